From an optimization exercise on the open Yosys and OpenROAD flow, aimed at small area; shortcuts taken in it are not production practice. At most, simulation tests tie the RTL to the original design; equivalence was not proved. The runs stand in the order in which they began. Some may have run side by side, so a run need not build on the results above it, and the first need not be the original design. Not every run is shown, and edits may drop behaviour that the tests do not exercise. Only the layout flow was run in runs 3 and 11; the RTL was not checked for function there. The clock cells of runs 9 to 20 come from the design's own scripts or RTL, not from TritonCTS. No driver is modelled on the clock port, so clock power and skew are understated where the tree is cut down; a real chip needs a root buffer or a tree. Power is estimated from default activity; no workload was simulated.

--- flow/design.v ---
module sphc #(
    parameter W    = 20,    
    parameter DT   = 1,     
    parameter DT_W = 8      
) (
    input  wire         clk,
    input  wire         rst,      
    input  wire         tick,     
    input  wire [1:0]   mode,     
    input  wire [W-1:0] speed,    
    input  wire         dir,      
    input  wire         stop,     
    output wire [7:0]   out,      
    output wire [2:0]   pos,
    output wire [W-1:0] now,
    output wire         halted,
    output wire [1:0]   cause
);
    localparam [3:0] S_INIT  = 4'h0,
                     S_FETCH = 4'h1,
                     S_BREAK = 4'h2,
                     S_DEAD  = 4'h3,
                     S_MAKE  = 4'h4,
                     S_ADV   = 4'h5,
                     S_WENT  = 4'h6,
                     S_SPIN  = 4'h7,
                     S_HALT  = 4'h8;
    localparam [1:0] MODE_FULL = 2'b01,
                     MODE_HALF = 2'b10;
    localparam [1:0] C_NONE     = 2'b00,
                     C_BADMODE  = 2'b01,
                     C_BADSPEED = 2'b10,
                     C_STOP     = 2'b11;
    reg [3:0]      ctl;
    reg [2:0]      pos_r;
    reg [1:0]      mode_l;
    reg [7:0]      row;
    reg [1:0]      ph;
    reg [DT_W-1:0] dtc;
    reg [7:0]      out_r;
    reg [W-1:0]    tick_cnt;
    reg [W-1:0]    t0;
    reg [W-1:0]    speed_l;
    reg [1:0]      cause_r;
    reg [7:0] rom_data;
    always @(*) begin
        case ({mode_l[0], pos_r})
            4'd0:  rom_data = 8'h66;    
            4'd1:  rom_data = 8'h60;
            4'd2:  rom_data = 8'h69;
            4'd3:  rom_data = 8'h09;
            4'd4:  rom_data = 8'h99;
            4'd5:  rom_data = 8'h90;
            4'd6:  rom_data = 8'h96;
            4'd7:  rom_data = 8'h06;
            4'd8:  rom_data = 8'h66;    
            4'd9:  rom_data = 8'h69;
            4'd10: rom_data = 8'h99;
            4'd11: rom_data = 8'h96;
            default: rom_data = 8'h00;
        endcase
    end
    wire [3:0]   tab_len  = (mode_l == MODE_HALF) ? 4'd8 : 4'd4;
    wire [W-1:0] elapsed  = tick_cnt - t0;
    wire         mode_ok  = (mode == MODE_FULL) || (mode == MODE_HALF);
    wire         speed_ok = (speed != {W{1'b0}});
    always @(posedge clk) begin
        if (rst)
            tick_cnt <= {W{1'b0}};
        else if (tick)
            tick_cnt <= tick_cnt + 1'b1;
    end
    always @(posedge clk) begin
        if (rst) begin
            ctl     <= S_INIT;
            pos_r   <= 3'd0;
            mode_l  <= 2'b00;
            row     <= 8'h00;
            ph      <= 2'd0;
            dtc     <= {DT_W{1'b0}};
            out_r   <= 8'h00;
            t0      <= {W{1'b0}};
            speed_l <= {W{1'b0}};
            cause_r <= C_NONE;
        end else begin
            case (ctl)
                S_INIT: begin
                    if (!mode_ok) begin
                        out_r   <= 8'h00;
                        cause_r <= C_BADMODE;
                        ctl     <= S_HALT;
                    end else if (!speed_ok) begin
                        out_r   <= 8'h00;
                        cause_r <= C_BADSPEED;
                        ctl     <= S_HALT;
                    end else begin
                        mode_l  <= mode;
                        ctl     <= S_FETCH;
                    end
                end
                S_FETCH: begin
                    row <= rom_data;
                    ph  <= 2'd0;
                    ctl <= S_BREAK;
                end
                S_BREAK: begin
                    out_r[2*ph +: 2] <= 2'b00;
                    dtc <= DT[DT_W-1:0];
                    ctl <= S_DEAD;
                end
                S_DEAD: begin
                    if (dtc > 1) begin
                        dtc <= dtc - 1'b1;
                    end else begin
                        dtc <= {DT_W{1'b0}};
                        ctl <= S_MAKE;
                    end
                end
                S_MAKE: begin
                    out_r[2*ph +: 2] <= row[2*ph +: 2];
                    if (ph == 2'd3) begin
                        ctl <= S_ADV;
                    end else begin
                        ph  <= ph + 1'b1;
                        ctl <= S_BREAK;
                    end
                end
                S_ADV: begin
                    if (!dir) begin
                        if ({1'b0, pos_r} + 4'd1 == tab_len)
                            pos_r <= 3'd0;
                        else
                            pos_r <= pos_r + 1'b1;
                    end else begin
                        if (pos_r == 3'd0)
                            pos_r <= tab_len[2:0] - 1'b1;
                        else
                            pos_r <= pos_r - 1'b1;
                    end
                    ctl <= S_WENT;
                end
                S_WENT: begin
                    if (!speed_ok) begin
                        out_r   <= 8'h00;
                        cause_r <= C_BADSPEED;
                        ctl     <= S_HALT;
                    end else begin
                        t0      <= tick_cnt;
                        speed_l <= speed;
                        ctl     <= S_SPIN;
                    end
                end
                S_SPIN: begin
                    if (stop) begin
                        out_r   <= 8'h00;
                        cause_r <= C_STOP;
                        ctl     <= S_HALT;
                    end else if (elapsed >= speed_l) begin
                        ctl <= S_FETCH;
                    end
                end
                S_HALT: begin
                    ctl <= S_HALT;
                end
                default: begin
                    out_r <= 8'h00;
                    ctl   <= S_HALT;
                end
            endcase
        end
    end
    assign out    = out_r;
    assign pos    = pos_r;
    assign now    = tick_cnt;
    assign halted = (ctl == S_HALT);
    assign cause  = cause_r;
endmodule
--- flow/run.sh ---
#!/bin/bash
# synth_recipe.tcl (not shown) runs the flow's synth.tcl, then flattens the netlist and writes it again
# the make line also repeats each setting of config.mk as NAME=value (left out here)
make -C /OpenROAD-flow-scripts/flow DESIGN_CONFIG=/design/flow/config.mk WORK_HOME=/design/flow/orfs CLKGATE_MAP_FILE= SYNTH_SCRIPT=/design/flow/synth_recipe.tcl finish
--- flow/config.mk ---
export PLATFORM = sky130hd
export DESIGN_NAME = sphc
export DESIGN_NICKNAME = sphc
export VERILOG_FILES = /design/flow/design.v
export SDC_FILE = /design/flow/constraint.sdc
export NUM_CORES = 4
export LEC_CHECK = 0
export CAP_MARGIN = 20
export CORE_MARGIN = 2
export CORE_UTILIZATION = 40
export SLEW_MARGIN = 20
--- flow/constraint.sdc ---
create_clock -name core_clock -period 10.0 [get_ports {clk}]
set_input_delay 2.0000 -clock core_clock [delete_from_list [all_inputs] [get_ports {clk}]]
set_output_delay 2.0000 -clock core_clock [all_outputs]
set_load 0.01 [all_outputs]
==> results of run 1 <==
-- worst reg2reg max path, delay by kind of cell, from the launching register on --
family	cells	cell delay [ps]
buffers and inverters	2	130
adder cells (fa/ha/maj)	3	780
AO/OA/AOI/OAI	10	2460
AND/OR/NAND/NOR	1	60
XOR/XNOR	1	180
flip-flops	1	370
-- cell usage in the layout (no fill, tap or decap), drive strengths merged, types with 11 or more instances in the layout --
master         Yosys  routed
a21o              11      11
nor4              11      11
nor2              64      64
clkdlybuf4s50      0      59
nand3             13      13
nor3              14      14
inv               56      56
nand2            111     111
dfxtp             93      93
xor2              20      20
o21ai             23      23
xnor2             14      14
ha                51      51
a21oi             80      80
nand4             12      12
and3              12      12
a211oi            13      13
clkbuf            21      12
-- logic make-up after synthesis --
family | Yosys count | synth area share
simple gates | 272 | 0.2284
compound gates | 178 | 0.2014
flops | 93 | 0.3300
buf+inv | 88 | 0.06010
fa+ha+maj | 52 | 0.1167
xor+xnor | 34 | 0.05278
mux | 6 | 0.01065
-- registers in the layout, summed over array words and instances (netlist names) --
| signal | cells |
|---|---|
| tick_cnt | 20 |
| row | 4 |
| speed_l | 20 |
| ctl | 4 |
| pos_r | 3 |
| dtc | 8 |
| ph | 2 |
| cause_r | 2 |
| out_r | 8 |
| mode_l | 2 |
| t0 | 20 |
-- cell type report --
type | count | share of cell area
clock buffers | 12 | 0.03700
clock inverters | 4 | 0.007137
flip-flops and latches | 93 | 0.2795
well taps | 180 | 0.03381
inverters | 57 | 0.03212
repair buffers | 63 | 0.09279
multi-input cells | 542 | 0.5177
-- power by group through the flow --
stage	Combinational (uW)	Clock, uW	Sequential (uW)
floorplan	117	0	397
global placement	147	0	409
detailed placement	151	0	410
CTS	152	354	401
global route	169	371	404
finish	152	347	402
-- metal layers --
metal / GRT usage / vias up
met4: 0.04957 / 0
met3: 0.03996 / 17
met5: 0 / -
li1: - / 2608
met2: 0.2876 / 87
met1: 0.2364 / 2342
-- cells in the mapped netlist (10+ instances only) --
cell | count | area (um^2)
nand2_1 | 111 | 416.7
nand4_1 | 12 | 75.07
o21ai_0 | 13 | 65.06
and3_1 | 12 | 75.07
a211oi_1 | 12 | 90.09
a21o_1 | 11 | 82.58
nor3_1 | 13 | 65.06
nand3_1 | 13 | 65.06
nor2_1 | 63 | 236.5
a21oi_1 | 79 | 395.4
inv_1 | 55 | 206.5
dfxtp_1 | 93 | 1862
xnor2_1 | 14 | 122.6
ha_1 | 51 | 638.1
nor4_1 | 10 | 62.56
clkbuf_1 | 21 | 78.83
xor2_1 | 20 | 175.2
-- final timing paths --
| check | end | slack (ps) | cells past startpoint |
|---|---|---|---|
| setup / recovery | t0[18]$_SDFFE_PP0P_ | 5660 | 8 |
| hold / removal | speed_l[9]$_SDFFE_PP0P_ | 450 | 2 |
| setup reg to reg | ctl[2]$_SDFFE_PP0P_ | 5930 | 17 |
| hold reg to reg | speed_l[9]$_SDFFE_PP0P_ | 450 | 2 |
-- through the flow --
stage               setup WS, ps  power, uW    util
finish                      5664      900.9  0.4818
global route                5405      943.9  0.4818
CTS                         5608      907.1  0.4818
detailed placement          5251      560.6  0.4605
global placement            5337      556.6  0.4605
floorplan                   6396      513.6       -
==> notes.md, run 1 <==
Status = timing/DRC/antenna clean
Pin count of the biggest net entering global routing = 90
Post-DP HPWL = 9.596 mm
CTS Root Cell = clkbuf_16
Cts bufs inserted = 9
Fillcell total = 1,333
Hold Path Class = reg2reg
Port Buf Inserts = 60
Slew margin rel. = 0.3037
Clk slew on worst S/H paths = 60 ps
Fmax achieved = 230.7 MHz
Initial Util = 0.4080
Synth unique cells = 64
Final Cycle Share = 0.4336
Area of the multi-input gates = 0.003448 mm^2
Final setup fails = 0
Top sig layer = met4
Wire length on met3 = 501 um
YS warnings = 1
Tightest Pin Transition = 1036 ps
Worst vdd ir = 0.00007818 V
First DRT Iteration DRCs = 289
Clk buf depth = 2
Register share of total power = 0.446
Seq/Total Area, Yosys = 0.3300
CP Buf/Inv Count = 2
Vias in the first global route = 4,631
Area growth syn-to-layout = 18.07%
Max Cap Viol = 0
Crit Reg-Reg Startpoint = tick_cnt[0]$_SDFFE_PP0P_
Synth Flop Type = dfxtp_1
FF+latch count, synth = 93
Crit path max fanout = 24
Die width = 122.8 um
Fin Hold WS = 454.5 ps
Via Count = 5,054
Final Non-Filler Cells = 951
Pint = 648.9 uW
Switching Share = 0.2797
Die area = 0.01507 mm^2
CTS tree = built
Worst Setup SP = speed[15]
CORE AREA = 0.01383 mm^2
Final ANT Viol Nets = 0
Final wirelength = 12.97 mm
# hold bufs at CTS = 0
Final worst path period need = 4336 ps
Placed cell count = 935
Total GRT Usage = 0.1775
Mapped Nets = 802
Delay-heaviest family, CP = simple AND/OR/NAND/NOR gates
Fraction of layout cells with a size suffix above 1 = 0.04021
WL met1 = 6.337 mm
Setup TNS = 0 ps
Final Slew Violations = 0
CP startpoint kind = input port
Mapped Area = 0.005642 mm^2
Drt drc = 0
Gate Count Post-Synth = 723
Max H-tree Level = 3
Logic gate share of total power = 0.169
RePlAce Congestion = 0.8119
ANT cells = 0
Worst stage delay on the critical path = 530 ps
Syn_area_per_cell = 7.803 um^2
Sw Pwr = 252.0 uW
Row cnt = 43
Async set or reset register ratio after synthesis = 0
Pwr dens = 135.2 mW/mm^2
Via-to-Cell Ratio = 5.314
Initial antenna violation count = 0
Die height = 122.8 um
Post-route cell area = 0.006661 mm^2
Post-Route Skew = 5.969 ps
Setup Crit Path Kind = in2reg
Clk pwr share = 0.385
Clock latency (worst-skew pair) = 350 ps
Crit-path cells = clkdlybuf4s50_1 -> nor4_1 -> and3_1 -> and2_1 -> or3_1 -> buf_4 -> nand2_1 -> a21oi_1
Post-CTS resize count = 0
Post-DP Area = 0.006367 mm^2
Grt ovf = 0
Nets@finish = 845
I/O Pins = 61
Crit end category = flop
RSZ-0062 raised after global routing = no
FF/Latch Area = 0.001862 mm^2
Setup bufs post-CTS = 0
Met2 WL = 5.961 mm
Post-synth EDFFs = 0
WL/cell = 13.64 um
Critical path arrival = 4600 ps
CP max stage cell = or3_1
# clock sinks = 93
Hold Startpoint = speed_l[9]$_SDFFE_PP0P_
LEAKAGE = 0.002449 uW
CP required = 10,260 ps
Drt pass-1 iters = 4
Global-route wire length before repair = 21.58 mm
Final hold vios = 0
==> inputs of run 2 (changes only) <==
==> flow/design.v (replaced) <==
module sphc (
    input  wire        clk,
    input  wire        rst,
    input  wire        tick,
    input  wire [1:0]  mode,
    input  wire [19:0] speed,
    input  wire        dir,
    input  wire        stop,
    output wire [7:0]  out,
    output wire [2:0]  pos,
    output wire [19:0] now,
    output wire        halted,
    output wire [1:0]  cause
);
    reg [19:0] tick_cnt;
    reg [19:0] rem;
    reg [3:0]  seq;
    reg [2:0]  pos_r;
    reg [1:0]  mode_l;
    reg [1:0]  cause_r;
    reg [7:0]  out_r;
    wire halt = |cause_r;
    wire init = ~|mode_l & ~halt;
    wire spin = (seq == 4'd15);
    wire half = mode_l[1];
    wire [19:0] m = spin ? rem : speed;
    wire        z = ~|m;
    wire [2:0] h  = half ? pos_r : {pos_r[1:0], 1'b0};
    wire ap = (h == 3'd0) | (h == 3'd6) | (h == 3'd7);
    wire an = (h == 3'd2) | (h == 3'd3) | (h == 3'd4);
    wire bp = (h == 3'd0) | (h == 3'd1) | (h == 3'd2);
    wire bn = (h == 3'd4) | (h == 3'd5) | (h == 3'd6);
    wire [7:0] row = {bn, bp, bp, bn, an, ap, ap, an};
    wire [2:0] pos_step = dir ? pos_r - 3'd1 : pos_r + 3'd1;
    wire [20:0] ct, cz;
    assign ct[0] = tick;
    assign cz[0] = tick;
    genvar i;
    generate
        for (i = 0; i < 20; i = i + 1) begin : g_cnt
            assign ct[i+1] = ct[i] & tick_cnt[i];
            assign cz[i+1] = cz[i] & ~m[i];
            always @(posedge clk) begin
                tick_cnt[i] <= ~rst & (tick_cnt[i] ^ ct[i]);
                rem[i]      <= m[i] ^ cz[i];
            end
        end
    endgenerate
    integer k;
    always @(posedge clk) begin
        if (rst) begin
            seq     <= 4'd0;
            pos_r   <= 3'd0;
            mode_l  <= 2'b00;
            cause_r <= 2'b00;
            out_r   <= 8'h00;
        end else if (!halt) begin
            if (init) begin
                if (mode != 2'b01 && mode != 2'b10)
                    cause_r <= 2'b01;
                else if (z)
                    cause_r <= 2'b10;
                else
                    mode_l <= mode;
            end else begin
                if (!spin || z)
                    seq <= seq + 4'd1;
                for (k = 0; k < 4; k = k + 1) begin
                    if (seq == 3 * k + 1)
                        out_r[2*k +: 2] <= 2'b00;
                    if (seq == 3 * k + 3)
                        out_r[2*k +: 2] <= row[2*k +: 2];
                end
                if (seq == 4'd13)
                    pos_r <= {half & pos_step[2], pos_step[1:0]};
                if (seq == 4'd14 && z) begin
                    cause_r <= 2'b10;
                    out_r   <= 8'h00;
                end
                if (spin && stop) begin
                    cause_r <= 2'b11;
                    out_r   <= 8'h00;
                end
            end
        end
    end
    assign out    = out_r;
    assign pos    = pos_r;
    assign now    = tick_cnt;
    assign halted = halt;
    assign cause  = cause_r;
endmodule
==> notes.md, run 2 <==
Status = timing/DRC/antenna clean (unchanged)
Grt ovf = 0 (unchanged)
Row cnt = 31 (was 43)
Global-route wire length before repair = 10.44 mm (was 21.58 mm)
Nets@finish = 432 (was 845)
Hold Path Class = reg2reg (unchanged)
Commonest cells in the netlist = dfxtp_1 (59), ha_1 (42), inv_1 (28) (was nand2_1 (111), dfxtp_1 (93), a21oi_1 (79))
Crit path max fanout = 2 (was 24)
Max H-tree Level = 3 (unchanged)
Via Count = 2,335 (was 5,054)
Worst vdd ir = 0.00008140 V (was 0.00007818 V)
CTS tree = built (unchanged)
Drt pass-1 iters = 4 (unchanged)
Post-synth EDFFs = 0 (unchanged)
LEAKAGE = 0.001654 uW (was 0.002449 uW)
Fin Hold WS = 460.5 ps (was 454.5 ps)
First DRT Iteration DRCs = 77 (was 289)
Synth Flop Type = dfxtp_1 (unchanged)
Pwr dens = 134.4 mW/mm^2 (was 135.2 mW/mm^2)
Fraction of layout cells with a size suffix above 1 = 0.06540 (was 0.04021)
I/O Pins = 61 (unchanged)
Port Buf Inserts = 60 (unchanged)
Setup TNS = 0 ps (unchanged)
Final wirelength = 6.015 mm (was 12.97 mm)
Max Cap Viol = 0 (unchanged)
Fillcell total = 703 (was 1,333)
Post-DP HPWL = 4.568 mm (was 9.596 mm)
Die height = 90.16 um (was 122.8 um)
Area growth syn-to-layout = 29.58% (was 18.07%)
Clk slew on worst S/H paths = 70 ps (was 60 ps)
CP required = 10,230 ps (was 10,260 ps)
RePlAce Congestion = 0.7568 (was 0.8119)
Pin count of the biggest net entering global routing = 40 (was 90)
FF+latch count, synth = 59 (was 93)
Top flop regs = rem: 20 flops, tick_cnt: 20 flops, out_r: 8 flops (was speed_l: 20 flops, t0: 20 flops, tick_cnt: 20 flops)
Seq/Total Area, Yosys = 0.3978 (was 0.3300)
Synth unique cells = 45 (was 64)
Total GRT Usage = 0.1574 (was 0.1775)
Mapped Area = 0.002969 mm^2 (was 0.005642 mm^2)
# hold bufs at CTS = 0 (unchanged)
CP startpoint kind = input port (unchanged)
Final setup fails = 0 (unchanged)
CTS Root Cell = clkbuf_8 (was clkbuf_16)
Cts bufs inserted = 9 (unchanged)
Die width = 90.16 um (was 122.8 um)
Syn_area_per_cell = 9.831 um^2 (was 7.803 um^2)
RSZ-0062 raised after global routing = no (unchanged)
Die area = 0.008128 mm^2 (was 0.01507 mm^2)
Commonest non-fill, non-tap cell in the layout = clkdlybuf4s50_1 (was nand2_1)
Most frequent cells in the layout = clkdlybuf4s50_1 (60), dfxtp_1 (59), ha_1 (42), inv_1 (28), mux2i_1 (25) (was nand2_1 (111), dfxtp_1 (93), a21oi_1 (79), nor2_1 (63), clkdlybuf4s50_1 (59))
Mapped Nets = 372 (was 802)
Tightest Pin Transition = 638.7 ps (was 1036 ps)
Top cells by area, synth = dfxtp_1 (40%), ha_1 (18%), mux2i_1 (8.4%), nor2b_1 (4.6%), inv_1 (3.5%) (was dfxtp_1 (33%), ha_1 (11%), nand2_1 (7.4%), a21oi_1 (7.0%), nor2_1 (4.2%))
Drt drc = 0 (unchanged)
ANT cells = 0 (unchanged)
Final Slew Violations = 0 (unchanged)
WL/cell = 12.91 um (was 13.64 um)
Most frequent cell after synthesis = dfxtp_1 (was nand2_1)
Top cell type's share of synthesized area = 0.3978 (was 0.3300)
Post-CTS resize count = 0 (unchanged)
Vias in the first global route = 2,290 (was 4,631)
Crit end category = flop (unchanged)
Largest area contributor in the netlist = dfxtp_1 (unchanged)
Async set or reset register ratio after synthesis = 0 (unchanged)
Initial Util = 0.4116 (was 0.4080)
Slew margin rel. = 0.5742 (was 0.3037)
Setup Crit Path Kind = in2reg (unchanged)
# clock sinks = 59 (was 93)
Post-Route Skew = 5.738 ps (was 5.969 ps)
Final Cycle Share = 0.5965 (was 0.4336)
Initial antenna violation count = 0 (unchanged)
Setup bufs post-CTS = 0 (unchanged)
CORE AREA = 0.007214 mm^2 (was 0.01383 mm^2)
YS warnings = 1 (unchanged)
Gate Count Post-Synth = 302 (was 723)
Final ANT Viol Nets = 0 (unchanged)
Fmax achieved = 167.7 MHz (was 230.7 MHz)
Clock latency (worst-skew pair) = 340 ps (was 350 ps)
Final hold vios = 0 (unchanged)
Final worst path period need = 5965 ps (was 4336 ps)
Via-to-Cell Ratio = 5.011 (was 5.314)
Clk buf depth = 2 (unchanged)
Critical path arrival = 6190 ps (was 4600 ps)
[run 2: cell types whose count changed after synthesis, moves of 17 or more]
cell      change
nand2_1      -98
a21oi_1      -64
nor2_1       -45
dfxtp_1      -34
inv_1        -27
mux2i_1      +19
xor2_1       -19
clkbuf_1     -17
[run 2: cells by family (layout without fill, tap and decap cells)]
| logic type | after synthesis | count (layout) | synth area share |
|---|---|---|---|
| muxes | 28 | 28 | 0.09566 |
| buffers and inverters | 41 | 106 | 0.05689 |
| and+or+nand+nor | 89 | 89 | 0.1635 |
| xor gates and xnor gates | 4 | 4 | 0.01180 |
| adders and majority gates | 43 | 43 | 0.1837 |
| AOI/OAI and AO/OA | 38 | 38 | 0.09061 |
| DFF | 59 | 59 | 0.3978 |
[run 2: worst paths after layout]
| path | cells past startpoint | startpoint | to | slack, ps |
|---|---|---|---|---|
| worst max-delay path | 22 | speed[0] | rem[19]$_DFF_P_ | 4040 |
| worst min-delay path | 2 | out_r[1]$_SDFFE_PP0P_ | out_r[1]$_SDFFE_PP0P_ | 460 |
| worst max register to register | 23 | seq[0]$_SDFFE_PP0P_ | rem[19]$_DFF_P_ | 4660 |
| worst min register to register | 2 | out_r[1]$_SDFFE_PP0P_ | out_r[1]$_SDFFE_PP0P_ | 460 |
[run 2: per-stage QoR]
| stage | util | setup WS (ps) | cell area [um^2] | std cells | power [uW] |
|---|---|---|---|---|---|
| floorplan | - | 4416 | 2969 | 302 | 280.5 |
| global placement | 0.5052 | 3633 | 3645 | 450 | 302.5 |
| detailed placement | 0.5052 | 3650 | 3645 | 450 | 303.2 |
| CTS | 0.5333 | 4000 | 3847 | 466 | 524.9 |
| global route | 0.5333 | 3792 | 3847 | 466 | 542.2 |
| finish | 0.5333 | 4035 | 3847 | 466 | 517.1 |
[run 2: power by group]
group          internal (uW)  switching [uW]  total [uW]
combinational           24.4            24.4        48.8
clock                    116             104         220
sequential               243            5.56         249
[run 2: worst max-delay path, stage by stage]
cell and delay (ps):
clkdlybuf4s50_1 480, mux2i_1 70, ha_1 210, ha_1 180, ha_1 190, ha_1 180, ha_1 180, ha_1 190
ha_1 180, ha_1 180, ha_1 190, ha_1 190, ha_1 190, ha_1 180, ha_1 190, ha_1 180
ha_1 180, ha_1 180, ha_1 180, ha_1 180, ha_1 190, xnor2_1 120
[run 2: area by class of cell]
class | instances | area, um^2 | area share
well taps | 99 | 123.9 | 0.03220
clock inverters | 7 | 78.83 | 0.02049
inverters | 28 | 105.1 | 0.02732
multi-input cells | 202 | 1619 | 0.4208
clock buffers | 9 | 123.9 | 0.03220
repair buffers | 62 | 615.6 | 0.1600
flip-flops and latches | 59 | 1181 | 0.3070
[run 2: layer usage]
layer,wire [um],vias to the layer above,GRT usage,part of all wire
li1,-,1189,-,-
met1,2763,1079,0.1981,0.46
met2,2805,56,0.2494,0.47
met3,323,11,0.04023,0.054
met4,122,0,0.07949,0.020
met5,0,-,0,0
==> inputs of run 3 (changes only) <==
==> flow/design.v (replaced) <==
module sphc (
    input  wire        clk,
    input  wire        rst,
    input  wire        tick,
    input  wire [1:0]  mode,
    input  wire [19:0] speed,
    input  wire        dir,
    input  wire        stop,
    output wire [7:0]  out,
    output wire [2:0]  pos,
    output wire [19:0] now,
    output wire        halted,
    output wire [1:0]  cause
);
    reg [19:0] tick_cnt;
    reg [19:0] rem;
    reg [3:0]  seq;
    reg [2:0]  pos_r;
    reg [1:0]  mode_l;
    reg [1:0]  cause_r;
    reg        blank;      
    reg        lastdir;    
    wire halt = |cause_r;
    wire init = ~|mode_l & ~halt;
    wire spin = (seq == 4'd15);
    wire half = mode_l[1];
    wire [19:0] m = spin ? rem : speed;
    wire [20:0] ct, cz;
    assign ct[0] = tick;
    assign cz[0] = tick;
    genvar i;
    generate
        for (i = 0; i < 20; i = i + 1) begin : g_cnt
            assign ct[i+1] = ct[i] & tick_cnt[i];
            assign cz[i+1] = cz[i] & ~m[i];
            always @(posedge clk) begin
                tick_cnt[i] <= ~rst & (tick_cnt[i] ^ ct[i]);
                rem[i]      <= m[i] ^ cz[i];
            end
        end
    endgenerate
    wire z = ~|m;
    wire [2:0] h  = half ? pos_r : {pos_r[1:0], 1'b0};
    wire [2:0] hp = lastdir ? h + {1'b0, ~half, half} : h - {1'b0, ~half, half};
    wire ap = (h == 3'd0) | (h == 3'd6) | (h == 3'd7);
    wire an = (h == 3'd2) | (h == 3'd3) | (h == 3'd4);
    wire bp = (h == 3'd0) | (h == 3'd1) | (h == 3'd2);
    wire bn = (h == 3'd4) | (h == 3'd5) | (h == 3'd6);
    wire [7:0] row = {bn, bp, bp, bn, an, ap, ap, an};
    wire pap = ~blank & ((hp == 3'd0) | (hp == 3'd6) | (hp == 3'd7));
    wire pan = ~blank & ((hp == 3'd2) | (hp == 3'd3) | (hp == 3'd4));
    wire pbp = ~blank & ((hp == 3'd0) | (hp == 3'd1) | (hp == 3'd2));
    wire pbn = ~blank & ((hp == 3'd4) | (hp == 3'd5) | (hp == 3'd6));
    wire [7:0] prow = {pbn, pbp, pbp, pbn, pan, pap, pap, pan};
    reg [7:0] out_c;
    integer k;
    always @(*) begin
        for (k = 0; k < 4; k = k + 1) begin
            if (seq >= 3 * k + 4 && seq <= 13)
                out_c[2*k +: 2] = row[2*k +: 2];
            else if (seq == 3 * k + 2 || seq == 3 * k + 3)
                out_c[2*k +: 2] = 2'b00;
            else
                out_c[2*k +: 2] = prow[2*k +: 2];
        end
    end
    wire [2:0] pos_step = dir ? pos_r - 3'd1 : pos_r + 3'd1;
    always @(posedge clk) begin
        if (rst) begin
            seq     <= 4'd0;
            pos_r   <= 3'd0;
            mode_l  <= 2'b00;
            cause_r <= 2'b00;
            blank   <= 1'b1;
        end else if (!halt) begin
            if (init) begin
                if (mode != 2'b01 && mode != 2'b10)
                    cause_r <= 2'b01;
                else if (z)
                    cause_r <= 2'b10;
                else
                    mode_l <= mode;
            end else begin
                if (!spin || z)
                    seq <= seq + 4'd1;
                if (seq == 4'd13) begin
                    pos_r   <= {half & pos_step[2], pos_step[1:0]};
                    lastdir <= dir;
                    blank   <= 1'b0;
                end
                if (seq == 4'd14 && z) begin
                    cause_r <= 2'b10;
                    blank   <= 1'b1;
                end
                if (spin && stop) begin
                    cause_r <= 2'b11;
                    blank   <= 1'b1;
                end
            end
        end
    end
    assign out    = out_c;
    assign pos    = pos_r;
    assign now    = tick_cnt;
    assign halted = halt;
    assign cause  = cause_r;
endmodule
==> flow/flow/run.sh (new file) <==
#!/bin/bash
# Standard layout, with the smallest buffer on every input and output port.
set -euo pipefail
export BUFFER_PORTS_ARGS="-buffer_cell sky130_fd_sc_hd__buf_1"
bash standard.sh > standard.log 2>&1
==> flow/standard.sh (new file) <==
#!/bin/bash
# synth_recipe.tcl (not shown) runs the flow's synth.tcl, then flattens the netlist and writes it again
# the make line also repeats each setting of config.mk as NAME=value (left out here)
make -C /OpenROAD-flow-scripts/flow DESIGN_CONFIG=/design/flow/config.mk WORK_HOME=/design/flow/orfs CLKGATE_MAP_FILE= SYNTH_SCRIPT=/design/flow/synth_recipe.tcl "${@:-finish}"
removed: flow/run.sh
==> notes.md, run 3 <==
Drt pass-1 iters = 4 (unchanged)
Clk slew on worst S/H paths = 90 ps (was 70 ps)
Setup TNS = 0 ps (unchanged)
Async set or reset register ratio after synthesis = 0 (unchanged)
Simple-gate share of the synthesized area = 0.1611 (was 0.1635)
Fmax achieved = 179.1 MHz (was 167.7 MHz)
YS warnings = 1 (unchanged)
Worst vdd ir = 0.00006045 V (was 0.00008140 V)
Crit path max fanout = 2 (unchanged)
Clk pwr share = 0.303 (was 0.425)
RePlAce Congestion = 0.8305 (was 0.7568)
Die width = 88.99 um (was 90.16 um)
Drt drc = 0 (unchanged)
Area growth syn-to-layout = 13.25% (was 29.58%)
Initial Util = 0.4183 (was 0.4116)
Final hold vios = 0 (unchanged)
First DRT Iteration DRCs = 41 (was 77)
Finished Core Util = 0.4737 (was 0.5333)
Final setup fails = 0 (unchanged)
Commonest cells in the netlist = dfxtp_1 (52), ha_1 (42), inv_1 (28) (was dfxtp_1 (59), ha_1 (42), inv_1 (28))
Sw Pwr = 99.89 uW (was 133.5 uW)
Status = timing/DRC/antenna clean (unchanged)
Cts bufs inserted = 5 (was 9)
Switching Share = 0.2588 (was 0.2582)
Register share of total power = 0.591 (was 0.481)
Clock latency (worst-skew pair) = 300 ps (was 340 ps)
Mapped Area = 0.002889 mm^2 (was 0.002969 mm^2)
Via-to-Cell Ratio = 4.886 (was 5.011)
Most frequent cells in the layout = buf_1 (60), dfxtp_1 (52), ha_1 (42), inv_1 (28), mux2i_1 (26) (was clkdlybuf4s50_1 (60), dfxtp_1 (59), ha_1 (42), inv_1 (28), mux2i_1 (25))
CORE AREA = 0.006907 mm^2 (was 0.007214 mm^2)
Final Cycle Share = 0.5584 (was 0.5965)
XOR/XNOR share of the synthesized area = 0.02382 (was 0.01180)
Largest family of logic cells by synthesized area = adder cells (unchanged)
Commonest non-fill, non-tap cell in the layout = buf_1 (was clkdlybuf4s50_1)
Pint = 286.1 uW (was 383.6 uW)
Pin count of the biggest net entering global routing = 37 (was 40)
Most frequent cell after synthesis = dfxtp_1 (unchanged)
Post-synth EDFFs = 1 (was 0)
Synth Flop Type = dfxtp_1 (unchanged)
Max H-tree Level = 2 (was 3)
Die height = 88.99 um (was 90.16 um)
Critical path arrival = 5770 ps (was 6190 ps)
Final ANT Viol Nets = 0 (unchanged)
Post-Route Skew = 6.556 ps (was 5.738 ps)
RSZ-0062 raised after global routing = no (unchanged)
Port Buf Inserts = 60 (unchanged)
Clk buf depth = 2 (unchanged)
WL/cell = 12.44 um (was 12.91 um)
Grt ovf = 0 (unchanged)
CP startpoint kind = input port (unchanged)
Largest area contributor in the netlist = dfxtp_1 (unchanged)
Synth unique cells = 50 (was 45)
Post-DP HPWL = 4.385 mm (was 4.568 mm)
# hold bufs at CTS = 0 (unchanged)
Compound-Gate Fraction of Synth Area = 0.09528 (was 0.09060)
Adder-Cell Fraction of Synth Area = 0.1958 (was 0.1837)
Top flop regs = rem: 20 flops, tick_cnt: 20 flops, seq: 4 flops (was rem: 20 flops, tick_cnt: 20 flops, out_r: 8 flops)
LEAKAGE = 0.001433 uW (was 0.001654 uW)
Hold Path Class = reg2reg (unchanged)
Tightest Pin Transition = 423.9 ps (was 638.7 ps)
Top cells by area, synth = dfxtp_1 (36%), ha_1 (18%), mux2i_1 (9.0%), nor2b_1 (4.5%), inv_1 (3.6%) (was dfxtp_1 (40%), ha_1 (18%), mux2i_1 (8.4%), nor2b_1 (4.6%), inv_1 (3.5%))
Slew margin rel. = 0.7148 (was 0.5742)
Global-route wire length before repair = 9.432 mm (was 10.44 mm)
ANT cells = 0 (unchanged)
Initial antenna violation count = 0 (unchanged)
Pwr dens = 118.0 mW/mm^2 (was 134.4 mW/mm^2)
Crit end category = flop (unchanged)
Row cnt = 30 (was 31)
CTS tree = built (unchanged)
Logic gate share of total power = 0.107 (was 0.094)
Max Cap Viol = 0 (unchanged)
Die area = 0.007918 mm^2 (was 0.008128 mm^2)
Vias in the first global route = 2,084 (was 2,290)
Syn_area_per_cell = 9.860 um^2 (was 9.831 um^2)
Total GRT Usage = 0.1518 (was 0.1574)
I/O Pins = 61 (unchanged)
Final wirelength = 5.572 mm (was 6.015 mm)
Seq/Total Area, Yosys = 0.3707 (was 0.3978)
Final Slew Violations = 0 (unchanged)
CP required = 10,190 ps (was 10,230 ps)
Fraction of layout cells with a size suffix above 1 = 0.05114 (was 0.06540)
# clock sinks = 53 (was 59)
Setup bufs post-CTS = 0 (unchanged)
FF+latch count, synth = 53 (was 59)
Via Count = 2,189 (was 2,335)
Mapped Nets = 364 (was 372)
Post-CTS resize count = 0 (unchanged)
Top cell type's share of synthesized area = 0.3603 (was 0.3978)
Nets@finish = 422 (was 432)
Setup Crit Path Kind = in2reg (unchanged)
CTS Root Cell = clkbuf_8 (unchanged)
Gate Count Post-Synth = 293 (was 302)
Final worst path period need = 5584 ps (was 5965 ps)
Mux share of post-synthesis cell area = 0.09485 (was 0.09566)
## run 3: cell types whose count changed after synthesis, moves of 3 or more
| cell | previous run | this run |
|---|---|---|
| a21oi_1 | 15 | 8 |
| dfxtp_1 | 59 | 52 |
| o21ai_0 | 2 | 8 |
| nand4_1 | 6 | 1 |
| nor2_1 | 18 | 13 |
| nand2b_1 | 0 | 4 |
| nor4_1 | 12 | 8 |
| o22ai_1 | 0 | 4 |
| a22o_1 | 3 | 0 |
| buf_2 | 6 | 3 |
| or4_1 | 0 | 3 |
## run 3: per-stage QoR
step	std cells	hold slack [ps]	power [uW]	setup WS, ps	cell area, um^2
floorplan	293	468.9	260.4	4429	2889
global placement	440	491.7	273.7	4096	3189
detailed placement	440	503.6	274.3	4033	3189
CTS	448	516.8	391.2	4357	3272
global route	448	549.1	409.3	4208	3272
finish	448	514.3	386.0	4416	3272
## run 3: power by group through the flow
stage               Combinational [uW]  Sequential [uW]  Clock [uW]
finish                            41.1              228         117
global route                      47.8              229         132
CTS                               41.7              228         121
detailed placement                41.4              233           0
global placement                  40.9              233           0
floorplan                         29.7              231           0
## run 3: routing by layer
metal	vias up	track usage	share of wire
li1	1142	-	-
met4	0	0.05020	0.015
met2	47	0.2402	0.44
met5	-	0	0
met3	9	0.03047	0.039
met1	991	0.2079	0.50
## run 3: worst max-delay path, stage by stage
cell     delay [ps]
buf_1           120
ha_1            220
ha_1            180
ha_1            180
ha_1            180
ha_1            180
ha_1            180
ha_1            180
ha_1            180
ha_1            180
ha_1            180
ha_1            180
ha_1            180
ha_1            180
ha_1            180
ha_1            180
ha_1            180
ha_1            170
ha_1            180
ha_1            180
xnor2_1         160
nor2_1           50
## run 3: kinds of logic (layout without fill, tap and decap cells)
group / count (synthesis) / in the layout
mux: 27 / 27
compound gates: 40 / 40
flops: 53 / 53
simple gates: 82 / 82
fa+ha+maj: 44 / 44
buf+inv: 40 / 99
xor+xnor: 7 / 7
## run 3: cell type report
class,instances,area (um^2)
clock buffer,6,72.57
multi-input combinational,200,1649
fill,704,3635
sequential,53,1071
inverter,29,108.9
clock inverter,2,10.01
timing repair buffer,62,240.2
tap,96,120.1
## run 3: path summary, 6_finish.rpt
kind	startpoint	endpoint	slack, ps	depth (start not counted)
worst max-delay path	tick	tick_cnt[19]$_DFF_P_	4420	22
worst min-delay path	mode_l[0]$_SDFFE_PP0P_	mode_l[0]$_SDFFE_PP0P_	510	2
worst max register to register	seq[1]$_SDFFE_PP0P_	rem[19]$_DFF_P_	4880	24
worst min register to register	mode_l[0]$_SDFFE_PP0P_	mode_l[0]$_SDFFE_PP0P_	510	2
==> inputs of run 4 (changes only) <==
==> flow/design.v (replaced) <==
module sphc (
    input  wire        clk,
    input  wire        rst,
    input  wire        tick,
    input  wire [1:0]  mode,
    input  wire [19:0] speed,
    input  wire        dir,
    input  wire        stop,
    output wire [7:0]  out,
    output wire [2:0]  pos,
    output wire [19:0] now,
    output wire        halted,
    output wire [1:0]  cause
);
    reg [19:0] tick_cnt;
    reg [19:0] rem;
    reg [3:0]  seq;
    reg [2:0]  pos_r;
    reg [1:0]  mode_l;
    reg [1:0]  cause_r;
    reg [3:0]  prv;        
    wire halt = |cause_r;
    wire init = ~|mode_l & ~halt;
    wire spin = (seq == 4'd15);
    wire went = (seq == 4'd14);
    wire adv  = (seq == 4'd13);
    wire half = mode_l[1];
    wire [19:0] m = spin ? rem : speed;
    wire        z = ~|m;
    wire [20:0] ct, cz;
    assign ct[0] = tick;
    assign cz[0] = tick;
    genvar i;
    generate
        for (i = 0; i < 20; i = i + 1) begin : g_cnt
            assign ct[i+1] = ct[i] & tick_cnt[i];
            assign cz[i+1] = cz[i] & ~m[i];
            always @(posedge clk) begin
                tick_cnt[i] <= ~rst & (tick_cnt[i] ^ ct[i]);
                rem[i]      <= m[i] ^ cz[i];
            end
        end
    endgenerate
    wire h2 = half ? pos_r[2] : pos_r[1];
    wire h1 = half ? pos_r[1] : pos_r[0];
    wire h0 = half & pos_r[0];
    wire ap = (h2 & h1) | (~h2 & ~h1 & ~h0);      
    wire an = (~h2 & h1) | (h2 & ~h1 & ~h0);      
    wire bp = (~h2 & ~h1) | (~h2 & h1 & ~h0);     
    wire bn = (h2 & ~h1) | (h2 & h1 & ~h0);       
    wire [3:0] cur  = {bn, bp, an, ap};
    wire [7:0] row  = {bn, bp, bp, bn, an, ap, ap, an};
    wire [7:0] prow = {prv[3], prv[2], prv[2], prv[3], prv[1], prv[0], prv[0], prv[1]};
    genvar k;
    generate
        for (k = 0; k < 4; k = k + 1) begin : g_out
            wire cur_k = (seq >= 3 * k + 4) && (seq <= 13);
            wire prv_k = (seq <= 3 * k + 1) || (seq >= 14);
            assign out[2*k +: 2] = ({2{cur_k}} & row[2*k +: 2]) | ({2{prv_k}} & prow[2*k +: 2]);
        end
    endgenerate
    wire [2:0] pos_step = dir ? pos_r - 3'd1 : pos_r + 3'd1;
    wire       mode_ok  = mode[1] ^ mode[0];
    always @(posedge clk) begin
        if (rst) begin
            seq     <= 4'd0;
            pos_r   <= 3'd0;
            mode_l  <= 2'b00;
            cause_r <= 2'b00;
            prv     <= 4'd0;
        end else begin
            if (~|mode_l)
                mode_l <= mode;
            if (init) begin
                if (!mode_ok)
                    cause_r <= 2'b01;
                else if (z)
                    cause_r <= 2'b10;
            end
            if (!halt && !init && (!spin || z))
                seq <= seq + 4'd1;
            if (adv) begin
                pos_r <= {half & pos_step[2], pos_step[1:0]};
                prv   <= cur;
            end
            if (went && z) begin
                cause_r <= 2'b10;
                prv     <= 4'd0;
            end
            if (spin && stop) begin
                if (!halt)
                    cause_r <= 2'b11;
                prv <= 4'd0;
            end
        end
    end
    assign pos    = pos_r;
    assign now    = tick_cnt;
    assign halted = halt;
    assign cause  = cause_r;
endmodule
==> flow/flow/run.sh (replaced) <==
#!/bin/bash
# Own layout flow: the standard flow (standard.sh) with three changes:
#  - synthesis maps the logic with an area-oriented ABC script (flow/area.abc,
#    via flow/my_synth.tcl) and without the half/full adder cells;
#  - the port buffers are the smallest buffer, sky130_fd_sc_hd__buf_1.
# Each tool's output is in orfs/logs/; this script's in flow_run.log.
set -euo pipefail
here=$(pwd)
exec > >(tee -a "$here/flow_run.log") 2>&1
export AREA_ABC_SCRIPT="$here/flow/area.abc"
export BUFFER_PORTS_ARGS="-buffer_cell sky130_fd_sc_hd__buf_1"
sed -e "s#SYNTH_SCRIPT=[^ ]*#SYNTH_SCRIPT=$here/flow/my_synth.tcl ADDER_MAP_FILE=#" standard.sh > own.sh
grep -q "my_synth.tcl ADDER_MAP_FILE=" own.sh
bash own.sh > standard.log 2>&1
test -f out/final.def
==> flow/flow/area.abc (new file) <==
strash
dch -f
amap -m
topo
==> flow/flow/my_synth.tcl (new file) <==
# The standard synthesis script (synth_recipe.tcl), with one change: ABC maps
# the logic with the area-oriented script in area.abc instead of ORFS's
# delay-oriented one. Registers are mapped before ABC, so they are the same.
proc synth {args} { yosys synth -nofsm -noshare {*}$args }
proc abc {args} {
  set i [lsearch -exact $args -script]
  if { $i >= 0 } { set args [lreplace $args $i [expr {$i + 1}] -script $::env(AREA_ABC_SCRIPT)] }
  yosys abc {*}$args
}
source $::env(SCRIPTS_DIR)/synth.tcl
# left out here: clear keep_hierarchy, flatten, clean up, hide names made inside functions, write 1_2_yosys.v
==> notes.md, run 4 <==
Status = timing/DRC/antenna clean (unchanged)
Clk buf depth = 2 (unchanged)
Port Buf Inserts = 60 (unchanged)
Tightest Pin Transition = 818.3 ps (was 423.9 ps)
FF/Latch Area = 0.001101 mm^2 (was 0.001071 mm^2)
CP max stage cell = nor3_1 (was ha_1)
Max H-tree Level = 2 (unchanged)
Final ANT Viol Nets = 0 (unchanged)
I/O Pins = 61 (unchanged)
Mapped Area = 0.002308 mm^2 (was 0.002889 mm^2)
R2r setup slk = 5720 ps (was 4880 ps)
XOR/XNOR share of the synthesized area = 0 (was 0.02382)
Final Slew Violations = 0 (unchanged)
CP Buf/Inv Count = 2 (was 1)
Worst vdd ir = 0.00007161 V (was 0.00006045 V)
Synth unique cells = 25 (was 50)
Worst path depth = 5 (was 22)
Die width = 79.97 um (was 88.99 um)
Die area = 0.006395 mm^2 (was 0.007918 mm^2)
Area of the multi-input gates = 0.001076 mm^2 (was 0.001649 mm^2)
Worst Setup SP = seq[3]$_SDFFE_PP0P_ (was tick)
Top cell type's share of synthesized area = 0.4770 (was 0.3603)
Pin count of the biggest net entering global routing = 33 (was 37)
Most frequent cell after synthesis = nor2_1 (was dfxtp_1)
Delay-heaviest family, CP = simple AND/OR/NAND/NOR gates (was adder cells)
YS warnings = 1 (unchanged)
Seq/Total Area, Yosys = 0.4770 (was 0.3707)
Mux share of post-synthesis cell area = 0 (was 0.09485)
Critical path arrival = 2430 ps (was 5770 ps)
Syn_area_per_cell = 7.799 um^2 (was 9.860 um^2)
Max Cap Viol = 0 (unchanged)
CTS tree = built (unchanged)
Fillcell total = 564 (was 704)
Area growth syn-to-layout = 18.75% (was 13.25%)
Post-Route Skew = 5.970 ps (was 6.556 ps)
Total GRT Usage = 0.1686 (was 0.1518)
Top cells by area, synth = dfxtp_1 (48%), nor2_1 (9.1%), o22ai_1 (8.7%), clkinv_1 (5.7%), nor3_1 (5.0%) (was dfxtp_1 (36%), ha_1 (18%), mux2i_1 (9.0%), nor2b_1 (4.5%), inv_1 (3.6%))
Final wirelength = 5.064 mm (was 5.572 mm)
Async set or reset register ratio after synthesis = 0 (unchanged)
Largest family of logic cells by synthesized area = simple AND/OR/NAND/NOR gates (was adder cells)
Via-to-Cell Ratio = 5.188 (was 4.886)
Final Cycle Share = 0.4426 (was 0.5584)
First DRT Iteration DRCs = 70 (was 41)
Fraction of layout cells with a size suffix above 1 = 0.02192 (was 0.05114)
WL/cell = 11.59 um (was 12.44 um)
Worst setup path end = out[6] (was tick_cnt[19]$_DFF_P_)
Setup bufs post-CTS = 0 (unchanged)
RePlAce Congestion = 0.7552 (was 0.8305)
Final worst path period need = 4426 ps (was 5584 ps)
Final hold vios = 0 (unchanged)
Worst stage delay on the critical path = 690 ps (was 220 ps)
Crit Reg-Reg Startpoint = seq[1]$_SDFFE_PP0P_ (unchanged)
LEAKAGE = 0.0009859 uW (was 0.001433 uW)
Hold Path Class = reg2reg (unchanged)
Compound-Gate Fraction of Synth Area = 0.2087 (was 0.09528)
Vias in the first global route = 2,008 (was 2,084)
Drt drc = 0 (unchanged)
# hold bufs at CTS = 0 (unchanged)
CP required = 8000 ps (was 10,190 ps)
Largest area contributor in the netlist = dfxtp_1 (unchanged)
Cts bufs inserted = 5 (unchanged)
Setup Crit Path Kind = reg2out (was in2reg)
Top flop regs = rem: 20 flops, tick_cnt: 20 flops (was rem: 20 flops, tick_cnt: 20 flops, seq: 4 flops)
Die height = 79.97 um (was 88.99 um)
Grt ovf = 0 (unchanged)
Post-DP HPWL = 3.775 mm (was 4.385 mm)
CP startpoint kind = flop (was input port)
Slew margin rel. = 0.4503 (was 0.7148)
Placed cell count = 430 (was 440)
Fmax achieved = 226.0 MHz (was 179.1 MHz)
Mapped Nets = 323 (was 364)
Clk slew on worst S/H paths = 90 ps (about the same)
Gate Count Post-Synth = 296 (was 293)
FF+latch count, synth = 55 (was 53)
Global-route wire length before repair = 8.687 mm (was 9.432 mm)
Adder-Cell Fraction of Synth Area = 0 (was 0.1958)
Cells on worst reg2reg path = 17 (was 24)
Worst reg2reg endpoint = seq[3]$_SDFFE_PP0P_ (was rem[19]$_DFF_P_)
Crit-path cells = nand2_1 -> nor3_1 -> clkinv_1 -> o22ai_1 -> buf_1 (was buf_1 -> ha_1 -> ha_1 -> ha_1 -> ha_1 -> ha_1 -> ha_1 -> ha_1 -> ha_1 -> ha_1 -> ha_1 -> ha_1 -> ha_1 -> ha_1 -> ha_1 -> ha_1 -> ha_1 -> ha_1 -> ha_1 -> ha_1 -> xnor2_1 -> nor2_1)
Crit path max fanout = 10 (was 2)
Nets@finish = 392 (was 422)
Most frequent cells in the layout = buf_1 (60), nor2_1 (56), dfxtp_1 (55), clkinv_1 (35), o22ai_1 (32) (was buf_1 (60), dfxtp_1 (52), ha_1 (42), inv_1 (28), mux2i_1 (26))
RSZ-0062 raised after global routing = no (unchanged)
Initial Util = 0.4167 (was 0.4183)
Simple-gate share of the synthesized area = 0.2575 (was 0.1611)
CORE AREA = 0.005540 mm^2 (was 0.006907 mm^2)
Via Count = 2,267 (was 2,189)
Final setup fails = 0 (unchanged)
Crit end category = output pin (was flop)
Drt pass-1 iters = 4 (unchanged)
Final Non-Filler Cells = 437 (was 448)
ANT cells = 0 (unchanged)
CTS Root Cell = clkbuf_8 (unchanged)
Pwr dens = 147.1 mW/mm^2 (was 118.0 mW/mm^2)
Clock latency (worst-skew pair) = 300 ps (about the same)
Row cnt = 27 (was 30)
Synth Flop Type = dfxtp_1 (unchanged)
Finished Core Util = 0.4948 (was 0.4737)
Setup TNS = 0 ps (unchanged)
Commonest non-fill, non-tap cell in the layout = buf_1 (unchanged)
Commonest cells in the netlist = nor2_1 (56), dfxtp_1 (55), clkinv_1 (35) (was dfxtp_1 (52), ha_1 (42), inv_1 (28))
Post-synth EDFFs = 0 (was 1)
Initial antenna violation count = 0 (unchanged)
Post-CTS resize count = 0 (unchanged)
# clock sinks = 55 (was 53)
## run 4: metrics by stage
step	hold WS (ps)	power, uW	area [um^2]	worst slack [ps]
floorplan	437.4	255.5	2308	5573
global placement	458.2	267.4	2639	5406
detailed placement	462.5	267.4	2639	5281
CTS	476.6	410.3	2741	5578
global route	498.0	424.0	2741	5138
finish	467.0	403.3	2741	5574
## run 4: how the worst min path moves through the flow
stage | from | endpoint | slack, ps | cells after the start
floorplan | mode_l[0]$_SDFFE_PP0N_ | mode_l[0]$_SDFFE_PP0N_ | 440 | 2
global route | tick_cnt[19]$_DFF_P_ | tick_cnt[19]$_DFF_P_ | 500 | 1
finish | tick_cnt[19]$_DFF_P_ | tick_cnt[19]$_DFF_P_ | 470 | 1
global placement | tick_cnt[19]$_DFF_P_ | tick_cnt[19]$_DFF_P_ | 460 | 1
CTS | tick_cnt[19]$_DFF_P_ | tick_cnt[19]$_DFF_P_ | 480 | 1
detailed placement | tick_cnt[19]$_DFF_P_ | tick_cnt[19]$_DFF_P_ | 460 | 1
## run 4: metal layers
metal | global-route usage | vias to the layer above | routed length, um
li1 | - | 1203 | -
met1 | 0.2196 | 1007 | 2432
met2 | 0.2692 | 53 | 2269
met3 | 0.04977 | 4 | 326
met4 | 0.05085 | 0 | 37
met5 | 0 | - | 0
## run 4: cells by family (layout without fill, tap and decap cells)
logic type,count (synthesis),in the layout
AND/OR/NAND/NOR,128,128
flip-flops,55,55
buffers and inverters,35,104
AO/OA/AOI/OAI,78,78
## run 4: report_power, final
part	total [uW]	switching (uW)	internal, uW	leakage (uW)
Sequential	230	3.79	227	0.000452
Combinational	32.1	19.3	12.8	0.000482
Clock	141	67.4	73.5	0.0000513
## run 4: cell type report
class,count,area share
clock inverter,1,0.01095
inverter,35,0.04792
clock buffer,6,0.02647
sequential,55,0.4016
tap,72,0.03286
multi-input combinational,206,0.3925
timing repair buffer,62,0.08763
## run 4: worst register-to-register path, stage by stage (launching register included)
cell and delay, ps:
dfxtp_1 390, clkinv_1 160, nor2_1 170, clkinv_1 110, nor2_1 140, clkinv_1 500, o22ai_1 460, nand4_1 190
or4b_1 570, nor4_1 390, o21ai_0 190, nor2_1 170, clkinv_1 100, nor2_1 150, clkinv_1 100, nor2_1 160
nor2_1 60, a211oi_1 190
==> inputs of run 5 (changes only) <==
--- a/flow/flow/run.sh
+++ b/flow/flow/run.sh
@@ -1,5 +1,5 @@
 #!/bin/bash
-# Own layout flow: the standard flow (standard.sh) with three changes:
+# Own layout flow: the standard flow (standard.sh) with two changes:
 #  - synthesis maps the logic with an area-oriented ABC script (flow/area.abc,
 #    via flow/my_synth.tcl) and without the half/full adder cells;
 #  - the port buffers are the smallest buffer, sky130_fd_sc_hd__buf_1.
==> notes.md, run 5 <==
Port Buf Inserts = 60 (unchanged)
Post-route cell area = 0.002741 mm^2 (unchanged)
I/O Pins = 61 (unchanged)
Post-DP Area = 0.002639 mm^2 (unchanged)
Final worst path period need = 4426 ps (unchanged)
Drt drc = 0 (unchanged)
Grt ovf = 0 (unchanged)
Final setup fails = 0 (unchanged)
Initial antenna violation count = 0 (unchanged)
Commonest non-fill, non-tap cell in the layout = buf_1 (unchanged)
CTS tree = built (unchanged)
Max H-tree Level = 2 (unchanged)
Mapped Area = 0.002308 mm^2 (unchanged)
Pin count of the biggest net entering global routing = 33 (unchanged)
Fraction of layout cells with a size suffix above 1 = 0.02192 (unchanged)
CP startpoint kind = flop (unchanged)
Top cell type's share of synthesized area = 0.4770 (unchanged)
Cts bufs inserted = 5 (unchanged)
Synth Flop Type = dfxtp_1 (unchanged)
Area growth syn-to-layout = 18.75% (unchanged)
Hold Path Class = reg2reg (unchanged)
Max Cap Viol = 0 (unchanged)
Mapped Nets = 323 (unchanged)
Post-CTS resize count = 0 (unchanged)
Die width = 79.97 um (unchanged)
Syn_area_per_cell = 7.799 um^2 (unchanged)
# clock sinks = 55 (unchanged)
Initial Util = 0.4167 (unchanged)
Critical path arrival = 2430 ps (about the same)
LEAKAGE = 0.0009859 uW (unchanged)
Clock latency (worst-skew pair) = 300 ps (about the same)
Tightest Pin Transition = 818.3 ps (unchanged)
Top flop regs = rem: 20 flops, tick_cnt: 20 flops (unchanged)
CTS Root Cell = clkbuf_8 (unchanged)
Final Slew Violations = 0 (unchanged)
Clk slew on worst S/H paths = 90 ps (about the same)
Global-route wire length before repair = 8.687 mm (unchanged)
WL/cell = 11.59 um (unchanged)
Final ANT Viol Nets = 0 (unchanged)
Setup TNS = 0 ps (unchanged)
Post-DP HPWL = 3.775 mm (unchanged)
Clk buf depth = 2 (unchanged)
# hold bufs at CTS = 0 (unchanged)
Largest area contributor in the netlist = dfxtp_1 (unchanged)
Setup bufs post-CTS = 0 (unchanged)
RePlAce Congestion = 0.7552 (unchanged)
Crit path max fanout = 10 (unchanged)
CORE AREA = 0.005540 mm^2 (unchanged)
Final wirelength = 5.064 mm (unchanged)
Synth unique cells = 25 (unchanged)
Finished Core Util = 0.4948 (unchanged)
CP required = 8000 ps (about the same)
Most frequent cells in the layout = buf_1 (60), nor2_1 (56), dfxtp_1 (55), clkinv_1 (35), o22ai_1 (32) (unchanged)
Drt pass-1 iters = 4 (unchanged)
Async set or reset register ratio after synthesis = 0 (unchanged)
Final hold vios = 0 (unchanged)
Slew margin rel. = 0.4503 (unchanged)
Commonest cells in the netlist = nor2_1 (56), dfxtp_1 (55), clkinv_1 (35) (unchanged)
Nets@finish = 392 (unchanged)
Row cnt = 27 (unchanged)
Post-Route Skew = 5.970 ps (unchanged)
Die area = 0.006395 mm^2 (unchanged)
Seq/Total Area, Yosys = 0.4770 (unchanged)
Top cells by area, synth = dfxtp_1 (48%), nor2_1 (9.1%), o22ai_1 (8.7%), clkinv_1 (5.7%), nor3_1 (5.0%) (unchanged)
Pwr dens = 147.1 mW/mm^2 (unchanged)
Worst vdd ir = 0.00007161 V (unchanged)
FF+latch count, synth = 55 (unchanged)
Fmax achieved = 226.0 MHz (unchanged)
YS warnings = 1 (unchanged)
Post-synth EDFFs = 0 (unchanged)
Via-to-Cell Ratio = 5.188 (unchanged)
Gate Count Post-Synth = 296 (unchanged)
Via Count = 2,267 (unchanged)
Most frequent cell after synthesis = nor2_1 (unchanged)
First DRT Iteration DRCs = 70 (unchanged)
Die height = 79.97 um (unchanged)
Setup Crit Path Kind = reg2out (unchanged)
Status = timing/DRC/antenna clean (unchanged)
Total GRT Usage = 0.1686 (unchanged)
Vias in the first global route = 2,008 (unchanged)
Crit end category = output pin (unchanged)
Final Cycle Share = 0.4426 (unchanged)
ANT cells = 0 (unchanged)
RSZ-0062 raised after global routing = no (unchanged)
==> run 5: cell counts after synthesis <==
No cell type changed its count.
==> run 5: through the flow <==
| stage | setup WS [ps] | hold WS [ps] | total power, uW | cells |
|---|---|---|---|---|
| after floorplan | 5573 | 437.4 | 255.5 | 296 |
| after global placement | 5406 | 458.2 | 267.4 | 430 |
| after detailed placement | 5281 | 462.5 | 267.4 | 430 |
| after CTS | 5578 | 476.6 | 410.3 | 437 |
| after global routing | 5138 | 498.0 | 424.0 | 437 |
| final | 5574 | 467.0 | 403.3 | 437 |
==> run 5: cell families (layout without fill, tap and decap cells) <==
kind of cell | after synthesis | in the layout | synth area share
flops | 55 | 55 | 0.4770
buf+inv | 35 | 104 | 0.05691
simple gates | 128 | 128 | 0.2575
compound gates | 78 | 78 | 0.2087
==> run 5: routing by layer <==
metal  up-vias  wire, um  track usage
met3         4       326      0.04977
met5         -         0            0
met1      1007      2432       0.2196
met4         0        37      0.05085
met2        53      2269       0.2692
li1       1203         -            -
==> run 5: worst paths after layout <==
kind,slack [ps],end,cells past startpoint,from
max,5570,out[6],5,seq[3]$_SDFFE_PP0P_
min,470,tick_cnt[19]$_DFF_P_,1,tick_cnt[19]$_DFF_P_
max reg2reg,5720,seq[3]$_SDFFE_PP0P_,17,seq[1]$_SDFFE_PP0P_
min reg2reg,470,tick_cnt[19]$_DFF_P_,1,tick_cnt[19]$_DFF_P_
==> run 5: report_power, final <==
group / total [uW] / leakage, uW / switching (uW) / internal (uW)
clock: 141 / 0.0000513 / 67.4 / 73.5
combinational: 32.1 / 0.000482 / 19.3 / 12.8
sequential: 230 / 0.000452 / 3.79 / 227
total: 403 / 0.000986 / 90.5 / 313
==> run 5: worst max-delay path: stages, from the launching register on <==
cell,delay (ps)
dfxtp_1,420
nand2_1,130
nor3_1,690
clkinv_1,480
o22ai_1,240
buf_1,170
==> run 5: layout make-up <==
cell class                 instances  area, um^2
fill                             564        2799
sequential                        55        1101
multi-input combinational        206        1076
timing repair buffer              62       240.2
inverter                          35       131.4
tap                               72       90.09
clock buffer                       6       72.57
clock inverter                     1       30.03
==> inputs of run 6 (changes only) <==
--- a/flow/flow/run.sh
+++ b/flow/flow/run.sh
@@ -9,6 +9,7 @@
 exec > >(tee -a "$here/flow_run.log") 2>&1
 export AREA_ABC_SCRIPT="$here/flow/area.abc"
 export BUFFER_PORTS_ARGS="-buffer_cell sky130_fd_sc_hd__buf_1"
+export CTS_ARGS="-sink_clustering_enable -repair_clock_nets -dont_use_dummy_load"
 sed -e "s#SYNTH_SCRIPT=[^ ]*#SYNTH_SCRIPT=$here/flow/my_synth.tcl ADDER_MAP_FILE=#" standard.sh > own.sh
 grep -q "my_synth.tcl ADDER_MAP_FILE=" own.sh
 bash own.sh > standard.log 2>&1
==> notes.md, run 6 <==
Crit path max fanout = 10 (unchanged)
Top cells by area, synth = dfxtp_1 (48%), nor2_1 (9.1%), o22ai_1 (8.7%), clkinv_1 (5.7%), nor3_1 (5.0%) (unchanged)
Vias in the first global route = 2,003 (was 2,008)
Top cell type's share of synthesized area = 0.4770 (unchanged)
# hold bufs at CTS = 0 (unchanged)
Clk buf depth = 2 (unchanged)
Placed cell count = 430 (unchanged)
Post-route cell area = 0.002708 mm^2 (was 0.002741 mm^2)
Hold Crit Endpoint = tick_cnt[19]$_DFF_P_ (unchanged)
Post-DP Area = 0.002639 mm^2 (unchanged)
WL met1 = 2.422 mm (was 2.432 mm)
ANT cells = 0 (unchanged)
Hold Startpoint = tick_cnt[19]$_DFF_P_ (unchanged)
CP max stage cell = nor3_1 (unchanged)
Worst reg2reg endpoint = seq[3]$_SDFFE_PP0P_ (unchanged)
Async set or reset register ratio after synthesis = 0 (unchanged)
FF+latch count, synth = 55 (unchanged)
Final ANT Viol Nets = 0 (unchanged)
Met2 WL = 2.265 mm (was 2.269 mm)
Synth Flop Type = dfxtp_1 (unchanged)
LEAKAGE = 0.0009706 uW (was 0.0009859 uW)
Max Cap Viol = 0 (unchanged)
Crit Reg-Reg Startpoint = seq[1]$_SDFFE_PP0P_ (unchanged)
Synth unique cells = 25 (unchanged)
Grt ovf = 0 (unchanged)
Post-DP HPWL = 3.775 mm (unchanged)
Row cnt = 27 (unchanged)
Final Slew Violations = 0 (unchanged)
I/O Pins = 61 (unchanged)
Final Cycle Share = 0.4411 (was 0.4426)
Commonest cells in the netlist = nor2_1 (56), dfxtp_1 (55), clkinv_1 (35) (unchanged)
# clock sinks = 55 (unchanged)
Post-Route Skew = 15.42 ps (was 5.970 ps)
Setup TNS = 0 ps (unchanged)
Largest area contributor in the netlist = dfxtp_1 (unchanged)
Clk slew on worst S/H paths = 90 ps (about the same)
Top flop regs = rem: 20 flops, tick_cnt: 20 flops (unchanged)
Worst stage delay on the critical path = 690 ps (about the same)
Status = timing/DRC/antenna clean (unchanged)
Syn_area_per_cell = 7.799 um^2 (unchanged)
Area growth syn-to-layout = 17.29% (was 18.75%)
Global-route wire length before repair = 8.673 mm (was 8.687 mm)
RSZ-0062 raised after global routing = no (unchanged)
Fraction of layout cells with a size suffix above 1 = 0.01928 (was 0.02192)
Initial antenna violation count = 0 (unchanged)
Mapped Nets = 323 (unchanged)
Most frequent cells in the layout = buf_1 (60), nor2_1 (56), dfxtp_1 (55), clkinv_1 (35), o22ai_1 (32) (unchanged)
CTS tree = built (unchanged)
Final hold vios = 0 (unchanged)
Final setup fails = 0 (unchanged)
R2r setup slk = 5720 ps (about the same)
Tightest Pin Transition = 818.3 ps (about the same)
Nets@finish = 392 (unchanged)
Cts bufs inserted = 5 (unchanged)
Via-to-Cell Ratio = 5.198 (was 5.188)
Hold Path Class = reg2reg (unchanged)
Gate Count Post-Synth = 296 (unchanged)
Worst vdd ir = 0.00007029 V (was 0.00007161 V)
Wire length on met3 = 333 um (was 326 um)
Final wirelength = 5.059 mm (was 5.064 mm)
Critical path arrival = 2410 ps (was 2430 ps)
Top sig layer = met4 (unchanged)
Die area = 0.006395 mm^2 (unchanged)
Port Buf Inserts = 60 (unchanged)
Place WS = 5281 ps (unchanged)
CORE AREA = 0.005540 mm^2 (unchanged)
Setup bufs post-CTS = 0 (unchanged)
Crit-path cells = nand2_1 -> nor3_1 -> clkinv_1 -> o22ai_1 -> buf_1 (unchanged)
Pwr dens = 137.4 mW/mm^2 (was 147.1 mW/mm^2)
Initial Util = 0.4167 (unchanged)
Final WS setup = 5589 ps (was 5574 ps)
Final Non-Filler Cells = 435 (was 437)
Commonest non-fill, non-tap cell in the layout = buf_1 (unchanged)
Clock latency (worst-skew pair) = 300 ps (about the same)
Crit end category = output pin (unchanged)
CP startpoint kind = flop (unchanged)
Setup Crit Path Kind = reg2out (unchanged)
Cells on worst reg2reg path = 17 (unchanged)
Drt pass-1 iters = 4 (unchanged)
Seq/Total Area, Yosys = 0.4770 (unchanged)
Post-synth EDFFs = 0 (unchanged)
Final worst path period need = 4411 ps (was 4426 ps)
Max H-tree Level = 2 (unchanged)
Pin count of the biggest net entering global routing = 33 (unchanged)
Post-CTS resize count = 0 (unchanged)
Via Count = 2,261 (was 2,267)
YS warnings = 1 (unchanged)
WL/cell = 11.63 um (was 11.59 um)
Total GRT Usage = 0.1684 (was 0.1686)
Die height = 79.97 um (unchanged)
Die width = 79.97 um (unchanged)
Slew margin rel. = 0.4503 (unchanged)
Mapped Area = 0.002308 mm^2 (unchanged)
RePlAce Congestion = 0.7552 (unchanged)
First DRT Iteration DRCs = 65 (was 70)
Fin Hold WS = 467.0 ps (about the same)
Drt drc = 0 (unchanged)
CTS Root Cell = clkbuf_8 (unchanged)
Hold depth = 1 (unchanged)
Fmax achieved = 226.7 MHz (was 226.0 MHz)
Most frequent cell after synthesis = nor2_1 (unchanged)
CP required = 8000 ps (about the same)
## run 6: cell counts after synthesis
Identical to the previous run, type by type.
## run 6: routing by layer
| metal | up-vias | GRT usage |
|---|---|---|
| met4 | 0 | 0.05085 |
| met1 | 1001 | 0.2189 |
| li1 | 1201 | - |
| met2 | 55 | 0.2692 |
| met3 | 4 | 0.04977 |
| met5 | - | 0 |
## run 6: through the flow
step,power (uW),utilization
after floorplan,255.5,-
after global placement,267.4,0.4763
after detailed placement,267.4,0.4763
after CTS,378.8,0.4887
after global routing,392.0,0.4887
final,372.0,0.4887
## run 6: logic make-up (layout without fill, tap and decap cells)
family                 Yosys count  in the layout  share of synthesized area
AND/OR/NAND/NOR                128            128                     0.2575
AO/OA/AOI/OAI                   78             78                     0.2087
flip-flops                      55             55                     0.4770
buffers and inverters           35            102                    0.05691
## run 6: report_power, final
group | switching [uW] | leakage (uW) | internal (uW) | total, uW
registers | 3.78 | 0.000452 | 227 | 230
logic | 19.3 | 0.000482 | 12.8 | 32.1
clock network | 64.2 | 0.0000359 | 45.4 | 110
total | 87.3 | 0.000971 | 285 | 372
## run 6: how the worst max path moves through the flow
stage	start	endpoint	depth (start not counted)
3_5_place_dp	speed[12]	seq[3]$_SDFFE_PP0P_	13
6_report	seq[3]$_SDFFE_PP0P_	out[6]	5
5_1_grt	seq[1]$_SDFFE_PP0P_	seq[3]$_SDFFE_PP0P_	17
4_1_cts	speed[12]	seq[3]$_SDFFE_PP0P_	13
3_3_place_gp	speed[12]	seq[3]$_SDFFE_PP0P_	13
2_1_floorplan	seq[1]$_SDFFE_PP0P_	seq[3]$_SDFFE_PP0P_	17
## run 6: critical path: cells and delay by family, from the launching register on
family | cells | cell delay (ps)
DFF | 1 | 420
buffers and inverters | 2 | 650
AOI/OAI and AO/OA | 1 | 240
and+or+nand+nor | 2 | 820
## run 6: layout make-up
type | instances | area, um^2
fill | 566 | 2833
tap | 72 | 90.09
clock buffer | 5 | 68.82
multi-input combinational | 206 | 1076
inverter | 35 | 131.4
sequential | 55 | 1101
timing repair buffer | 62 | 240.2
==> inputs of run 7 (changes only) <==
--- a/flow/flow/run.sh
+++ b/flow/flow/run.sh
@@ -9,7 +9,7 @@
 exec > >(tee -a "$here/flow_run.log") 2>&1
 export AREA_ABC_SCRIPT="$here/flow/area.abc"
 export BUFFER_PORTS_ARGS="-buffer_cell sky130_fd_sc_hd__buf_1"
-export CTS_ARGS="-sink_clustering_enable -repair_clock_nets -dont_use_dummy_load"
+export CTS_ARGS="-sink_clustering_enable -repair_clock_nets -dont_use_dummy_load -buf_list sky130_fd_sc_hd__clkbuf_16 -sink_clustering_size 60 -sink_clustering_max_diameter 300"
 sed -e "s#SYNTH_SCRIPT=[^ ]*#SYNTH_SCRIPT=$here/flow/my_synth.tcl ADDER_MAP_FILE=#" standard.sh > own.sh
 grep -q "my_synth.tcl ADDER_MAP_FILE=" own.sh
 bash own.sh > standard.log 2>&1
==> notes.md, run 7 <==
Status = timing/DRC/antenna clean (unchanged)
Vias in the first global route = 1,988 (was 2,003)
Final Cycle Share = 0.4455 (was 0.4411)
ANT cells = 0 (unchanged)
WL/cell = 11.53 um (was 11.63 um)
Nets@finish = 392 (unchanged)
Initial antenna violation count = 0 (unchanged)
Pint = 328.1 uW (was 284.7 uW)
# hold bufs at CTS = 0 (unchanged)
Syn_area_per_cell = 7.799 um^2 (unchanged)
Tightest Pin Transition = 823.5 ps (was 818.3 ps)
CP required = 10,200 ps (was 8000 ps)
Mapped Nets = 323 (unchanged)
Final Slew Violations = 0 (unchanged)
Cts bufs inserted = 5 (unchanged)
Setup Crit Path Kind = in2reg (was reg2out)
Final Power = 421.1 uW (was 372.0 uW)
Commonest cells in the netlist = nor2_1 (56), dfxtp_1 (55), clkinv_1 (35) (unchanged)
Final ANT Viol Nets = 0 (unchanged)
Worst setup path end = seq[3]$_SDFFE_PP0P_ (was out[6])
Port Buf Inserts = 60 (unchanged)
Worst Setup SP = speed[12] (was seq[3]$_SDFFE_PP0P_)
Fmax achieved = 224.5 MHz (was 226.7 MHz)
Post-synth EDFFs = 0 (unchanged)
Most frequent cells in the layout = buf_1 (60), nor2_1 (56), dfxtp_1 (55), clkinv_1 (35), o22ai_1 (32) (unchanged)
Setup TNS = 0 ps (unchanged)
I/O Pins = 61 (unchanged)
Synth unique cells = 25 (unchanged)
CORE AREA = 0.005540 mm^2 (unchanged)
Worst reg2reg endpoint = seq[3]$_SDFFE_PP0P_ (unchanged)
Switching Share = 0.2207 (was 0.2347)
CTS Root Cell = clkbuf_16 (was clkbuf_8)
Post-DP HPWL = 3.775 mm (unchanged)
Hold Path Class = reg2reg (unchanged)
Fin Hold WS = 463.7 ps (was 467.0 ps)
Row cnt = 27 (unchanged)
Pin count of the biggest net entering global routing = 33 (unchanged)
Mapped Area = 0.002308 mm^2 (unchanged)
Grt ovf = 0 (unchanged)
Clk pwr share = 0.376 (was 0.295)
Clk buf depth = 2 (unchanged)
Placed cell count = 430 (unchanged)
CP startpoint kind = input port (was flop)
RSZ-0062 raised after global routing = no (unchanged)
Pwr dens = 152.4 mW/mm^2 (was 137.4 mW/mm^2)
Top cells by area, synth = dfxtp_1 (48%), nor2_1 (9.1%), o22ai_1 (8.7%), clkinv_1 (5.7%), nor3_1 (5.0%) (unchanged)
Gate Count Post-Synth = 296 (unchanged)
Post-Route Skew = 8.840 ps (was 15.42 ps)
# clock sinks = 55 (unchanged)
Drt pass-1 iters = 4 (unchanged)
Setup bufs post-CTS = 0 (unchanged)
Global-route wire length before repair = 8.590 mm (was 8.673 mm)
Critical path arrival = 4650 ps (was 2410 ps)
Worst vdd ir = 0.00006869 V (was 0.00007029 V)
Final setup fails = 0 (unchanged)
Hold depth = 1 (unchanged)
First DRT Iteration DRCs = 78 (was 65)
Slew margin rel. = 0.4468 (was 0.4503)
Die width = 79.97 um (unchanged)
Async set or reset register ratio after synthesis = 0 (unchanged)
YS warnings = 1 (unchanged)
Final wirelength = 5.015 mm (was 5.059 mm)
Max H-tree Level = 2 (unchanged)
Logic gate share of total power = 0.076 (was 0.086)
Register share of total power = 0.547 (was 0.619)
Die height = 79.97 um (unchanged)
Clk slew on worst S/H paths = 70 ps (was 90 ps)
Fraction of layout cells with a size suffix above 1 = 0.01928 (unchanged)
Top flop regs = rem: 20 flops, tick_cnt: 20 flops (unchanged)
Via Count = 2,267 (was 2,261)
Sw Pwr = 92.95 uW (was 87.32 uW)
Final worst path period need = 4455 ps (was 4411 ps)
Post-route cell area = 0.002764 mm^2 (was 0.002708 mm^2)
Final hold vios = 0 (unchanged)
Seq/Total Area, Yosys = 0.4770 (unchanged)
Max Cap Viol = 0 (unchanged)
Cells on worst reg2reg path = 17 (unchanged)
Clock latency (worst-skew pair) = 280 ps (was 300 ps)
LEAKAGE = 0.0009962 uW (was 0.0009706 uW)
Synth Flop Type = dfxtp_1 (unchanged)
Initial Util = 0.4167 (unchanged)
Crit Reg-Reg Startpoint = seq[1]$_SDFFE_PP0P_ (unchanged)
Crit end category = flop (was output pin)
Total GRT Usage = 0.1665 (was 0.1684)
Via-to-Cell Ratio = 5.211 (was 5.198)
Drt drc = 0 (unchanged)
CTS tree = built (unchanged)
Most frequent cell after synthesis = nor2_1 (unchanged)
Post-DP Area = 0.002639 mm^2 (unchanged)
Final Non-Filler Cells = 435 (unchanged)
Die area = 0.006395 mm^2 (unchanged)
Commonest non-fill, non-tap cell in the layout = buf_1 (unchanged)
Post-CTS resize count = 0 (unchanged)
FF+latch count, synth = 55 (unchanged)
R2r setup slk = 5680 ps (was 5720 ps)
Area growth syn-to-layout = 19.73% (was 17.29%)
Largest area contributor in the netlist = dfxtp_1 (unchanged)
Crit path max fanout = 4 (was 10)
RePlAce Congestion = 0.7552 (unchanged)
Top cell type's share of synthesized area = 0.4770 (unchanged)
==> run 7: cell types whose count changed in the layout (fill, tap and decap cells not counted) <==
cell	previous run	this run
clkbuf_16	0	5
clkbuf_8	5	0
==> run 7: worst max-delay path, cell delays in order <==
cell and delay, ps:
buf_1 70, o22ai_1 270, nand4_1 190, or4b_1 570, nor4_1 420, o21ai_0 200, nor2_1 170, clkinv_1 100
nor2_1 140, clkinv_1 100, nor2_1 160, nor2_1 60, a211oi_1 190
==> run 7: layer usage <==
metal	routed length (um)	track usage	part of all wire	vias up
li1	-	-	-	1200
met1	2383	0.2153	0.48	1007
met2	2248	0.2717	0.45	55
met3	330	0.04638	0.066	5
met4	53	0.04576	0.011	0
met5	0	0	0	-
==> run 7: cell type report <==
class	count	area (um^2)
clock buffers	5	125.1
fillers	550	2776
inverters	35	131.4
multi-input cells	206	1076
flip-flops and latches	55	1101
well taps	72	90.09
repair buffers	62	240.2
==> run 7: cell families after synthesis <==
group           synth area share
buf+inv                  0.05691
flops                     0.4770
simple gates              0.2575
compound gates            0.2087
==> run 7: per-stage QoR <==
stage,utilization,worst slack (ps)
final,0.4989,5545
after global routing,0.4989,5146
after CTS,0.4989,5547
after detailed placement,0.4763,5281
after global placement,0.4763,5406
after floorplan,-,5573
==> run 7: worst min path at each step <==
stage	from	to	slack, ps
after floorplan	mode_l[0]$_SDFFE_PP0N_	mode_l[0]$_SDFFE_PP0N_	440
after global placement	tick_cnt[19]$_DFF_P_	tick_cnt[19]$_DFF_P_	460
after detailed placement	tick_cnt[19]$_DFF_P_	tick_cnt[19]$_DFF_P_	460
after CTS	tick_cnt[19]$_DFF_P_	tick_cnt[19]$_DFF_P_	470
after global routing	tick_cnt[19]$_DFF_P_	tick_cnt[19]$_DFF_P_	490
final	tick_cnt[19]$_DFF_P_	tick_cnt[19]$_DFF_P_	460
==> run 7: power by group through the flow <==
stage | sequential [uW] | combinational [uW] | clock (uW)
6_report | 231 | 32.1 | 159
5_1_grt | 231 | 36.9 | 171
4_1_cts | 230 | 32.2 | 165
3_5_place_dp | 235 | 32.0 | 0
3_3_place_gp | 235 | 32.1 | 0
2_1_floorplan | 235 | 20.3 | 0
==> inputs of run 8 (changes only) <==
--- a/flow/design.v
+++ b/flow/design.v
@@ -21,9 +21,10 @@
     reg [3:0]  prv;        
     wire halt = |cause_r;
     wire init = ~|mode_l & ~halt;
-    wire spin = (seq == 4'd15);
-    wire went = (seq == 4'd14);
-    wire adv  = (seq == 4'd13);
+    localparam [3:0] FETCH = 4'd2, ADV = 4'd15, WENT = 4'd0, SPIN = 4'd1;
+    wire spin = (seq == SPIN);
+    wire went = (seq == WENT);
+    wire adv  = (seq == ADV);
     wire half = mode_l[1];
     wire [19:0] m = spin ? rem : speed;
     wire        z = ~|m;
@@ -54,8 +55,8 @@
     genvar k;
     generate
         for (k = 0; k < 4; k = k + 1) begin : g_out
-            wire cur_k = (seq >= 3 * k + 4) && (seq <= 13);
-            wire prv_k = (seq <= 3 * k + 1) || (seq >= 14);
+            wire cur_k = (seq >= 3 * k + 6);
+            wire prv_k = (seq <= 3 * k + 3);
             assign out[2*k +: 2] = ({2{cur_k}} & row[2*k +: 2]) | ({2{prv_k}} & prow[2*k +: 2]);
         end
     endgenerate
@@ -63,7 +64,7 @@
     wire       mode_ok  = mode[1] ^ mode[0];
     always @(posedge clk) begin
         if (rst) begin
-            seq     <= 4'd0;
+            seq     <= FETCH;
             pos_r   <= 3'd0;
             mode_l  <= 2'b00;
             cause_r <= 2'b00;
--- a/flow/flow/run.sh
+++ b/flow/flow/run.sh
@@ -9,7 +9,7 @@
 exec > >(tee -a "$here/flow_run.log") 2>&1
 export AREA_ABC_SCRIPT="$here/flow/area.abc"
 export BUFFER_PORTS_ARGS="-buffer_cell sky130_fd_sc_hd__buf_1"
-export CTS_ARGS="-sink_clustering_enable -repair_clock_nets -dont_use_dummy_load -buf_list sky130_fd_sc_hd__clkbuf_16 -sink_clustering_size 60 -sink_clustering_max_diameter 300"
+export CTS_ARGS="-sink_clustering_enable -repair_clock_nets -dont_use_dummy_load"
 sed -e "s#SYNTH_SCRIPT=[^ ]*#SYNTH_SCRIPT=$here/flow/my_synth.tcl ADDER_MAP_FILE=#" standard.sh > own.sh
 grep -q "my_synth.tcl ADDER_MAP_FILE=" own.sh
 bash own.sh > standard.log 2>&1
==> notes.md, run 8 <==
Pin count of the biggest net entering global routing = 32 (was 33)
LEAKAGE = 0.0009929 uW (was 0.0009962 uW)
Vias in the first global route = 1,882 (was 1,988)
YS warnings = 1 (unchanged)
Global-route wire length before repair = 8.521 mm (was 8.590 mm)
Max Cap Viol = 0 (unchanged)
Die height = 79.85 um (was 79.97 um)
Mapped Area = 0.002301 mm^2 (was 0.002308 mm^2)
Final Cycle Share = 0.4700 (was 0.4455)
Fraction of layout cells with a size suffix above 1 = 0.01657 (was 0.01928)
Via Count = 2,230 (was 2,267)
Max H-tree Level = 2 (unchanged)
Setup Crit Path Kind = reg2reg (was in2reg)
Post-CTS resize count = 0 (unchanged)
Hold depth = 1 (unchanged)
Total GRT Usage = 0.1679 (was 0.1665)
FF+latch count, synth = 55 (unchanged)
Final wirelength = 5.085 mm (was 5.015 mm)
Final Slew Violations = 0 (unchanged)
CTS tree = built (unchanged)
Status = timing/DRC/antenna clean (unchanged)
I/O Pins = 61 (unchanged)
Fin Hold WS = 479.2 ps (was 463.7 ps)
Worst vdd ir = 0.00007628 V (was 0.00006869 V)
Area growth syn-to-layout = 17.02% (was 19.73%)
# clock sinks = 55 (unchanged)
XOR/XNOR share of the synthesized area = 0 (unchanged)
Clock latency (worst-skew pair) = 300 ps (was 280 ps)
Gate Count Post-Synth = 296 (unchanged)
Syn_area_per_cell = 7.774 um^2 (was 7.799 um^2)
Final setup fails = 0 (unchanged)
Via-to-Cell Ratio = 5.138 (was 5.211)
Top flop regs = rem: 20 flops, tick_cnt: 20 flops (unchanged)
Hold Crit Endpoint = tick_cnt[19]$_DFF_P_ (unchanged)
RePlAce Congestion = 0.8262 (was 0.7552)
Clk buf depth = 2 (unchanged)
Clk slew on worst S/H paths = 90 ps (was 70 ps)
Crit end category = flop (unchanged)
First DRT Iteration DRCs = 97 (was 78)
Drt pass-1 iters = 4 (unchanged)
Hold Path Class = reg2reg (unchanged)
Initial Util = 0.4153 (was 0.4167)
Async set or reset register ratio after synthesis = 0 (unchanged)
Die area = 0.006375 mm^2 (was 0.006395 mm^2)
Grt ovf = 0 (unchanged)
Slew margin rel. = 0.4513 (was 0.4468)
Finished Core Util = 0.4860 (was 0.4989)
RSZ-0062 raised after global routing = no (unchanged)
Critical path arrival = 4890 ps (was 4650 ps)
Adder-Cell Fraction of Synth Area = 0 (unchanged)
Most frequent cells in the layout = nor2_1 (60), buf_1 (60), dfxtp_1 (55), clkinv_1 (30), o22ai_1 (30) (was buf_1 (60), nor2_1 (56), dfxtp_1 (55), clkinv_1 (35), o22ai_1 (32))
Largest family of logic cells by synthesized area = simple AND/OR/NAND/NOR gates (unchanged)
Mapped Nets = 323 (unchanged)
Setup bufs post-CTS = 0 (unchanged)
Hold Startpoint = tick_cnt[19]$_DFF_P_ (unchanged)
Final Non-Filler Cells = 434 (was 435)
Setup TNS = 0 ps (unchanged)
Pwr dens = 143.6 mW/mm^2 (was 152.4 mW/mm^2)
Post-DP HPWL = 3.856 mm (was 3.775 mm)
Top cell type's share of synthesized area = 0.4785 (was 0.4770)
R2r setup slk = 5300 ps (was 5680 ps)
Post-Route Skew = 13.24 ps (was 8.840 ps)
CTS Root Cell = clkbuf_8 (was clkbuf_16)
Port Buf Inserts = 60 (unchanged)
CP startpoint kind = flop (was input port)
Drt drc = 0 (unchanged)
Die width = 79.85 um (was 79.97 um)
Placed cell count = 429 (was 430)
Fillcell total = 614 (was 550)
Nets@finish = 391 (was 392)
Final Power = 386.6 uW (was 421.1 uW)
Commonest cells in the netlist = nor2_1 (60), dfxtp_1 (55), clkinv_1 (30), o22ai_1 (30), nor3_1 (21) (was nor2_1 (56), dfxtp_1 (55), clkinv_1 (35))
Fmax achieved = 212.8 MHz (was 224.5 MHz)
Worst reg2reg endpoint = rem[19]$_DFF_P_ (was seq[3]$_SDFFE_PP0P_)
Final hold vios = 0 (unchanged)
Initial antenna violation count = 0 (unchanged)
Cells on worst reg2reg path = 19 (was 17)
Cts bufs inserted = 5 (unchanged)
Crit Reg-Reg Startpoint = seq[3]$_SDFFE_PP0P_ (was seq[1]$_SDFFE_PP0P_)
Synth Flop Type = dfxtp_1 (unchanged)
Synth unique cells = 23 (was 25)
Largest area contributor in the netlist = dfxtp_1 (unchanged)
CORE AREA = 0.005540 mm^2 (unchanged)
Post-synth EDFFs = 0 (unchanged)
Row cnt = 27 (unchanged)
Simple-gate share of the synthesized area = 0.2621 (was 0.2575)
Final ANT Viol Nets = 0 (unchanged)
Compound-Gate Fraction of Synth Area = 0.2104 (was 0.2087)
Most frequent cell after synthesis = nor2_1 (unchanged)
Tightest Pin Transition = 820.7 ps (was 823.5 ps)
Final worst path period need = 4700 ps (was 4455 ps)
WL/cell = 11.72 um (was 11.53 um)
Crit path max fanout = 22 (was 4)
# hold bufs at CTS = 0 (unchanged)
Mux share of post-synthesis cell area = 0 (unchanged)
ANT cells = 0 (unchanged)
CP required = 10,190 ps (was 10,200 ps)
Top cells by area, synth = dfxtp_1 (48%), nor2_1 (9.8%), o22ai_1 (8.2%), clkinv_1 (4.9%), and3_1 (4.6%) (was dfxtp_1 (48%), nor2_1 (9.1%), o22ai_1 (8.7%), clkinv_1 (5.7%), nor3_1 (5.0%))
Seq/Total Area, Yosys = 0.4785 (was 0.4770)
## run 8: stage by stage
stage / cell area, um^2 / worst slack, ps
2_1_floorplan: 2301 / 5822
3_3_place_gp: 2624 / 5454
3_5_place_dp: 2624 / 5404
4_1_cts: 2693 / 5385
5_1_grt: 2693 / 4591
6_report: 2693 / 5300
## run 8: layer usage
layer	routed length [um]	track usage	vias up
met1	2536	0.2347	986
li1	-	-	1191
met4	70	0.05085	0
met3	247	0.03846	6
met2	2230	0.2580	47
met5	0	0	-
## run 8: cells by family (layout without fill, tap and decap cells)
family,Yosys count,in the layout
AOI/OAI and AO/OA,78,78
buffers and inverters,30,96
DFF,55,55
and+or+nand+nor,133,133
## run 8: cell type report
type	instances	area (um^2)	area share
Sequential cell	55	1101	0.4089
Multi-Input combinational cell	211	1087	0.4038
Timing Repair Buffer	61	232.7	0.08643
Tap cell	72	90.09	0.03346
Clock buffer	5	68.82	0.02556
Inverter	30	112.6	0.04182
## run 8: worst max-delay path by stage
stage          cells after the start                    to           startpoint  slack (ps)
2_1_floorplan                     16       rem[19]$_DFF_P_             speed[0]        5820
3_3_place_gp                      13  tick_cnt[19]$_DFF_P_                 tick        5450
3_5_place_dp                      19       rem[19]$_DFF_P_  seq[3]$_SDFFE_PP0P_        5400
4_1_cts                           19       rem[19]$_DFF_P_  seq[3]$_SDFFE_PP0P_        5390
5_1_grt                           19       rem[19]$_DFF_P_  seq[3]$_SDFFE_PP0P_        4590
6_report                          19       rem[19]$_DFF_P_  seq[3]$_SDFFE_PP0P_        5300
## run 8: critical path, stage by stage (launching register included)
cell and delay (ps):
dfxtp_1 400, clkinv_1 160, nand3_1 610, clkinv_1 770, o22ai_1 450, nand2_1 120, clkinv_1 70, nand2_1 80
nor2_1 180, nand2_1 120, nor2_1 190, nand2_1 110, nor2_1 190, nand4_1 150, nor2_1 200, nand4_1 160
nor2_1 200, nand4_1 150, nor2_1 180, o22ai_1 100
## run 8: power breakdown
| group | switching [uW] | total, uW | internal [uW] |
|---|---|---|---|
| combinational | 25.9 | 42.3 | 16.4 |
| sequential | 5.58 | 235 | 229 |
| clock | 64.4 | 110 | 45.4 |
==> inputs of run 9 (changes only) <==
==> flow/flow/run.sh (replaced) <==
#!/bin/bash
# Own layout flow: the standard flow (standard.sh) with three changes:
#  - synthesis maps the logic with an area-oriented ABC script (flow/area.abc,
#    via flow/my_synth.tcl) and without the half/full adder cells;
#  - the port buffers are the smallest buffer, sky130_fd_sc_hd__buf_1;
#  - the clock tree is one level of clock buffers driven by the clock port
#    (flow/kbuf.tcl replaces clock_tree_synthesis).
# Each tool's output is in orfs/logs/; this script's in flow_run.log.
set -euo pipefail
here=$(pwd)
exec > >(tee -a "$here/flow_run.log") 2>&1
export AREA_ABC_SCRIPT="$here/flow/area.abc"
export BUFFER_PORTS_ARGS="-buffer_cell sky130_fd_sc_hd__buf_1"
export PRE_CTS_TCL="$here/flow/kbuf.tcl"
export KBUF_COUNT=2 KBUF_CELL=sky130_fd_sc_hd__clkbuf_16 KBUF_CLOCK_PORT=clk
sed -e "s#SYNTH_SCRIPT=[^ ]*#SYNTH_SCRIPT=$here/flow/my_synth.tcl ADDER_MAP_FILE=#" standard.sh > own.sh
grep -q "my_synth.tcl ADDER_MAP_FILE=" own.sh
bash own.sh > standard.log 2>&1
test -f out/final.def
==> flow/flow/kbuf.tcl (new file) <==
proc clock_tree_synthesis {args} {
  set cell $::env(KBUF_CELL)
  set k $::env(KBUF_COUNT)
  set db [ord::get_db]
  set block [ord::get_db_block]
  set clknet [[$block findBTerm $::env(KBUF_CLOCK_PORT)] getNet]
  set master [$db findMaster $cell]
  set sinks {}
  foreach it [$clknet getITerms] {
    set loc [[$it getInst] getLocation]
    lappend sinks [list $it [lindex $loc 0] [lindex $loc 1]]
  }
  set n [llength $sinks]
  # initial centres: sinks spread along x
  set sorted [lsort -integer -index 1 $sinks]
  set cx {}; set cy {}
  for {set j 0} {$j < $k} {incr j} {
    set s [lindex $sorted [expr {int(($j + 0.5) * $n / $k)}]]
    lappend cx [lindex $s 1]; lappend cy [lindex $s 2]
  }
  for {set iter 0} {$iter < 20} {incr iter} {
    set assign {}
    foreach s $sinks {
      set best 0; set bd -1
      for {set j 0} {$j < $k} {incr j} {
        set d [expr {abs([lindex $s 1] - [lindex $cx $j]) + abs([lindex $s 2] - [lindex $cy $j])}]
        if { $bd < 0 || $d < $bd } { set bd $d; set best $j }
      }
      lappend assign $best
    }
    for {set j 0} {$j < $k} {incr j} { set sx($j) 0; set sy($j) 0; set cnt($j) 0 }
    foreach s $sinks a $assign {
      incr sx($a) [lindex $s 1]; incr sy($a) [lindex $s 2]; incr cnt($a)
    }
    set cx {}; set cy {}
    for {set j 0} {$j < $k} {incr j} {
      if { $cnt($j) == 0 } { set cnt($j) 1 }
      lappend cx [expr {$sx($j) / $cnt($j)}]; lappend cy [expr {$sy($j) / $cnt($j)}]
    }
  }
  for {set j 0} {$j < $k} {incr j} {
    set buf($j) [odb::dbInst_create $block $master clkbuf_leaf_$j]
    set net($j) [odb::dbNet_create $block clknet_leaf_$j]
    $net($j) setSigType CLOCK
    [$buf($j) findITerm X] connect $net($j)
    $buf($j) setLocation [lindex $cx $j] [lindex $cy $j]
    $buf($j) setPlacementStatus PLACED
  }
  foreach s $sinks a $assign {
    set it [lindex $s 0]
    $it disconnect
    $it connect $net($a)
  }
  for {set j 0} {$j < $k} {incr j} { [$buf($j) findITerm A] connect $clknet }
  $clknet setSigType CLOCK
  puts "clock tree: $k x $cell, clusters of [lmap j [lsort -integer [array names cnt]] {set cnt($j)}] clock pins"
  set_propagated_clock [all_clocks]
}
==> notes.md, run 9 <==
Initial antenna violation count = 0 (unchanged)
Hold Path Class = reg2reg (unchanged)
WL/cell = 11.57 um (was 11.72 um)
Commonest cells in the netlist = nor2_1 (60), dfxtp_1 (55), clkinv_1 (30), o22ai_1 (30), nor3_1 (21) (unchanged)
Worst vdd ir = 0.0001361 V (was 0.00007628 V)
CP required = 10,060 ps (was 10,190 ps)
ANT cells = 0 (unchanged)
Cells on worst reg2reg path = 19 (unchanged)
Post-synth EDFFs = 0 (unchanged)
Final Power = 366.7 uW (was 386.6 uW)
Fraction of layout cells with a size suffix above 1 = 0.008357 (was 0.01657)
Setup bufs post-CTS = 0 (unchanged)
Final hold vios = 0 (unchanged)
Max Cap Viol = 0 (unchanged)
Gate Count Post-Synth = 296 (unchanged)
Global-route wire length before repair = 8.445 mm (was 8.521 mm)
Synth Flop Type = dfxtp_1 (unchanged)
Grt ovf = 0 (unchanged)
Pint = 282.4 uW (was 290.8 uW)
RSZ-0062 raised after global routing = no (unchanged)
Sw Pwr = 84.22 uW (was 95.83 uW)
FF+latch count, synth = 55 (unchanged)
Setup TNS = 0 ps (unchanged)
Crit end category = flop (unchanged)
Drt drc = 0 (unchanged)
RePlAce Congestion = 0.8262 (unchanged)
Top flop regs = rem: 20 flops, tick_cnt: 20 flops (unchanged)
# hold bufs at CTS = 0 (unchanged)
Slew margin rel. = 0.4695 (was 0.4513)
Die area = 0.006375 mm^2 (unchanged)
Via Count = 2,210 (was 2,230)
Mapped Area = 0.002301 mm^2 (unchanged)
I/O Pins = 61 (unchanged)
Post-Route Skew = 7.538 ps (was 13.24 ps)
Mapped Nets = 323 (unchanged)
Logic gate share of total power = 0.115 (was 0.109)
Fmax achieved = 213.9 MHz (was 212.8 MHz)
Tightest Pin Transition = 793.5 ps (was 820.7 ps)
Syn_area_per_cell = 7.774 um^2 (unchanged)
CORE AREA = 0.005540 mm^2 (unchanged)
Pwr dens = 137.1 mW/mm^2 (was 143.6 mW/mm^2)
Async set or reset register ratio after synthesis = 0 (unchanged)
Clk slew on worst S/H paths = 100 ps (was 90 ps)
Most frequent cells in the layout = nor2_1 (60), buf_1 (60), dfxtp_1 (55), clkinv_1 (30), o22ai_1 (30) (unchanged)
Crit path max fanout = 22 (unchanged)
Drt pass-1 iters = 4 (unchanged)
Final Cycle Share = 0.4675 (was 0.4700)
Most frequent cell after synthesis = nor2_1 (unchanged)
Final setup fails = 0 (unchanged)
Met2 WL = 2.324 mm (was 2.230 mm)
Nets@finish = 388 (was 391)
Hold depth = 1 (unchanged)
Seq/Total Area, Yosys = 0.4785 (unchanged)
Post-CTS resize count = 0 (unchanged)
Post-DP HPWL = 3.856 mm (unchanged)
Final wirelength = 4.985 mm (was 5.085 mm)
Clock latency (worst-skew pair) = 160 ps (was 300 ps)
Initial Util = 0.4153 (unchanged)
Wire length on met3 = 186 um (was 247 um)
Pin count of the biggest net entering global routing = 32 (unchanged)
Top sig layer = met4 (unchanged)
Final worst path period need = 4675 ps (was 4700 ps)
First DRT Iteration DRCs = 90 (was 97)
Area growth syn-to-layout = 16.20% (was 17.02%)
Clk pwr share = 0.245 (was 0.284)
LEAKAGE = 0.0009816 uW (was 0.0009929 uW)
Vias in the first global route = 1,880 (was 1,882)
Row cnt = 27 (unchanged)
Critical path arrival = 4730 ps (was 4890 ps)
Final Slew Violations = 0 (unchanged)
Synth unique cells = 23 (unchanged)
Top cell type's share of synthesized area = 0.4785 (unchanged)
Top cells by area, synth = dfxtp_1 (48%), nor2_1 (9.8%), o22ai_1 (8.2%), clkinv_1 (4.9%), and3_1 (4.6%) (unchanged)
Setup Crit Path Kind = reg2reg (unchanged)
Switching Share = 0.2297 (was 0.2479)
Die width = 79.85 um (unchanged)
CP startpoint kind = flop (unchanged)
Status = timing/DRC/antenna clean (unchanged)
Largest area contributor in the netlist = dfxtp_1 (unchanged)
Final ANT Viol Nets = 0 (unchanged)
Port Buf Inserts = 60 (unchanged)
WL met1 = 2.441 mm (was 2.536 mm)
Register share of total power = 0.640 (was 0.607)
Via-to-Cell Ratio = 5.128 (was 5.138)
Die height = 79.85 um (unchanged)
Total GRT Usage = 0.1569 (was 0.1679)
YS warnings = 1 (unchanged)
[run 9: cell counts after synthesis]
Identical to the previous run, type by type.
[run 9: path summary, 6_finish.rpt]
path / startpoint / end / slack [ps]
worst max register to register: seq[3]$_SDFFE_PP0P_ / rem[19]$_DFF_P_ / 5320
worst min-delay path: tick_cnt[19]$_DFF_P_ / tick_cnt[19]$_DFF_P_ / 480
worst max-delay path: seq[3]$_SDFFE_PP0P_ / rem[19]$_DFF_P_ / 5320
worst min register to register: tick_cnt[19]$_DFF_P_ / tick_cnt[19]$_DFF_P_ / 480
[run 9: power groups by stage]
stage / combinational [uW] / clock [uW] / sequential (uW)
after floorplan: 27.7 / 0 / 239
after global placement: 42.0 / 0 / 240
after detailed placement: 42.1 / 0 / 240
after CTS: 42.4 / 94.5 / 235
after global routing: 48.3 / 104 / 236
final: 42.2 / 89.7 / 235
[run 9: layer usage]
layer,vias to the layer above,track usage
met5,-,0
met4,0,0.01017
met3,2,0.01131
met2,41,0.2681
met1,979,0.2276
li1,1188,-
[run 9: kinds of logic after synthesis]
logic type,share of synthesized area
AND/OR/NAND/NOR,0.2621
buffers and inverters,0.04894
flip-flops,0.4785
AO/OA/AOI/OAI,0.2104
[run 9: final cells by class]
class	count	area [um^2]
Timing Repair Buffer	61	232.7
Fill cell	611	2867
Tap cell	72	90.09
Inverter	30	112.6
Multi-Input combinational cell	211	1087
Sequential cell	55	1101
Buffer	2	50.05
[run 9: critical path: stages, from the launching register on]
cell and delay (ps):
dfxtp_1 410, clkinv_1 160, nand3_1 590, clkinv_1 750, o22ai_1 470, nand2_1 120, clkinv_1 70, nand2_1 80
nor2_1 180, nand2_1 120, nor2_1 190, nand2_1 110, nor2_1 180, nand4_1 150, nor2_1 210, nand4_1 160
nor2_1 200, nand4_1 140, nor2_1 180, o22ai_1 100
[run 9: through the flow]
step | area, um^2 | setup slack, ps | instances | hold slack [ps] | util
global placement | 2624 | 5454 | 429 | 453.2 | 0.4736
detailed placement | 2624 | 5404 | 429 | 464.9 | 0.4736
finish | 2674 | 5325 | 431 | 480.3 | 0.4826
CTS | 2674 | 5310 | 431 | 486.8 | 0.4826
floorplan | 2301 | 5822 | 296 | 437.7 | -
global route | 2674 | 4539 | 431 | 521.4 | 0.4826
==> inputs of run 10 (changes only) <==
--- a/flow/flow/run.sh
+++ b/flow/flow/run.sh
@@ -12,7 +12,7 @@
 export AREA_ABC_SCRIPT="$here/flow/area.abc"
 export BUFFER_PORTS_ARGS="-buffer_cell sky130_fd_sc_hd__buf_1"
 export PRE_CTS_TCL="$here/flow/kbuf.tcl"
-export KBUF_COUNT=2 KBUF_CELL=sky130_fd_sc_hd__clkbuf_16 KBUF_CLOCK_PORT=clk
+export KBUF_COUNT=4 KBUF_CELL=sky130_fd_sc_hd__clkbuf_8 KBUF_CLOCK_PORT=clk
 sed -e "s#SYNTH_SCRIPT=[^ ]*#SYNTH_SCRIPT=$here/flow/my_synth.tcl ADDER_MAP_FILE=#" standard.sh > own.sh
 grep -q "my_synth.tcl ADDER_MAP_FILE=" own.sh
 bash own.sh > standard.log 2>&1
==> notes.md, run 10 <==
Status = timing/DRC/antenna clean (unchanged)
Post-synth EDFFs = 0 (unchanged)
Synth unique cells = 23 (unchanged)
Max Cap Viol = 0 (unchanged)
Crit end category = flop (unchanged)
Seq/Total Area, Yosys = 0.4785 (unchanged)
Fmax achieved = 213.0 MHz (was 213.9 MHz)
Setup TNS = 0 ps (unchanged)
FF+latch count, synth = 55 (unchanged)
Register share of total power = 0.637 (was 0.640)
Fraction of layout cells with a size suffix above 1 = 0.01385 (was 0.008357)
Cell mode on critical path = nor2_1 (unchanged)
Crit-path cells = clkinv_1 -> nand3_1 -> clkinv_1 -> o22ai_1 -> nand2_1 -> clkinv_1 -> nand2_1 -> nor2_1 -> nand2_1 -> nor2_1 -> nand2_1 -> nor2_1 -> nand4_1 -> nor2_1 -> nand4_1 -> nor2_1 -> nand4_1 -> nor2_1 -> o22ai_1 (unchanged)
Hold Path Class = reg2reg (unchanged)
Top flop regs = rem: 20 flops, tick_cnt: 20 flops (unchanged)
Drt pass-1 iters = 4 (unchanged)
Via Count = 2,199 (was 2,210)
RePlAce Congestion = 0.8262 (unchanged)
Fillcell total = 612 (was 611)
Final setup fails = 0 (unchanged)
Port Buf Inserts = 60 (unchanged)
ANT cells = 0 (unchanged)
CP startpoint kind = flop (unchanged)
Clk pwr share = 0.248 (was 0.245)
Mapped Area = 0.002301 mm^2 (unchanged)
Post-Route Skew = 14.25 ps (was 7.538 ps)
Final WS setup = 5306 ps (was 5325 ps)
Place WS = 5404 ps (unchanged)
Setup Crit Path Kind = reg2reg (unchanged)
Nets@finish = 390 (was 388)
Switching Share = 0.2334 (was 0.2297)
Global-route wire length before repair = 8.507 mm (was 8.445 mm)
Total GRT Usage = 0.1574 (was 0.1569)
Logic gate share of total power = 0.115 (about the same)
Worst stage delay on the critical path = 760 ps (was 750 ps)
Gate Count Post-Synth = 296 (unchanged)
Syn_area_per_cell = 7.774 um^2 (unchanged)
CP max stage cell = clkinv_1 (unchanged)
I/O Pins = 61 (unchanged)
First DRT Iteration DRCs = 107 (was 90)
Synth Flop Type = dfxtp_1 (unchanged)
Final Cycle Share = 0.4694 (was 0.4675)
Final ANT Viol Nets = 0 (unchanged)
Initial antenna violation count = 0 (unchanged)
LEAKAGE = 0.0009857 uW (was 0.0009816 uW)
Area growth syn-to-layout = 16.42% (was 16.20%)
Most frequent cells in the layout = nor2_1 (60), buf_1 (60), dfxtp_1 (55), clkinv_1 (30), o22ai_1 (30) (unchanged)
Die height = 79.85 um (unchanged)
Mapped Nets = 323 (unchanged)
Top cells by area, synth = dfxtp_1 (48%), nor2_1 (9.8%), o22ai_1 (8.2%), clkinv_1 (4.9%), and3_1 (4.6%) (unchanged)
Top cell type's share of synthesized area = 0.4785 (unchanged)
Post-CTS resize count = 0 (unchanged)
Most frequent cell after synthesis = nor2_1 (unchanged)
Pint = 282.3 uW (was 282.4 uW)
Vias in the first global route = 1,890 (was 1,880)
Setup bufs post-CTS = 0 (unchanged)
WL/cell = 11.64 um (was 11.57 um)
YS warnings = 1 (unchanged)
Final Slew Violations = 0 (unchanged)
CORE AREA = 0.005540 mm^2 (unchanged)
Via-to-Cell Ratio = 5.079 (was 5.128)
Final hold vios = 0 (unchanged)
CP required = 10,040 ps (was 10,060 ps)
Async set or reset register ratio after synthesis = 0 (unchanged)
Critical path arrival = 4730 ps (about the same)
Slew margin rel. = 0.4595 (was 0.4695)
Clk slew on worst S/H paths = 90 ps (was 100 ps)
Largest area contributor in the netlist = dfxtp_1 (unchanged)
Commonest cells in the netlist = nor2_1 (60), dfxtp_1 (55), clkinv_1 (30), o22ai_1 (30), nor3_1 (21) (unchanged)
Final worst path period need = 4694 ps (was 4675 ps)
RSZ-0062 raised after global routing = no (unchanged)
Pwr dens = 137.5 mW/mm^2 (was 137.1 mW/mm^2)
Post-DP HPWL = 3.856 mm (unchanged)
Row cnt = 27 (unchanged)
Drt drc = 0 (unchanged)
Pin count of the biggest net entering global routing = 32 (unchanged)
Final wirelength = 5.038 mm (was 4.985 mm)
Sw Pwr = 85.94 uW (was 84.22 uW)
Worst vdd ir = 0.0001124 V (was 0.0001361 V)
Grt ovf = 0 (unchanged)
Die area = 0.006375 mm^2 (unchanged)
Die width = 79.85 um (unchanged)
Tightest Pin Transition = 808.4 ps (was 793.5 ps)
# hold bufs at CTS = 0 (unchanged)
Crit path max fanout = 22 (unchanged)
Initial Util = 0.4153 (unchanged)
Clock latency (worst-skew pair) = 150 ps (was 160 ps)
-- run 10: cell counts after synthesis --
No cell type changed its count.
-- run 10: power groups by stage --
stage	Combinational, uW	Clock (uW)	Sequential [uW]
6_report	42.3	91.3	235
5_1_grt	48.2	104	236
4_1_cts	42.3	94.4	235
3_5_place_dp	42.1	0	240
3_3_place_gp	42.0	0	240
2_1_floorplan	27.7	0	239
-- run 10: metal layers --
metal / up-vias / global-route usage / wire length (um)
li1: 1189 / - / -
met5: - / 0 / 0
met1: 965 / 0.2333 / 2556
met2: 42 / 0.2597 / 2230
met4: 0 / 0.01356 / 34
met3: 3 / 0.01357 / 216
-- run 10: logic make-up (layout without fill, tap and decap cells) --
family	after synthesis	in the layout	synth area share
and+or+nand+nor	133	133	0.2621
AOI/OAI and AO/OA	78	78	0.2104
DFF	55	55	0.4785
buffers and inverters	30	95	0.04894
-- run 10: path summary, 6_finish.rpt --
| kind | start | to | slack [ps] | cells past startpoint |
|---|---|---|---|---|
| worst max register to register | seq[3]$_SDFFE_PP0P_ | rem[19]$_DFF_P_ | 5310 | 19 |
| worst min register to register | tick_cnt[19]$_DFF_P_ | tick_cnt[19]$_DFF_P_ | 480 | 1 |
| worst min-delay path | tick_cnt[19]$_DFF_P_ | tick_cnt[19]$_DFF_P_ | 480 | 1 |
| worst max-delay path | seq[3]$_SDFFE_PP0P_ | rem[19]$_DFF_P_ | 5310 | 19 |
-- run 10: area by class of cell --
type,count,area (um^2),share of cell area
Multi-Input combinational cell,211,1087,0.4059
Timing Repair Buffer,61,232.7,0.08688
Buffer,4,55.05,0.02055
Tap cell,72,90.09,0.03363
Sequential cell,55,1101,0.4110
Inverter,30,112.6,0.04204
-- run 10: worst max-delay path, delay by kind of cell (launching register included) --
family	cells	cell delay, ps
simple gates	14	2620
buf+inv	3	990
compound gates	2	570
flops	1	410
-- run 10: through the flow --
stage	power [uW]	hold slack, ps	instance area, um^2	util	instances
floorplan	266.7	437.7	2301	-	296
global placement	281.6	453.2	2624	0.4736	429
detailed placement	281.8	464.9	2624	0.4736	429
CTS	371.4	485.2	2679	0.4835	433
global route	388.4	519.4	2679	0.4835	433
finish	368.2	479.0	2679	0.4835	433
==> inputs of run 11 (changes only) <==
--- a/flow/design.v
+++ b/flow/design.v
@@ -16,16 +16,16 @@
     reg [19:0] rem;
     reg [3:0]  seq;
     reg [2:0]  pos_r;
-    reg [1:0]  mode_l;
-    reg [1:0]  cause_r;
+    reg        run;        
+    reg [1:0]  st;         
     reg [3:0]  prv;        
-    wire halt = |cause_r;
-    wire init = ~|mode_l & ~halt;
+    wire halt = ~run & |st;
+    wire init = ~run & ~|st;
     localparam [3:0] FETCH = 4'd2, ADV = 4'd15, WENT = 4'd0, SPIN = 4'd1;
     wire spin = (seq == SPIN);
     wire went = (seq == WENT);
     wire adv  = (seq == ADV);
-    wire half = mode_l[1];
+    wire half = st[1];
     wire [19:0] m = spin ? rem : speed;
     wire        z = ~|m;
     wire [20:0] ct, cz;
@@ -66,37 +66,40 @@
         if (rst) begin
             seq     <= FETCH;
             pos_r   <= 3'd0;
-            mode_l  <= 2'b00;
-            cause_r <= 2'b00;
+            run     <= 1'b0;
+            st      <= 2'b00;
             prv     <= 4'd0;
         end else begin
-            if (~|mode_l)
-                mode_l <= mode;
             if (init) begin
                 if (!mode_ok)
-                    cause_r <= 2'b01;
+                    st <= 2'b01;
                 else if (z)
-                    cause_r <= 2'b10;
+                    st <= 2'b10;
+                else begin
+                    run <= 1'b1;
+                    st  <= {mode[1], 1'b0};
+                end
             end
-            if (!halt && !init && (!spin || z))
+            if (run && (!spin || z))
                 seq <= seq + 4'd1;
             if (adv) begin
                 pos_r <= {half & pos_step[2], pos_step[1:0]};
                 prv   <= cur;
             end
-            if (went && z) begin
-                cause_r <= 2'b10;
-                prv     <= 4'd0;
+            if (run && went && z) begin
+                run <= 1'b0;
+                st  <= 2'b10;
             end
-            if (spin && stop) begin
-                if (!halt)
-                    cause_r <= 2'b11;
+            if (run && spin && stop) begin
+                run <= 1'b0;
+                st  <= 2'b11;
+            end
+            if ((went && z) || (spin && stop))
                 prv <= 4'd0;
-            end
         end
     end
     assign pos    = pos_r;
     assign now    = tick_cnt;
     assign halted = halt;
-    assign cause  = cause_r;
+    assign cause  = run ? 2'b00 : st;
 endmodule
==> notes.md, run 11 <==
Status = timing/DRC/antenna clean (unchanged)
R2r setup slk = 5610 ps (was 5310 ps)
Post-route cell area = 0.002686 mm^2 (was 0.002679 mm^2)
Clock latency (worst-skew pair) = 150 ps (about the same)
Worst setup path end = seq[3]$_SDFFE_PP0P_ (was rem[19]$_DFF_P_)
Clk pwr share = 0.248 (about the same)
Simple-gate share of the synthesized area = 0.2480 (was 0.2621)
CP startpoint kind = input port (was flop)
Post-CTS resize count = 0 (unchanged)
Top cells by area, synth = dfxtp_1 (47%), o22ai_1 (9.3%), nor2_1 (8.8%), clkinv_1 (5.9%), nor3_1 (5.0%) (was dfxtp_1 (48%), nor2_1 (9.8%), o22ai_1 (8.2%), clkinv_1 (4.9%), and3_1 (4.6%))
Largest area contributor in the netlist = dfxtp_1 (unchanged)
Tightest Pin Transition = 713.2 ps (was 808.4 ps)
LEAKAGE = 0.0009731 uW (was 0.0009857 uW)
Post-DP HPWL = 3.734 mm (was 3.856 mm)
Mux share of post-synthesis cell area = 0 (unchanged)
Final Cycle Share = 0.4626 (was 0.4694)
First DRT Iteration DRCs = 84 (was 107)
Max Cap Viol = 0 (unchanged)
YS warnings = 1 (unchanged)
Total GRT Usage = 0.1549 (was 0.1574)
Die height = 79.76 um (was 79.85 um)
Final wirelength = 4.950 mm (was 5.038 mm)
Gate Count Post-Synth = 295 (was 296)
CP required = 10,060 ps (was 10,040 ps)
Mapped Nets = 322 (was 323)
Global-route wire length before repair = 8.390 mm (was 8.507 mm)
Post-Route Skew = 16.80 ps (was 14.25 ps)
Die area = 0.006362 mm^2 (was 0.006375 mm^2)
Initial Util = 0.4144 (was 0.4153)
Clk slew on worst S/H paths = 90 ps (about the same)
RSZ-0062 raised after global routing = no (unchanged)
Async set or reset register ratio after synthesis = 0 (unchanged)
Sw Pwr = 82.89 uW (was 85.94 uW)
Setup Crit Path Kind = in2reg (was reg2reg)
Via Count = 2,251 (was 2,199)
Final ANT Viol Nets = 0 (unchanged)
I/O Pins = 61 (unchanged)
Critical path arrival = 4690 ps (was 4730 ps)
RePlAce Congestion = 0.7820 (was 0.8262)
Final Slew Violations = 0 (unchanged)
FF+latch count, synth = 54 (was 55)
Commonest cells in the netlist = dfxtp_1 (54), nor2_1 (54), clkinv_1 (36) (was nor2_1 (60), dfxtp_1 (55), clkinv_1 (30), o22ai_1 (30), nor3_1 (21))
Syn_area_per_cell = 7.783 um^2 (was 7.774 um^2)
WL/cell = 11.43 um (was 11.64 um)
Final Non-Filler Cells = 433 (unchanged)
Final hold vios = 0 (unchanged)
Worst vdd ir = 0.00009153 V (was 0.0001124 V)
Post-DP Area = 0.002631 mm^2 (was 0.002624 mm^2)
Fmax achieved = 216.2 MHz (was 213.0 MHz)
Crit Reg-Reg Startpoint = seq[3]$_SDFFE_PP0P_ (unchanged)
Via-to-Cell Ratio = 5.199 (was 5.079)
Hold Path Class = reg2reg (unchanged)
Pwr dens = 134.0 mW/mm^2 (was 137.5 mW/mm^2)
Most frequent cells in the layout = buf_1 (60), nor2_1 (54), dfxtp_1 (54), clkinv_1 (36), o22ai_1 (34) (was nor2_1 (60), buf_1 (60), dfxtp_1 (55), clkinv_1 (30), o22ai_1 (30))
Crit end category = flop (unchanged)
Slew margin rel. = 0.5201 (was 0.4595)
Nets@finish = 390 (unchanged)
ANT cells = 0 (unchanged)
XOR/XNOR share of the synthesized area = 0.003815 (was 0)
Initial antenna violation count = 0 (unchanged)
Pin count of the biggest net entering global routing = 31 (was 32)
Area growth syn-to-layout = 17.00% (was 16.42%)
Final setup fails = 0 (unchanged)
Synth unique cells = 25 (was 23)
Setup TNS = 0 ps (unchanged)
Setup bufs post-CTS = 0 (unchanged)
Commonest non-fill, non-tap cell in the layout = buf_1
Drt pass-1 iters = 4 (unchanged)
Hold Startpoint = tick_cnt[19]$_DFF_P_ (unchanged)
Largest family of logic cells by synthesized area = simple AND/OR/NAND/NOR gates (unchanged)
Seq/Total Area, Yosys = 0.4708 (was 0.4785)
CORE AREA = 0.005540 mm^2 (unchanged)
Top flop regs = rem: 20 flops, tick_cnt: 20 flops (unchanged)
Top cell type's share of synthesized area = 0.4708 (was 0.4785)
Pint = 277.1 uW (was 282.3 uW)
Switching Share = 0.2303 (was 0.2334)
Mapped Area = 0.002296 mm^2 (was 0.002301 mm^2)
Fraction of layout cells with a size suffix above 1 = 0.01939 (was 0.01385)
Synth Flop Type = dfxtp_1 (unchanged)
Port Buf Inserts = 60 (unchanged)
Final worst path period need = 4626 ps (was 4694 ps)
Vias in the first global route = 1,933 (was 1,890)
Fin Hold WS = 465.6 ps (was 479.0 ps)
Register share of total power = 0.638 (was 0.637)
Cells on worst reg2reg path = 15 (was 19)
Compound-Gate Fraction of Synth Area = 0.2185 (was 0.2104)
Adder-Cell Fraction of Synth Area = 0 (unchanged)
Die width = 79.76 um (was 79.85 um)
Row cnt = 27 (unchanged)
Placed cell count = 429 (unchanged)
Grt ovf = 0 (unchanged)
Drt drc = 0 (unchanged)
Logic gate share of total power = 0.113 (was 0.115)
# hold bufs at CTS = 0 (unchanged)
Post-synth EDFFs = 0 (unchanged)
Worst reg2reg endpoint = seq[3]$_SDFFE_PP0P_ (was rem[19]$_DFF_P_)
Crit path max fanout = 4 (was 22)
Worst Setup SP = speed[1] (was seq[3]$_SDFFE_PP0P_)
run 11: cell count changes in the layout (fill, tap and decap cells not counted), sizes merged, moves of 3 or more:
cell / delta
nor2: -6
nand2: -4
clkinv: +6
o21ai: +3
nand3: -3
o22ai: +4
run 11: power groups by stage:
stage | sequential, uW | clock [uW] | combinational (uW)
after floorplan | 233 | 0 | 27.4
after global placement | 235 | 0 | 40.2
after detailed placement | 235 | 0 | 40.6
after CTS | 230 | 94.9 | 40.7
after global routing | 231 | 102 | 46.4
final | 230 | 89.4 | 40.8
run 11: metrics by stage:
stage          worst slack [ps]  utilization  total power, uW
5_1_grt                    5075       0.4849            379.9
4_1_cts                    5357       0.4849            365.4
2_1_floorplan              5097            -            260.8
3_3_place_gp               5235       0.4749            274.7
3_5_place_dp               5212       0.4749            275.2
6_report                   5374       0.4849            360.0
run 11: worst max-delay path, cell delays in order:
cell and delay [ps]:
buf_1 80, o22ai_1 240, nand4_1 170, or4b_1 560, nor4_1 620, o21ai_0 240
nor2_1 220, nand2_1 120, nor2_1 180, nor2_1 60, a211oi_1 190
run 11: worst min-delay path by stage:
| stage | cells past startpoint | slack [ps] | to |
|---|---|---|---|
| detailed placement | 1 | 460 | tick_cnt[19]$_DFF_P_ |
| global placement | 1 | 460 | tick_cnt[19]$_DFF_P_ |
| finish | 1 | 470 | tick_cnt[19]$_DFF_P_ |
| floorplan | 2 | 450 | prv[0]$_SDFFE_PP0P_ |
| global route | 1 | 480 | tick_cnt[19]$_DFF_P_ |
| CTS | 1 | 470 | tick_cnt[19]$_DFF_P_ |
run 11: area by class of cell:
| class | instances | area [um^2] |
|---|---|---|
| plain buffers | 4 | 55.05 |
| fillers | 572 | 2854 |
| inverters | 36 | 135.1 |
| flip-flops and latches | 54 | 1081 |
| well taps | 72 | 90.09 |
| multi-input cells | 205 | 1085 |
| repair buffers | 62 | 240.2 |
run 11: metal layers:
metal	share of wire	track usage
met1	0.49	0.2127
met2	0.44	0.2697
met3	0.056	0.02149
met4	0.011	0.01356
met5	0	0
run 11: kinds of logic after synthesis:
logic type | Yosys count
buf+inv | 36
xor+xnor | 1
simple gates | 123
flops | 54
compound gates | 81
==> inputs of run 12 (changes only) <==
--- a/flow/design.v
+++ b/flow/design.v
@@ -16,16 +16,15 @@
     reg [19:0] rem;
     reg [3:0]  seq;
     reg [2:0]  pos_r;
-    reg        run;        
-    reg [1:0]  st;         
+    reg        half;       
+    reg [1:0]  cause_r;
     reg [3:0]  prv;        
-    wire halt = ~run & |st;
-    wire init = ~run & ~|st;
+    wire halt = |cause_r;
+    wire init = pos_r[2] & ~half & ~halt;
     localparam [3:0] FETCH = 4'd2, ADV = 4'd15, WENT = 4'd0, SPIN = 4'd1;
     wire spin = (seq == SPIN);
     wire went = (seq == WENT);
     wire adv  = (seq == ADV);
-    wire half = st[1];
     wire [19:0] m = spin ? rem : speed;
     wire        z = ~|m;
     wire [20:0] ct, cz;
@@ -65,41 +64,40 @@
     always @(posedge clk) begin
         if (rst) begin
             seq     <= FETCH;
-            pos_r   <= 3'd0;
-            run     <= 1'b0;
-            st      <= 2'b00;
+            pos_r   <= 3'b100;
+            half    <= 1'b0;
+            cause_r <= 2'b00;
             prv     <= 4'd0;
         end else begin
             if (init) begin
                 if (!mode_ok)
-                    st <= 2'b01;
+                    cause_r <= 2'b01;
                 else if (z)
-                    st <= 2'b10;
+                    cause_r <= 2'b10;
                 else begin
-                    run <= 1'b1;
-                    st  <= {mode[1], 1'b0};
+                    half     <= mode[1];
+                    pos_r[2] <= 1'b0;
                 end
             end
-            if (run && (!spin || z))
+            if (!halt && !init && (!spin || z))
                 seq <= seq + 4'd1;
             if (adv) begin
                 pos_r <= {half & pos_step[2], pos_step[1:0]};
                 prv   <= cur;
             end
-            if (run && went && z) begin
-                run <= 1'b0;
-                st  <= 2'b10;
+            if (went && z) begin
+                cause_r <= 2'b10;
+                prv     <= 4'd0;
             end
-            if (run && spin && stop) begin
-                run <= 1'b0;
-                st  <= 2'b11;
+            if (spin && stop) begin
+                if (!halt)
+                    cause_r <= 2'b11;
+                prv <= 4'd0;
             end
-            if ((went && z) || (spin && stop))
-                prv <= 4'd0;
         end
     end
-    assign pos    = pos_r;
+    assign pos    = {pos_r[2] & half, pos_r[1:0]};
     assign now    = tick_cnt;
     assign halted = halt;
-    assign cause  = run ? 2'b00 : st;
+    assign cause  = cause_r;
 endmodule
==> notes.md, run 12 <==
Area growth syn-to-layout = 16.44% (was 17.00%)
Final setup fails = 0 (unchanged)
# hold bufs at CTS = 0 (unchanged)
RSZ-0062 raised after global routing = no (unchanged)
Crit-path cells = buf_1 -> clkinv_1 -> nor2b_1 -> and3_1 -> and3_1 -> and3_1 -> and3_1 -> and3_1 -> and3_1 -> and3_1 -> and3_1 -> and3_1 -> nor2_1 -> a211oi_1 (was buf_1 -> o22ai_1 -> nand4_1 -> or4b_1 -> nor4_1 -> o21ai_0 -> nor2_1 -> nand2_1 -> nor2_1 -> nor2_1 -> a211oi_1)
GR Util met3 = 0.02036 (was 0.02149)
I/O Pins = 61 (unchanged)
Switching Share = 0.2411 (was 0.2303)
ANT cells = 0 (unchanged)
CP max stage cell = and3_1 (was nor4_1)
Worst vdd ir = 0.00009242 V (was 0.00009153 V)
Via Count = 2,224 (was 2,251)
Hold Path Class = reg2reg (unchanged)
Cells on worst reg2reg path = 19 (was 15)
Largest area contributor in the netlist = dfxtp_1 (unchanged)
Met2 Usage GRT = 0.2655 (was 0.2697)
Mapped Nets = 320 (was 322)
Most frequent cell after synthesis = dfxtp_1
CP required = 10,070 ps (was 10,060 ps)
Clk pwr share = 0.249 (was 0.248)
Hold Startpoint = tick_cnt[19]$_DFF_P_ (unchanged)
Final worst path period need = 4550 ps (was 4626 ps)
Initial Util = 0.4147 (was 0.4144)
Logic gate share of total power = 0.124 (was 0.113)
Worst reg2reg endpoint = rem[19]$_DFF_P_ (was seq[3]$_SDFFE_PP0P_)
Vias in the first global route = 1,937 (was 1,933)
Pint = 279.3 uW (was 277.1 uW)
Setup TNS = 0 ps (unchanged)
Pwr dens = 138.4 mW/mm^2 (was 134.0 mW/mm^2)
Crit end category = flop (unchanged)
Post-CTS resize count = 0 (unchanged)
Final Slew Violations = 0 (unchanged)
Post-DP HPWL = 3.890 mm (was 3.734 mm)
Delay-heaviest family, CP = simple AND/OR/NAND/NOR gates (unchanged)
Commonest non-fill, non-tap cell in the layout = buf_1 (unchanged)
LEAKAGE = 0.0009700 uW (was 0.0009731 uW)
CP Buf/Inv Count = 2 (was 1)
Setup Crit Path Kind = in2reg (unchanged)
Grt ovf = 0 (unchanged)
Die area = 0.006329 mm^2 (was 0.006362 mm^2)
Clk slew on worst S/H paths = 80 ps (was 90 ps)
Seq/Total Area, Yosys = 0.4734 (was 0.4708)
Global-route wire length before repair = 8.362 mm (was 8.390 mm)
Top cells by area, synth = dfxtp_1 (47%), o22ai_1 (9.6%), nor2_1 (8.4%), clkinv_1 (5.6%), nor3_1 (5.0%) (was dfxtp_1 (47%), o22ai_1 (9.3%), nor2_1 (8.8%), clkinv_1 (5.9%), nor3_1 (5.0%))
Nets@finish = 386 (was 390)
Most frequent cells in the layout = buf_1 (60), dfxtp_1 (54), nor2_1 (51), o22ai_1 (35), clkinv_1 (34) (was buf_1 (60), nor2_1 (54), dfxtp_1 (54), clkinv_1 (36), o22ai_1 (34))
Drt pass-1 iters = 4 (unchanged)
Post-synth EDFFs = 0 (unchanged)
CP startpoint kind = input port (unchanged)
Max Cap Viol = 0 (unchanged)
Grt peak-use layer = met2 (unchanged)
Hold Crit Endpoint = tick_cnt[19]$_DFF_P_ (unchanged)
Total GRT Usage = 0.1571 (was 0.1549)
Top flop regs = rem: 20 flops, tick_cnt: 20 flops (unchanged)
Post-Route Skew = 29.38 ps (was 16.80 ps)
Met1 usage = 0.2196 (was 0.2127)
WL/cell = 11.87 um (was 11.43 um)
Drt drc = 0 (unchanged)
Register share of total power = 0.627 (was 0.638)
Syn_area_per_cell = 7.793 um^2 (was 7.783 um^2)
Worst stage delay on the critical path = 230 ps (was 620 ps)
Cell mode on critical path = and3_1 (was nor2_1)
Mapped Area = 0.002283 mm^2 (was 0.002296 mm^2)
Critical path arrival = 4610 ps (was 4690 ps)
Die height = 79.56 um (was 79.76 um)
Via-to-Cell Ratio = 5.184 (was 5.199)
Final hold vios = 0 (unchanged)
Clock latency (worst-skew pair) = 160 ps (was 150 ps)
Die width = 79.56 um (was 79.76 um)
Port Buf Inserts = 60 (unchanged)
Crit Reg-Reg Startpoint = seq[0]$_SDFFE_PP0P_ (was seq[3]$_SDFFE_PP0P_)
R2r setup slk = 6250 ps (was 5610 ps)
Final Cycle Share = 0.4550 (was 0.4626)
YS warnings = 1 (unchanged)
Gate Count Post-Synth = 293 (was 295)
Commonest cells in the netlist = dfxtp_1 (54), nor2_1 (51), o22ai_1 (35) (was dfxtp_1 (54), nor2_1 (54), clkinv_1 (36))
Pin count of the biggest net entering global routing = 32 (was 31)
Tightest Pin Transition = 550.5 ps (was 713.2 ps)
Fin Hold WS = 470.5 ps (was 465.6 ps)
First DRT Iteration DRCs = 116 (was 84)
FF+latch count, synth = 54 (unchanged)
Final wirelength = 5.091 mm (was 4.950 mm)
RePlAce Congestion = 0.7735 (was 0.7820)
Fmax achieved = 219.8 MHz (was 216.2 MHz)
Top cell type's share of synthesized area = 0.4734 (was 0.4708)
Async set or reset register ratio after synthesis = 0 (unchanged)
Fraction of layout cells with a size suffix above 1 = 0.01961 (was 0.01939)
Sw Pwr = 88.74 uW (was 82.89 uW)
Synth unique cells = 25 (unchanged)
Initial antenna violation count = 0 (unchanged)
Final ANT Viol Nets = 0 (unchanged)
Setup bufs post-CTS = 0 (unchanged)
Synth Flop Type = dfxtp_1 (unchanged)
Crit path max fanout = 5 (was 4)
Row cnt = 27 (unchanged)
CORE AREA = 0.005507 mm^2 (was 0.005540 mm^2)
Status = timing/DRC/antenna clean (unchanged)
Hold depth = 1 (unchanged)
Slew margin rel. = 0.6307 (was 0.5201)
[run 12: logic make-up after synthesis]
| family | synth area share |
|---|---|
| AND/OR/NAND/NOR | 0.2488 |
| AO/OA/AOI/OAI | 0.2154 |
| flip-flops | 0.4734 |
| buffers and inverters | 0.06246 |
[run 12: per-stage QoR]
step	total power (uW)	cells	instance area [um^2]	setup WS, ps	utilization
2_1_floorplan	265.3	293	2283	5326	-
3_3_place_gp	281.3	425	2604	5321	0.4728
3_5_place_dp	281.6	425	2604	5309	0.4728
4_1_cts	372.0	429	2659	5459	0.4828
5_1_grt	389.1	429	2659	5143	0.4828
6_report	368.1	429	2659	5450	0.4828
[run 12: power groups by stage]
| stage | registers (uW) | clock network (uW) | logic (uW) |
|---|---|---|---|
| 6_report | 231 | 91.7 | 45.6 |
| 3_5_place_dp | 236 | 0 | 45.7 |
| 2_1_floorplan | 235 | 0 | 30.1 |
| 5_1_grt | 232 | 104 | 52.3 |
| 3_3_place_gp | 236 | 0 | 45.8 |
| 4_1_cts | 231 | 95.3 | 45.8 |
[run 12: layout make-up]
cell class	instances	area, um^2
plain buffers	4	55.05
well taps	72	90.09
repair buffers	62	240.2
flip-flops and latches	54	1081
fillers	579	2848
multi-input cells	203	1065
inverters	34	127.6
[run 12: worst register-to-register path, stage by stage, from the launching register on]
cell and delay, ps:
dfxtp_1 380, clkinv_1 150, nor3_2 250, clkinv_1 490
o22ai_1 400, nand4_1 170, nor2_1 240, nand2_1 110
clkinv_1 70, nand2_1 60, clkinv_1 70, nand2_1 60
clkinv_1 70, nand4_1 120, nor2_1 230, nand4_1 160
nor2_1 200, nand4_1 150, nor2_1 180, o22ai_1 110
[run 12: metal layers]
layer	up-vias	part of all wire
li1	1185	-
met2	57	0.45
met1	978	0.48
met3	4	0.071
met4	0	0.0073
met5	-	0
[run 12: how the worst max path moves through the flow]
stage / slack [ps] / cells past startpoint / to / start
2_1_floorplan: 5330 / 19 / rem[19]$_DFF_P_ / seq[0]$_SDFFE_PP0P_
3_3_place_gp: 5320 / 14 / tick_cnt[19]$_DFF_P_ / tick
3_5_place_dp: 5310 / 14 / tick_cnt[19]$_DFF_P_ / tick
4_1_cts: 5460 / 14 / tick_cnt[19]$_DFF_P_ / tick
5_1_grt: 5140 / 14 / tick_cnt[19]$_DFF_P_ / tick
6_report: 5450 / 14 / tick_cnt[19]$_DFF_P_ / tick
==> inputs of run 13 (changes only) <==
--- a/flow/flow/kbuf.tcl
+++ b/flow/flow/kbuf.tcl
@@ -19,14 +19,23 @@
     lappend cx [lindex $s 1]; lappend cy [lindex $s 2]
   }
   for {set iter 0} {$iter < 20} {incr iter} {
-    set assign {}
+    # nearest centre, at most cap registers per cluster (greedy by distance)
+    set cap [expr {($n + $k - 1) / $k}]
+    set pairs {}
+    set si 0
     foreach s $sinks {
-      set best 0; set bd -1
       for {set j 0} {$j < $k} {incr j} {
-        set d [expr {abs([lindex $s 1] - [lindex $cx $j]) + abs([lindex $s 2] - [lindex $cy $j])}]
-        if { $bd < 0 || $d < $bd } { set bd $d; set best $j }
+        lappend pairs [list [expr {abs([lindex $s 1] - [lindex $cx $j]) + abs([lindex $s 2] - [lindex $cy $j])}] $si $j]
       }
-      lappend assign $best
+      incr si
+    }
+    for {set j 0} {$j < $k} {incr j} { set load($j) 0 }
+    set assign [lrepeat $n -1]
+    foreach p [lsort -integer -index 0 $pairs] {
+      lassign $p d si j
+      if { [lindex $assign $si] >= 0 || $load($j) >= $cap } { continue }
+      lset assign $si $j
+      incr load($j)
     }
     for {set j 0} {$j < $k} {incr j} { set sx($j) 0; set sy($j) 0; set cnt($j) 0 }
     foreach s $sinks a $assign {
==> notes.md, run 13 <==
Most frequent cells in the layout = buf_1 (60), dfxtp_1 (54), nor2_1 (51), o22ai_1 (35), clkinv_1 (34) (unchanged)
Setup Crit Path Kind = in2reg (unchanged)
Worst Setup SP = tick (unchanged)
Place WS = 5309 ps (unchanged)
Fraction of layout cells with a size suffix above 1 = 0.01961 (unchanged)
Final Cycle Share = 0.4547 (was 0.4550)
Grt peak-use layer = met2 (unchanged)
Status = timing/DRC/antenna clean (unchanged)
LEAKAGE = 0.0009700 uW (unchanged)
Fillcell total = 581 (was 579)
I/O Pins = 61 (unchanged)
Mapped Nets = 320 (unchanged)
Die area = 0.006329 mm^2 (unchanged)
Final WS setup = 5453 ps (was 5450 ps)
Global-route wire length before repair = 8.459 mm (was 8.362 mm)
Drt drc = 0 (unchanged)
Final hold vios = 0 (unchanged)
Initial antenna violation count = 0 (unchanged)
ANT cells = 0 (unchanged)
Post-Route Skew = 9.956 ps (was 29.38 ps)
Met2 Usage GRT = 0.2756 (was 0.2655)
Final Non-Filler Cells = 429 (unchanged)
Largest area contributor in the netlist = dfxtp_1 (unchanged)
Worst reg2reg endpoint = rem[19]$_DFF_P_ (unchanged)
Most frequent cell after synthesis = dfxtp_1 (unchanged)
Area growth syn-to-layout = 16.44% (unchanged)
Finished Core Util = 0.4828 (unchanged)
Total GRT Usage = 0.1597 (was 0.1571)
Commonest non-fill, non-tap cell in the layout = buf_1 (unchanged)
# hold bufs at CTS = 0 (unchanged)
Fmax achieved = 219.9 MHz (was 219.8 MHz)
RSZ-0062 raised after global routing = no (unchanged)
Top cells by area, synth = dfxtp_1 (47%), o22ai_1 (9.6%), nor2_1 (8.4%), clkinv_1 (5.6%), nor3_1 (5.0%) (unchanged)
Setup TNS = 0 ps (unchanged)
Final Slew Violations = 0 (unchanged)
Post-CTS resize count = 0 (unchanged)
Via Count = 2,244 (was 2,224)
FF+latch count, synth = 54 (unchanged)
Die height = 79.56 um (unchanged)
WL/cell = 12.11 um (was 11.87 um)
Slew margin rel. = 0.6227 (was 0.6307)
Met1 usage = 0.2196 (unchanged)
Synth Flop Type = dfxtp_1 (unchanged)
YS warnings = 1 (unchanged)
Cells on worst reg2reg path = 19 (unchanged)
Crit Reg-Reg Startpoint = seq[0]$_SDFFE_PP0P_ (unchanged)
Hold Path Class = reg2reg (unchanged)
Synth unique cells = 25 (unchanged)
Final setup fails = 0 (unchanged)
Crit path max fanout = 5 (unchanged)
Pin count of the biggest net entering global routing = 32 (unchanged)
Worst vdd ir = 0.00009568 V (was 0.00009242 V)
Pwr dens = 139.7 mW/mm^2 (was 138.4 mW/mm^2)
CP startpoint kind = input port (unchanged)
Top flop regs = rem: 20 flops, tick_cnt: 20 flops (unchanged)
CORE AREA = 0.005507 mm^2 (unchanged)
Vias in the first global route = 1,941 (was 1,937)
Top cell type's share of synthesized area = 0.4734 (unchanged)
Placed cell count = 425 (unchanged)
Seq/Total Area, Yosys = 0.4734 (unchanged)
Die width = 79.56 um (unchanged)
Final worst path period need = 4547 ps (was 4550 ps)
Mapped Area = 0.002283 mm^2 (unchanged)
Max Cap Viol = 0 (unchanged)
Via-to-Cell Ratio = 5.231 (was 5.184)
Async set or reset register ratio after synthesis = 0 (unchanged)
Port Buf Inserts = 60 (unchanged)
Drt pass-1 iters = 4 (unchanged)
RePlAce Congestion = 0.7735 (unchanged)
Worst setup path end = tick_cnt[19]$_DFF_P_ (unchanged)
CP required = 10,070 ps (about the same)
Clock latency (worst-skew pair) = 150 ps (was 160 ps)
Post-DP HPWL = 3.890 mm (unchanged)
Final wirelength = 5.196 mm (was 5.091 mm)
Hold depth = 1 (unchanged)
Post-route cell area = 0.002659 mm^2 (unchanged)
Gate Count Post-Synth = 293 (unchanged)
GR Util met3 = 0.01923 (was 0.02036)
Post-synth EDFFs = 0 (unchanged)
Commonest cells in the netlist = dfxtp_1 (54), nor2_1 (51), o22ai_1 (35) (unchanged)
Row cnt = 27 (unchanged)
Grt ovf = 0 (unchanged)
R2r setup slk = 6210 ps (was 6250 ps)
Post-DP Area = 0.002604 mm^2 (unchanged)
Crit end category = flop (unchanged)
Tightest Pin Transition = 562.5 ps (was 550.5 ps)
Clk slew on worst S/H paths = 90 ps (was 80 ps)
Initial Util = 0.4147 (unchanged)
Critical path arrival = 4620 ps (was 4610 ps)
First DRT Iteration DRCs = 136 (was 116)
Syn_area_per_cell = 7.793 um^2 (unchanged)
Setup bufs post-CTS = 0 (unchanged)
Final ANT Viol Nets = 0 (unchanged)
Nets@finish = 386 (unchanged)
run 13: cell counts after synthesis:
No cell type changed its count.
run 13: how the worst min path moves through the flow:
stage	startpoint	to	slack, ps
global route	tick_cnt[19]$_DFF_P_	tick_cnt[19]$_DFF_P_	490
floorplan	prv[0]$_SDFFE_PP0P_	prv[0]$_SDFFE_PP0P_	450
detailed placement	tick_cnt[19]$_DFF_P_	tick_cnt[19]$_DFF_P_	460
finish	tick_cnt[19]$_DFF_P_	tick_cnt[19]$_DFF_P_	470
global placement	tick_cnt[19]$_DFF_P_	tick_cnt[19]$_DFF_P_	450
CTS	tick_cnt[19]$_DFF_P_	tick_cnt[19]$_DFF_P_	470
run 13: cell families (layout without fill, tap and decap cells):
kind of cell           count (synthesis)  after routing  share of synthesized area
AO/OA/AOI/OAI                         79             79                     0.2154
buffers and inverters                 36            100                    0.06246
flip-flops                            54             54                     0.4734
AND/OR/NAND/NOR                      124            124                     0.2488
run 13: report_power, final:
part,internal (uW),switching (uW),leakage [uW]
combinational,17.3,28.5,0.000497
sequential,225,5.66,0.000444
clock,36.9,57.8,0.0000288
run 13: worst max-delay path, stage by stage:
cell	delay (ps)
buf_1	170
clkinv_1	130
nor2b_1	200
and3_1	230
and3_1	210
and3_1	210
and3_1	210
and3_1	210
and3_1	210
and3_1	210
and3_1	220
and3_1	210
nor2_1	50
a211oi_1	150
run 13: routing by layer:
metal | wire length, um | up-vias | part of all wire
li1 | - | 1184 | -
met1 | 2448 | 998 | 0.47
met2 | 2356 | 56 | 0.45
met3 | 318 | 6 | 0.061
met4 | 72 | 0 | 0.014
met5 | 0 | - | 0
run 13: layout make-up:
cell class | count | area (um^2) | area share
tap | 72 | 90.09 | 0.03388
multi-input combinational | 203 | 1065 | 0.4005
inverter | 34 | 127.6 | 0.04800
sequential | 54 | 1081 | 0.4066
buffer | 4 | 55.05 | 0.02071
timing repair buffer | 62 | 240.2 | 0.09035
run 13: through the flow:
stage	power, uW	hold slack (ps)
2_1_floorplan	265.3	453.0
3_3_place_gp	281.3	449.9
3_5_place_dp	281.6	456.0
4_1_cts	376.4	472.4
5_1_grt	392.7	494.0
6_report	371.3	471.0
==> inputs of run 14 (changes only) <==
--- a/flow/flow/run.sh
+++ b/flow/flow/run.sh
@@ -12,7 +12,7 @@
 export AREA_ABC_SCRIPT="$here/flow/area.abc"
 export BUFFER_PORTS_ARGS="-buffer_cell sky130_fd_sc_hd__buf_1"
 export PRE_CTS_TCL="$here/flow/kbuf.tcl"
-export KBUF_COUNT=4 KBUF_CELL=sky130_fd_sc_hd__clkbuf_8 KBUF_CLOCK_PORT=clk
+export KBUF_COUNT=2 KBUF_CELL=sky130_fd_sc_hd__clkbuf_16 KBUF_CLOCK_PORT=clk
 sed -e "s#SYNTH_SCRIPT=[^ ]*#SYNTH_SCRIPT=$here/flow/my_synth.tcl ADDER_MAP_FILE=#" standard.sh > own.sh
 grep -q "my_synth.tcl ADDER_MAP_FILE=" own.sh
 bash own.sh > standard.log 2>&1
==> notes.md, run 14 <==
Status = timing/DRC/antenna clean (unchanged)
Hold Startpoint = tick_cnt[19]$_DFF_P_ (unchanged)
Die width = 79.56 um (unchanged)
Fmax achieved = 220.6 MHz (was 219.9 MHz)
Setup Crit Path Kind = in2reg (unchanged)
Tightest Pin Transition = 556.6 ps (was 562.5 ps)
Most frequent cell after synthesis = dfxtp_1 (unchanged)
Initial Util = 0.4147 (unchanged)
Die area = 0.006329 mm^2 (unchanged)
Commonest non-fill, non-tap cell in the layout = buf_1 (unchanged)
Port Buf Inserts = 60 (unchanged)
Gate Count Post-Synth = 293 (unchanged)
Pwr dens = 139.1 mW/mm^2 (was 139.7 mW/mm^2)
Post-DP Area = 0.002604 mm^2 (unchanged)
Drt drc = 0 (unchanged)
Commonest cells in the netlist = dfxtp_1 (54), nor2_1 (51), o22ai_1 (35) (unchanged)
Worst reg2reg endpoint = rem[19]$_DFF_P_ (unchanged)
Post-synth EDFFs = 0 (unchanged)
Top cells by area, synth = dfxtp_1 (47%), o22ai_1 (9.6%), nor2_1 (8.4%), clkinv_1 (5.6%), nor3_1 (5.0%) (unchanged)
Final hold vios = 0 (unchanged)
Vias in the first global route = 1,932 (was 1,941)
YS warnings = 1 (unchanged)
Final Cycle Share = 0.4532 (was 0.4547)
Most frequent cells in the layout = buf_1 (60), dfxtp_1 (54), nor2_1 (51), o22ai_1 (35), clkinv_1 (34) (unchanged)
Cells on worst reg2reg path = 19 (unchanged)
R2r setup slk = 6260 ps (was 6210 ps)
# hold bufs at CTS = 0 (unchanged)
Via Count = 2,243 (was 2,244)
CORE AREA = 0.005507 mm^2 (unchanged)
Final ANT Viol Nets = 0 (unchanged)
Mapped Nets = 320 (unchanged)
Total GRT Usage = 0.1573 (was 0.1597)
I/O Pins = 61 (unchanged)
Async set or reset register ratio after synthesis = 0 (unchanged)
Pin count of the biggest net entering global routing = 32 (unchanged)
LEAKAGE = 0.0009659 uW (was 0.0009700 uW)
ANT cells = 0 (unchanged)
Worst vdd ir = 0.00009265 V (was 0.00009568 V)
Row cnt = 27 (unchanged)
CP required = 10,090 ps (was 10,070 ps)
Post-route cell area = 0.002654 mm^2 (was 0.002659 mm^2)
Crit end category = flop (unchanged)
Clock latency (worst-skew pair) = 160 ps (was 150 ps)
Max Cap Viol = 0 (unchanged)
Via-to-Cell Ratio = 5.253 (was 5.231)
Global-route wire length before repair = 8.397 mm (was 8.459 mm)
CP startpoint kind = input port (unchanged)
Hold Path Class = reg2reg (unchanged)
Hold depth = 1 (unchanged)
First DRT Iteration DRCs = 124 (was 136)
Top flop regs = rem: 20 flops, tick_cnt: 20 flops (unchanged)
Setup bufs post-CTS = 0 (unchanged)
Place WS = 5309 ps (unchanged)
Top cell type's share of synthesized area = 0.4734 (unchanged)
Crit path max fanout = 5 (unchanged)
Clk slew on worst S/H paths = 100 ps (was 90 ps)
Mapped Area = 0.002283 mm^2 (unchanged)
FF+latch count, synth = 54 (unchanged)
Post-DP HPWL = 3.890 mm (unchanged)
Final Slew Violations = 0 (unchanged)
Nets@finish = 384 (was 386)
Syn_area_per_cell = 7.793 um^2 (unchanged)
Hold Crit Endpoint = tick_cnt[19]$_DFF_P_ (unchanged)
Die height = 79.56 um (unchanged)
Slew margin rel. = 0.6266 (was 0.6227)
WL/cell = 11.95 um (was 12.11 um)
Crit Reg-Reg Startpoint = seq[0]$_SDFFE_PP0P_ (unchanged)
Largest area contributor in the netlist = dfxtp_1 (unchanged)
Grt ovf = 0 (unchanged)
Area growth syn-to-layout = 16.22% (was 16.44%)
RSZ-0062 raised after global routing = no (unchanged)
Synth Flop Type = dfxtp_1 (unchanged)
Fraction of layout cells with a size suffix above 1 = 0.01408 (was 0.01961)
Post-CTS resize count = 0 (unchanged)
Setup TNS = 0 ps (unchanged)
Drt pass-1 iters = 4 (unchanged)
Seq/Total Area, Yosys = 0.4734 (unchanged)
RePlAce Congestion = 0.7735 (unchanged)
Final WS setup = 5468 ps (was 5453 ps)
Final wirelength = 5.104 mm (was 5.196 mm)
Critical path arrival = 4620 ps (about the same)
Synth unique cells = 25 (unchanged)
Post-Route Skew = 5.529 ps (was 9.956 ps)
Final setup fails = 0 (unchanged)
Final worst path period need = 4532 ps (was 4547 ps)
Initial antenna violation count = 0 (unchanged)
## run 14: cell counts after synthesis
No cell type changed its count.
## run 14: area by class of cell
class                           instances  area, um^2
Buffer                                  2       50.05
Fill cell                             581        2853
Inverter                               34       127.6
Multi-Input combinational cell        203        1065
Sequential cell                        54        1081
Tap cell                               72       90.09
Timing Repair Buffer                   62       240.2
## run 14: cells by family after synthesis
kind of cell	synth area share
AO/OA/AOI/OAI	0.2154
buffers and inverters	0.06246
flip-flops	0.4734
AND/OR/NAND/NOR	0.2488
## run 14: worst max-delay path by stage
stage	start	endpoint
after floorplan	seq[0]$_SDFFE_PP0P_	rem[19]$_DFF_P_
after global placement	tick	tick_cnt[19]$_DFF_P_
after detailed placement	tick	tick_cnt[19]$_DFF_P_
after CTS	tick	tick_cnt[19]$_DFF_P_
after global routing	tick	tick_cnt[19]$_DFF_P_
final	tick	tick_cnt[19]$_DFF_P_
## run 14: stage by stage
step                hold WS [ps]  utilization  total power [uW]  std cells
global route               496.2       0.4819             392.4        427
finish                     472.9       0.4819             369.1        427
global placement           449.9       0.4728             281.3        425
detailed placement         456.0       0.4728             281.6        425
CTS                        474.3       0.4819             374.4        427
floorplan                  453.0            -             265.3        293
## run 14: routing by layer
| layer | wire, um | track usage | up-vias |
|---|---|---|---|
| li1 | - | - | 1181 |
| met3 | 284 | 0.01244 | 4 |
| met4 | 32 | 0.008621 | 0 |
| met5 | 0 | 0 | - |
| met1 | 2455 | 0.2232 | 1006 |
| met2 | 2331 | 0.2731 | 52 |
## run 14: critical path: stages
cell and delay [ps]:
buf_1 180, clkinv_1 130, nor2b_1 200, and3_1 230, and3_1 210, and3_1 210
and3_1 210, and3_1 210, and3_1 210, and3_1 210, and3_1 220, and3_1 210
nor2_1 50, a211oi_1 150
## run 14: power by group
| part | leakage (uW) | internal, uW | total, uW | switching, uW |
|---|---|---|---|---|
| Clock | 0.0000246 | 37.1 | 92.4 | 55.4 |
| Sequential | 0.000444 | 225 | 231 | 5.64 |
| Combinational | 0.000497 | 17.3 | 45.7 | 28.4 |
==> inputs of run 15 (changes only) <==
--- a/flow/config.mk
+++ b/flow/config.mk
@@ -8,4 +8,5 @@
 export CAP_MARGIN = 20
 export CORE_MARGIN = 2
 export CORE_UTILIZATION = 40
+export GPL_TIMING_DRIVEN = 0
 export SLEW_MARGIN = 20
==> notes.md, run 15 <==
Post-Route Skew = 12.04 ps (was 5.529 ps)
Post-DP Area = 0.002624 mm^2 (was 0.002604 mm^2)
Final Power = 368.7 uW (was 369.1 uW)
Final Cycle Share = 0.4473 (was 0.4532)
Pint = 279.6 uW (about the same)
CP required = 10,100 ps (was 10,090 ps)
Grt ovf = 0 (unchanged)
Die height = 79.56 um (unchanged)
Area of the multi-input gates = 0.001065 mm^2 (unchanged)
Finished Core Util = 0.4856 (was 0.4819)
Die area = 0.006329 mm^2 (unchanged)
Fraction of layout cells with a size suffix above 1 = 0.02241 (was 0.01408)
WL/cell = 11.69 um (was 11.95 um)
# hold bufs at CTS = 0 (unchanged)
Post-synth EDFFs = 0 (unchanged)
Drt drc = 0 (unchanged)
CP startpoint kind = input port (unchanged)
Top flop regs = rem: 20 flops, tick_cnt: 20 flops (unchanged)
Setup TNS = 0 ps (unchanged)
Slew margin rel. = 0.6174 (was 0.6266)
Clk pwr share = 0.251 (was 0.250)
Post-CTS resize count = 0 (unchanged)
Worst stage delay on the critical path = 230 ps (about the same)
Hold Path Class = reg2reg (unchanged)
LEAKAGE = 0.0009809 uW (was 0.0009659 uW)
Pin count of the biggest net entering global routing = 32 (unchanged)
Most frequent cell after synthesis = dfxtp_1 (unchanged)
Nets@finish = 386 (was 384)
RePlAce Congestion = 0.7759 (was 0.7735)
Setup Crit Path Kind = in2reg (unchanged)
Area growth syn-to-layout = 17.10% (was 16.22%)
Sw Pwr = 89.07 uW (was 89.48 uW)
Final setup fails = 0 (unchanged)
Port Buf Inserts = 60 (unchanged)
Tightest Pin Transition = 570.4 ps (was 556.6 ps)
Syn_area_per_cell = 7.793 um^2 (unchanged)
Crit-path cells = buf_1 -> clkinv_1 -> nor2b_1 -> and3_1 -> and3_1 -> and3_1 -> and3_1 -> and3_1 -> and3_1 -> and3_1 -> and3_1 -> and3_1 -> nor2_1 -> a211oi_1 (unchanged)
Commonest non-fill, non-tap cell in the layout = buf_1 (unchanged)
Logic gate share of total power = 0.123 (was 0.124)
Async set or reset register ratio after synthesis = 0 (unchanged)
Worst vdd ir = 0.0001398 V (was 0.00009265 V)
Fmax achieved = 223.5 MHz (was 220.6 MHz)
Via Count = 2,209 (was 2,243)
Row cnt = 27 (unchanged)
Final worst path period need = 4473 ps (was 4532 ps)
Commonest cells in the netlist = dfxtp_1 (54), nor2_1 (51), o22ai_1 (35) (unchanged)
Synth unique cells = 25 (unchanged)
Gate Count Post-Synth = 293 (unchanged)
Pwr dens = 137.9 mW/mm^2 (was 139.1 mW/mm^2)
Initial antenna violation count = 0 (unchanged)
Final wirelength = 5.017 mm (was 5.104 mm)
Critical path arrival = 4570 ps (was 4620 ps)
Fillcell total = 599 (was 581)
Top cells by area, synth = dfxtp_1 (47%), o22ai_1 (9.6%), nor2_1 (8.4%), clkinv_1 (5.6%), nor3_1 (5.0%) (unchanged)
Via-to-Cell Ratio = 5.149 (was 5.253)
Largest area contributor in the netlist = dfxtp_1 (unchanged)
Global-route wire length before repair = 8.369 mm (was 8.397 mm)
Most frequent cells in the layout = buf_1 (59), dfxtp_1 (54), nor2_1 (51), o22ai_1 (35), clkinv_1 (34) (was buf_1 (60), dfxtp_1 (54), nor2_1 (51), o22ai_1 (35), clkinv_1 (34))
First DRT Iteration DRCs = 64 (was 124)
YS warnings = 1 (unchanged)
Die width = 79.56 um (unchanged)
Max Cap Viol = 0 (unchanged)
FF/Latch Area = 0.001081 mm^2 (unchanged)
CP max stage cell = and3_1 (unchanged)
Synth Flop Type = dfxtp_1 (unchanged)
Seq/Total Area, Yosys = 0.4734 (unchanged)
FF+latch count, synth = 54 (unchanged)
Crit path max fanout = 5 (unchanged)
Register share of total power = 0.627 (was 0.626)
I/O Pins = 61 (unchanged)
Final Slew Violations = 0 (unchanged)
Post-route cell area = 0.002674 mm^2 (was 0.002654 mm^2)
Initial Util = 0.4147 (unchanged)
Drt pass-1 iters = 4 (unchanged)
Fin Hold WS = 464.7 ps (was 472.9 ps)
Vias in the first global route = 1,938 (was 1,932)
ANT cells = 0 (unchanged)
Status = timing/DRC/antenna clean (unchanged)
CORE AREA = 0.005507 mm^2 (unchanged)
Clock latency (worst-skew pair) = 170 ps (was 160 ps)
RSZ-0062 raised after global routing = no (unchanged)
Mapped Area = 0.002283 mm^2 (unchanged)
Final hold vios = 0 (unchanged)
Switching Share = 0.2416 (was 0.2424)
Crit end category = flop (unchanged)
Mapped Nets = 320 (unchanged)
Top cell type's share of synthesized area = 0.4734 (unchanged)
Final ANT Viol Nets = 0 (unchanged)
Setup bufs post-CTS = 0 (unchanged)
Cell mode on critical path = and3_1 (unchanged)
Clk slew on worst S/H paths = 110 ps (was 100 ps)
Total GRT Usage = 0.1543 (was 0.1573)
Post-DP HPWL = 3.873 mm (was 3.890 mm)
[run 15: cell counts after synthesis]
No cell type changed its count.
[run 15: through the flow]
stage          setup WS (ps)  instances
6_report                5527        429
5_1_grt                 5245        429
4_1_cts                 5526        429
3_5_place_dp            5362        427
3_3_place_gp            3403        425
2_1_floorplan           5326        293
[run 15: routing by layer]
| metal | part of all wire | global-route usage |
|---|---|---|
| met2 | 0.45 | 0.2739 |
| met5 | 0 | 0 |
| met1 | 0.50 | 0.2113 |
| met4 | 0.0074 | 0.01034 |
| met3 | 0.048 | 0.01584 |
[run 15: cell type report]
| type | instances | area share |
|---|---|---|
| Buffer | 4 | 0.02433 |
| Inverter | 34 | 0.04773 |
| Tap cell | 72 | 0.03369 |
| Sequential cell | 54 | 0.4043 |
| Timing Repair Buffer | 62 | 0.09172 |
| Multi-Input combinational cell | 203 | 0.3982 |
[run 15: kinds of logic (layout without fill, tap and decap cells)]
kind of cell    count (synthesis)  count (layout)  share of synthesized area
compound gates                 79              79                     0.2154
buf+inv                        36             100                    0.06246
flops                          54              54                     0.4734
simple gates                  124             124                     0.2488
[run 15: power groups by stage]
stage / clock [uW] / sequential, uW / combinational (uW)
2_1_floorplan: 0 / 235 / 30.1
3_3_place_gp: 0 / 236 / 44.1
3_5_place_dp: 0 / 236 / 45.2
4_1_cts: 96.3 / 231 / 45.4
5_1_grt: 104 / 232 / 51.2
6_report: 92.5 / 231 / 45.2
[run 15: critical path: cells and delay by family]
family                 cells  cell delay [ps]
AOI/OAI and AO/OA          1              140
buffers and inverters      2              270
and+or+nand+nor           11             2140
[run 15: final timing paths]
check	from	end	slack, ps	cells after the start
setup / recovery	tick	tick_cnt[19]$_DFF_P_	5530	14
hold reg to reg	tick_cnt[19]$_DFF_P_	tick_cnt[19]$_DFF_P_	460	1
setup reg to reg	seq[0]$_SDFFE_PP0P_	rem[19]$_DFF_P_	5920	20
hold / removal	tick_cnt[19]$_DFF_P_	tick_cnt[19]$_DFF_P_	460	1
==> inputs of run 16 (changes only) <==
--- a/flow/design.v
+++ b/flow/design.v
@@ -17,9 +17,8 @@
     reg [3:0]  seq;
     reg [2:0]  pos_r;
     reg        half;       
-    reg [1:0]  cause_r;
     reg [3:0]  prv;        
-    wire halt = |cause_r;
+    wire halt = prv[1] & prv[0];
     wire init = pos_r[2] & ~half & ~halt;
     localparam [3:0] FETCH = 4'd2, ADV = 4'd15, WENT = 4'd0, SPIN = 4'd1;
     wire spin = (seq == SPIN);
@@ -50,7 +49,11 @@
     wire bn = (h2 & ~h1) | (h2 & h1 & ~h0);       
     wire [3:0] cur  = {bn, bp, an, ap};
     wire [7:0] row  = {bn, bp, bp, bn, an, ap, ap, an};
-    wire [7:0] prow = {prv[3], prv[2], prv[2], prv[3], prv[1], prv[0], prv[0], prv[1]};
+    wire pap = prv[0] & ~prv[1];
+    wire pan = prv[1] & ~prv[0];
+    wire pbp = prv[2] & ~halt;
+    wire pbn = prv[3] & ~halt;
+    wire [7:0] prow = {pbn, pbp, pbp, pbn, pan, pap, pap, pan};
     genvar k;
     generate
         for (k = 0; k < 4; k = k + 1) begin : g_out
@@ -66,14 +69,13 @@
             seq     <= FETCH;
             pos_r   <= 3'b100;
             half    <= 1'b0;
-            cause_r <= 2'b00;
             prv     <= 4'd0;
         end else begin
             if (init) begin
                 if (!mode_ok)
-                    cause_r <= 2'b01;
+                    prv <= 4'b0111;
                 else if (z)
-                    cause_r <= 2'b10;
+                    prv <= 4'b1011;
                 else begin
                     half     <= mode[1];
                     pos_r[2] <= 1'b0;
@@ -85,19 +87,14 @@
                 pos_r <= {half & pos_step[2], pos_step[1:0]};
                 prv   <= cur;
             end
-            if (went && z) begin
-                cause_r <= 2'b10;
-                prv     <= 4'd0;
-            end
-            if (spin && stop) begin
-                if (!halt)
-                    cause_r <= 2'b11;
-                prv <= 4'd0;
-            end
+            if (went && z)
+                prv <= 4'b1011;
+            if (spin && stop && !halt)
+                prv <= 4'b1111;
         end
     end
     assign pos    = {pos_r[2] & half, pos_r[1:0]};
     assign now    = tick_cnt;
     assign halted = halt;
-    assign cause  = cause_r;
+    assign cause  = {2{halt}} & prv[3:2];
 endmodule
--- a/flow/config.mk
+++ b/flow/config.mk
@@ -8,5 +8,4 @@
 export CAP_MARGIN = 20
 export CORE_MARGIN = 2
 export CORE_UTILIZATION = 40
-export GPL_TIMING_DRIVEN = 0
 export SLEW_MARGIN = 20
==> notes.md, run 16 <==
RePlAce Congestion = 0.8250 (was 0.7759)
ANT cells = 0 (unchanged)
Top cell type's share of synthesized area = 0.4589 (was 0.4734)
Die area = 0.006289 mm^2 (was 0.006329 mm^2)
Slew margin rel. = 0.5697 (was 0.6174)
Commonest cells in the netlist = dfxtp_1 (52), nor2_1 (47), clkinv_1 (33) (was dfxtp_1 (54), nor2_1 (51), o22ai_1 (35))
Die height = 79.31 um (was 79.56 um)
Row cnt = 27 (unchanged)
Pwr dens = 141.1 mW/mm^2 (was 137.9 mW/mm^2)
Final hold vios = 0 (unchanged)
Seq/Total Area, Yosys = 0.4589 (was 0.4734)
Clock latency (worst-skew pair) = 160 ps (was 170 ps)
First DRT Iteration DRCs = 72 (was 64)
Setup TNS = 0 ps (unchanged)
Place WS = 5248 ps (was 5362 ps)
FF+latch count, synth = 52 (was 54)
Via-to-Cell Ratio = 5.327 (was 5.149)
Top flop regs = rem: 20 flops, tick_cnt: 20 flops (unchanged)
Crit end category = flop (unchanged)
Fin Hold WS = 467.4 ps (was 464.7 ps)
Hold Path Class = reg2reg (unchanged)
Most frequent cells in the layout = buf_1 (60), dfxtp_1 (52), nor2_1 (47), clkinv_1 (33), o22ai_1 (29) (was buf_1 (59), dfxtp_1 (54), nor2_1 (51), o22ai_1 (35), clkinv_1 (34))
Largest area contributor in the netlist = dfxtp_1 (unchanged)
Drt pass-1 iters = 4 (unchanged)
# hold bufs at CTS = 0 (unchanged)
I/O Pins = 61 (unchanged)
YS warnings = 1 (unchanged)
Post-CTS resize count = 0 (unchanged)
Hold Startpoint = tick_cnt[19]$_DFF_P_ (unchanged)
CORE AREA = 0.005507 mm^2 (unchanged)
Commonest non-fill, non-tap cell in the layout = buf_1 (unchanged)
Setup bufs post-CTS = 0 (unchanged)
Tightest Pin Transition = 643.1 ps (was 570.4 ps)
Nets@finish = 385 (was 386)
Status = timing/DRC/antenna clean (unchanged)
RSZ-0062 raised after global routing = no (unchanged)
Clk slew on worst S/H paths = 100 ps (was 110 ps)
Final Slew Violations = 0 (unchanged)
Pin count of the biggest net entering global routing = 31 (was 32)
Final Non-Filler Cells = 428 (was 429)
Global-route wire length before repair = 8.418 mm (was 8.369 mm)
Synth unique cells = 28 (was 25)
Placed cell count = 426 (was 427)
Die width = 79.31 um (was 79.56 um)
Vias in the first global route = 1,896 (was 1,938)
Total GRT Usage = 0.1567 (was 0.1543)
Final setup fails = 0 (unchanged)
Max Cap Viol = 0 (unchanged)
Final ANT Viol Nets = 0 (unchanged)
Synth Flop Type = dfxtp_1 (unchanged)
WL/cell = 11.98 um (was 11.69 um)
Via Count = 2,280 (was 2,209)
Area growth syn-to-layout = 16.33% (was 17.10%)
Drt drc = 0 (unchanged)
Post-DP HPWL = 3.890 mm (was 3.873 mm)
Critical path arrival = 4690 ps (was 4570 ps)
Worst Setup SP = speed[8] (was tick)
Final Cycle Share = 0.4620 (was 0.4473)
Worst vdd ir = 0.0001338 V (was 0.0001398 V)
Async set or reset register ratio after synthesis = 0 (unchanged)
Mapped Nets = 321 (was 320)
Gate Count Post-Synth = 294 (was 293)
Final worst path period need = 4620 ps (was 4473 ps)
Post-Route Skew = 7.636 ps (was 12.04 ps)
Top cells by area, synth = dfxtp_1 (46%), o22ai_1 (8.0%), nor2_1 (7.8%), o21ai_0 (5.5%), clkinv_1 (5.5%) (was dfxtp_1 (47%), o22ai_1 (9.6%), nor2_1 (8.4%), clkinv_1 (5.6%), nor3_1 (5.0%))
Final wirelength = 5.126 mm (was 5.017 mm)
Fmax achieved = 216.4 MHz (was 223.5 MHz)
CP required = 10,070 ps (was 10,100 ps)
Setup Crit Path Kind = in2reg (unchanged)
Post-synth EDFFs = 0 (unchanged)
CP startpoint kind = input port (unchanged)
Mapped Area = 0.002268 mm^2 (was 0.002283 mm^2)
Initial Util = 0.4120 (was 0.4147)
Most frequent cell after synthesis = dfxtp_1 (unchanged)
Initial antenna violation count = 0 (unchanged)
LEAKAGE = 0.0009399 uW (was 0.0009809 uW)
Grt ovf = 0 (unchanged)
Crit path max fanout = 5 (unchanged)
Final WS setup = 5380 ps (was 5527 ps)
Syn_area_per_cell = 7.716 um^2 (was 7.793 um^2)
Port Buf Inserts = 60 (unchanged)
Crit Reg-Reg Startpoint = seq[3]$_SDFFE_PP0P_ (was seq[0]$_SDFFE_PP0P_)
Fraction of layout cells with a size suffix above 1 = 0.01404 (was 0.02241)
run 16: changes by cell type in the layout (fill, tap and decap cells not counted), moves of 2 or more:
cell     delta
a21oi_1     -4
dfxtp_1     -2
nand2_1     +2
nor2_1      -4
o21ai_0     +8
o22ai_1     -6
o32ai_1     +2
or3_1       +2
run 16: kinds of logic (layout without fill, tap and decap cells):
family	after synthesis	in the layout	synth area share
flip-flops	52	52	0.4589
AND/OR/NAND/NOR	128	128	0.2637
AO/OA/AOI/OAI	79	79	0.2162
buffers and inverters	35	97	0.06122
run 16: power by group:
part | switching, uW | total, uW | internal, uW
Clock | 52.5 | 89.4 | 36.9
Combinational | 35.3 | 57.2 | 21.8
Sequential | 6.40 | 226 | 219
run 16: worst paths after layout:
check	end	slack [ps]	depth (start not counted)
max	prv[1]$_SDFFE_PP0P_	5380	10
min reg2reg	tick_cnt[19]$_DFF_P_	470	1
max reg2reg	prv[1]$_SDFFE_PP0P_	5540	14
min	tick_cnt[19]$_DFF_P_	470	1
run 16: cell type report:
type / instances / area, um^2
Fill cell: 599 / 2868
Multi-Input combinational cell: 207 / 1094
Sequential cell: 52 / 1041
Timing Repair Buffer: 62 / 240.2
Inverter: 33 / 123.9
Tap cell: 72 / 90.09
Buffer: 2 / 50.05
run 16: routing by layer:
metal	track usage	vias to the layer above	share of wire
li1	-	1185	-
met5	0	-	0
met3	0.01250	2	0.051
met4	0.008621	0	0.0053
met2	0.2797	51	0.47
met1	0.2170	1042	0.48
run 16: critical path: stages:
cell	delay [ps]
buf_1	70
o22ai_1	270
nand4_1	190
or3_1	370
nor4_1	550
nor3b_1	330
nor2_1	80
a31oi_1	350
clkinv_1	180
a221oi_1	310
run 16: metrics by stage:
step | utilization | power (uW) | area [um^2]
finish | 0.4792 | 372.2 | 2639
global route | 0.4792 | 392.1 | 2639
CTS | 0.4792 | 375.7 | 2639
detailed placement | 0.4701 | 287.1 | 2589
global placement | 0.4701 | 286.6 | 2589
floorplan | - | 267.4 | 2268
==> inputs of run 17 (changes only) <==
--- a/flow/flow/run.sh
+++ b/flow/flow/run.sh
@@ -12,7 +12,7 @@
 export AREA_ABC_SCRIPT="$here/flow/area.abc"
 export BUFFER_PORTS_ARGS="-buffer_cell sky130_fd_sc_hd__buf_1"
 export PRE_CTS_TCL="$here/flow/kbuf.tcl"
-export KBUF_COUNT=2 KBUF_CELL=sky130_fd_sc_hd__clkbuf_16 KBUF_CLOCK_PORT=clk
+export KBUF_COUNT=3 KBUF_CELL=sky130_fd_sc_hd__clkbuf_8 KBUF_CLOCK_PORT=clk
 sed -e "s#SYNTH_SCRIPT=[^ ]*#SYNTH_SCRIPT=$here/flow/my_synth.tcl ADDER_MAP_FILE=#" standard.sh > own.sh
 grep -q "my_synth.tcl ADDER_MAP_FILE=" own.sh
 bash own.sh > standard.log 2>&1
==> notes.md, run 17 <==
Status = timing/DRC/antenna clean (unchanged)
WL/cell = 11.98 um (about the same)
Row cnt = 27 (unchanged)
Commonest non-fill, non-tap cell in the layout = buf_1 (unchanged)
Die area = 0.006289 mm^2 (unchanged)
Mapped Area = 0.002268 mm^2 (unchanged)
Setup Crit Path Kind = in2reg (unchanged)
Delay-heaviest family, CP = simple AND/OR/NAND/NOR gates (unchanged)
Nets@finish = 386 (was 385)
Grt ovf = 0 (unchanged)
Syn_area_per_cell = 7.716 um^2 (unchanged)
LEAKAGE = 0.0009368 uW (was 0.0009399 uW)
Area growth syn-to-layout = 15.94% (was 16.33%)
Clk slew on worst S/H paths = 110 ps (was 100 ps)
CP required = 10,080 ps (was 10,070 ps)
Fillcell total = 595 (was 599)
Fmax achieved = 216.0 MHz (was 216.4 MHz)
CP Buf/Inv Count = 2 (unchanged)
YS warnings = 1 (unchanged)
Area of the multi-input gates = 0.001094 mm^2 (unchanged)
Slew margin rel. = 0.5641 (was 0.5697)
Die height = 79.31 um (unchanged)
FF/Latch Area = 0.001041 mm^2 (unchanged)
Synth Flop Type = dfxtp_1 (unchanged)
Final ANT Viol Nets = 0 (unchanged)
Pin count of the biggest net entering global routing = 31 (unchanged)
Drt pass-1 iters = 4 (unchanged)
Crit-path cells = buf_1 -> o22ai_1 -> nand4_1 -> or3_1 -> nor4_1 -> nor3b_1 -> nor2_1 -> a31oi_1 -> clkinv_1 -> a221oi_1 (unchanged)
Gate Count Post-Synth = 294 (unchanged)
Crit end category = flop (unchanged)
Mapped Nets = 321 (unchanged)
Setup TNS = 0 ps (unchanged)
Vias in the first global route = 1,909 (was 1,896)
Worst reg2reg endpoint = prv[1]$_SDFFE_PP0P_ (unchanged)
CP max stage cell = nor4_1 (unchanged)
Final worst path period need = 4630 ps (was 4620 ps)
Final hold vios = 0 (unchanged)
First DRT Iteration DRCs = 75 (was 72)
Final setup fails = 0 (unchanged)
Critical path arrival = 4700 ps (was 4690 ps)
RePlAce Congestion = 0.8250 (unchanged)
Via Count = 2,283 (was 2,280)
Drt drc = 0 (unchanged)
Seq/Total Area, Yosys = 0.4589 (unchanged)
I/O Pins = 61 (unchanged)
Commonest cells in the netlist = dfxtp_1 (52), nor2_1 (47), clkinv_1 (33) (unchanged)
Largest area contributor in the netlist = dfxtp_1 (unchanged)
RSZ-0062 raised after global routing = no (unchanged)
Synth unique cells = 28 (unchanged)
Post-DP HPWL = 3.890 mm (unchanged)
Async set or reset register ratio after synthesis = 0 (unchanged)
Worst vdd ir = 0.0001189 V (was 0.0001338 V)
Global-route wire length before repair = 8.459 mm (was 8.418 mm)
Post-Route Skew = 8.292 ps (was 7.636 ps)
Top flop regs = rem: 20 flops, tick_cnt: 20 flops (unchanged)
Crit Reg-Reg Startpoint = seq[3]$_SDFFE_PP0P_ (unchanged)
Fin Hold WS = 468.2 ps (was 467.4 ps)
Final Slew Violations = 0 (unchanged)
Port Buf Inserts = 60 (unchanged)
ANT cells = 0 (unchanged)
Crit path max fanout = 5 (unchanged)
Top cells by area, synth = dfxtp_1 (46%), o22ai_1 (8.0%), nor2_1 (7.8%), o21ai_0 (5.5%), clkinv_1 (5.5%) (unchanged)
Cells on worst reg2reg path = 14 (unchanged)
CP startpoint kind = input port (unchanged)
Via-to-Cell Ratio = 5.322 (was 5.327)
Most frequent cells in the layout = buf_1 (60), dfxtp_1 (52), nor2_1 (47), clkinv_1 (33), o22ai_1 (29) (unchanged)
R2r setup slk = 5530 ps (was 5540 ps)
Fraction of layout cells with a size suffix above 1 = 0.01681 (was 0.01404)
Worst stage delay on the critical path = 570 ps (was 550 ps)
CORE AREA = 0.005507 mm^2 (unchanged)
Hold Path Class = reg2reg (unchanged)
Top cell type's share of synthesized area = 0.4589 (unchanged)
Post-CTS resize count = 0 (unchanged)
Most frequent cell after synthesis = dfxtp_1 (unchanged)
Post-synth EDFFs = 0 (unchanged)
Tightest Pin Transition = 647.9 ps (was 643.1 ps)
Setup bufs post-CTS = 0 (unchanged)
Final Cycle Share = 0.4630 (was 0.4620)
FF+latch count, synth = 52 (unchanged)
Worst setup path end = prv[1]$_SDFFE_PP0P_ (unchanged)
Worst Setup SP = speed[8] (unchanged)
Worst path depth = 10 (unchanged)
Pwr dens = 138.2 mW/mm^2 (was 141.1 mW/mm^2)
# hold bufs at CTS = 0 (unchanged)
Total GRT Usage = 0.1575 (was 0.1567)
Initial Util = 0.4120 (unchanged)
Max Cap Viol = 0 (unchanged)
Clock latency (worst-skew pair) = 160 ps (about the same)
Initial antenna violation count = 0 (unchanged)
Final wirelength = 5.141 mm (was 5.126 mm)
Die width = 79.31 um (unchanged)
==> run 17: cell counts after synthesis <==
No cell type changed its count.
==> run 17: logic make-up after synthesis <==
logic type / after synthesis / synth area share
and+or+nand+nor: 128 / 0.2637
AOI/OAI and AO/OA: 79 / 0.2162
DFF: 52 / 0.4589
buffers and inverters: 35 / 0.06122
==> run 17: per-layer routing <==
layer,global-route usage,part of all wire
met1,0.2177,0.48
met4,0.01034,0.0062
met5,0,0
met2,0.2797,0.47
met3,0.01364,0.053
==> run 17: worst min-delay path by stage <==
stage / from / end / slack (ps) / cells past startpoint
2_1_floorplan: prv[1]$_SDFFE_PP0P_ / prv[1]$_SDFFE_PP0P_ / 460 / 2
3_3_place_gp: tick_cnt[19]$_DFF_P_ / tick_cnt[19]$_DFF_P_ / 450 / 1
3_5_place_dp: tick_cnt[19]$_DFF_P_ / tick_cnt[19]$_DFF_P_ / 460 / 1
4_1_cts: tick_cnt[19]$_DFF_P_ / tick_cnt[19]$_DFF_P_ / 480 / 1
5_1_grt: tick_cnt[19]$_DFF_P_ / tick_cnt[19]$_DFF_P_ / 510 / 1
6_report: tick_cnt[19]$_DFF_P_ / tick_cnt[19]$_DFF_P_ / 470 / 1
==> run 17: per-stage QoR <==
step / cells / util / instance area [um^2] / total power, uW / setup WS [ps]
after detailed placement: 426 / 0.4701 / 2589 / 287.1 / 5248
after global placement: 426 / 0.4701 / 2589 / 286.6 / 5381
after global routing: 429 / 0.4776 / 2630 / 383.5 / 5059
after CTS: 429 / 0.4776 / 2630 / 366.9 / 5414
after floorplan: 294 / - / 2268 / 267.4 / 5099
final: 429 / 0.4776 / 2630 / 363.4 / 5370
==> run 17: where the power goes <==
group          internal, uW  total (uW)  switching [uW]
Clock                  28.0        80.8            52.8
Sequential              219         225            6.25
Combinational          21.8        57.2            35.3
==> run 17: final cells by class <==
| cell class | instances | area share |
|---|---|---|
| multi-input cells | 207 | 0.4158 |
| well taps | 72 | 0.03425 |
| plain buffers | 3 | 0.01570 |
| flip-flops and latches | 52 | 0.3958 |
| repair buffers | 62 | 0.09134 |
| inverters | 33 | 0.04710 |
==> inputs of run 18 (changes only) <==
--- a/flow/config.mk
+++ b/flow/config.mk
@@ -7,5 +7,5 @@
 export LEC_CHECK = 0
 export CAP_MARGIN = 20
 export CORE_MARGIN = 2
-export CORE_UTILIZATION = 40
+export CORE_UTILIZATION = 25
 export SLEW_MARGIN = 20
==> notes.md, run 18 <==
Hold Startpoint = tick_cnt[19]$_DFF_P_ (unchanged)
Syn_area_per_cell = 7.716 um^2 (unchanged)
Setup Crit Path Kind = in2reg (unchanged)
Most frequent cells in the layout = buf_1 (60), dfxtp_1 (52), nor2_1 (47), clkinv_1 (33), o22ai_1 (29) (unchanged)
RSZ-0062 raised after global routing = no (unchanged)
CORE AREA = 0.008763 mm^2 (was 0.005507 mm^2)
CP max stage cell = nor4_1 (unchanged)
Cells on worst reg2reg path = 14 (unchanged)
Met1 usage = 0.1471 (was 0.2177)
Final wirelength = 5.464 mm (was 5.141 mm)
# hold bufs at CTS = 0 (unchanged)
CP required = 10,090 ps (was 10,080 ps)
GR Util met3 = 0.01405 (was 0.01364)
Mapped Area = 0.002268 mm^2 (unchanged)
YS warnings = 1 (unchanged)
Crit path max fanout = 5 (unchanged)
Grt peak-use layer = met2 (unchanged)
Clock latency (worst-skew pair) = 170 ps (was 160 ps)
Clk slew on worst S/H paths = 120 ps (was 110 ps)
R2r setup slk = 5460 ps (was 5530 ps)
Vias in the first global route = 2,005 (was 1,909)
Top flop regs = rem: 20 flops, tick_cnt: 20 flops (unchanged)
Initial Util = 0.2589 (was 0.4120)
Nets@finish = 386 (unchanged)
Slew margin rel. = 0.4967 (was 0.5641)
Row cnt = 34 (was 27)
Final hold vios = 0 (unchanged)
Final Slew Violations = 0 (unchanged)
CP startpoint kind = input port (unchanged)
Seq/Total Area, Yosys = 0.4589 (unchanged)
Final Power = 365.9 uW (was 363.4 uW)
Synth unique cells = 28 (unchanged)
Max Cap Viol = 0 (unchanged)
Most frequent cell after synthesis = dfxtp_1 (unchanged)
Fmax achieved = 214.0 MHz (was 216.0 MHz)
Worst vdd ir = 0.00006199 V (was 0.0001189 V)
Die height = 99.26 um (was 79.31 um)
Crit Reg-Reg Startpoint = seq[3]$_SDFFE_PP0P_ (unchanged)
Global-route wire length before repair = 9.128 mm (was 8.459 mm)
Total GRT Usage = 0.1054 (was 0.1575)
Crit end category = flop (unchanged)
Post-route cell area = 0.002675 mm^2 (was 0.002630 mm^2)
Die area = 0.009852 mm^2 (was 0.006289 mm^2)
WL/cell = 11.75 um (was 11.98 um)
Commonest cells in the netlist = dfxtp_1 (52), nor2_1 (47), clkinv_1 (33) (unchanged)
ANT cells = 0 (unchanged)
Final setup fails = 0 (unchanged)
Met2 Usage GRT = 0.1809 (was 0.2797)
Worst stage delay on the critical path = 640 ps (was 570 ps)
First DRT Iteration DRCs = 53 (was 75)
Post-DP HPWL = 4.187 mm (was 3.890 mm)
Post-synth EDFFs = 0 (unchanged)
Port Buf Inserts = 60 (unchanged)
Fillcell total = 976 (was 595)
Pin count of the biggest net entering global routing = 31 (unchanged)
FF+latch count, synth = 52 (unchanged)
Setup TNS = 0 ps (unchanged)
Synth Flop Type = dfxtp_1 (unchanged)
Via Count = 2,280 (was 2,283)
Largest area contributor in the netlist = dfxtp_1 (unchanged)
Drt drc = 0 (unchanged)
CP Buf/Inv Count = 2 (unchanged)
Critical path arrival = 4760 ps (was 4700 ps)
Drt pass-1 iters = 4 (unchanged)
Commonest non-fill, non-tap cell in the layout = buf_1 (unchanged)
Grt ovf = 0 (unchanged)
Fraction of layout cells with a size suffix above 1 = 0.01681 (unchanged)
Post-DP Area = 0.002634 mm^2 (was 0.002589 mm^2)
Delay-heaviest family, CP = simple AND/OR/NAND/NOR gates (unchanged)
Place WS = 5168 ps (was 5248 ps)
Tightest Pin Transition = 748.0 ps (was 647.9 ps)
Post-Route Skew = 17.58 ps (was 8.292 ps)
Pwr dens = 136.8 mW/mm^2 (was 138.2 mW/mm^2)
Hold Crit Endpoint = tick_cnt[19]$_DFF_P_ (unchanged)
Post-CTS resize count = 0 (unchanged)
Worst reg2reg endpoint = prv[1]$_SDFFE_PP0P_ (unchanged)
Via-to-Cell Ratio = 4.903 (was 5.322)
Final ANT Viol Nets = 0 (unchanged)
Die width = 99.26 um (was 79.31 um)
Initial antenna violation count = 0 (unchanged)
Crit-path cells = buf_1 -> o22ai_1 -> nand4_1 -> or3_1 -> nor4_1 -> nor3b_1 -> nor2_1 -> a31oi_1 -> clkinv_1 -> a221oi_1 (unchanged)
Area growth syn-to-layout = 17.93% (was 15.94%)
Final worst path period need = 4673 ps (was 4630 ps)
Final WS setup = 5327 ps (was 5370 ps)
RePlAce Congestion = 0.8506 (was 0.8250)
Hold depth = 1 (unchanged)
LEAKAGE = 0.0009368 uW (unchanged)
Gate Count Post-Synth = 294 (unchanged)
Setup bufs post-CTS = 0 (unchanged)
Status = timing/DRC/antenna clean (unchanged)
Async set or reset register ratio after synthesis = 0 (unchanged)
Hold Path Class = reg2reg (unchanged)
Top cell type's share of synthesized area = 0.4589 (unchanged)
I/O Pins = 61 (unchanged)
Final Cycle Share = 0.4673 (was 0.4630)
Mapped Nets = 321 (unchanged)
Fin Hold WS = 469.2 ps (was 468.2 ps)
Top cells by area, synth = dfxtp_1 (46%), o22ai_1 (8.0%), nor2_1 (7.8%), o21ai_0 (5.5%), clkinv_1 (5.5%) (unchanged)
## run 18: cell counts in the layout (fill, tap and decap cells not counted)
No cell type changed its count.
## run 18: final cells by class
| type | instances | area (um^2) | share of cell area |
|---|---|---|---|
| tap | 108 | 135.1 | 0.05051 |
| multi-input combinational | 207 | 1094 | 0.4088 |
| timing repair buffer | 62 | 240.2 | 0.08980 |
| inverter | 33 | 123.9 | 0.04630 |
| sequential | 52 | 1041 | 0.3891 |
| buffer | 3 | 41.29 | 0.01543 |
## run 18: how the worst max path moves through the flow
stage                              startpoint                  end  slack [ps]  cells after the start
final                                speed[8]  prv[1]$_SDFFE_PP0P_        5330                     10
after global routing      seq[3]$_SDFFE_PP0P_  prv[1]$_SDFFE_PP0P_        4840                     14
after CTS                            speed[8]  prv[1]$_SDFFE_PP0P_        5330                     10
after detailed placement             speed[8]  prv[1]$_SDFFE_PP0P_        5170                     10
after global placement               speed[8]  prv[1]$_SDFFE_PP0P_        5280                     10
after floorplan           seq[3]$_SDFFE_PP0P_  prv[1]$_SDFFE_PP0P_        5100                     13
## run 18: stage by stage
stage               cells  utilization
finish                465       0.3053
global route          465       0.3053
CTS                   465       0.3053
detailed placement    462       0.3005
global placement      462       0.3005
floorplan             294            -
## run 18: kinds of logic (layout without fill, tap and decap cells)
logic type             after synthesis  after routing  synth area share
AO/OA/AOI/OAI                       79             79            0.2162
buffers and inverters               35             98           0.06122
flip-flops                          52             52            0.4589
AND/OR/NAND/NOR                    128            128            0.2637
## run 18: where the power goes
group	total, uW	switching (uW)	internal, uW
logic	57.1	35.2	21.8
registers	226	6.32	219
clock network	83.3	55.2	28.0
total	366	96.8	269
## run 18: layer usage
metal  wire, um  part of all wire
met1       2679              0.49
met2       2420              0.44
met3        305             0.056
met4         59             0.011
met5          0                 0
==> inputs of run 19 (changes only) <==
--- a/flow/config.mk
+++ b/flow/config.mk
@@ -7,5 +7,5 @@
 export LEC_CHECK = 0
 export CAP_MARGIN = 20
 export CORE_MARGIN = 2
-export CORE_UTILIZATION = 25
+export CORE_UTILIZATION = 60
 export SLEW_MARGIN = 20
==> notes.md, run 19 <==
Final hold vios = 0 (unchanged)
CORE AREA = 0.003661 mm^2 (was 0.008763 mm^2)
WL/cell = 11.77 um (was 11.75 um)
Synth Flop Type = dfxtp_1 (unchanged)
Final Power = 364.4 uW (was 365.9 uW)
Total GRT Usage = 0.2247 (was 0.1054)
Syn_area_per_cell = 7.716 um^2 (unchanged)
Via Count = 2,253 (was 2,280)
FF/Latch Area = 0.001041 mm^2 (unchanged)
Final Slew Violations = 0 (unchanged)
Clk slew on worst S/H paths = 110 ps (was 120 ps)
Die area = 0.004288 mm^2 (was 0.009852 mm^2)
Seq/Total Area, Yosys = 0.4589 (unchanged)
Fin Hold WS = 467.5 ps (was 469.2 ps)
Clock latency (worst-skew pair) = 160 ps (was 170 ps)
FF+latch count, synth = 52 (unchanged)
R2r setup slk = 5650 ps (was 5460 ps)
Largest area contributor in the netlist = dfxtp_1 (unchanged)
Grt ovf = 0 (unchanged)
Vias in the first global route = 1,962 (was 2,005)
Area of the multi-input gates = 0.001094 mm^2 (unchanged)
Status = timing/DRC/antenna clean (unchanged)
Fmax achieved = 219.4 MHz (was 214.0 MHz)
Global-route wire length before repair = 8.017 mm (was 9.128 mm)
Logic gate share of total power = 0.156 (about the same)
Hold Path Class = reg2reg (unchanged)
Max Cap Viol = 0 (unchanged)
Crit end category = flop (unchanged)
Initial Util = 0.6196 (was 0.2589)
LEAKAGE = 0.0009368 uW (unchanged)
Drt drc = 0 (unchanged)
Die height = 65.49 um (was 99.26 um)
Post-Route Skew = 2.103 ps (was 17.58 ps)
Post-synth EDFFs = 0 (unchanged)
Critical path arrival = 4640 ps (was 4760 ps)
Setup bufs post-CTS = 0 (unchanged)
Fillcell total = 332 (was 976)
Post-CTS resize count = 0 (unchanged)
Tightest Pin Transition = 591.5 ps (was 748.0 ps)
Register share of total power = 0.619 (was 0.616)
I/O Pins = 61 (unchanged)
Final Cycle Share = 0.4558 (was 0.4673)
Final ANT Viol Nets = 0 (unchanged)
Final setup fails = 0 (unchanged)
Via-to-Cell Ratio = 5.563 (was 4.903)
Setup TNS = 0 ps (unchanged)
Fraction of layout cells with a size suffix above 1 = 0.01681 (unchanged)
Async set or reset register ratio after synthesis = 0 (unchanged)
Final Non-Filler Cells = 405 (was 465)
Slew margin rel. = 0.6020 (was 0.4967)
First DRT Iteration DRCs = 143 (was 53)
Most frequent cell after synthesis = dfxtp_1 (unchanged)
YS warnings = 1 (unchanged)
Sw Pwr = 95.28 uW (was 96.78 uW)
Row cnt = 22 (was 34)
CP startpoint kind = input port (unchanged)
RePlAce Congestion = 0.8430 (was 0.8506)
Drt pass-1 iters = 4 (unchanged)
Placed cell count = 402 (was 462)
Final WS setup = 5442 ps (was 5327 ps)
CP required = 10,080 ps (was 10,090 ps)
Top cells by area, synth = dfxtp_1 (46%), o22ai_1 (8.0%), nor2_1 (7.8%), o21ai_0 (5.5%), clkinv_1 (5.5%) (unchanged)
Worst vdd ir = 0.0001150 V (was 0.00006199 V)
RSZ-0062 raised after global routing = no (unchanged)
Mapped Area = 0.002268 mm^2 (unchanged)
Crit path max fanout = 5 (unchanged)
Synth unique cells = 28 (unchanged)
Final worst path period need = 4558 ps (was 4673 ps)
Setup Crit Path Kind = in2reg (unchanged)
Switching Share = 0.2615 (was 0.2645)
Port Buf Inserts = 60 (unchanged)
Pint = 269.1 uW (about the same)
Die width = 65.49 um (was 99.26 um)
# hold bufs at CTS = 0 (unchanged)
Pin count of the biggest net entering global routing = 31 (unchanged)
Most frequent cells in the layout = buf_1 (60), dfxtp_1 (52), nor2_1 (47), clkinv_1 (33), o22ai_1 (29) (unchanged)
Commonest non-fill, non-tap cell in the layout = buf_1 (unchanged)
Top cell type's share of synthesized area = 0.4589 (unchanged)
Place WS = 5345 ps (was 5168 ps)
Top flop regs = rem: 20 flops, tick_cnt: 20 flops (unchanged)
Mapped Nets = 321 (unchanged)
Area growth syn-to-layout = 14.62% (was 17.93%)
ANT cells = 0 (unchanged)
Initial antenna violation count = 0 (unchanged)
Post-DP HPWL = 3.594 mm (was 4.187 mm)
Nets@finish = 386 (unchanged)
Final wirelength = 4.767 mm (was 5.464 mm)
Pwr dens = 140.1 mW/mm^2 (was 136.8 mW/mm^2)
Clk pwr share = 0.225 (was 0.228)
Commonest cells in the netlist = dfxtp_1 (52), nor2_1 (47), clkinv_1 (33) (unchanged)
Gate Count Post-Synth = 294 (unchanged)
run 19: worst paths after layout:
check	endpoint	from	cells past startpoint
max reg2reg	prv[1]$_SDFFE_PP0P_	seq[3]$_SDFFE_PP0P_	14
max	prv[1]$_SDFFE_PP0P_	speed[8]	10
min reg2reg	tick_cnt[19]$_DFF_P_	tick_cnt[19]$_DFF_P_	1
min	tick_cnt[19]$_DFF_P_	tick_cnt[19]$_DFF_P_	1
run 19: power by group through the flow:
stage	clock network (uW)	logic, uW	registers [uW]
floorplan	0	38.6	229
global placement	0	55.2	230
detailed placement	0	56.5	230
CTS	83.1	56.8	225
global route	90.5	64.3	227
finish	82.0	57.0	225
run 19: cell type report:
class	count	area share
Buffer	3	0.01588
Multi-Input combinational cell	207	0.4206
Inverter	33	0.04764
Tap cell	48	0.02310
Timing Repair Buffer	62	0.09240
Sequential cell	52	0.4004
run 19: logic make-up after synthesis:
family | Yosys count | share of synthesized area
buffers and inverters | 35 | 0.06122
AOI/OAI and AO/OA | 79 | 0.2162
and+or+nand+nor | 128 | 0.2637
DFF | 52 | 0.4589
run 19: worst max-delay path, stage by stage:
cell	delay (ps)
buf_1	80
o22ai_1	280
nand4_1	210
or3_1	390
nor4_1	530
nor3b_1	310
nor2_1	80
a31oi_1	320
clkinv_1	160
a221oi_1	280
run 19: layer usage:
| metal | routed length (um) | up-vias | track usage |
|---|---|---|---|
| li1 | - | 1191 | - |
| met1 | 2186 | 1013 | 0.2892 |
| met2 | 2297 | 44 | 0.4209 |
| met3 | 224 | 5 | 0.02055 |
| met4 | 59 | 0 | 0.02344 |
| met5 | 0 | - | 0 |
run 19: stage by stage:
stage          utilization  area [um^2]
3_3_place_gp        0.6989         2559
2_1_floorplan            -         2268
5_1_grt             0.7102         2600
3_5_place_dp        0.6989         2559
6_report            0.7102         2600
4_1_cts             0.7102         2600
==> inputs of run 20 (changes only) <==
==> flow/config.mk (replaced) <==
export PLATFORM = sky130hd
export DESIGN_NAME = sphc
export DESIGN_NICKNAME = sphc
export VERILOG_FILES = /design/flow/design.v
export SDC_FILE = /design/flow/constraint.sdc
export NUM_CORES = 4
export LEC_CHECK = 0
export CAP_MARGIN = 0
export CORE_MARGIN = 2
export CORE_UTILIZATION = 40
export SLEW_MARGIN = 0
==> notes.md, run 20 <==
Tightest Pin Transition = 647.9 ps (was 591.5 ps)
FF+latch count, synth = 52 (unchanged)
Initial Util = 0.4120 (was 0.6196)
Synth unique cells = 28 (unchanged)
Die area = 0.006289 mm^2 (was 0.004288 mm^2)
Worst stage delay on the critical path = 570 ps (was 530 ps)
Commonest non-fill, non-tap cell in the layout = buf_1 (unchanged)
Die height = 79.31 um (was 65.49 um)
Mapped Area = 0.002268 mm^2 (unchanged)
Seq/Total Area, Yosys = 0.4589 (unchanged)
Max Cap Viol = 0 (unchanged)
Place WS = 5248 ps (was 5345 ps)
Port Buf Inserts = 60 (unchanged)
Vias in the first global route = 1,909 (was 1,962)
Mapped Nets = 321 (unchanged)
CP Buf/Inv Count = 2 (unchanged)
Area growth syn-to-layout = 15.94% (was 14.62%)
Drt pass-1 iters = 4 (unchanged)
Post-DP HPWL = 3.890 mm (was 3.594 mm)
Async set or reset register ratio after synthesis = 0 (unchanged)
Synth Flop Type = dfxtp_1 (unchanged)
Setup Crit Path Kind = in2reg (unchanged)
# hold bufs at CTS = 0 (unchanged)
Top cell type's share of synthesized area = 0.4589 (unchanged)
Slew margin rel. = 0.5641 (was 0.6020)
Critical path arrival = 4700 ps (was 4640 ps)
Delay-heaviest family, CP = simple AND/OR/NAND/NOR gates (unchanged)
Final hold vios = 0 (unchanged)
Status = timing/DRC/antenna clean (unchanged)
Gate Count Post-Synth = 294 (unchanged)
Fmax achieved = 216.0 MHz (was 219.4 MHz)
Final worst path period need = 4630 ps (was 4558 ps)
Initial antenna violation count = 0 (unchanged)
Pin count of the biggest net entering global routing = 31 (unchanged)
Commonest cells in the netlist = dfxtp_1 (52), nor2_1 (47), clkinv_1 (33) (unchanged)
Hold Path Class = reg2reg (unchanged)
Global-route wire length before repair = 8.459 mm (was 8.017 mm)
LEAKAGE = 0.0009368 uW (unchanged)
Row cnt = 27 (was 22)
First DRT Iteration DRCs = 75 (was 143)
Final Cycle Share = 0.4630 (was 0.4558)
Nets@finish = 386 (unchanged)
Finished Core Util = 0.4776 (was 0.7102)
Final Non-Filler Cells = 429 (was 405)
Post-CTS resize count = 0 (unchanged)
Crit path max fanout = 5 (unchanged)
Final wirelength = 5.141 mm (was 4.767 mm)
Setup TNS = 0 ps (unchanged)
Placed cell count = 426 (was 402)
Via Count = 2,283 (was 2,253)
CP max stage cell = nor4_1 (unchanged)
Top cells by area, synth = dfxtp_1 (46%), o22ai_1 (8.0%), nor2_1 (7.8%), o21ai_0 (5.5%), clkinv_1 (5.5%) (unchanged)
Crit end category = flop (unchanged)
RSZ-0062 raised after global routing = no (unchanged)
WL/cell = 11.98 um (was 11.77 um)
Post-synth EDFFs = 0 (unchanged)
Setup bufs post-CTS = 0 (unchanged)
Final Slew Violations = 0 (unchanged)
Final ANT Viol Nets = 0 (unchanged)
Total GRT Usage = 0.1575 (was 0.2247)
Via-to-Cell Ratio = 5.322 (was 5.563)
Most frequent cells in the layout = buf_1 (60), dfxtp_1 (52), nor2_1 (47), clkinv_1 (33), o22ai_1 (29) (unchanged)
Pwr dens = 138.2 mW/mm^2 (was 140.1 mW/mm^2)
ANT cells = 0 (unchanged)
CP required = 10,080 ps (about the same)
Clk slew on worst S/H paths = 110 ps (about the same)
Fillcell total = 595 (was 332)
Most frequent cell after synthesis = dfxtp_1 (unchanged)
Final setup fails = 0 (unchanged)
RePlAce Congestion = 0.8250 (was 0.8430)
Syn_area_per_cell = 7.716 um^2 (unchanged)
YS warnings = 1 (unchanged)
Clock latency (worst-skew pair) = 160 ps (about the same)
Crit-path cells = buf_1 -> o22ai_1 -> nand4_1 -> or3_1 -> nor4_1 -> nor3b_1 -> nor2_1 -> a31oi_1 -> clkinv_1 -> a221oi_1 (unchanged)
Post-Route Skew = 8.292 ps (was 2.103 ps)
I/O Pins = 61 (unchanged)
Fraction of layout cells with a size suffix above 1 = 0.01681 (unchanged)
Top flop regs = rem: 20 flops, tick_cnt: 20 flops (unchanged)
Worst vdd ir = 0.0001189 V (was 0.0001150 V)
Final WS setup = 5370 ps (was 5442 ps)
Grt ovf = 0 (unchanged)
CP startpoint kind = input port (unchanged)
Largest area contributor in the netlist = dfxtp_1 (unchanged)
CORE AREA = 0.005507 mm^2 (was 0.003661 mm^2)
Die width = 79.31 um (was 65.49 um)
Drt drc = 0 (unchanged)
run 20: worst paths after layout:
| path | to | startpoint | cells after the start | slack [ps] |
|---|---|---|---|---|
| hold reg to reg | tick_cnt[19]$_DFF_P_ | tick_cnt[19]$_DFF_P_ | 1 | 470 |
| hold / removal | tick_cnt[19]$_DFF_P_ | tick_cnt[19]$_DFF_P_ | 1 | 470 |
| setup / recovery | prv[1]$_SDFFE_PP0P_ | speed[8] | 10 | 5370 |
| setup reg to reg | prv[1]$_SDFFE_PP0P_ | seq[3]$_SDFFE_PP0P_ | 14 | 5530 |
run 20: final cells by class:
type | instances | area (um^2) | area share
tap | 72 | 90.09 | 0.03425
buffer | 3 | 41.29 | 0.01570
inverter | 33 | 123.9 | 0.04710
timing repair buffer | 62 | 240.2 | 0.09134
sequential | 52 | 1041 | 0.3958
multi-input combinational | 207 | 1094 | 0.4158
run 20: cell families (layout without fill, tap and decap cells):
kind of cell | after synthesis | in the layout | synth area share
flip-flops | 52 | 52 | 0.4589
AO/OA/AOI/OAI | 79 | 79 | 0.2162
buffers and inverters | 35 | 98 | 0.06122
AND/OR/NAND/NOR | 128 | 128 | 0.2637
run 20: power by group:
group / total (uW) / internal (uW) / leakage [uW] / switching (uW)
combinational: 57.2 / 21.8 / 0.000486 / 35.3
clock: 80.8 / 28.0 / 0.0000216 / 52.8
sequential: 225 / 219 / 0.000429 / 6.25
total: 363 / 269 / 0.000937 / 94.4
run 20: through the flow:
step / cell area, um^2 / hold slack, ps / power (uW)
after detailed placement: 2589 / 461.2 / 287.1
after CTS: 2630 / 477.5 / 366.9
after global routing: 2630 / 514.8 / 383.5
final: 2630 / 468.2 / 363.4
after floorplan: 2268 / 455.2 / 267.4
after global placement: 2589 / 454.8 / 286.6
run 20: metal layers:
metal	wire length [um]	GRT usage
met5	0	0
met3	270	0.01364
met2	2393	0.2797
met1	2444	0.2177
met4	32	0.01034
run 20: worst register-to-register path, delay by kind of cell (launching register included):
kind | cells | cell delay [ps]
AND/OR/NAND/NOR | 7 | 1810
AO/OA/AOI/OAI | 3 | 1110
flip-flops | 1 | 380
buffers and inverters | 4 | 1080

-- separate check: timing with driven ports --
Ports are ideal in the flow. The routed layouts listed here were re-timed in OpenROAD.
Step 1 sets driving cells, clkbuf_16 on the clock port and buf_2 on the other inputs (assumed; they add their load-dependent delay and slew).
Step 2 adds t to the input delays and takes it off the output delays; t is the mean of the earliest and latest rising clock arrival at the registers after step 1. Input paths then give back, and output paths get back, about the clock's delay inside the block.
Slacks: ideal ports / drivers / drivers and shift; pairs: ideal ports / drivers.
run | t (ns) | slack for setup (ns) | hold slack, ns | latest minus earliest clock arrival (ns) | worst slew at a driven data input, ns
run 1 | 0.384 | 5.664 / 5.675 / 5.291 | 0.454 / 0.454 / 0.454 | 0.007 / 0.007 | 0.04
run 2 | 0.363 | 4.035 / 4.041 / 3.678 | 0.461 / 0.461 / 0.461 | 0.006 / 0.006 | 0.04
run 3 | 0.329 | 4.416 / 4.425 / 4.097 | 0.514 / 0.514 / 0.514 | 0.007 / 0.007 | 0.04
run 4 | 0.322 | 5.574 / 5.546 / 5.291 | 0.467 / 0.467 / 0.467 | 0.006 / 0.006 | 0.04
run 5 | 0.322 | 5.574 / 5.546 / 5.291 | 0.467 / 0.467 / 0.467 | 0.006 / 0.006 | 0.04
run 6 | 0.318 | 5.589 / 5.560 / 5.283 | 0.467 / 0.467 / 0.467 | 0.015 / 0.015 | 0.04
run 7 | 0.311 | 5.545 / 5.556 / 5.245 | 0.464 / 0.464 / 0.464 | 0.008 / 0.009 | 0.04
run 8 | 0.324 | 5.300 / 5.300 / 5.300 | 0.479 / 0.479 / 0.479 | 0.015 / 0.014 | 0.05
run 9 | 0.205 | 5.325 / 5.325 / 5.325 | 0.480 / 0.480 / 0.480 | 0.008 / 0.008 | 0.05
run 10 | 0.196 | 5.306 / 5.306 / 5.306 | 0.479 / 0.479 / 0.479 | 0.015 / 0.015 | 0.05
run 11 | 0.197 | 5.374 / 5.408 / 5.211 | 0.466 / 0.466 / 0.466 | 0.017 / 0.016 | 0.05
run 12 | 0.204 | 5.450 / 5.479 / 5.275 | 0.470 / 0.470 / 0.470 | 0.030 / 0.030 | 0.04
run 13 | 0.205 | 5.453 / 5.484 / 5.279 | 0.471 / 0.471 / 0.471 | 0.010 / 0.010 | 0.05
run 14 | 0.205 | 5.468 / 5.486 / 5.281 | 0.473 / 0.473 / 0.473 | 0.006 / 0.006 | 0.05
run 15 | 0.208 | 5.527 / 5.545 / 5.337 | 0.465 / 0.465 / 0.465 | 0.013 / 0.014 | 0.05
run 16 | 0.207 | 5.380 / 5.407 / 5.201 | 0.467 / 0.467 / 0.467 | 0.008 / 0.007 | 0.04
run 17 | 0.205 | 5.370 / 5.397 / 5.192 | 0.468 / 0.468 / 0.468 | 0.008 / 0.008 | 0.04
run 18 | 0.211 | 5.327 / 5.356 / 5.145 | 0.469 / 0.469 / 0.469 | 0.017 / 0.018 | 0.06
run 19 | 0.205 | 5.442 / 5.465 / 5.260 | 0.468 / 0.468 / 0.468 | 0.002 / 0.002 | 0.05
run 20 | 0.205 | 5.370 / 5.397 / 5.192 | 0.468 / 0.468 / 0.468 | 0.008 / 0.008 | 0.04
After both steps every run listed still meets setup and hold. The setup slack of run 1, which loses most, moves by +0.011 ns with the drivers and by -0.373 ns with both steps.
